From an optimization exercise on the open Yosys and OpenROAD flow, aimed at small area, a short achievable clock period and few clock cycles; shortcuts taken in it are not production practice.
At most, simulation tests tie the RTL to the original design; equivalence was not proved.
The runs stand in the order in which they began. Some may have run side by side, so a run need not build on the results above it, and the first need not be the original design.
The series may have gaps, and a smaller design here may also do less where the tests do not look.
Only the layout flow was run in runs 3 to 9, 11, 12 and 16 to 18; the RTL was not checked for function there.
No activity file was given, so power comes from the tool's default toggle rates.

==> design.v <==
module csq (
    input  wire        clk,
    input  wire        rst_n,
    input  wire        req_valid,
    input  wire [87:0] req,
    output wire        busy,
    output reg         rsp_valid,
    output reg  [35:0] rsp,
    output reg         ev_valid,
    input  wire        ev_ready,
    output reg  [3:0]  ev_kind,
    output reg  [3:0]  ev_sel,
    output reg  [31:0] ev_wdata,
    input  wire [31:0] ev_rdata,
    output reg  [3:0]  clk_state,
    output wire        freq_valid,
    output wire [31:0] freq_out,
    output reg  [1:0]  panel_state,
    output reg         rst_line,
    output reg         bl_line
);
    localparam [31:0] F_TARGET          = 32'd168000000;
    localparam [15:0] FRAME_W           = 16'd320;
    localparam [15:0] FRAME_H           = 16'd480;
    localparam [7:0]  OSC_BUDGET        = 8'd6;
    localparam [7:0]  PLL_UNLOCK_BUDGET = 8'd5;
    localparam [7:0]  PLL_LOCK_BUDGET   = 8'd8;
    localparam [7:0]  SWITCH_BUDGET     = 8'd4;
    localparam [15:0] T_RST_LOW         = 16'd20;
    localparam [15:0] T_RST_WAIT        = 16'd50;
    localparam [31:0] VOS_MODE   = 32'h0000_0001;
    localparam [31:0] FLASH_CFG  = 32'h0000_0705;  
    localparam [31:0] PRESCALERS = 32'h0000_9400;  
    localparam [31:0] PLL_CFG    = 32'h0040_5408;  
    localparam [31:0] SRC_PLL    = 32'h0000_0002;
    localparam [31:0] BT_CTRL    = 32'h0000_5010;  
    localparam [31:0] BT_RD      = 32'h0000_3C0F;
    localparam [31:0] BT_WR      = 32'h0001_0302;
    localparam [15:0] CMD_CASET  = 16'h002A;
    localparam [15:0] CMD_PASET  = 16'h002B;
    localparam [15:0] CMD_RAMWR  = 16'h002C;
    localparam [3:0] EV_CC_WRITE  = 4'd1;
    localparam [3:0] EV_CC_READ   = 4'd2;
    localparam [3:0] EV_CC_SAMPLE = 4'd3;
    localparam [3:0] EV_BT_WRITE  = 4'd4;
    localparam [3:0] EV_BUS_WRITE = 4'd5;
    localparam [3:0] EV_BUS_READ  = 4'd6;
    localparam [3:0] EV_LINE      = 4'd7;
    localparam [3:0] EV_TICK      = 4'd8;
    localparam [3:0] EV_BARRIER   = 4'd9;
    localparam [3:0] CC_OSC_ON     = 4'd0;
    localparam [3:0] CC_PWR_CLK_EN = 4'd1;
    localparam [3:0] CC_VOS_MODE   = 4'd2;
    localparam [3:0] CC_FLASH_CFG  = 4'd3;
    localparam [3:0] CC_PRESCALERS = 4'd4;
    localparam [3:0] CC_PLL_ON     = 4'd5;
    localparam [3:0] CC_PLL_CFG    = 4'd6;
    localparam [3:0] CC_SYSCLK_SEL = 4'd7;
    localparam [3:0] FL_OSC_RDY    = 4'd8;
    localparam [3:0] FL_PLL_LOCK   = 4'd9;
    localparam [3:0] FL_SW_ACK     = 4'd10;
    localparam [7:0] OP_BRING_UP       = 8'h10;
    localparam [7:0] OP_GET_BUS_FREQ   = 8'h11;
    localparam [7:0] OP_CONFIGURE      = 8'h20;
    localparam [7:0] OP_RESET_PULSE    = 8'h30;
    localparam [7:0] OP_BACKLIGHT_SET  = 8'h31;
    localparam [7:0] OP_BACKLIGHT_ON   = 8'h32;
    localparam [7:0] OP_BACKLIGHT_OFF  = 8'h33;
    localparam [7:0] OP_WRITE_CMD      = 8'h34;
    localparam [7:0] OP_WRITE_DATA     = 8'h35;
    localparam [7:0] OP_READ_DATA      = 8'h36;
    localparam [7:0] OP_READ_DUMMY     = 8'h37;
    localparam [7:0] OP_SET_WINDOW     = 8'h40;
    localparam [7:0] OP_DRAW_PIXEL     = 8'h41;
    localparam [7:0] OP_FILL_RECT      = 8'h42;
    localparam [7:0] OP_CLEAR          = 8'h43;
    localparam [7:0] OP_PANEL_INIT     = 8'h50;
    reg [6:0]  script_idx;
    reg [15:0] script_word;
    always @(*) begin
        case (script_idx)
            7'd0:  script_word = 16'h0011;           
            7'd1:  script_word = 16'h6001;           
            7'd2:  script_word = 16'h4000 | 16'd120;
            7'd3:  script_word = 16'h6002;           
            7'd4:  script_word = 16'h00E0;           
            7'd5:  script_word = 16'h2000;
            7'd6:  script_word = 16'h2003;
            7'd7:  script_word = 16'h2009;
            7'd8:  script_word = 16'h2008;
            7'd9:  script_word = 16'h2016;
            7'd10: script_word = 16'h200A;
            7'd11: script_word = 16'h203F;
            7'd12: script_word = 16'h2078;
            7'd13: script_word = 16'h204C;
            7'd14: script_word = 16'h2009;
            7'd15: script_word = 16'h200A;
            7'd16: script_word = 16'h2008;
            7'd17: script_word = 16'h2016;
            7'd18: script_word = 16'h201A;
            7'd19: script_word = 16'h200F;
            7'd20: script_word = 16'h00E1;           
            7'd21: script_word = 16'h2000;
            7'd22: script_word = 16'h2016;
            7'd23: script_word = 16'h2019;
            7'd24: script_word = 16'h2003;
            7'd25: script_word = 16'h200F;
            7'd26: script_word = 16'h2005;
            7'd27: script_word = 16'h2032;
            7'd28: script_word = 16'h2045;
            7'd29: script_word = 16'h2046;
            7'd30: script_word = 16'h2004;
            7'd31: script_word = 16'h200E;
            7'd32: script_word = 16'h200D;
            7'd33: script_word = 16'h2035;
            7'd34: script_word = 16'h2037;
            7'd35: script_word = 16'h200F;
            7'd36: script_word = 16'h00C0;           
            7'd37: script_word = 16'h2017;
            7'd38: script_word = 16'h2015;
            7'd39: script_word = 16'h00C1;           
            7'd40: script_word = 16'h2041;
            7'd41: script_word = 16'h00C5;           
            7'd42: script_word = 16'h2000;
            7'd43: script_word = 16'h2012;
            7'd44: script_word = 16'h2080;
            7'd45: script_word = 16'h0036;           
            7'd46: script_word = 16'h2048;
            7'd47: script_word = 16'h003A;           
            7'd48: script_word = 16'h2055;
            7'd49: script_word = 16'h00B0;           
            7'd50: script_word = 16'h2000;
            7'd51: script_word = 16'h00B1;           
            7'd52: script_word = 16'h20A0;
            7'd53: script_word = 16'h00B4;           
            7'd54: script_word = 16'h2002;
            7'd55: script_word = 16'h00B6;           
            7'd56: script_word = 16'h2002;
            7'd57: script_word = 16'h2002;
            7'd58: script_word = 16'h203B;
            7'd59: script_word = 16'h00E9;           
            7'd60: script_word = 16'h2000;
            7'd61: script_word = 16'h00F7;           
            7'd62: script_word = 16'h20A9;
            7'd63: script_word = 16'h2051;
            7'd64: script_word = 16'h202C;
            7'd65: script_word = 16'h2082;
            7'd66: script_word = 16'h0029;           
            7'd67: script_word = 16'h4000 | 16'd20;
            7'd68: script_word = 16'h6003;           
            default: script_word = 16'h8000;         
        endcase
    end
    localparam [5:0]
        S_IDLE        = 6'd0,
        S_DECODE      = 6'd1,
        S_RESP        = 6'd2,
        S_OSC_ON      = 6'd3,
        S_OSC_POLL    = 6'd4,
        S_PWR_EN      = 6'd5,
        S_VOS         = 6'd6,
        S_FLASH       = 6'd7,
        S_PRESC       = 6'd8,
        S_PLL_READ    = 6'd9,
        S_PLL_OFF     = 6'd10,
        S_UNLOCK_POLL = 6'd11,
        S_PLL_CFG     = 6'd12,
        S_PLL_ON      = 6'd13,
        S_LOCK_POLL   = 6'd14,
        S_SW          = 6'd15,
        S_SW_POLL     = 6'd16,
        S_BT_DIS      = 6'd17,
        S_BT_CTRL     = 6'd18,
        S_BT_RD       = 6'd19,
        S_BT_WR       = 6'd20,
        S_BT_EN       = 6'd21,
        S_BARRIER     = 6'd22,
        S_RST_LOW     = 6'd23,
        S_RST_HIGH    = 6'd24,
        S_RST_DONE    = 6'd25,
        S_BL_WRITE    = 6'd26,
        S_CMD_WRITE   = 6'd27,
        S_DATA_WRITE  = 6'd28,
        S_READ_DUMMY  = 6'd29,
        S_READ        = 6'd30,
        S_WINDOW      = 6'd31,
        S_FILL_LOAD   = 6'd32,
        S_FILL        = 6'd33,
        S_SCRIPT      = 6'd34,
        S_WAIT_START  = 6'd35,
        S_WAIT_LOOP   = 6'd36;
    reg [5:0]  state;
    reg [5:0]  wait_ret;       
    reg [7:0]  op;
    reg [15:0] xa, xb, xc, xd, xe;
    reg [7:0]  poll_cnt;
    reg [31:0] settle_start;
    reg [15:0] settle_d;
    reg [15:0] gx0, gx1, gy0, gy1, gw, gh;
    reg [31:0] fill_cnt;
    reg [3:0]  win_idx;
    reg [31:0] freq_cache;
    reg        bt_done;
    reg        rst_done;
    reg [3:0]  rsp_status;
    reg [31:0] rsp_value;
    assign busy       = (state != S_IDLE);
    assign freq_valid = (clk_state == 4'h5);
    assign freq_out   = freq_cache;
    wire fire = ev_valid && ev_ready;
    wire accept = req_valid && !busy;
    reg  [15:0] cl_x, cl_y, cl_w, cl_h;
    always @(*) begin
        cl_x = xa;
        cl_y = xb;
        cl_w = xc;
        cl_h = xd;
        if (op == OP_DRAW_PIXEL) begin
            cl_w = 16'd1;
            cl_h = 16'd1;
        end else if (op == OP_CLEAR) begin
            cl_x = 16'd0;
            cl_y = 16'd0;
            cl_w = FRAME_W;
            cl_h = FRAME_H;
        end
    end
    wire [16:0] cl_x1_raw = {1'b0, cl_x} + {1'b0, cl_w} - 17'd1;
    wire [16:0] cl_y1_raw = {1'b0, cl_y} + {1'b0, cl_h} - 17'd1;
    wire        cl_none   = (cl_w == 16'd0) || (cl_h == 16'd0) ||
                            (cl_x >= FRAME_W) || (cl_y >= FRAME_H);
    wire [15:0] cl_x1     = (cl_x1_raw > {1'b0, FRAME_W - 16'd1}) ? FRAME_W - 16'd1 : cl_x1_raw[15:0];
    wire [15:0] cl_y1     = (cl_y1_raw > {1'b0, FRAME_H - 16'd1}) ? FRAME_H - 16'd1 : cl_y1_raw[15:0];
    wire [15:0] cl_w_out  = cl_x1 - cl_x + 16'd1;
    wire [15:0] cl_h_out  = cl_y1 - cl_y + 16'd1;
    reg        win_sel;
    reg [15:0] win_data;
    always @(*) begin
        win_sel  = 1'b1;
        win_data = 16'd0;
        case (win_idx)
            4'd0:  begin win_sel = 1'b0; win_data = CMD_CASET; end
            4'd1:  win_data = {8'd0, gx0[15:8]};
            4'd2:  win_data = {8'd0, gx0[7:0]};
            4'd3:  win_data = {8'd0, gx1[15:8]};
            4'd4:  win_data = {8'd0, gx1[7:0]};
            4'd5:  begin win_sel = 1'b0; win_data = CMD_PASET; end
            4'd6:  win_data = {8'd0, gy0[15:8]};
            4'd7:  win_data = {8'd0, gy0[7:0]};
            4'd8:  win_data = {8'd0, gy1[15:8]};
            4'd9:  win_data = {8'd0, gy1[7:0]};
            default: begin win_sel = 1'b0; win_data = CMD_RAMWR; end
        endcase
    end
    wire [31:0] elapsed     = ev_rdata - settle_start;
    always @(*) begin
        ev_valid = 1'b1;
        ev_kind  = EV_CC_WRITE;
        ev_sel   = 4'd0;
        ev_wdata = 32'd0;
        case (state)
            S_OSC_ON:      begin ev_sel = CC_OSC_ON;     ev_wdata = 32'd1; end
            S_OSC_POLL:    begin ev_kind = EV_CC_SAMPLE; ev_sel = FL_OSC_RDY; end
            S_PWR_EN:      begin ev_sel = CC_PWR_CLK_EN; ev_wdata = 32'd1; end
            S_VOS:         begin ev_sel = CC_VOS_MODE;   ev_wdata = VOS_MODE; end
            S_FLASH:       begin ev_sel = CC_FLASH_CFG;  ev_wdata = FLASH_CFG; end
            S_PRESC:       begin ev_sel = CC_PRESCALERS; ev_wdata = PRESCALERS; end
            S_PLL_READ:    begin ev_kind = EV_CC_READ;   ev_sel = CC_PLL_ON; end
            S_PLL_OFF:     begin ev_sel = CC_PLL_ON;     ev_wdata = 32'd0; end
            S_UNLOCK_POLL: begin ev_kind = EV_CC_SAMPLE; ev_sel = FL_PLL_LOCK; end
            S_PLL_CFG:     begin ev_sel = CC_PLL_CFG;    ev_wdata = PLL_CFG; end
            S_PLL_ON:      begin ev_sel = CC_PLL_ON;     ev_wdata = 32'd1; end
            S_LOCK_POLL:   begin ev_kind = EV_CC_SAMPLE; ev_sel = FL_PLL_LOCK; end
            S_SW:          begin ev_sel = CC_SYSCLK_SEL; ev_wdata = SRC_PLL; end
            S_SW_POLL:     begin ev_kind = EV_CC_SAMPLE; ev_sel = FL_SW_ACK; end
            S_BT_DIS:      begin ev_kind = EV_BT_WRITE; ev_sel = 4'd0; ev_wdata = 32'd0; end
            S_BT_CTRL:     begin ev_kind = EV_BT_WRITE; ev_sel = 4'd1; ev_wdata = BT_CTRL; end
            S_BT_RD:       begin ev_kind = EV_BT_WRITE; ev_sel = 4'd2; ev_wdata = BT_RD; end
            S_BT_WR:       begin ev_kind = EV_BT_WRITE; ev_sel = 4'd3; ev_wdata = BT_WR; end
            S_BT_EN:       begin ev_kind = EV_BT_WRITE; ev_sel = 4'd0; ev_wdata = 32'd1; end
            S_BARRIER:     begin ev_kind = EV_BARRIER; end
            S_RST_LOW:     begin ev_kind = EV_LINE; ev_sel = 4'd0; ev_wdata = 32'd0; end
            S_RST_HIGH:    begin ev_kind = EV_LINE; ev_sel = 4'd0; ev_wdata = 32'd1; end
            S_BL_WRITE:    begin
                ev_kind  = EV_LINE;
                ev_sel   = 4'd1;
                ev_wdata = {31'd0, (op == OP_BACKLIGHT_ON) ? 1'b1 :
                                   (op == OP_BACKLIGHT_OFF) ? 1'b0 : xa[0]};
            end
            S_CMD_WRITE:   begin ev_kind = EV_BUS_WRITE; ev_sel = 4'd0; ev_wdata = {16'd0, xa}; end
            S_DATA_WRITE:  begin ev_kind = EV_BUS_WRITE; ev_sel = 4'd1; ev_wdata = {16'd0, xa}; end
            S_READ_DUMMY:  begin ev_kind = EV_BUS_READ;  ev_sel = 4'd1; end
            S_READ:        begin ev_kind = EV_BUS_READ;  ev_sel = 4'd1; end
            S_WINDOW:      begin ev_kind = EV_BUS_WRITE; ev_sel = {3'd0, win_sel}; ev_wdata = {16'd0, win_data}; end
            S_FILL:        begin ev_kind = EV_BUS_WRITE; ev_sel = 4'd1; ev_wdata = {16'd0, xe}; end
            S_SCRIPT:      begin
                ev_valid = (script_word[15:13] == 3'd0) || (script_word[15:13] == 3'd1);
                ev_kind  = EV_BUS_WRITE;
                ev_sel   = (script_word[15:13] == 3'd0) ? 4'd0 : 4'd1;
                ev_wdata = {24'd0, script_word[7:0]};
            end
            S_WAIT_START:  begin ev_kind = EV_TICK; end
            S_WAIT_LOOP:   begin ev_kind = EV_TICK; end
            default:       begin ev_valid = 1'b0; end
        endcase
    end
    always @(posedge clk) begin
        rsp_valid <= 1'b0;
        if (!rst_n) begin
            state       <= S_IDLE;
            clk_state   <= 4'h0;
            panel_state <= 2'd0;
            bt_done     <= 1'b0;
            rst_done    <= 1'b0;
            rst_line    <= 1'b1;
            bl_line     <= 1'b0;
            rsp         <= 36'd0;
        end else begin
            case (state)
                S_IDLE: begin
                    if (accept) begin
                        op <= req[87:80];
                        xa <= req[79:64];
                        xb <= req[63:48];
                        xc <= req[47:32];
                        xd <= req[31:16];
                        xe <= req[15:0];
                        state <= S_DECODE;
                    end
                end
                S_DECODE: begin
                    rsp_status <= 4'h0;
                    rsp_value  <= 32'd0;
                    case (op)
                        OP_BRING_UP:      state <= S_OSC_ON;
                        OP_GET_BUS_FREQ: begin
                            rsp_value <= freq_cache;
                            state     <= S_RESP;
                        end
                        OP_CONFIGURE:     state <= S_BT_DIS;
                        OP_RESET_PULSE:   state <= S_RST_LOW;
                        OP_BACKLIGHT_SET,
                        OP_BACKLIGHT_ON,
                        OP_BACKLIGHT_OFF: state <= S_BL_WRITE;
                        OP_WRITE_CMD:     state <= S_CMD_WRITE;
                        OP_WRITE_DATA:    state <= S_DATA_WRITE;
                        OP_READ_DATA:     state <= S_READ;
                        OP_READ_DUMMY:    state <= S_READ_DUMMY;
                        OP_SET_WINDOW,
                        OP_DRAW_PIXEL,
                        OP_FILL_RECT,
                        OP_CLEAR: begin
                            gx0     <= cl_x;
                            gy0     <= cl_y;
                            gx1     <= cl_x1;
                            gy1     <= cl_y1;
                            gw      <= cl_w_out;
                            gh      <= cl_h_out;
                            win_idx <= 4'd0;
                            state   <= cl_none ? S_RESP : S_WINDOW;
                        end
                        OP_PANEL_INIT: begin
                            script_idx <= 7'd0;
                            state      <= S_SCRIPT;
                        end
                        default: begin
                            rsp_status <= 4'hF;
                            state      <= S_RESP;
                        end
                    endcase
                end
                S_RESP: begin
                    rsp_valid <= 1'b1;
                    rsp       <= {rsp_status, rsp_value};
                    state     <= S_IDLE;
                end
                S_OSC_ON: if (fire) begin
                    clk_state <= 4'h1;
                    poll_cnt  <= OSC_BUDGET;
                    state     <= S_OSC_POLL;
                end
                S_OSC_POLL: if (fire) begin
                    if (ev_rdata[0]) begin
                        clk_state <= 4'h2;
                        state     <= S_PWR_EN;
                    end else if (poll_cnt == 8'd1) begin
                        clk_state  <= 4'h9;
                        rsp_status <= 4'h1;
                        state      <= S_RESP;
                    end else begin
                        poll_cnt <= poll_cnt - 8'd1;
                    end
                end
                S_PWR_EN:   if (fire) state <= S_VOS;
                S_VOS:      if (fire) state <= S_FLASH;
                S_FLASH:    if (fire) state <= S_PRESC;
                S_PRESC:    if (fire) state <= S_PLL_READ;
                S_PLL_READ: if (fire) state <= ev_rdata[0] ? S_PLL_OFF : S_PLL_CFG;
                S_PLL_OFF: if (fire) begin
                    poll_cnt <= PLL_UNLOCK_BUDGET;
                    state    <= S_UNLOCK_POLL;
                end
                S_UNLOCK_POLL: if (fire) begin
                    if (!ev_rdata[0]) begin
                        state <= S_PLL_CFG;
                    end else if (poll_cnt == 8'd1) begin
                        clk_state  <= 4'hA;
                        rsp_status <= 4'h2;
                        state      <= S_RESP;
                    end else begin
                        poll_cnt <= poll_cnt - 8'd1;
                    end
                end
                S_PLL_CFG: if (fire) state <= S_PLL_ON;
                S_PLL_ON: if (fire) begin
                    clk_state <= 4'h3;
                    poll_cnt  <= PLL_LOCK_BUDGET;
                    state     <= S_LOCK_POLL;
                end
                S_LOCK_POLL: if (fire) begin
                    if (ev_rdata[0]) begin
                        clk_state <= 4'h4;
                        state     <= S_SW;
                    end else if (poll_cnt == 8'd1) begin
                        clk_state  <= 4'hA;
                        rsp_status <= 4'h2;
                        state      <= S_RESP;
                    end else begin
                        poll_cnt <= poll_cnt - 8'd1;
                    end
                end
                S_SW: if (fire) begin
                    poll_cnt <= SWITCH_BUDGET;
                    state    <= S_SW_POLL;
                end
                S_SW_POLL: if (fire) begin
                    if (ev_rdata[0]) begin
                        freq_cache <= F_TARGET;
                        clk_state  <= 4'h5;
                        rsp_value  <= F_TARGET;
                        state      <= S_RESP;
                    end else if (poll_cnt == 8'd1) begin
                        clk_state  <= 4'hB;
                        rsp_status <= 4'h3;
                        state      <= S_RESP;
                    end else begin
                        poll_cnt <= poll_cnt - 8'd1;
                    end
                end
                S_BT_DIS:  if (fire) state <= S_BT_CTRL;
                S_BT_CTRL: if (fire) state <= S_BT_RD;
                S_BT_RD:   if (fire) state <= S_BT_WR;
                S_BT_WR:   if (fire) state <= S_BT_EN;
                S_BT_EN:   if (fire) state <= S_BARRIER;
                S_BARRIER: if (fire) begin
                    bt_done <= 1'b1;
                    state   <= S_RESP;
                end
                S_RST_LOW: if (fire) begin
                    rst_line <= 1'b0;
                    settle_d <= T_RST_LOW;
                    wait_ret <= S_RST_HIGH;
                    state    <= S_WAIT_START;
                end
                S_RST_HIGH: if (fire) begin
                    rst_line <= 1'b1;
                    settle_d <= T_RST_WAIT;
                    wait_ret <= S_RST_DONE;
                    state    <= S_WAIT_START;
                end
                S_RST_DONE: begin
                    rst_done <= 1'b1;
                    state    <= S_RESP;
                end
                S_BL_WRITE: if (fire) begin
                    bl_line <= ev_wdata[0];
                    state   <= S_RESP;
                end
                S_CMD_WRITE:  if (fire) state <= S_RESP;
                S_DATA_WRITE: if (fire) state <= S_RESP;
                S_READ_DUMMY: if (fire) state <= S_READ;
                S_READ: if (fire) begin
                    rsp_value <= {16'd0, ev_rdata[15:0]};
                    state     <= S_RESP;
                end
                S_WINDOW: if (fire) begin
                    if (win_idx == 4'd10) begin
                        state <= (op == OP_SET_WINDOW) ? S_RESP : S_FILL_LOAD;
                    end else begin
                        win_idx <= win_idx + 4'd1;
                    end
                end
                S_FILL_LOAD: begin
                    fill_cnt <= gw * gh;
                    state    <= S_FILL;
                end
                S_FILL: if (fire) begin
                    if (fill_cnt == 32'd1) begin
                        state <= S_RESP;
                    end else begin
                        fill_cnt <= fill_cnt - 32'd1;
                    end
                end
                S_SCRIPT: begin
                    case (script_word[15:13])
                        3'd0, 3'd1: if (fire) script_idx <= script_idx + 7'd1;
                        3'd2: begin
                            settle_d   <= {3'd0, script_word[12:0]};
                            wait_ret   <= S_SCRIPT;
                            script_idx <= script_idx + 7'd1;
                            state      <= S_WAIT_START;
                        end
                        3'd3: begin
                            panel_state <= script_word[1:0];
                            script_idx  <= script_idx + 7'd1;
                        end
                        default: state <= S_RESP;
                    endcase
                end
                S_WAIT_START: if (fire) begin
                    settle_start <= ev_rdata;
                    state        <= S_WAIT_LOOP;
                end
                S_WAIT_LOOP: if (fire) begin
                    if (elapsed >= {16'd0, settle_d}) state <= wait_ret;
                end
                default: state <= S_IDLE;
            endcase
        end
    end
endmodule
==> run.sh <==
#!/bin/bash
# synth_recipe.tcl (not shown) runs the flow's synth.tcl, then flattens the netlist and writes it again
# the make line also repeats each setting of config.mk as NAME=value (left out here)
make -C /OpenROAD-flow-scripts/flow DESIGN_CONFIG=/design/flow/config.mk WORK_HOME=/design/flow/orfs CLKGATE_MAP_FILE= SYNTH_SCRIPT=/design/flow/synth_recipe.tcl finish
==> config.mk <==
export PLATFORM = sky130hd
export DESIGN_NAME = csq
export DESIGN_NICKNAME = csq
export VERILOG_FILES = /design/flow/design.v
export SDC_FILE = /design/flow/constraint.sdc
export NUM_CORES = 4
export LEC_CHECK = 0
export CAP_MARGIN = 20
export CORE_MARGIN = 2
export CORE_UTILIZATION = 40
export PLACE_DENSITY = 0.6
export SLEW_MARGIN = 20
==> constraint.sdc <==
create_clock -name core_clock -period 7.0 [get_ports {clk}]
set_input_delay 1.4000 -clock core_clock [delete_from_list [all_inputs] [get_ports {clk}]]
set_output_delay 1.4000 -clock core_clock [all_outputs]
set_load 0.01 [all_outputs]
==> results.tsv, run 1 <==
metric	value	unit
regArea	0.00987	sq mm
dpl.hpwl	66400	um
startpoint_type	flip-flop	
ys_ff_latch	344	
grt_pass1_vias	24100	
p_sw_frac	0.353	
antennaDiodeCount	0	
synth.distinct_cells	94	
cp.required	7.42	ns
grt_max_degree	97	
critPathKind	flip-flop to flip-flop	
setup_viol	0	
post-synth-top-count-cell	nand2_1	
end_kind	flip-flop	
run_status	no timing/DRC/antenna violations	
synth.yosys.seq_area_share	0.321	
postRouteAntennaNets	0	
worstSkewPairLatency	0.58	ns
cp_max_fo	18	
postCtsHoldBufs	0	
rrSetupSlack	0.30	ns
period_share	0.957	
syn-instance-count	3320	
fmax	149	MHz
portBuffers	185	
yosysWarnings	1	
synthArstFlopShare	0	
cts_buffer_depth	3	
fin_nets	4205	
clock_sinks	344	
worstMarginPinSlew	0.923	ns
core_area	0.0759	sq mm
drc	0	
power	7.46	mW
die-area	0.0790	sq mm
seq_power_share	0.345	
critPathMaxStageDelay	0.51	ns
ios	244	
slew_viol_final	0	
chipHeight	281	um
internal_power	4.82	mW
drt_pass1_iterations	7	
skew	0.0474	ns
antenna_found_initial	0	
peakVddDrop	0.193	mV
syn_area_per_cell	9.25	sq um
synth_commonest_cells	nand2_1, inv_1, edfxtp_1	
p_sw	2.63	mW
drive_gt1_frac	0.0922	
synthFlopType	edfxtp_1	
clkPwrFrac	0.288	
grt_pass1_wl	134000	um
drtIter0Drc	1979	
fill_cells	7253	
multiInputGateArea	0.0188	sq mm
routed_wl	85100	um
vias	24800	
worstHoldPathType	flip-flop to flip-flop	
critPathSlowestCell	or4_1	
drv_cap	0	
hold_violations	0	
initial_core_util	0.404	
die_w	281	um
critPathArrivalTime	7.11	ns
path_clk_slew	0.06	ns
htree_num_levels	2	
p_per_area	207	mW/mm^2
cts_tree	done	
row_count	101	
post_drt_wl_per_cell	18.2	um
gr-usage-all-layers	0.215	
finalSetupTns	0	ns
p_leak	15.4	nW
fin_crit	6.70	ns
place_congestion	0.989	
yosysTopAreaCellShare	0.291	
overflow	0	
area_growth	17.6	%
cts_buffers	42	
slew_headroom	0.384	
via_per_inst	5.31	
synth_top_area_cell	edfxtp_1	
synth_edf_count	298	
root_buffer	clkbuf_16	
synthTopCellsByArea	edfxtp_1, fa_1, ha_1, nand2_1, inv_1	
syn_area	0.0307	sq mm
p_comb_frac	0.366	
worst max-delay path, delay by kind of cell (launching register included):
kind | cells | cell delay [ns]
AOI/OAI and AO/OA | 13 | 1.89
xor gates and xnor gates | 1 | 0.16
adders and majority gates | 4 | 1.05
buffers and inverters | 6 | 0.81
DFF | 1 | 0.40
and+or+nand+nor | 11 | 2.22
timing repair:
action / in CTS / in global routing
cloned: 0 / 1
pin swaps: 11 / 50
gates resized for setup: 10 / 56
setup endpoints to repair: 7 / 15
setup buffers: 7 / 17
logic make-up (layout without fill, tap and decap cells):
| logic type | Yosys count | in the layout | synth area share |
|---|---|---|---|
| buf+inv | 606 | 848 | 0.0827 |
| xor+xnor | 121 | 121 | 0.0345 |
| compound gates | 679 | 679 | 0.146 |
| other cells | 2 | 84 | 0.000245 |
| fa+ha+maj | 471 | 471 | 0.241 |
| flops | 344 | 344 | 0.321 |
| simple gates | 1069 | 1069 | 0.165 |
| mux | 28 | 28 | 0.00990 |
metrics by stage:
step / hold WS, ns / setup slack (ns) / instance area [sq um] / utilization / std cells
final: 0.455 / 0.302 / 36100 / 0.475 / 4674
after global routing: 0.479 / -0.107 / 36100 / 0.475 / 4674
after CTS: 0.458 / 0.0132 / 35800 / 0.471 / 4656
after detailed placement: 0.451 / -0.186 / 34300 / 0.452 / 4571
after global placement: 0.445 / 0.0365 / 34300 / 0.452 / 4571
after floorplan: 0.455 / -0.0129 / 31100 / - / 3402
placed cells by master, fill, tap and decap left out, drive strengths merged, types with 13 or more instances in the layout:
master / Yosys / final
nand2: 431 / 431
inv: 414 / 417
edfxtp: 298 / 298
ha: 272 / 272
nor2: 204 / 204
fa: 199 / 199
a21oi: 198 / 198
clkdlybuf4s50: 0 / 185
buf: 88 / 169
o21ai: 147 / 147
and2: 117 / 117
conb: 2 / 84
nand3: 78 / 78
xnor2: 78 / 78
nor3: 65 / 65
clkbuf: 102 / 52
dfxtp: 46 / 46
xor2: 43 / 43
a21o: 42 / 42
nor2b: 30 / 30
nor4: 27 / 27
a211oi: 24 / 24
o211ai: 24 / 24
a22oi: 23 / 23
and3: 23 / 23
nand2b: 22 / 22
mux2i: 19 / 19
clkinv: 2 / 19
a221oi: 17 / 17
a31oi: 17 / 17
o22ai: 16 / 16
o21bai: 14 / 14
nand4: 14 / 14
nand3b: 13 / 13
or2: 13 / 13
layer usage:
layer  routed length (um)  share of wire  track usage  up-vias
met2                39400           0.46        0.346      765
met1                38600           0.45        0.300    12000
li1                     -              -            -    11900
met4                 2110          0.025       0.0568        0
met3                 5030          0.059       0.0330      125
met5                    0              0            0        -
sequential cells by signal, summed over array words and instances (netlist names), 4 cells and up:
| register | count |
|---|---|
| gy0 | 16 |
| poll_cnt | 8 |
| xc | 16 |
| state | 6 |
| op | 8 |
| xa | 16 |
| xb | 16 |
| script_idx | 7 |
| gw | 16 |
| gx1 | 16 |
| gx0 | 16 |
| rsp | 20 |
| settle_start | 32 |
| settle_d | 8 |
| gh | 16 |
| xe | 16 |
| xd | 16 |
| clk_state | 4 |
| script_word | 11 |
| fill_cnt | 32 |
| rsp_value | 17 |
| win_idx | 4 |
| gy1 | 16 |
path summary, 6_finish.rpt:
path | cells after the start | start | end
max reg2reg | 35 | op[7] | gw[15]
min reg2reg | 2 | rsp[2] | rsp[2]
min | 2 | rsp[2] | rsp[2]
max | 35 | op[7] | gw[15]
power by group through the flow:
stage | sequential [mW] | clock (mW) | combinational [mW]
2_1_floorplan | 2.58 | 0 | 1.73
3_3_place_gp | 2.62 | 0 | 2.60
3_5_place_dp | 2.61 | 0 | 2.59
4_1_cts | 2.57 | 2.21 | 2.62
5_1_grt | 2.59 | 2.28 | 3.00
6_report | 2.58 | 2.15 | 2.73
cell type report:
type | count | area share
Tap cell | 1030 | 0.0357
Clock inverter | 26 | 0.00648
Clock buffer | 52 | 0.0316
Sequential cell | 344 | 0.273
Inverter | 416 | 0.0433
Timing Repair Buffer | 354 | 0.0877
Multi-Input combinational cell | 2452 | 0.522
Testbench counts, summed over its fixed seeds: cycles 49,461.
==> run 2, diff against run 1 <==
==> design.v (replaced) <==
module csq (
    input  wire        clk,
    input  wire        rst_n,
    input  wire        req_valid,
    input  wire [87:0] req,
    output wire        busy,
    output reg         rsp_valid,
    output wire [35:0] rsp,
    output reg         ev_valid,
    input  wire        ev_ready,
    output reg  [3:0]  ev_kind,
    output reg  [3:0]  ev_sel,
    output wire [31:0] ev_wdata,
    input  wire [31:0] ev_rdata,
    output reg  [3:0]  clk_state,
    output reg         freq_valid,
    output wire [31:0] freq_out,
    output wire [1:0]  panel_state,
    output reg         rst_line,
    output reg         bl_line
);
    localparam [6:0] P_BRING_UP  = 7'd127;
    localparam [6:0] P_CONFIGURE = 7'd13;
    localparam [6:0] P_RESET     = 7'd19;
    localparam [6:0] P_INIT      = 7'd23;
    localparam [1:0] M_SEQ = 2'd0, M_SIMPLE = 2'd1, M_WIN = 2'd2, M_PIX = 2'd3;
    function [26:0] rom(input [6:0] i);
        case (i)
            7'd0: rom = {1'b0, 4'd1, 4'd0, 1'b0, 1'b0, 16'h0001};
            7'd1: rom = {1'b0, 4'd3, 4'd8, 1'b0, 1'b0, 16'h0036};
            7'd2: rom = {1'b0, 4'd1, 4'd1, 1'b0, 1'b0, 16'h0001};
            7'd3: rom = {1'b0, 4'd1, 4'd2, 1'b0, 1'b0, 16'h0001};
            7'd4: rom = {1'b0, 4'd1, 4'd3, 1'b0, 1'b0, 16'h0705};
            7'd5: rom = {1'b0, 4'd1, 4'd4, 1'b0, 1'b0, 16'h9400};
            7'd6: rom = {1'b0, 4'd2, 4'd5, 1'b0, 1'b0, 16'h0000};
            7'd7: rom = {1'b0, 4'd1, 4'd5, 1'b0, 1'b0, 16'h0000};
            7'd8: rom = {1'b0, 4'd3, 4'd9, 1'b0, 1'b0, 16'h0045};
            7'd9: rom = {1'b0, 4'd1, 4'd6, 1'b1, 1'b0, 16'h5408};
            7'd10: rom = {1'b0, 4'd1, 4'd5, 1'b0, 1'b0, 16'h0001};
            7'd11: rom = {1'b0, 4'd3, 4'd9, 1'b0, 1'b0, 16'h0058};
            7'd12: rom = {1'b0, 4'd1, 4'd7, 1'b0, 1'b0, 16'h0002};
            7'd13: rom = {1'b1, 4'd3, 4'd10, 1'b0, 1'b0, 16'h0074};
            7'd14: rom = {1'b0, 4'd4, 4'd0, 1'b0, 1'b0, 16'h0000};
            7'd15: rom = {1'b0, 4'd4, 4'd1, 1'b0, 1'b0, 16'h5010};
            7'd16: rom = {1'b0, 4'd4, 4'd2, 1'b0, 1'b0, 16'h3C0F};
            7'd17: rom = {1'b0, 4'd4, 4'd3, 1'b0, 1'b1, 16'h0302};
            7'd18: rom = {1'b0, 4'd4, 4'd0, 1'b0, 1'b0, 16'h0001};
            7'd19: rom = {1'b1, 4'd9, 4'd0, 1'b0, 1'b0, 16'h0000};
            7'd20: rom = {1'b0, 4'd7, 4'd0, 1'b0, 1'b0, 16'h0000};
            7'd21: rom = {1'b0, 4'd8, 4'd0, 1'b0, 1'b0, 16'h0014};
            7'd22: rom = {1'b0, 4'd7, 4'd0, 1'b0, 1'b0, 16'h0001};
            7'd23: rom = {1'b1, 4'd8, 4'd0, 1'b0, 1'b0, 16'h0032};
            7'd24: rom = {1'b0, 4'd5, 4'd0, 1'b0, 1'b0, 16'h0011};
            7'd25: rom = {1'b0, 4'd8, 4'd0, 1'b0, 1'b0, 16'h0078};
            7'd26: rom = {1'b0, 4'd5, 4'd0, 1'b0, 1'b0, 16'h00E0};
            7'd27: rom = {1'b0, 4'd5, 4'd1, 1'b0, 1'b0, 16'h0000};
            7'd28: rom = {1'b0, 4'd5, 4'd1, 1'b0, 1'b0, 16'h0003};
            7'd29: rom = {1'b0, 4'd5, 4'd1, 1'b0, 1'b0, 16'h0009};
            7'd30: rom = {1'b0, 4'd5, 4'd1, 1'b0, 1'b0, 16'h0008};
            7'd31: rom = {1'b0, 4'd5, 4'd1, 1'b0, 1'b0, 16'h0016};
            7'd32: rom = {1'b0, 4'd5, 4'd1, 1'b0, 1'b0, 16'h000A};
            7'd33: rom = {1'b0, 4'd5, 4'd1, 1'b0, 1'b0, 16'h003F};
            7'd34: rom = {1'b0, 4'd5, 4'd1, 1'b0, 1'b0, 16'h0078};
            7'd35: rom = {1'b0, 4'd5, 4'd1, 1'b0, 1'b0, 16'h004C};
            7'd36: rom = {1'b0, 4'd5, 4'd1, 1'b0, 1'b0, 16'h0009};
            7'd37: rom = {1'b0, 4'd5, 4'd1, 1'b0, 1'b0, 16'h000A};
            7'd38: rom = {1'b0, 4'd5, 4'd1, 1'b0, 1'b0, 16'h0008};
            7'd39: rom = {1'b0, 4'd5, 4'd1, 1'b0, 1'b0, 16'h0016};
            7'd40: rom = {1'b0, 4'd5, 4'd1, 1'b0, 1'b0, 16'h001A};
            7'd41: rom = {1'b0, 4'd5, 4'd1, 1'b0, 1'b0, 16'h000F};
            7'd42: rom = {1'b0, 4'd5, 4'd0, 1'b0, 1'b0, 16'h00E1};
            7'd43: rom = {1'b0, 4'd5, 4'd1, 1'b0, 1'b0, 16'h0000};
            7'd44: rom = {1'b0, 4'd5, 4'd1, 1'b0, 1'b0, 16'h0016};
            7'd45: rom = {1'b0, 4'd5, 4'd1, 1'b0, 1'b0, 16'h0019};
            7'd46: rom = {1'b0, 4'd5, 4'd1, 1'b0, 1'b0, 16'h0003};
            7'd47: rom = {1'b0, 4'd5, 4'd1, 1'b0, 1'b0, 16'h000F};
            7'd48: rom = {1'b0, 4'd5, 4'd1, 1'b0, 1'b0, 16'h0005};
            7'd49: rom = {1'b0, 4'd5, 4'd1, 1'b0, 1'b0, 16'h0032};
            7'd50: rom = {1'b0, 4'd5, 4'd1, 1'b0, 1'b0, 16'h0045};
            7'd51: rom = {1'b0, 4'd5, 4'd1, 1'b0, 1'b0, 16'h0046};
            7'd52: rom = {1'b0, 4'd5, 4'd1, 1'b0, 1'b0, 16'h0004};
            7'd53: rom = {1'b0, 4'd5, 4'd1, 1'b0, 1'b0, 16'h000E};
            7'd54: rom = {1'b0, 4'd5, 4'd1, 1'b0, 1'b0, 16'h000D};
            7'd55: rom = {1'b0, 4'd5, 4'd1, 1'b0, 1'b0, 16'h0035};
            7'd56: rom = {1'b0, 4'd5, 4'd1, 1'b0, 1'b0, 16'h0037};
            7'd57: rom = {1'b0, 4'd5, 4'd1, 1'b0, 1'b0, 16'h000F};
            7'd58: rom = {1'b0, 4'd5, 4'd0, 1'b0, 1'b0, 16'h00C0};
            7'd59: rom = {1'b0, 4'd5, 4'd1, 1'b0, 1'b0, 16'h0017};
            7'd60: rom = {1'b0, 4'd5, 4'd1, 1'b0, 1'b0, 16'h0015};
            7'd61: rom = {1'b0, 4'd5, 4'd0, 1'b0, 1'b0, 16'h00C1};
            7'd62: rom = {1'b0, 4'd5, 4'd1, 1'b0, 1'b0, 16'h0041};
            7'd63: rom = {1'b0, 4'd5, 4'd0, 1'b0, 1'b0, 16'h00C5};
            7'd64: rom = {1'b0, 4'd5, 4'd1, 1'b0, 1'b0, 16'h0000};
            7'd65: rom = {1'b0, 4'd5, 4'd1, 1'b0, 1'b0, 16'h0012};
            7'd66: rom = {1'b0, 4'd5, 4'd1, 1'b0, 1'b0, 16'h0080};
            7'd67: rom = {1'b0, 4'd5, 4'd0, 1'b0, 1'b0, 16'h0036};
            7'd68: rom = {1'b0, 4'd5, 4'd1, 1'b0, 1'b0, 16'h0048};
            7'd69: rom = {1'b0, 4'd5, 4'd0, 1'b0, 1'b0, 16'h003A};
            7'd70: rom = {1'b0, 4'd5, 4'd1, 1'b0, 1'b0, 16'h0055};
            7'd71: rom = {1'b0, 4'd5, 4'd0, 1'b0, 1'b0, 16'h00B0};
            7'd72: rom = {1'b0, 4'd5, 4'd1, 1'b0, 1'b0, 16'h0000};
            7'd73: rom = {1'b0, 4'd5, 4'd0, 1'b0, 1'b0, 16'h00B1};
            7'd74: rom = {1'b0, 4'd5, 4'd1, 1'b0, 1'b0, 16'h00A0};
            7'd75: rom = {1'b0, 4'd5, 4'd0, 1'b0, 1'b0, 16'h00B4};
            7'd76: rom = {1'b0, 4'd5, 4'd1, 1'b0, 1'b0, 16'h0002};
            7'd77: rom = {1'b0, 4'd5, 4'd0, 1'b0, 1'b0, 16'h00B6};
            7'd78: rom = {1'b0, 4'd5, 4'd1, 1'b0, 1'b0, 16'h0002};
            7'd79: rom = {1'b0, 4'd5, 4'd1, 1'b0, 1'b0, 16'h0002};
            7'd80: rom = {1'b0, 4'd5, 4'd1, 1'b0, 1'b0, 16'h003B};
            7'd81: rom = {1'b0, 4'd5, 4'd0, 1'b0, 1'b0, 16'h00E9};
            7'd82: rom = {1'b0, 4'd5, 4'd1, 1'b0, 1'b0, 16'h0000};
            7'd83: rom = {1'b0, 4'd5, 4'd0, 1'b0, 1'b0, 16'h00F7};
            7'd84: rom = {1'b0, 4'd5, 4'd1, 1'b0, 1'b0, 16'h00A9};
            7'd85: rom = {1'b0, 4'd5, 4'd1, 1'b0, 1'b0, 16'h0051};
            7'd86: rom = {1'b0, 4'd5, 4'd1, 1'b0, 1'b0, 16'h002C};
            7'd87: rom = {1'b0, 4'd5, 4'd1, 1'b0, 1'b0, 16'h0082};
            7'd88: rom = {1'b0, 4'd5, 4'd0, 1'b0, 1'b0, 16'h0029};
            7'd89: rom = {1'b1, 4'd8, 4'd0, 1'b0, 1'b0, 16'h0014};
            default: rom = 27'd0;
        endcase
    endfunction
    reg        busy_r;
    reg [1:0]  mode;
    reg [6:0]  ix;
    reg [15:0] wd;
    reg        wd16, wd22;
    reg        panel;
    reg        fl;             
    reg        started;        
    reg        c_sw, c_dummy;
    reg [9:0]  gx, gw, gy, gh;
    reg [15:0] ge;
    reg [31:0] ts, tt;
    assign busy        = busy_r;
    assign ev_wdata    = {9'd0, wd22, 5'd0, wd16, wd};
    assign rsp         = {ev_sel, 4'd0, wd16, 1'b0, wd16, 7'd0, wd16, wd16, wd};
    assign freq_out    = 32'h0A037A00;
    assign panel_state = {panel, panel};
    wire fire   = ev_valid & ev_ready;
    wire accept = req_valid & ~busy_r;
    wire [7:0]  op = req[87:80];
    wire [15:0] ra = req[79:64], rb = req[63:48], rc = req[47:32], rd = req[31:16];
    wire op_geo    = (op[7:2] == 6'b010000);            
    wire op_simple = (op[7:3] == 5'b00110) && (op[2:0] != 3'd0);  
    wire op_seq    = (op == 8'h10) || (op == 8'h20) || (op == 8'h30) || (op == 8'h50);
    wire op_pix    = (op[1:0] == 2'd1);
    wire op_clr    = (op[1:0] == 2'd3);
    wire g_empty   = ~op_clr & (~op_pix & ((rc == 16'd0) | (rd == 16'd0)) |
                                (ra >= 16'd320) | (rb >= 16'd480));
    wire [6:0] seq_start = op[6] ? P_INIT : (op[5:4] == 2'b11) ? P_RESET :
                           op[5] ? P_CONFIGURE : P_BRING_UP;
    wire [26:0] crom = rom(ix);
    wire        cur_last = crom[26];
    reg  [6:0]  nix;
    wire [26:0] nrom = rom(nix);
    wire [31:0] tdiff  = tt - ts;
    wire        t_done = (tdiff[31:7] != 25'd0) | (tdiff[6:0] >= wd[6:0]);
    wire [9:0] gw_clip = (gw > 10'd320) ? 10'd319 : gw - 10'd1;
    wire [9:0] gh_clip = (gh > 10'd480) ? 10'd479 : gh - 10'd1;
    always @(*) begin
        nix = ix + 7'd1;
        if (ev_kind == 4'd2 && !fl) nix = ix + 7'd3;
    end
    task automatic load_rom;
        begin
            ev_kind <= nrom[25:22];
            ev_sel  <= nrom[21:18];
            wd22    <= nrom[17];
            wd16    <= nrom[16];
            wd      <= nrom[15:0];
            ix      <= nix;
            ev_valid <= 1'b1;
        end
    endtask
    task automatic finish;
        begin
            busy_r    <= 1'b0;
            ev_valid  <= 1'b0;
            rsp_valid <= 1'b1;
            ev_sel    <= 4'h0;
        end
    endtask
    always @(posedge clk) begin
        rsp_valid <= 1'b0;
        if (!rst_n) begin
            busy_r     <= 1'b0;
            ev_valid   <= 1'b0;
            clk_state  <= 4'h0;
            freq_valid <= 1'b0;
            panel      <= 1'b0;
            rst_line   <= 1'b1;
            bl_line    <= 1'b0;
        end else if (!busy_r) begin
            if (accept) begin
                gx      <= op_clr ? 10'd0 : {1'b0, ra[8:0]};
                gy      <= op_clr ? 10'd0 : {1'b0, rb[8:0]};
                gw      <= op_clr ? 10'd320 : op_pix ? 10'd1 : {1'b0, (rc[15:9] != 7'd0) ? 9'h1FF : rc[8:0]};
                gh      <= op_clr ? 10'd480 : op_pix ? 10'd1 : {1'b0, (rd[15:9] != 7'd0) ? 9'h1FF : rd[8:0]};
                ge      <= req[15:0];
                c_sw    <= (op[1:0] == 2'd0);
                c_dummy <= (op[2:0] == 3'd7);
                started <= 1'b0;
                ix      <= op_geo ? 7'd0 : seq_start;
                mode    <= op_geo ? M_WIN : op_simple ? M_SIMPLE : M_SEQ;
                wd22    <= 1'b0;
                ev_sel  <= op_simple ? {3'd0, op[2:0] != 3'd4} : (op_geo || op_seq || op == 8'h11) ? 4'd0 : 4'hF;
                if (op_geo) begin
                    ev_kind <= 4'd5;
                    wd      <= 16'h002A;
                    wd16    <= 1'b0;
                end else if (op_simple && op[2:1] == 2'b11) begin   
                    ev_kind <= 4'd6;
                    wd      <= ra;
                    wd16    <= 1'b0;
                end else if (op_simple && op[2:1] == 2'b10) begin   
                    ev_kind <= 4'd5;
                    wd      <= ra;
                    wd16    <= 1'b0;
                end else if (op_simple && op[2] == 1'b0) begin  
                    ev_kind <= 4'd7;
                    wd      <= {15'd0, op[1] ? ~op[0] : ra[0]};
                    wd16    <= 1'b0;
                end else begin                          
                    ev_kind <= 4'd5;
                    wd      <= 16'h7A00;
                    wd16    <= 1'b1;
                end
                if ((op_geo && !g_empty) || op_simple) begin
                    busy_r   <= 1'b1;
                    ev_valid <= 1'b1;
                end else if (op_seq) begin
                    busy_r   <= 1'b1;
                end else begin
                    rsp_valid <= 1'b1;
                end
            end
        end else if (ev_valid) begin
            if (ev_ready) begin
                if (ev_kind == 4'd7) begin
                    if (ev_sel[0]) bl_line  <= wd[0];
                    else           rst_line <= wd[0];
                end
                case (mode)
                    M_SIMPLE: begin
                        wd   <= ev_rdata[15:0];
                        wd16 <= 1'b0;
                        c_dummy <= 1'b0;
                        if (!c_dummy) finish;
                    end
                    M_SEQ: begin
                        if (ev_kind == 4'd2 || ev_kind == 4'd3) begin
                            fl       <= ev_rdata[0];
                            ev_valid <= 1'b0;
                        end else if (ev_kind == 4'd8) begin
                            if (!started) begin
                                ts      <= ev_rdata;
                                started <= 1'b1;
                            end else begin
                                tt       <= ev_rdata;
                                ev_valid <= 1'b0;
                            end
                        end else if (cur_last) begin
                            finish;
                        end else begin
                            load_rom;
                        end
                    end
                    M_WIN: begin
                        ix <= ix + 7'd1;
                        ev_sel <= 4'd1;
                        case (ix[3:0])
                            4'd0: begin wd <= {15'd0, gx[8]}; gw <= gx + gw; end
                            4'd1: begin wd <= {8'd0, gx[7:0]}; gw <= gw_clip; end
                            4'd2: wd <= {15'd0, gw[8]};
                            4'd3: wd <= {8'd0, gw[7:0]};
                            4'd4: begin wd <= 16'h002B; ev_sel <= 4'd0; gw <= gw - gx; end
                            4'd5: begin wd <= {15'd0, gy[8]}; gx <= gw; gh <= gy + gh; end
                            4'd6: begin wd <= {8'd0, gy[7:0]}; gh <= gh_clip; end
                            4'd7: wd <= {15'd0, gh[8]};
                            4'd8: wd <= {8'd0, gh[7:0]};
                            4'd9: begin wd <= 16'h002C; ev_sel <= 4'd0; gh <= gh - gy; end
                            default: begin
                                wd <= ge;
                                mode <= M_PIX;
                                if (c_sw) finish;
                            end
                        endcase
                    end
                    default: begin  
                        if (gx == 10'd0) begin
                            if (gh == 10'd0) finish;
                            gh <= gh - 10'd1;
                            gx <= gw;
                        end else begin
                            gx <= gx - 10'd1;
                        end
                    end
                endcase
            end
        end else begin
            if (ev_kind == 4'd3) begin
                if (fl == wd[4]) begin
                    if (cur_last) begin
                        finish;
                        clk_state  <= 4'h5;
                        freq_valid <= 1'b1;
                        wd         <= 16'h7A00;
                        wd16       <= 1'b1;
                    end else begin
                        load_rom;
                    end
                end else if (wd[3:0] == 4'd1) begin
                    finish;
                    clk_state <= {2'b10, wd[6:5]};
                    ev_sel    <= {2'b00, wd[6:5]};
                end else begin
                    wd[3:0]  <= wd[3:0] - 4'd1;
                    ev_valid <= 1'b1;
                end
            end else if (ev_kind == 4'd8) begin
                if (t_done) begin
                    started <= 1'b0;
                    if (cur_last) begin
                        finish;
                        if (ix[6]) panel <= 1'b1;
                    end else begin
                        load_rom;
                    end
                end else begin
                    ev_valid <= 1'b1;
                end
            end else begin
                load_rom;
            end
        end
    end
endmodule
==> run 2 against run 1 <==
Sequential share of layout area up 2.4 points. Utilization down 0.22 points. Worst setup slack better by 1.7 ns. Power down 64%. Routed wire length down 35%. Critical path depth down 23. Sequential power down 54%. First-iteration DRC count up 2.1%. Largest power group is now registers. Via count down 43%. Clock-buffer cell count down 31.
==> results.tsv, run 2 <==
metric	value	unit	change
cp.required	7.29	ns	-0.13 ns
synthTopCellsByArea	edfxtp_1, ha_1, o21ai_0, a21oi_1, buf_4		
cts_buffers	17		-60%
setup_viol	0		unchanged
hold_violations	0		unchanged
synthFlopType	edfxtp_1		
area_growth	16.6	%	
dp.cells	2230		-51%
critPathSlowestCell	xor2_2		
hp-start	rst_line		
postRouteAntennaNets	0		unchanged
gr-usage-all-layers	0.287		+0.0723
grt_pass1_wl	82600	um	-38%
worstSkewPairLatency	0.46	ns	-0.12 ns
finalSetupTns	0	ns	unchanged
clock_sinks	170		-51%
path_clk_slew	0.08	ns	+0.02 ns
portBuffers	185		unchanged
routed_wl	55200	um	-35%
initial_core_util	0.406		+0.00152
slew_viol_final	0		unchanged
syn_area	0.0144	sq mm	-53%
p_leak	6.15	nW	-60%
synth_edf_count	158		-47%
cp_max_fo	21		+3
p_per_area	158	mW/mm^2	-24%
hold_path_end	rst_line		
post_drt_wl_per_cell	24.4	um	+34%
power	2.65	mW	-64%
reg_top3	ts x32, tt x32		
yosysTopAreaCellShare	0.330		+0.0381
via_per_inst	6.20		+17%
grt_max_degree	62		-36%
met2RoutedLength	25500	um	-35%
layout_common_cells	clkdlybuf4s50_1, nand2_1, edfxtp_1		
ios	244		unchanged
synth.distinct_cells	89		-5.3%
dr_wl_met3	5120	um	+1.6%
slew_headroom	0.255		-0.129
post-synth-top-count-cell	nand2_1		
antenna_found_initial	1		+1
worstHoldPathType	flip-flop to flip-flop		
startpoint_type	flip-flop		
min_path_cells	2		unchanged
ctsResizeCount	0		-10
end_kind	flip-flop		
top_layer	met4		
synthArstFlopShare	0		unchanged
drive_gt1_frac	0.0516		-0.0406
syn-instance-count	1689		-49%
peakVddDrop	0.178	mV	-8.0%
place_congestion	0.974		-1.5%
overflow	0		unchanged
dpl.hpwl	42700	um	-36%
row_count	69		-32%
grt_pass1_vias	13300		-45%
antennaDiodeCount	0		unchanged
reg2reg_depth	12		-66%
die-area	0.0375	sq mm	-52%
fin_crit	4.98	ns	-1.72 ns
path_cells	clkinv_1 -> ha_1 -> inv_1 -> nor3_1 -> nor3_1 -> xor2_2 -> buf_4 -> a21oi_1 -> a21oi_1 -> mux2_2 -> a222oi_1 -> o211ai_1		
root_buffer	clkbuf_16		
path_buf_inv	3		-3
synth_top_area_cell	edfxtp_1		
drc	0		unchanged
worstMarginPinSlew	1.11	ns	+0.190 ns
syn_area_per_cell	8.52	sq um	-7.8%
critPathArrivalTime	5.27	ns	-1.84 ns
vias	14000		-43%
run_status	no timing/DRC/antenna violations		
stdcell_count	2262		-52%
cts_tree	done		
critPathKind	flip-flop to flip-flop		
drt_pass1_iterations	9		+2
chipHeight	194	um	-31%
htree_num_levels	4		+2
critPathMaxStageDelay	0.84	ns	+0.33 ns
drv_cap	0		unchanged
core_area	0.0355	sq mm	-53%
die_w	194	um	-31%
postCtsHoldBufs	0		unchanged
wl_met1	22700	um	-41%
ys_ff_latch	170		-51%
reg2reg_from	ix[0]		
path_delay_family	buffers and inverters		
yosysWarnings	1		unchanged
period_share	0.711		-0.246
cp.depth	12		-66%
rrSetupSlack	2.02	ns	+1.72 ns
grt_setup_unrepaired	no		
r2r-end	wd[12]		
skew	0.0173	ns	-0.0302 ns
layout_commonest_cell	clkdlybuf4s50_1		
cts_buffer_depth	2		-1
synth_commonest_cells	nand2_1, edfxtp_1, o21ai_0		
fmax	201	MHz	+35%
fin_nets	1987		-53%
synth.yosys.seq_area_share	0.346		+0.0248
postCtsSetupRepairBufs	0		-7
drtIter0Drc	2021		+2.1%
-- run 2: cell types whose count changed after synthesis, sizes merged, moves of 89 or more --
| cell | before | now |
|---|---|---|
| inv | 414 | 79 |
| nand2 | 431 | 170 |
| ha | 272 | 72 |
| fa | 199 | 3 |
| edfxtp | 298 | 158 |
| and2 | 117 | 13 |
| nor2 | 204 | 115 |
-- run 2: worst min-delay path, stage by stage (launching register included) --
cell,delay (ns)
dfxtp_1,0.33
mux2i_1,0.07
nand2_1,0.06
-- run 2: how the worst max path moves through the flow --
stage / from / endpoint / slack [ns]
after global routing: ix[0] / gw[9] / 1.67
after global placement: ix[0] / gw[9] / 2.31
after detailed placement: ix[0] / gw[9] / 2.25
final: ix[0] / wd[12] / 2.02
after CTS: ix[0] / gw[9] / 2.20
after floorplan: ev_ready / ts[0] / 2.53
-- run 2: cells by family after synthesis --
group,Yosys count,synth area share
xor+xnor,92,0.0565
other cells,2,0.000522
flops,170,0.346
mux,13,0.00965
fa+ha+maj,75,0.0667
simple gates,526,0.179
compound gates,552,0.250
buf+inv,259,0.0922
-- run 2: per-stage QoR --
stage	utilization	hold slack, ns	area [sq um]	setup slack, ns
global placement	0.456	0.457	16200	2.31
global route	0.473	0.539	16800	1.67
CTS	0.473	0.480	16800	2.20
finish	0.473	0.487	16800	2.02
floorplan	-	0.483	14600	2.53
detailed placement	0.457	0.462	16200	2.25
-- run 2: final cells by class --
type	count	area, sq um
fill	3498	18700
multi-input combinational	1316	8360
sequential	170	4990
timing repair buffer	203	1990
tap	461	577
clock buffer	21	493
inverter	80	300
clock inverter	11	82.6
-- run 2: layer usage --
| metal | vias up | track usage |
|---|---|---|
| met5 | - | 0 |
| met4 | 0 | 0.103 |
| met3 | 122 | 0.0602 |
| met2 | 754 | 0.460 |
| met1 | 6796 | 0.383 |
| li1 | 6361 | - |
-- run 2: report_power, final --
| group | switching, mW | leakage [nW] | internal (mW) | total [mW] |
|---|---|---|---|---|
| clock | 0.447 | 0.288 | 0.510 | 0.956 |
| combinational | 0.298 | 4.33 | 0.205 | 0.504 |
| sequential | 0.0491 | 1.53 | 1.14 | 1.19 |
Testbench counts for the RTL of run 2, summed over its fixed seeds: cycles 43,446.
==> run 3, diff against run 2 <==
--- a/design.v
+++ b/design.v
@@ -126,10 +126,12 @@
     reg        wd16, wd22;
     reg        panel;
-    reg        fl;             
     reg        started;        
     reg        c_sw, c_dummy;
-    reg [9:0]  gx, gw, gy, gh;
+    reg [8:0]  gx, gy;
+    reg [9:0]  gw, gh;
     reg [15:0] ge;
-    reg [31:0] ts, tt;
+    wire [31:0] ts = {gx, gy, gw, gh[3:0]};
+    wire [31:0] tt = {ge, wd};
+    wire        fl = wd[15];   
     assign busy        = busy_r;
     assign ev_wdata    = {9'd0, wd22, 5'd0, wd16, wd};
@@ -150,10 +152,10 @@
     wire [6:0] seq_start = op[6] ? P_INIT : (op[5:4] == 2'b11) ? P_RESET :
                            op[5] ? P_CONFIGURE : P_BRING_UP;
-    wire [26:0] crom = rom(ix);
-    wire        cur_last = crom[26];
+    wire        cur_last = (ix == 7'd13) || (ix == 7'd19) || (ix == 7'd23) || (ix == 7'd89);
+    wire [6:0]  cur_d    = ix[1] ? 7'd50 : (ix[3] && !ix[6]) ? 7'd120 : 7'd20;
     reg  [6:0]  nix;
     wire [26:0] nrom = rom(nix);
     wire [31:0] tdiff  = tt - ts;
-    wire        t_done = (tdiff[31:7] != 25'd0) | (tdiff[6:0] >= wd[6:0]);
+    wire        t_done = (tdiff[31:7] != 25'd0) | (tdiff[6:0] >= cur_d);
     wire [9:0] gw_clip = (gw > 10'd320) ? 10'd319 : gw - 10'd1;
     wire [9:0] gh_clip = (gh > 10'd480) ? 10'd479 : gh - 10'd1;
@@ -193,6 +195,6 @@
         end else if (!busy_r) begin
             if (accept) begin
-                gx      <= op_clr ? 10'd0 : {1'b0, ra[8:0]};
-                gy      <= op_clr ? 10'd0 : {1'b0, rb[8:0]};
+                gx      <= op_clr ? 9'd0 : ra[8:0];
+                gy      <= op_clr ? 9'd0 : rb[8:0];
                 gw      <= op_clr ? 10'd320 : op_pix ? 10'd1 : {1'b0, (rc[15:9] != 7'd0) ? 9'h1FF : rc[8:0]};
                 gh      <= op_clr ? 10'd480 : op_pix ? 10'd1 : {1'b0, (rd[15:9] != 7'd0) ? 9'h1FF : rd[8:0]};
@@ -250,12 +252,12 @@
                     M_SEQ: begin
                         if (ev_kind == 4'd2 || ev_kind == 4'd3) begin
-                            fl       <= ev_rdata[0];
+                            wd[15]   <= ev_rdata[0];
                             ev_valid <= 1'b0;
                         end else if (ev_kind == 4'd8) begin
                             if (!started) begin
-                                ts      <= ev_rdata;
+                                {gx, gy, gw, gh[3:0]} <= ev_rdata;
                                 started <= 1'b1;
                             end else begin
-                                tt       <= ev_rdata;
+                                {ge, wd} <= ev_rdata;
                                 ev_valid <= 1'b0;
                             end
@@ -270,14 +272,14 @@
                         ev_sel <= 4'd1;
                         case (ix[3:0])
-                            4'd0: begin wd <= {15'd0, gx[8]}; gw <= gx + gw; end
+                            4'd0: begin wd <= {15'd0, gx[8]}; gw <= {1'b0, gx} + gw; end
                             4'd1: begin wd <= {8'd0, gx[7:0]}; gw <= gw_clip; end
                             4'd2: wd <= {15'd0, gw[8]};
                             4'd3: wd <= {8'd0, gw[7:0]};
-                            4'd4: begin wd <= 16'h002B; ev_sel <= 4'd0; gw <= gw - gx; end
-                            4'd5: begin wd <= {15'd0, gy[8]}; gx <= gw; gh <= gy + gh; end
+                            4'd4: begin wd <= 16'h002B; ev_sel <= 4'd0; gw <= gw - {1'b0, gx}; end
+                            4'd5: begin wd <= {15'd0, gy[8]}; gx <= gw[8:0]; gh <= {1'b0, gy} + gh; end
                             4'd6: begin wd <= {8'd0, gy[7:0]}; gh <= gh_clip; end
                             4'd7: wd <= {15'd0, gh[8]};
                             4'd8: wd <= {8'd0, gh[7:0]};
-                            4'd9: begin wd <= 16'h002C; ev_sel <= 4'd0; gh <= gh - gy; end
+                            4'd9: begin wd <= 16'h002C; ev_sel <= 4'd0; gh <= gh - {1'b0, gy}; end
                             default: begin
                                 wd <= ge;
@@ -288,10 +290,10 @@
                     end
                     default: begin  
-                        if (gx == 10'd0) begin
+                        if (gx == 9'd0) begin
                             if (gh == 10'd0) finish;
                             gh <= gh - 10'd1;
-                            gx <= gw;
+                            gx <= gw[8:0];
                         end else begin
-                            gx <= gx - 10'd1;
+                            gx <= gx - 9'd1;
                         end
                     end
--- a/config.mk
+++ b/config.mk
@@ -6,7 +6,9 @@
 export NUM_CORES = 4
 export LEC_CHECK = 0
+export ABC_CLOCK_PERIOD_IN_PS = 3000
 export CAP_MARGIN = 20
 export CORE_MARGIN = 2
 export CORE_UTILIZATION = 40
 export PLACE_DENSITY = 0.6
+export SETUP_SLACK_MARGIN = 4.0
 export SLEW_MARGIN = 20
==> run 3 against run 2 <==
Still clean. Global-route usage rose by 9.5 points. Sequential share of layout area is 15 points lower. Clock power decreased by 42%. Combinational power is 120% higher. Synthesized cell count increased by 8.7%. Final cell count is 14% higher. Flip-flop and latch count down 67. Area after synthesis is 5.3% lower. Register-to-register slack better by 0.78 ns. Fmax rose by 19%. First-iteration DRC count up 38%. Largest power group is now combinational cells.
==> results.tsv, run 3 <==
metric	value	unit	change
run_status	no timing/DRC/antenna violations		
setup_viol	0		unchanged
synth-adder-area-share	0.0816		+0.0148
synth-compound-area-share	0.300		+0.0509
hp-start	freq_valid		
critPathArrivalTime	4.30	ns	-0.97 ns
slew_viol_final	0		unchanged
overflow	0		unchanged
end_kind	flip-flop		
post-synth-top-count-cell	nand2_1		
power	2.38	mW	-10%
stdcell_count	2584		+14%
top_layer	met4		
layout_commonest_cell	nand2_1		
reg2reg_depth	14		+2
synth_comb_area_leader	compound AO/OA/AOI/OAI gates		
p_per_area	119	mW/mm^2	-25%
synthFlopType	edfxtp_1		
clock_sinks	103		-39%
post_drt_wl_per_cell	28.7	um	+18%
synthSimpleGateAreaFrac	0.226		+0.0477
syn_area_per_cell	7.43	sq um	-13%
cts_buffers	9		-8
worstHoldPathType	flip-flop to flip-flop		
via_per_inst	6.75		+8.7%
slew_headroom	0.248		-0.00726
grt_max_degree	63		+1.6%
path_delay_family	compound AO/OA/AOI/OAI gates		
core_area	0.0335	sq mm	-5.5%
cp-startpoint	gh[0]		
fin_crit	4.20	ns	-0.779 ns
skew	0.0208	ns	+0.00356 ns
synth_commonest_cells	nand2_1, a21oi_1, nor2_1		
met2RoutedLength	31400	um	+23%
path_cells	ha_4 -> fa_2 -> nand2b_4 -> a211oi_4 -> buf_6 -> o2111ai_4 -> a211o_1 -> a21oi_4 -> mux2_4 -> a311oi_4 -> nor4_4 -> and3_4 -> nor4_4 -> buf_6		
grt_setup_unrepaired	yes		
drt_pass1_iterations	9		unchanged
synth_top_area_cell	edfxtp_1		
ys_ff_latch	103		-39%
synthMuxAreaShare	0.0252		+0.0156
yosysWarnings	1		unchanged
drc	0		unchanged
reg2reg_from	gh[0]		
area_growth	46.9	%	
path_clk_slew	0.09	ns	about the same
dp.cells	2338		+4.8%
grt_pass1_wl	103000	um	+24%
vias	17400		+24%
dpl.hpwl	50900	um	+19%
antenna_found_initial	0		-1
r2r-end	ix[0]		
portBuffers	185		unchanged
whs	0.472	ns	-0.0154 ns
layout_common_cells	nand2_1, clkdlybuf4s50_1, buf_4		
dr_wl_met3	9560	um	+87%
wl_met1	27900	um	+23%
synthTopCellsByArea	edfxtp_1, ha_1, a21oi_1, nand2_1, o21ai_0		
drv_cap	0		unchanged
synth.distinct_cells	93		+4.5%
root_buffer	clkbuf_16		
synthXorXnorAreaFrac	0.0422		-0.0143
routed_wl	74200	um	+34%
critPathKind	flip-flop to flip-flop		
reg_top3	ge x16, wd x16		
cts_tree	done		
rrSetupSlack	2.80	ns	+0.78 ns
p_leak	7.52	nW	+22%
hold_path_end	freq_valid		
place_congestion	1.02		+5.0%
die-area	0.0356	sq mm	-5.2%
drive_gt1_frac	0.279		+0.228
hold_violations	0		unchanged
initial_core_util	0.407		+0.000955
worstSkewPairLatency	0.39	ns	-0.07 ns
grt_pass1_vias	15700		+18%
cp.required	7.10	ns	-0.19 ns
drtIter0Drc	2796		+38%
ios	244		unchanged
htree_num_levels	3		-1
synth_edf_count	92		-42%
synth.yosys.seq_area_share	0.219		-0.128
die_w	189	um	-2.6%
fmax	238	MHz	+19%
chipHeight	189	um	-2.6%
syn_area	0.0136	sq mm	-5.3%
syn-instance-count	1836		+8.7%
finalSetupTns	0	ns	unchanged
startpoint_type	flip-flop		
synthArstFlopShare	0		unchanged
postRouteAntennaNets	0		unchanged
cts_buffer_depth	2		unchanged
peakVddDrop	0.131	mV	-26%
fill_cells	2937		-16%
row_count	67		-2.9%
worstMarginPinSlew	1.13	ns	+0.0150 ns
yosysTopAreaCellShare	0.203		-0.127
fin_nets	2338		+18%
cp_max_fo	7		-67%
gr-usage-all-layers	0.382		+0.0946
min_path_cells	1		-1
critPathMaxStageDelay	0.51	ns	-0.33 ns
period_share	0.600		-0.111
critPathSlowestCell	edfxtp_1		
path_buf_inv	2		-1
[run 3: cell types whose count changed after synthesis, sizes merged, moves of 21 or more]
cell	delta
nand2	+40
nor2	+41
a21oi	+21
edfxtp	-66
nand3	+25
clkbuf	+32
[run 3: cell type report]
type                            instances  area [sq um]  share of cell area
Antenna cell                            1          2.50            0.000125
Clock buffer                           10           229              0.0114
Timing Repair Buffer                  436          4430               0.221
Multi-Input combinational cell       1514         11500               0.573
Inverter                               66           287              0.0143
Sequential cell                       103          2990               0.149
Tap cell                              448           561              0.0280
Clock inverter                          6          65.1             0.00325
[run 3: worst max-delay path by stage]
| stage | to | slack (ns) | depth (start not counted) |
|---|---|---|---|
| detailed placement | wd[13] | 2.04 | 15 |
| floorplan | wd[10] | 2.97 | 15 |
| CTS | ix[6] | 2.93 | 13 |
| finish | ix[0] | 2.80 | 14 |
| global route | ix[6] | 2.74 | 14 |
| global placement | wd[13] | 2.03 | 15 |
[run 3: cell families after synthesis]
family | after synthesis
and+or+nand+nor | 645
AOI/OAI and AO/OA | 623
buffers and inverters | 280
DFF | 103
adders and majority gates | 87
xor gates and xnor gates | 64
muxes | 32
other | 2
[run 3: timing repair]
| item | in CTS | in global routing |
|---|---|---|
| setup endpoints to repair | 176 | 111 |
| gates resized for setup | 259 | 193 |
| setup buffers | 125 | 91 |
| gates cloned | 10 | 3 |
| endpoints found under the hold margin | 0 | 0 |
| pin swaps | 106 | 130 |
| hold buffers | 0 | 0 |
[run 3: power breakdown]
part | total, mW | switching [mW] | internal, mW
combinational | 1.09 | 0.618 | 0.468
clock | 0.556 | 0.275 | 0.281
sequential | 0.738 | 0.0384 | 0.700
[run 3: worst reg2reg max path: cells and delay by family (launching register included)]
| kind | cells | cell delay, ns |
|---|---|---|
| compound gates | 5 | 1.33 |
| fa+ha+maj | 2 | 0.58 |
| buf+inv | 2 | 0.34 |
| flops | 1 | 0.51 |
| mux | 1 | 0.33 |
| simple gates | 4 | 0.83 |
[run 3: metrics by stage]
step	setup WS [ns]	utilization	cell area (sq um)
final	2.80	0.598	20000
after global routing	2.74	0.597	20000
after CTS	2.93	0.546	18300
after detailed placement	2.04	0.468	15700
after global placement	2.03	0.468	15700
after floorplan	2.97	-	14400
[run 3: routing by layer]
metal | track usage | vias up
li1 | - | 7351
met1 | 0.511 | 8211
met2 | 0.583 | 1500
met3 | 0.0853 | 371
met4 | 0.179 | 0
met5 | 0 | -
==> run 4, diff against run 3 <==
==> design.v (replaced) <==
module csq (
    input  wire        clk,
    input  wire        rst_n,
    input  wire        req_valid,
    input  wire [87:0] req,
    output wire        busy,
    output reg         rsp_valid,
    output wire [35:0] rsp,
    output reg         ev_valid,
    input  wire        ev_ready,
    output reg  [3:0]  ev_kind,
    output reg  [3:0]  ev_sel,
    output wire [31:0] ev_wdata,
    input  wire [31:0] ev_rdata,
    output reg  [3:0]  clk_state,
    output reg         freq_valid,
    output wire [31:0] freq_out,
    output wire [1:0]  panel_state,
    output reg         rst_line,
    output reg         bl_line
);
    localparam [6:0] P_BRING_UP  = 7'd0;
    localparam [6:0] P_CONFIGURE = 7'd15;
    localparam [6:0] P_RESET     = 7'd21;
    localparam [6:0] P_INIT      = 7'd25;
    localparam [1:0] M_SEQ = 2'd0, M_SIMPLE = 2'd1, M_WIN = 2'd2, M_PIX = 2'd3;
    reg  [6:0]  ix;             
    wire [25:0] nrom;
    localparam [127:0] ROM_0 = 128'h0000000002760481F78BCC24628A051D;
    localparam [127:0] ROM_1 = 128'h000000000113E0541655A74721061002;
    localparam [127:0] ROM_2 = 128'h000000000490509137FB251500422112;
    localparam [127:0] ROM_3 = 128'h0000000002A6006004C146FEC4020A00;
    localparam [127:0] ROM_4 = 128'h00000000045255D43304630D07412802;
    localparam [127:0] ROM_5 = 128'h0000000002B65D500304080C0D002002;
    localparam [127:0] ROM_6 = 128'h00000000005400A1C81808180C002900;
    localparam [127:0] ROM_7 = 128'h0000000001345D094800080008000000;
    localparam [127:0] ROM_8 = 128'h00000000000000000000000000040010;
    localparam [127:0] ROM_9 = 128'h00000000000000000000000000044010;
    localparam [127:0] ROM_10 = 128'h00000000000000000000000000020230;
    localparam [127:0] ROM_11 = 128'h00000000000000000000000000024000;
    localparam [127:0] ROM_12 = 128'h00000000000000000000000000034220;
    localparam [127:0] ROM_13 = 128'h00000000000000000000000000024000;
    localparam [127:0] ROM_14 = 128'h00000000000000000000000000014200;
    localparam [127:0] ROM_15 = 128'h00000000000000000000000000000020;
    localparam [127:0] ROM_16 = 128'h00000000000000000000000000044000;
    localparam [127:0] ROM_17 = 128'h00000000000000000000000000000200;
    localparam [127:0] ROM_18 = 128'h0000000001EBAAAEB7FFF7FFF0051DD4;
    localparam [127:0] ROM_19 = 128'h00000000000000000000000000063218;
    localparam [127:0] ROM_20 = 128'h000000000000000000000000000016E0;
    localparam [127:0] ROM_21 = 128'h00000000000000000000000000002902;
    localparam [127:0] ROM_22 = 128'h0000000003FFFFFFFFFFFFFFFAB03FBF;
    localparam [127:0] ROM_23 = 128'h00000000000000000000000000A02942;
    localparam [127:0] ROM_24 = 128'h0000000003FFFFFFFFFFFFFFFAAF8000;
    localparam [127:0] ROM_25 = 128'h00000000040000000000000005500000;
    assign nrom[0] = ROM_0[ix];
    assign nrom[1] = ROM_1[ix];
    assign nrom[2] = ROM_2[ix];
    assign nrom[3] = ROM_3[ix];
    assign nrom[4] = ROM_4[ix];
    assign nrom[5] = ROM_5[ix];
    assign nrom[6] = ROM_6[ix];
    assign nrom[7] = ROM_7[ix];
    assign nrom[8] = ROM_8[ix];
    assign nrom[9] = ROM_9[ix];
    assign nrom[10] = ROM_10[ix];
    assign nrom[11] = ROM_11[ix];
    assign nrom[12] = ROM_12[ix];
    assign nrom[13] = ROM_13[ix];
    assign nrom[14] = ROM_14[ix];
    assign nrom[15] = ROM_15[ix];
    assign nrom[16] = ROM_16[ix];
    assign nrom[17] = ROM_17[ix];
    assign nrom[18] = ROM_18[ix];
    assign nrom[19] = ROM_19[ix];
    assign nrom[20] = ROM_20[ix];
    assign nrom[21] = ROM_21[ix];
    assign nrom[22] = ROM_22[ix];
    assign nrom[23] = ROM_23[ix];
    assign nrom[24] = ROM_24[ix];
    assign nrom[25] = ROM_25[ix];
    function [9:0] add10(input [9:0] a, input [9:0] b, input ci);
        reg [9:0] p, gg, pp, tg, tp;
        integer i, s;
        begin
            p  = a ^ b;
            gg = a & b;
            gg[0] = gg[0] | (p[0] & ci);
            pp = p;
            for (s = 1; s < 10; s = s * 2) begin
                tg = gg;
                tp = pp;
                for (i = s; i < 10; i = i + 1) begin
                    tg[i] = gg[i] | (pp[i] & gg[i-s]);
                    tp[i] = pp[i] & pp[i-s];
                end
                gg = tg;
                pp = tp;
            end
            add10 = p ^ {gg[8:0], ci};
        end
    endfunction
    function [8:0] inc9(input [8:0] a);
        integer i;
        begin
            inc9[0] = ~a[0];
            for (i = 1; i < 9; i = i + 1)
                inc9[i] = a[i] ^ (&(a | ~((9'd1 << i) - 9'd1)));
        end
    endfunction
    function [9:0] dec10(input [9:0] a);
        integer i;
        begin
            dec10[0] = ~a[0];
            for (i = 1; i < 10; i = i + 1)
                dec10[i] = a[i] ^ ~(|(a & ((10'd1 << i) - 10'd1)));
        end
    endfunction
    function [6:0] inc7(input [6:0] a);
        integer i;
        begin
            inc7[0] = ~a[0];
            for (i = 1; i < 7; i = i + 1)
                inc7[i] = a[i] ^ (&(a | ~((7'd1 << i) - 7'd1)));
        end
    endfunction
    reg        busy_r;
    reg [1:0]  mode;
    reg [15:0] wd;
    reg        wd16, wd22;
    reg        panel;
    reg        started;        
    reg        c_sw, c_dummy;
    reg [8:0]  gx, gy;         
    reg [9:0]  gw, gh;         
    reg [15:0] ge;             
    wire [31:0] ts = {gx, gy, gw, gh[3:0]};
    wire [31:0] tt = {ge, wd};
    wire        fl = wd[15];   
    assign busy        = busy_r;
    assign ev_wdata    = {9'd0, wd22, 5'd0, wd16, wd};
    assign rsp         = {ev_sel, 4'd0, wd16, 1'b0, wd16, 7'd0, wd16, wd16, wd};
    assign freq_out    = 32'h0A037A00;
    assign panel_state = {panel, panel};
    wire [7:0]  op = req[87:80];
    wire [15:0] ra = req[79:64], rb = req[63:48], rc = req[47:32], rd = req[31:16];
    wire op_geo    = (op[7:2] == 6'b010000);                      
    wire op_simple = (op[7:3] == 5'b00110) && (op[2:0] != 3'd0);  
    wire op_seq    = (op == 8'h10) || (op == 8'h20) || (op == 8'h30) || (op == 8'h50);
    wire op_pix    = (op[1:0] == 2'd1);
    wire op_clr    = (op[1:0] == 2'd3);
    wire x_out     = (|ra[15:9]) | (ra[8] & (ra[7] | ra[6]));             
    wire y_out     = (|rb[15:9]) | (rb[8] & rb[7] & rb[6] & rb[5]);       
    wire g_empty   = ~op_clr & (x_out | y_out | (~op_pix & (~(|rc) | ~(|rd))));
    wire [6:0] seq_start = op[6] ? P_INIT : (op[5:4] == 2'b11) ? P_RESET :
                           op[5] ? P_CONFIGURE : P_BRING_UP;
    wire        cur_last = (ix == 7'd14) || (ix == 7'd21) || (ix == 7'd25) || (ix == 7'd91);
    wire [6:0]  cur_d    = !ix[3] ? 7'd20 : !ix[1] ? 7'd50 : ix[6] ? 7'd20 : 7'd120;
    wire [9:0]  t_lo    = add10({3'd0, tt[6:0]}, {3'd0, ~ts[6:0]}, 1'b1);   
    wire [24:0] t_x     = tt[31:7] ^ ts[31:7];
    wire        t_eq0   = ~(|t_x);                                           
    wire        t_eq1   = t_x[0] & (t_x[24:1] == (ts[30:7] & t_x[23:0]));  
    wire        t_short = t_lo[6:0] < cur_d;
    wire        t_done  = ~((gh[7] ? gh[5] : gh[6]) & gh[8]);
    task automatic load_rom;
        begin
            ev_kind  <= nrom[25:22];
            ev_sel   <= nrom[21:18];
            wd22     <= nrom[17];
            wd16     <= nrom[16];
            wd       <= nrom[15:0];
            ix       <= inc7(ix);
            ev_valid <= 1'b1;
        end
    endtask
    task automatic finish;
        begin
            busy_r    <= 1'b0;
            ev_valid  <= 1'b0;
            rsp_valid <= 1'b1;
            ev_sel    <= 4'h0;
        end
    endtask
    always @(posedge clk) begin
        rsp_valid <= 1'b0;
        if (!rst_n) begin
            busy_r     <= 1'b0;
            ev_valid   <= 1'b0;
            clk_state  <= 4'h0;
            freq_valid <= 1'b0;
            panel      <= 1'b0;
            rst_line   <= 1'b1;
            bl_line    <= 1'b0;
        end else if (!busy_r) begin
            if (req_valid) begin
                gx      <= op_clr ? 9'd0 : ra[8:0];
                gy      <= op_clr ? 9'd0 : rb[8:0];
                gw      <= op_clr ? 10'd320 : op_pix ? 10'd1 : {1'b0, rc[8:0] | {9{|rc[15:9]}}};
                gh      <= op_clr ? 10'd480 : op_pix ? 10'd1 : {1'b0, rd[8:0] | {9{|rd[15:9]}}};
                ge      <= req[15:0];
                c_sw    <= (op[1:0] == 2'd0);
                c_dummy <= (op[2:0] == 3'd7);
                started <= 1'b0;
                ix      <= op_geo ? 7'd0 : seq_start;
                mode    <= op_geo ? M_WIN : op_simple ? M_SIMPLE : M_SEQ;
                wd22    <= 1'b0;
                ev_sel  <= op_simple ? {3'd0, op[2:0] != 3'd4} :
                           (op_geo || op_seq || op == 8'h11) ? 4'd0 : 4'hF;
                if (op_geo) begin
                    ev_kind <= 4'd5;
                    wd      <= 16'h002A;
                    wd16    <= 1'b0;
                end else if (op_simple && op[2:1] == 2'b11) begin   
                    ev_kind <= 4'd6;
                    wd      <= ra;
                    wd16    <= 1'b0;
                end else if (op_simple && op[2:1] == 2'b10) begin   
                    ev_kind <= 4'd5;
                    wd      <= ra;
                    wd16    <= 1'b0;
                end else if (op_simple && op[2] == 1'b0) begin      
                    ev_kind <= 4'd7;
                    wd      <= {15'd0, op[1] ? ~op[0] : ra[0]};
                    wd16    <= 1'b0;
                end else begin                          
                    ev_kind <= 4'd5;
                    wd      <= 16'h7A00;
                    wd16    <= 1'b1;
                end
                if ((op_geo && !g_empty) || op_simple) begin
                    busy_r   <= 1'b1;
                    ev_valid <= 1'b1;
                end else if (op_seq) begin
                    busy_r   <= 1'b1;
                end else begin
                    rsp_valid <= 1'b1;
                end
            end
        end else if (ev_valid) begin
            if (ev_ready) begin
                if (ev_kind == 4'd7) begin
                    if (ev_sel[0]) bl_line  <= wd[0];
                    else           rst_line <= wd[0];
                end
                case (mode)
                    M_SIMPLE: begin
                        wd      <= ev_rdata[15:0];
                        wd16    <= 1'b0;
                        c_dummy <= 1'b0;
                        if (!c_dummy) finish;
                    end
                    M_SEQ: begin
                        if (ev_kind == 4'd2 || ev_kind == 4'd3) begin
                            wd[15]   <= ev_rdata[0];
                            ev_valid <= 1'b0;
                        end else if (ev_kind == 4'd8) begin
                            if (!started) begin
                                {gx, gy, gw, gh[3:0]} <= ev_rdata;
                                started <= 1'b1;
                            end else begin
                                {ge, wd} <= ev_rdata;
                                gh[4]    <= 1'b0;
                                ev_valid <= 1'b0;
                            end
                        end else if (cur_last) begin
                            finish;
                        end else begin
                            load_rom;
                        end
                    end
                    M_WIN: begin
                        ix     <= inc7(ix);
                        ev_sel <= 4'd1;
                        case (ix[3:0])
                            4'd0: begin wd <= {15'd0, gx[8]}; gw <= add10({1'b0, gx}, gw, 1'b0); end
                            4'd1: begin wd <= {8'd0, gx[7:0]}; gw <= (gw > 10'd320) ? 10'd319 : dec10(gw); end
                            4'd2: wd <= {15'd0, gw[8]};
                            4'd3: wd <= {8'd0, gw[7:0]};
                            4'd4: begin wd <= 16'h002B; ev_sel <= 4'd0; gh <= add10({1'b0, gy}, gh, 1'b0); end
                            4'd5: begin wd <= {15'd0, gy[8]}; gh <= (gh > 10'd480) ? 10'd479 : dec10(gh); end
                            4'd6: wd <= {8'd0, gy[7:0]};
                            4'd7: wd <= {15'd0, gh[8]};
                            4'd8: wd <= {8'd0, gh[7:0]};
                            4'd9: begin wd <= 16'h002C; ev_sel <= 4'd0; end
                            default: begin
                                wd      <= ge;
                                ge[8:0] <= gx;
                                mode    <= M_PIX;
                                if (c_sw) finish;
                            end
                        endcase
                    end
                    default: begin  
                        if (ge[8:0] == gw[8:0]) begin
                            ge[8:0] <= gx;
                            if (gy == gh[8:0]) finish;
                            gy <= inc9(gy);
                        end else begin
                            ge[8:0] <= inc9(ge[8:0]);
                        end
                    end
                endcase
            end
        end else begin
            if (ev_kind == 4'd3) begin
                if (fl == wd[4]) begin
                    load_rom;
                    if (cur_last) begin
                        finish;
                        clk_state  <= 4'h5;
                        freq_valid <= 1'b1;
                    end
                end else if (wd[3:0] == 4'd1) begin
                    finish;
                    clk_state <= {2'b10, wd[6:5]};
                    ev_sel    <= {2'b00, wd[6:5]};
                end else begin
                    wd[3:0]  <= wd[3:0] - 4'd1;
                    ev_valid <= 1'b1;
                end
            end else if (ev_kind == 4'd8 && !gh[4]) begin
                gh[4] <= 1'b1;
                gh[5] <= t_eq1;
                gh[6] <= t_eq0;
                gh[7] <= ~t_lo[7];
                gh[8] <= t_short;
            end else if (ev_kind == 4'd8) begin
                if (t_done) begin
                    started <= 1'b0;
                    if (cur_last) begin
                        finish;
                        if (ix[6]) panel <= 1'b1;
                    end else begin
                        load_rom;
                    end
                end else begin
                    ev_valid <= 1'b1;
                end
            end else if (ev_kind == 4'd2 && !fl) begin
                ix      <= {inc7({1'b0, ix[6:1]}), ix[0]};
                ev_kind <= 4'd5;
            end else begin
                load_rom;
            end
        end
    end
endmodule
--- a/config.mk
+++ b/config.mk
@@ -6,9 +6,7 @@
 export NUM_CORES = 4
 export LEC_CHECK = 0
-export ABC_CLOCK_PERIOD_IN_PS = 3000
 export CAP_MARGIN = 20
 export CORE_MARGIN = 2
 export CORE_UTILIZATION = 40
 export PLACE_DENSITY = 0.6
-export SETUP_SLACK_MARGIN = 4.0
 export SLEW_MARGIN = 20
==> run 4 against run 3 <==
Still clean. First-iteration DRC count decreased by 32%. Die area shrank 10%. Fmax rose by 0.75%. Routed wire length shrank 28%. Cell area fell by 29%. Global-route usage is 5.4 points lower. Critical path depth shrank 5. Area after synthesis shrank 10%. Sequential power increased by 3.8%. Critical endpoint is now wd[3].
==> results.tsv, run 4 <==
metric	value	unit	change
critPathArrivalTime	4.28	ns	-0.02 ns
worstMarginPinSlew	1.12	ns	-0.00965 ns
stdcell_count	2042		-21%
drv_cap	0		unchanged
place_ws	2.52	ns	+0.480 ns
synth_commonest_cells	nand2_1, o21ai_0, nor2_1		
syn-instance-count	1539		-16%
synth.distinct_cells	89		-4.3%
hp-start	freq_valid		
p_per_area	133	mW/mm^2	+12%
run_status	no timing/DRC/antenna violations		
post-synth-top-count-cell	nand2_1		
place_congestion	1.00		-2.1%
fmax	240	MHz	+0.75%
multiInputGateArea	0.00814	sq mm	-29%
dpl.hpwl	41600	um	-18%
area_growth	16.4	%	
synthArstFlopShare	0		unchanged
cp_max_fo	16		+9
ios	244		unchanged
chipHeight	179	um	-5.2%
grt_pass1_vias	11900		-24%
htree_num_levels	3		unchanged
cts_tree	done		
reg2reg_depth	9		-5
syn_area	0.0122	sq mm	-10%
postRouteAntennaNets	0		unchanged
initial_core_util	0.403		-0.00360
reg_top3	ge x16, wd x16		
root_buffer	clkbuf_16		
cp.required	7.12	ns	+0.02 ns
yosysTopAreaCellShare	0.226		+0.0232
p_leak	5.34	nW	-29%
synth_edf_count	92		unchanged
yosysWarnings	1		unchanged
period_share	0.595		-0.00444
synth_top_area_cell	edfxtp_1		
final_area	0.0142	sq mm	-29%
die_w	179	um	-5.2%
cts_buffers	9		unchanged
drtIter0Drc	1910		-32%
antenna_found_initial	2		+2
rrSetupSlack	2.83	ns	+0.03 ns
synthFlopType	edfxtp_1		
vias	13200		-24%
hold_path_end	freq_valid		
layout_commonest_cell	clkdlybuf4s50_1		
synth.yosys.seq_area_share	0.244		+0.0251
ys_ff_latch	103		unchanged
portBuffers	185		unchanged
skew	0.0133	ns	-0.00754 ns
slew_viol_final	0		unchanged
overflow	0		unchanged
peakVddDrop	0.128	mV	-2.5%
regArea	0.00299	sq mm	unchanged
grt_pass1_wl	77700	um	-24%
layout_common_cells	clkdlybuf4s50_1, nand2_1, o21ai_0		
drive_gt1_frac	0.0541		-0.225
reg2reg_from	ix[1]		
cts_buffer_depth	2		unchanged
grt_max_degree	67		+6.3%
via_per_inst	6.47		-4.1%
path_clk_slew	0.08	ns	about the same
worst_slack	2.83	ns	+0.0311 ns
postCtsHoldBufs	0		unchanged
routed_wl	53400	um	-28%
postCtsSetupRepairBufs	0		-100%
dpl_cell_area	0.0139	sq mm	-11%
worstHoldPathType	flip-flop to flip-flop		
gr-usage-all-layers	0.328		-0.0537
drt_pass1_iterations	8		-1
setup_viol	0		unchanged
r2r-end	wd[3]		
syn_area_per_cell	7.95	sq um	+7.0%
dp.cells	2024		-13%
core_area	0.0303	sq mm	-9.5%
row_count	64		-4.5%
min_path_cells	1		unchanged
drc	0		unchanged
finalSetupTns	0	ns	unchanged
slew_headroom	0.248		+0.000692
post_drt_wl_per_cell	26.2	um	-8.9%
startpoint_type	flip-flop		
fin_crit	4.17	ns	-0.0311 ns
end_kind	flip-flop		
finish.utilization	0.469		-0.128
die-area	0.0320	sq mm	-10%
fin_nets	1857		-21%
grt_setup_unrepaired	no		
critPathKind	flip-flop to flip-flop		
synthTopCellsByArea	edfxtp_1, ha_1, buf_4, o21ai_0, nand2_1		
fill_cells	3031		+3.2%
ctsResizeCount	0		-100%
worstSkewPairLatency	0.37	ns	-0.02 ns
clock_sinks	103		unchanged
hold_violations	0		unchanged
-- run 4: how the worst max path moves through the flow --
stage / start / end / slack [ns] / depth (start not counted)
3_5_place_dp: rst_n / wd[7] / 2.52 / 5
2_1_floorplan: rst_n / wd[10] / 3.81 / 4
4_1_cts: ix[1] / ge[0] / 2.93 / 7
3_3_place_gp: rst_n / wd[8] / 2.61 / 5
6_report: ix[1] / wd[3] / 2.83 / 9
5_1_grt: rst_n / wd[4] / 2.73 / 5
-- run 4: through the flow --
stage          total power [mW]  hold slack, ns
2_1_floorplan              1.10           0.465
3_3_place_gp               1.32           0.452
3_5_place_dp               1.32           0.456
4_1_cts                    1.88           0.474
5_1_grt                    1.97           0.507
6_report                   1.90           0.467
-- run 4: layout make-up --
type / count / area share
inverters: 72 / 0.0190
clock inverters: 7 / 0.00659
multi-input cells: 1244 / 0.571
well taps: 396 / 0.0348
flip-flops and latches: 103 / 0.210
clock buffers: 9 / 0.0158
repair buffers: 209 / 0.143
diodes: 2 / 0.000351
-- run 4: kinds of logic (layout without fill, tap and decap cells) --
| group | Yosys count | after routing | share of synthesized area |
|---|---|---|---|
| flip-flops | 103 | 103 | 0.244 |
| buffers and inverters | 248 | 297 | 0.109 |
| multiplexers | 24 | 24 | 0.0230 |
| XOR/XNOR | 76 | 76 | 0.0544 |
| adder cells (fa/ha/maj) | 94 | 94 | 0.0980 |
| other | 2 | 60 | 0.000614 |
| AND/OR/NAND/NOR | 491 | 491 | 0.193 |
| AO/OA/AOI/OAI | 501 | 501 | 0.278 |
-- run 4: critical path, cell delays in order (launching register included) --
cell and delay (ns):
edfxtp_1 0.69, inv_1 0.48, ha_1 0.52, buf_4 0.28
nand2_1 0.09, o21ai_1 0.33, a21boi_2 0.11, nor2_1 0.84
a221oi_1 0.23, a221o_1 0.34
-- run 4: power by group --
group / switching [mW] / total, mW / internal, mW
clock network: 0.259 / 0.574 / 0.315
registers: 0.0650 / 0.766 / 0.701
logic: 0.324 / 0.558 / 0.234
total: 0.648 / 1.90 / 1.25
-- run 4: routing by layer --
layer	vias to the layer above	track usage	part of all wire
li1	5795	-	-
met1	6309	0.456	0.40
met2	978	0.498	0.44
met3	133	0.0776	0.13
met4	0	0.107	0.035
met5	-	0	0
==> run 5, diff against run 4 <==
--- a/config.mk
+++ b/config.mk
@@ -6,7 +6,9 @@
 export NUM_CORES = 4
 export LEC_CHECK = 0
+export ABC_CLOCK_PERIOD_IN_PS = 2800
 export CAP_MARGIN = 20
 export CORE_MARGIN = 2
 export CORE_UTILIZATION = 40
 export PLACE_DENSITY = 0.6
+export SETUP_SLACK_MARGIN = 4.2
 export SLEW_MARGIN = 20
==> run 5 against run 4 <==
Still clean. Cell area increased by 12%. Combinational power increased by 18%. Clock skew increased by 0.0012 ns. Worst setup slack improved by 1.3 ns. Clock power decreased by 11%. Sequential share of layout area decreased by 2.2 points. Fmax increased by 46%. Critical path depth decreased by 2. Worst hold slack improved by 0.0075 ns. Non-clock buffer count increased by 123. First-iteration DRC count increased by 1.6%. Critical endpoint is now ev_valid.
==> results.tsv, run 5 <==
metric	value	unit	change
vias	14000		+6.3%
area_growth	30.5	%	
syn-instance-count	1539		unchanged
startpoint_type	primary input		
ys_ff_latch	103		unchanged
synth.distinct_cells	89		unchanged
worstSkewPairLatency	0.37	ns	about the same
synth.yosys.seq_area_share	0.244		unchanged
layout_common_cells	nand2_1, buf_4, o21ai_0		
drc	0		unchanged
critPathArrivalTime	3.10	ns	-1.18 ns
period_share	0.408		-0.188
root_buffer	clkbuf_16		
overflow	0		unchanged
run_status	no timing/DRC/antenna violations		
hold_violations	0		unchanged
grt_max_degree	74		+10%
fill_cells	2903		-4.2%
dpl.hpwl	42200	um	+1.5%
post-synth-top-count-cell	nand2_1		
fin_crit	2.85	ns	-1.31 ns
postRouteAntennaNets	0		unchanged
die-area	0.0320	sq mm	unchanged
synthTopCellsByArea	edfxtp_1, ha_1, buf_4, o21ai_0, nand2_1		
regArea	0.00299	sq mm	+0.13%
path_clk_slew	0.08	ns	about the same
worstMarginPinSlew	0.814	ns	-0.304 ns
cts_buffer_depth	2		unchanged
core_area	0.0303	sq mm	unchanged
yosysWarnings	1		unchanged
power	1.92	mW	+1.1%
chipHeight	179	um	unchanged
drtIter0Drc	1940		+1.6%
synth_edf_count	92		unchanged
final_area	0.0160	sq mm	+12%
synthFlopType	edfxtp_1		
post_drt_wl_per_cell	26.9	um	+2.8%
clock_sinks	103		unchanged
portBuffers	185		unchanged
cts_buffers	9		unchanged
via_per_inst	6.48		about the same
drt_pass1_iterations	6		-2
drive_gt1_frac	0.183		+0.129
fmax	350	MHz	+46%
fin_nets	1981		+6.7%
synthArstFlopShare	0		unchanged
finalSetupTns	0	ns	unchanged
grt_pass1_wl	83400	um	+7.3%
place_congestion	0.998		-0.39%
p_leak	6.33	nW	+19%
peakVddDrop	0.103	mV	-19%
min_path_cells	1		unchanged
synth_top_area_cell	edfxtp_1		
antenna_found_initial	4		+2
p_per_area	120	mW/mm^2	-9.8%
syn_area	0.0122	sq mm	unchanged
syn_area_per_cell	7.95	sq um	unchanged
layout_commonest_cell	nand2_1		
synth_commonest_cells	nand2_1, o21ai_0, nor2_1		
cp.required	7.24	ns	+0.12 ns
grt_setup_unrepaired	yes		
row_count	64		unchanged
reg2reg_depth	10		+1
worstHoldPathType	flip-flop to flip-flop		
slew_viol_final	0		unchanged
htree_num_levels	3		unchanged
ios	244		unchanged
critPathKind	primary input to flip-flop		
drv_cap	0		unchanged
initial_core_util	0.403		unchanged
grt_pass1_vias	12900		+8.5%
cts_tree	done		
postCtsHoldBufs	0		unchanged
reg_top3	ge x16, wd x16		
end_kind	flip-flop		
cp_max_fo	3		-13
gr-usage-all-layers	0.355		+0.0266
yosysTopAreaCellShare	0.226		unchanged
setup_viol	0		unchanged
skew	0.0145	ns	+0.00117 ns
multiInputGateArea	0.00873	sq mm	+7.4%
die_w	179	um	unchanged
slew_headroom	0.449		+0.200
routed_wl	58300	um	+9.1%
dpl_cell_area	0.0139	sq mm	+0.14%
finish.utilization	0.526		+0.0568
==> run 5: cell counts after synthesis <==
Identical to the previous run, type by type.
==> run 5: cell type report <==
class,instances,area share
Multi-Input combinational cell,1245,0.547
Clock inverter,7,0.00345
Antenna cell,4,0.000627
Clock buffer,9,0.0141
Inverter,72,0.0188
Sequential cell,103,0.187
Tap cell,396,0.0310
Timing Repair Buffer,332,0.198
==> run 5: per-layer routing <==
| metal | part of all wire | GRT usage | up-vias |
|---|---|---|---|
| met5 | 0 | 0 | - |
| met4 | 0.057 | 0.184 | 0 |
| met3 | 0.12 | 0.0933 | 207 |
| met2 | 0.43 | 0.523 | 1102 |
| met1 | 0.39 | 0.473 | 6657 |
| li1 | - | - | 6077 |
==> run 5: worst paths after layout <==
| path | from | end | slack [ns] |
|---|---|---|---|
| worst max register to register | ix[0] | wd[3] | 4.23 |
| worst max-delay path | req[16] | ev_valid | 4.15 |
| worst min register to register | freq_valid | freq_valid | 0.47 |
| worst min-delay path | freq_valid | freq_valid | 0.47 |
==> run 5: cells by family (layout without fill, tap and decap cells) <==
| kind of cell | after synthesis | after routing | synth area share |
|---|---|---|---|
| and+or+nand+nor | 491 | 492 | 0.193 |
| other | 2 | 62 | 0.000614 |
| adders and majority gates | 94 | 94 | 0.0980 |
| buffers and inverters | 248 | 420 | 0.109 |
| AOI/OAI and AO/OA | 501 | 501 | 0.278 |
| DFF | 103 | 103 | 0.244 |
| muxes | 24 | 24 | 0.0230 |
| xor gates and xnor gates | 76 | 76 | 0.0544 |
==> run 5: worst max-delay path, cell delays in order <==
cell and delay, ns:
clkdlybuf4s50_1 0.46, nor3_1 0.22, nand3_1 0.14, o22ai_4 0.31
a211oi_4 0.13, nor4_1 0.34, nor4_1 0.08
==> run 5: through the flow <==
step / hold WS [ns] / setup WS, ns / cells
after detailed placement: 0.457 / 2.78 / 2023
after CTS: 0.475 / 4.07 / 2126
final: 0.474 / 4.15 / 2168
after global routing: 0.500 / 4.13 / 2164
after floorplan: 0.465 / 4.12 / 1595
after global placement: 0.454 / 2.88 / 2023
==> run 5: power breakdown <==
part           leakage (nW)  switching (mW)  internal [mW]
clock                 0.133           0.266          0.246
sequential            0.940          0.0484          0.700
combinational          5.25           0.379          0.279
total                  6.33           0.693           1.23
==> run 5: what timing repair did <==
item / in CTS / in global routing
setup buffers: 85 / 35
gates cloned: 2 / 3
pin swaps: 25 / 41
resized for setup: 176 / 113
endpoints found under the setup margin: 201 / 97
==> run 6, diff against run 5 <==
--- a/design.v
+++ b/design.v
@@ -183,13 +183,5 @@
     always @(posedge clk) begin
         rsp_valid <= 1'b0;
-        if (!rst_n) begin
-            busy_r     <= 1'b0;
-            ev_valid   <= 1'b0;
-            clk_state  <= 4'h0;
-            freq_valid <= 1'b0;
-            panel      <= 1'b0;
-            rst_line   <= 1'b1;
-            bl_line    <= 1'b0;
-        end else if (!busy_r) begin
+        if (!busy_r) begin
             if (req_valid) begin
                 gx      <= op_clr ? 9'd0 : ra[8:0];
@@ -343,4 +335,14 @@
             end
         end
+        if (!rst_n) begin
+            busy_r     <= 1'b0;
+            ev_valid   <= 1'b0;
+            rsp_valid  <= 1'b0;
+            clk_state  <= 4'h0;
+            freq_valid <= 1'b0;
+            panel      <= 1'b0;
+            rst_line   <= 1'b1;
+            bl_line    <= 1'b0;
+        end
     end
 endmodule
==> flow/run.sh (new file) <==
#!/bin/bash
set -o pipefail
cp standard.sh standard_sh.log
echo 'export BUFFER_PORTS_ARGS = -buffer_cell sky130_fd_sc_hd__buf_2' >> config.mk
export BUFFER_PORTS_ARGS="-buffer_cell sky130_fd_sc_hd__buf_2"
bash standard.sh > standard.log 2>&1
==> standard.sh (new file) <==
#!/bin/bash
# synth_recipe.tcl (not shown) runs the flow's synth.tcl, then flattens the netlist and writes it again
# the make line also repeats each setting of config.mk as NAME=value (left out here)
make -C /OpenROAD-flow-scripts/flow DESIGN_CONFIG=/design/flow/config.mk WORK_HOME=/design/flow/orfs CLKGATE_MAP_FILE= SYNTH_SCRIPT=/design/flow/synth_recipe.tcl "${@:-finish}"
--- a/config.mk
+++ b/config.mk
@@ -6,9 +6,10 @@
 export NUM_CORES = 4
 export LEC_CHECK = 0
-export ABC_CLOCK_PERIOD_IN_PS = 2800
+export ABC_CLOCK_PERIOD_IN_PS = 2600
 export CAP_MARGIN = 20
 export CORE_MARGIN = 2
 export CORE_UTILIZATION = 40
 export PLACE_DENSITY = 0.6
-export SETUP_SLACK_MARGIN = 4.2
+export SETUP_SLACK_MARGIN = 4.4
 export SLEW_MARGIN = 20
+export BUFFER_PORTS_ARGS = -buffer_cell sky130_fd_sc_hd__buf_2
removed: run.sh
==> run 6 against run 5 <==
Still clean on timing, DRC and antenna. First-iteration DRC count grew 2.7%. Sequential power grew 4.0%. Area after synthesis shrank 0.13%. Worst setup slack lost 0.39 ns. Global-route usage shrank 0.25 points. Cell area shrank 0.18%. Die area shrank 0.13%. Clock power grew 15%. Clock-buffer cell count is the same. Final cell count grew 0.92%. Fmax shrank 12%.
==> results.tsv, run 6 <==
metric	value	unit	change
reg2reg_depth	10		unchanged
core_area	0.0299	sq mm	-1.6%
grt_setup_unrepaired	yes		
vias	14300		+1.5%
postCtsHoldBufs	0		unchanged
worstMarginPinSlew	0.887	ns	+0.0723 ns
ys_ff_latch	103		unchanged
worstSkewPairLatency	0.38	ns	about the same
cp.required	7.27	ns	+0.03 ns
skew	0.0203	ns	+0.00587 ns
syn-instance-count	1541		+0.13%
htree_num_levels	3		unchanged
antennaDiodeCount	0		-4
cp_max_fo	3		unchanged
drtIter0Drc	1993		+2.7%
routed_wl	58400	um	+0.29%
fin_nets	2011		+1.5%
multiInputGateArea	0.00911	sq mm	+4.3%
synthArstFlopShare	0		unchanged
ios	244		unchanged
area_growth	30.5	%	about the same
overflow	0		unchanged
synth.distinct_cells	82		-7.9%
run_status	no timing/DRC/antenna violations		
clock_sinks	103		unchanged
yosysTopAreaCellShare	0.226		+0.000301
post_drt_wl_per_cell	26.7	um	-0.62%
drt_pass1_iterations	7		+1
peakVddDrop	0.108	mV	+4.3%
reg_top3	ge x16, wd x16		
synth_edf_count	92		unchanged
initial_core_util	0.409		+0.00585
p_per_area	143	mW/mm^2	+19%
cts_buffer_depth	2		unchanged
dpl.hpwl	40100	um	-5.0%
synth_top_area_cell	edfxtp_1		
synthFlopType	edfxtp_1		
path_clk_slew	0.08	ns	about the same
root_buffer	clkbuf_16		
p_leak	6.68	nW	+5.6%
drive_gt1_frac	0.322		+0.139
critPathArrivalTime	3.52	ns	+0.42 ns
fin_crit	3.25	ns	+0.393 ns
slew_headroom	0.407		-0.0416
chipHeight	179	um	about the same
synth_commonest_cells	nand2_1, a21oi_1, o21ai_0		
period_share	0.464		+0.0561
layout_common_cells	buf_2, buf_4, nand2_1		
layout_commonest_cell	buf_2		
drv_cap	0		unchanged
fill_cells	2797		-3.7%
end_kind	flip-flop		
grt_max_degree	58		-22%
syn_area_per_cell	7.93	sq um	-0.26%
critPathKind	primary input to flip-flop		
hold_violations	0		unchanged
die-area	0.0320	sq mm	-0.13%
antenna_found_initial	0		-4
drc	0		unchanged
gr-usage-all-layers	0.352		-0.00254
postRouteAntennaNets	0		unchanged
finalSetupTns	0	ns	unchanged
die_w	179	um	about the same
post-synth-top-count-cell	nand2_1		
synth.yosys.seq_area_share	0.244		+0.000325
grt_pass1_vias	12600		-2.4%
finish.utilization	0.534		+0.00739
regArea	0.00299	sq mm	about the same
worstHoldPathType	flip-flop to flip-flop		
row_count	63		-1.6%
syn_area	0.0122	sq mm	-0.13%
setup_viol	0		unchanged
synthTopCellsByArea	edfxtp_1, ha_1, buf_4, a21oi_1, o21ai_0		
yosysWarnings	1		unchanged
portBuffers	185		unchanged
cts_tree	done		
cts_buffers	9		unchanged
via_per_inst	6.52		+0.60%
min_path_cells	2		+1
place_congestion	1.01		+0.81%
startpoint_type	primary input		
grt_pass1_wl	82800	um	-0.68%
slew_viol_final	0		unchanged
fmax	308	MHz	-12%
## run 6: cell count changes after synthesis, moves of 8 or more
cell      previous run  this run
and3_1               9        17
a21oi_1            100       114
nor2b_1             23        32
o21ai_0            127       113
nand2_1            153       141
inv_1               70        56
o211ai_1            14        24
buf_2               30        21
clkbuf_1            42        67
## run 6: final timing paths
path | startpoint | to | slack [ns]
worst min register to register | clk_state[1] | clk_state[1] | 0.46
worst min-delay path | clk_state[1] | clk_state[1] | 0.46
worst max register to register | ix[0] | wd[14] | 4.19
worst max-delay path | req[58] | rsp_valid | 3.75
## run 6: repair_timing
item | CTS | global route
gates resized for setup | 122 | 133
gates cloned | 8 | 3
pin swaps | 37 | 62
hold endpoints to repair | 0 | 0
setup buffers | 93 | 62
setup endpoints to repair | 160 | 128
## run 6: where the power goes
part | internal (mW) | total, mW | switching (mW)
Clock | 0.292 | 0.588 | 0.296
Sequential | 0.712 | 0.779 | 0.0675
Combinational | 0.378 | 0.913 | 0.535
Total | 1.38 | 2.28 | 0.899
## run 6: logic make-up after synthesis
kind of cell / count (synthesis) / synth area share
AND/OR/NAND/NOR: 495 / 0.199
XOR/XNOR: 74 / 0.0530
multiplexers: 23 / 0.0211
flip-flops: 103 / 0.244
AO/OA/AOI/OAI: 506 / 0.279
buffers and inverters: 244 / 0.105
adder cells (fa/ha/maj): 94 / 0.0981
other: 2 / 0.000615
## run 6: critical path: stages
cell and delay (ns):
buf_6 0.10, nor4_4 0.42, nand4_1 0.21, nor4_4 0.30, o211ai_1 0.32, a21oi_2 0.31, o211ai_1 0.18, a22o_1 0.26
## run 6: final cells by class
cell class                      instances  share of cell area
Clock buffer                            9              0.0141
Clock inverter                          7             0.00597
Inverter                               59              0.0148
Multi-Input combinational cell       1254               0.572
Sequential cell                       103               0.187
Tap cell                              390              0.0306
Timing Repair Buffer                  366               0.175
## run 6: routing by layer
layer / up-vias / share of wire / GRT usage
met1: 6662 / 0.39 / 0.485
met2: 1203 / 0.42 / 0.516
met5: - / 0.00084 / 0.0112
met4: 2 / 0.054 / 0.150
li1: 6137 / - / -
met3: 254 / 0.14 / 0.0927
## run 6: stage by stage
step	power [mW]	setup WS, ns	area (sq um)	std cells	hold slack [ns]
5_1_grt	2.35	3.78	15900	2188	0.503
6_report	2.28	3.75	15900	2188	0.465
3_3_place_gp	1.48	2.95	13100	2006	0.451
3_5_place_dp	1.48	2.90	13100	2006	0.459
2_1_floorplan	1.26	4.06	12700	1597	0.485
4_1_cts	2.16	3.87	14900	2123	0.476
==> run 7, diff against run 6 <==
--- a/config.mk
+++ b/config.mk
@@ -6,5 +6,5 @@
 export NUM_CORES = 4
 export LEC_CHECK = 0
-export ABC_CLOCK_PERIOD_IN_PS = 2600
+export ABC_AREA = 1
 export CAP_MARGIN = 20
 export CORE_MARGIN = 2
==> run 7 against run 6 <==
Global-route usage barely moved. Area after synthesis rose by 3.3%. Die area rose by 3.2%. Clock skew fell by 0.0056 ns. Worst setup slack improved by 0.44 ns. Routed wire length rose by 1.1%. Cell area fell by 5.5%. Non-clock buffer count fell by 95.
==> results.tsv, run 7 <==
metric	value	unit	change
drtIter0Drc	2005		+0.60%
dp.cells	2437		+21%
cts_buffer_depth	2		unchanged
final_area	0.0151	sq mm	-5.5%
vias	14800		+3.5%
synth_top_area_cell	edfxtp_1		
synth_commonest_cells	nand2_1, inv_1, nor2_1		
initial_core_util	0.403		-0.00581
synth.distinct_cells	61		-26%
portBuffers	185		unchanged
cts_tree	done		
grt_max_degree	38		-34%
hold_path_end	freq_valid		
via_per_inst	5.83		-10%
reg2reg_depth	13		+3
grt.busiest_layer	met2		
overflow	0		unchanged
p_comb_frac	0.394		-0.006
seq_power_share	0.351		+0.009
p_per_area	148	mW/mm^2	+3.5%
worst_slack	4.19	ns	+0.440 ns
grt_pass1_vias	13500		+6.7%
yosysWarnings	1		unchanged
worstSkewPairLatency	0.37	ns	about the same
cts_buffers	9		unchanged
peakVddDrop	0.0946	mV	-12%
grt_util_met3	0.0650		-0.0277
drv_cap	0		unchanged
whs	0.483	ns	+0.0183 ns
htree_num_levels	3		unchanged
clock_sinks	103		unchanged
rrSetupSlack	4.19	ns	about the same
area_growth	19.3	%	
die_w	182	um	+1.6%
postRouteAntennaNets	0		unchanged
chipHeight	182	um	+1.6%
drive_gt1_frac	0.205		-0.117
core_area	0.0313	sq mm	+4.8%
hp-start	freq_valid		
setup_viol	0		unchanged
ys_ff_latch	103		unchanged
post_drt_wl_per_cell	23.4	um	-13%
synthArstFlopShare	0		unchanged
slew_viol_final	0		unchanged
period_share	0.401		-0.0629
die-area	0.0330	sq mm	+3.2%
path_clk_slew	0.09	ns	about the same
p_leak	7.17	nW	+7.3%
run_status	no timing/DRC/antenna violations		
dpl_cell_area	0.0135	sq mm	+2.7%
fin_crit	2.81	ns	-0.440 ns
routed_wl	59100	um	+1.1%
skew	0.0147	ns	-0.00564 ns
use_met2	0.549		+0.0327
synthFlopType	edfxtp_1		
grt_setup_unrepaired	yes		
grt_pass1_wl	86600	um	+4.6%
drc	0		unchanged
syn_area_per_cell	6.54	sq um	-17%
critPathKind	flip-flop to flip-flop		
cp_max_fo	4		+1
fmax	356	MHz	+16%
synth.yosys.seq_area_share	0.236		-0.00784
slew_headroom	0.487		+0.0801
grt_use_met1	0.477		-0.00745
worstMarginPinSlew	0.761	ns	-0.125 ns
reg_top3	ge x16, wd x16		
startpoint_type	flip-flop		
synth_edf_count	92		unchanged
end_kind	flip-flop		
reg2reg_from	gh[2]		
r2r-end	gh[8]		
ios	244		unchanged
p_sw_frac	0.410		+0.0154
drt_pass1_iterations	9		+2
synthTopCellsByArea	edfxtp_1, nand2_1, ha_1, inv_1, nor2_1		
fill_cells	3232		+16%
syn_area	0.0126	sq mm	+3.3%
place_congestion	1.02		+0.92%
row_count	65		+3.2%
layout_commonest_cell	nand2_1		
stdcell_count	2530		+16%
finalSetupTns	0	ns	unchanged
worstHoldPathType	flip-flop to flip-flop		
place_ws	3.32	ns	+0.423 ns
syn-instance-count	1929		+25%
yosysTopAreaCellShare	0.219		-0.00726
critPathArrivalTime	2.92	ns	-0.60 ns
internal_power	1.32	mW	-4.7%
hold_violations	0		unchanged
clkPwrFrac	0.255		-0.003
layout_common_cells	nand2_1, inv_1, buf_2		
p_sw	0.913	mW	+1.6%
antenna_found_initial	3		+3
dpl.hpwl	45900	um	+14%
fin_nets	2340		+16%
post-synth-top-count-cell	nand2_1		
root_buffer	clkbuf_16		
gr-usage-all-layers	0.352		+0.000432
cp.required	7.11	ns	-0.16 ns
min_path_cells	2		unchanged
[run 7: cell types whose count changed after synthesis, moves of 34 or more]
cell,delta
nand3_1,+99
nor2_1,+93
inv_1,+162
o21ai_0,+34
clkbuf_1,-47
nand2_1,+331
[run 7: cells by family (layout without fill, tap and decap cells)]
logic type | after synthesis | count (layout) | synth area share
flops | 103 | 103 | 0.236
xor+xnor | 43 | 43 | 0.0298
other cells | 2 | 59 | 0.000595
compound gates | 385 | 385 | 0.177
fa+ha+maj | 94 | 94 | 0.0950
simple gates | 921 | 923 | 0.311
buf+inv | 381 | 521 | 0.150
[run 7: power by group through the flow]
| stage | Clock [mW] | Sequential [mW] | Combinational, mW |
|---|---|---|---|
| finish | 0.568 | 0.782 | 0.879 |
| global route | 0.586 | 0.783 | 0.956 |
| CTS | 0.565 | 0.782 | 0.812 |
| detailed placement | 0 | 0.803 | 0.747 |
| global placement | 0 | 0.803 | 0.749 |
| floorplan | 0 | 0.763 | 0.539 |
[run 7: repair_timing]
item	4_1_cts	5_1_grt
endpoints found under the hold margin	0	0
pin swaps	17	16
hold buffers	0	0
cloned	3	1
resized for setup	90	76
setup endpoints to repair	159	130
setup buffers	35	37
[run 7: how the worst max path moves through the flow]
stage               slack, ns  endpoint      from
floorplan                4.28     gw[0]  ev_ready
global placement         3.41     wd[0]     ix[1]
detailed placement       3.32     wd[0]     ix[1]
CTS                      4.25     gh[8]     wd[0]
global route             4.06     gh[8]     gh[2]
finish                   4.19     gh[8]     gh[2]
[run 7: worst max-delay path, stage by stage, from the launching register on]
cell and delay, ns:
edfxtp_1 0.47, inv_1 0.12, ha_2 0.41, nand2_1 0.06, o21ai_0 0.27, a21oi_1 0.11, o21bai_1 0.21, xor2_1 0.10
ha_1 0.29, nand2_1 0.05, nor2_1 0.11, o211ai_1 0.10, nand3_1 0.15, nand3_1 0.10
[run 7: per-stage QoR]
| stage | power [mW] | util |
|---|---|---|
| detailed placement | 1.55 | 0.430 |
| CTS | 2.16 | 0.463 |
| global placement | 1.55 | 0.430 |
| global route | 2.33 | 0.481 |
| floorplan | 1.30 | - |
| finish | 2.23 | 0.481 |
[run 7: final cells by class]
| class | instances | area [sq um] | area share |
|---|---|---|---|
| flip-flops and latches | 103 | 2990 | 0.198 |
| clock buffers | 10 | 239 | 0.0159 |
| repair buffers | 271 | 1760 | 0.117 |
| clock inverters | 6 | 76.3 | 0.00507 |
| well taps | 402 | 503 | 0.0334 |
| multi-input cells | 1503 | 8550 | 0.568 |
| repair inverters | 1 | 5.00 | 0.000332 |
| inverters | 233 | 941 | 0.0625 |
| diodes | 1 | 2.50 | 0.000166 |
[run 7: metal layers]
metal / routed length, um / vias to the layer above
met2: 25800 / 987
met5: 21 / -
li1: - / 6736
met4: 3000 / 4
met1: 23700 / 6865
met3: 6600 / 167
==> run 8, diff against run 7 <==
--- a/design.v
+++ b/design.v
@@ -162,4 +162,7 @@
     wire        t_short = t_lo[6:0] < cur_d;
     wire        t_done  = ~((gh[7] ? gh[5] : gh[6]) & gh[8]);
+    wire [10:0] w_s = {~ix[3] & ix[4], ~ix[2] & ix[3], ~ix[1] & ix[2], ~ix[0] & ix[1],
+                       ix[5] & ix[0], ix[4] & ~ix[5], ix[3] & ~ix[4], ix[2] & ~ix[3],
+                       ix[1] & ~ix[2], ix[0] & ~ix[1], ~ix[5] & ~ix[0]};
     task automatic load_rom;
         begin
@@ -198,21 +201,17 @@
                 ev_sel  <= op_simple ? {3'd0, op[2:0] != 3'd4} :
                            (op_geo || op_seq || op == 8'h11) ? 4'd0 : 4'hF;
-                if (op_geo) begin
+                if (op[6]) begin                                   
                     ev_kind <= 4'd5;
                     wd      <= 16'h002A;
                     wd16    <= 1'b0;
-                end else if (op_simple && op[2:1] == 2'b11) begin   
-                    ev_kind <= 4'd6;
+                end else if (op[5] & op[4] & op[2]) begin          
+                    ev_kind <= op[1] ? 4'd6 : 4'd5;
                     wd      <= ra;
                     wd16    <= 1'b0;
-                end else if (op_simple && op[2:1] == 2'b10) begin   
-                    ev_kind <= 4'd5;
-                    wd      <= ra;
-                    wd16    <= 1'b0;
-                end else if (op_simple && op[2] == 1'b0) begin      
+                end else if (op[5] & op[4]) begin                  
                     ev_kind <= 4'd7;
                     wd      <= {15'd0, op[1] ? ~op[0] : ra[0]};
                     wd16    <= 1'b0;
-                end else begin                          
+                end else begin                                     
                     ev_kind <= 4'd5;
                     wd      <= 16'h7A00;
@@ -261,24 +260,26 @@
                     end
                     M_WIN: begin
-                        ix     <= inc7(ix);
-                        ev_sel <= 4'd1;
-                        case (ix[3:0])
-                            4'd0: begin wd <= {15'd0, gx[8]}; gw <= add10({1'b0, gx}, gw, 1'b0); end
-                            4'd1: begin wd <= {8'd0, gx[7:0]}; gw <= (gw > 10'd320) ? 10'd319 : dec10(gw); end
-                            4'd2: wd <= {15'd0, gw[8]};
-                            4'd3: wd <= {8'd0, gw[7:0]};
-                            4'd4: begin wd <= 16'h002B; ev_sel <= 4'd0; gh <= add10({1'b0, gy}, gh, 1'b0); end
-                            4'd5: begin wd <= {15'd0, gy[8]}; gh <= (gh > 10'd480) ? 10'd479 : dec10(gh); end
-                            4'd6: wd <= {8'd0, gy[7:0]};
-                            4'd7: wd <= {15'd0, gh[8]};
-                            4'd8: wd <= {8'd0, gh[7:0]};
-                            4'd9: begin wd <= 16'h002C; ev_sel <= 4'd0; end
-                            default: begin
-                                wd      <= ge;
-                                ge[8:0] <= gx;
-                                mode    <= M_PIX;
-                                if (c_sw) finish;
-                            end
-                        endcase
+                        ix     <= {ix[6], ix[4:0], ~ix[5]};
+                        ev_sel <= {3'd0, ~(w_s[4] | w_s[9])};
+                        wd     <= ({16{w_s[0]}}  & {15'd0, gx[8]})   |
+                                  ({16{w_s[1]}}  & {8'd0, gx[7:0]})  |
+                                  ({16{w_s[2]}}  & {15'd0, gw[8]})   |
+                                  ({16{w_s[3]}}  & {8'd0, gw[7:0]})  |
+                                  ({16{w_s[4]}}  & 16'h002B)         |
+                                  ({16{w_s[5]}}  & {15'd0, gy[8]})   |
+                                  ({16{w_s[6]}}  & {8'd0, gy[7:0]})  |
+                                  ({16{w_s[7]}}  & {15'd0, gh[8]})   |
+                                  ({16{w_s[8]}}  & {8'd0, gh[7:0]})  |
+                                  ({16{w_s[9]}}  & 16'h002C)         |
+                                  ({16{w_s[10]}} & ge);
+                        if (w_s[0]) gw <= add10({1'b0, gx}, gw, 1'b0);
+                        if (w_s[1]) gw <= (gw > 10'd320) ? 10'd319 : dec10(gw);
+                        if (w_s[4]) gh <= add10({1'b0, gy}, gh, 1'b0);
+                        if (w_s[5]) gh <= (gh > 10'd480) ? 10'd479 : dec10(gh);
+                        if (w_s[10]) begin
+                            ge[8:0] <= gx;
+                            mode    <= M_PIX;
+                            if (c_sw) finish;
+                        end
                     end
                     default: begin  
--- a/config.mk
+++ b/config.mk
@@ -11,5 +11,5 @@
 export CORE_UTILIZATION = 40
 export PLACE_DENSITY = 0.6
-export SETUP_SLACK_MARGIN = 4.4
+export SETUP_SLACK_MARGIN = 4.5
 export SLEW_MARGIN = 20
 export BUFFER_PORTS_ARGS = -buffer_cell sky130_fd_sc_hd__buf_2
==> run 8 against run 7 <==
Largest cell class unchanged. Area after synthesis is 0.73% higher. Worst hold slack lost 0.033 ns. Critical path depth shrank 10. Synthesized cell count shrank 0.73%. Highest routed layer is now met4. Routed wire length increased by 4.6%. Still clean. Utilization up 2.7 points. Via count increased by 4.0%.
==> results.tsv, run 8 <==
metric	value	unit	change
min_path_cells	2		unchanged
cp_max_fo	3		-1
area_growth	25.3	%	
clock_sinks	103		unchanged
synthTopCellsByArea	edfxtp_1, nand2_1, ha_1, inv_1, buf_4		
post_drt_wl_per_cell	24.2	um	+3.7%
layout_commonest_cell	nand2_1		
synthArstFlopShare	0		unchanged
slew_headroom	0.501		+0.0144
dp.cells	2425		-0.49%
worst_slack	4.32	ns	+0.123 ns
worstMarginPinSlew	0.744	ns	-0.0176 ns
run_status	no timing/DRC/antenna violations		
grt_max_degree	38		unchanged
hold_path_end	clk_state[0]		
startpoint_type	flip-flop		
multiInputGateArea	0.00891	sq mm	+4.2%
synth.yosys.seq_area_share	0.235		-0.00172
antennaDiodeCount	0		-1
root_buffer	clkbuf_16		
hp-start	clk_state[0]		
cts_tree	done		
grt_pass1_wl	87000	um	+0.42%
initial_core_util	0.405		+0.00190
synth_commonest_cells	nand2_1, inv_1, nor2_1		
htree_num_levels	3		unchanged
gr-usage-all-layers	0.353		+0.00109
fin_nets	2364		+1.0%
die_w	182	um	+0.36%
path_clk_slew	0.08	ns	about the same
path_common_cell	buf_6		
drv_cap	0		unchanged
reg2reg_depth	15		+2
antenna_found_initial	1		-2
via_per_inst	6.01		+3.0%
post-synth-top-count-cell	nand2_1		
rrSetupSlack	4.34	ns	+0.15 ns
critPathSlowestCell	edfxtp_1		
synthFlopType	edfxtp_1		
cts_buffer_depth	2		unchanged
place_ws	3.33	ns	+0.0130 ns
reg_top3	ge x16, wd x16		
chipHeight	182	um	+0.36%
die-area	0.0332	sq mm	+0.72%
yosysWarnings	1		unchanged
cp.required	5.60	ns	-1.51 ns
place_congestion	1.02		+0.87%
fill_cells	3216		-0.50%
synth_edf_count	92		unchanged
dpl.hpwl	45000	um	-1.9%
critPathKind	flip-flop to primary output		
ys_ff_latch	103		unchanged
r2r-end	gh[8]		
synth_top_area_cell	edfxtp_1		
stdcell_count	2553		+0.91%
regArea	0.00299	sq mm	about the same
overflow	0		unchanged
synth.distinct_cells	63		+3.3%
cts_buffers	9		unchanged
yosysTopAreaCellShare	0.217		-0.00159
drtIter0Drc	2221		+11%
syn_area_per_cell	6.64	sq um	+1.5%
grt_setup_unrepaired	yes		
worstSkewPairLatency	0.38	ns	about the same
fmax	372	MHz	+4.6%
hold_violations	0		unchanged
p_leak	7.51	nW	+4.8%
skew	0.0146	ns	-0.000101 ns
worstHoldPathType	flip-flop to flip-flop		
critPathArrivalTime	1.28	ns	-1.64 ns
critPathMaxStageDelay	0.50	ns	+0.03 ns
peakVddDrop	0.112	mV	+19%
fin_crit	2.68	ns	-0.123 ns
core_area	0.0314	sq mm	+0.26%
reg2reg_from	wd[0]		
layout_common_cells	nand2_1, inv_1, buf_2		
vias	15300		+4.0%
syn-instance-count	1915		-0.73%
postRouteAntennaNets	0		unchanged
grt_pass1_vias	13700		+1.7%
syn_area	0.0127	sq mm	+0.73%
end_kind	primary output		
drc	0		unchanged
period_share	0.384		-0.0175
drive_gt1_frac	0.240		+0.0349
path_cells	buf_4 -> buf_6 -> buf_6		
p_per_area	140	mW/mm^2	-5.6%
ios	244		unchanged
portBuffers	185		unchanged
routed_wl	61800	um	+4.6%
slew_viol_final	0		unchanged
drt_pass1_iterations	8		-1
row_count	65		unchanged
finalSetupTns	0	ns	unchanged
setup_viol	0		unchanged
## run 8: where the power goes
part / internal (mW) / leakage [nW] / switching (mW)
combinational: 0.331 / 6.39 / 0.590
sequential: 0.716 / 0.985 / 0.0652
clock: 0.249 / 0.136 / 0.276
total: 1.30 / 7.51 / 0.931
## run 8: how the worst max path moves through the flow
stage,start,to,cells after the start
2_1_floorplan,ev_ready,gw[0],6
3_3_place_gp,ix[1],wd[11],13
3_5_place_dp,ix[1],wd[11],13
4_1_cts,wd[0],gh[8],15
5_1_grt,wd[0],gh[8],15
6_report,wd[2],rsp[2],3
## run 8: repair_timing
action,in CTS,in global routing
hold buffers,0,0
gates resized for setup,95,164
endpoints found under the setup margin,175,134
gates cloned,9,7
pin swaps,11,28
setup buffers,41,55
## run 8: per-layer routing
metal  GRT usage  vias to the layer above  routed length, um  share of wire
met5           0                        -                  0              0
met1       0.466                     7104              24100           0.39
li1            -                     6846                  -              -
met3      0.0750                      260               7510           0.12
met4       0.177                        0               4060          0.066
met2       0.549                     1132              26100           0.42
## run 8: worst max-delay path, delay by kind of cell (launching register included)
kind,cells,cell delay [ns]
flip-flops,1,0.50
buffers and inverters,3,0.40
## run 8: logic make-up after synthesis
kind of cell,after synthesis,share of synthesized area
AO/OA/AOI/OAI,405,0.185
XOR/XNOR,52,0.0358
adder cells (fa/ha/maj),94,0.0943
buffers and inverters,387,0.150
flip-flops,103,0.235
other,2,0.000591
AND/OR/NAND/NOR,872,0.300
## run 8: area by class of cell
| cell class | instances | area share |
|---|---|---|
| timing repair inverter | 1 | 0.000314 |
| sequential | 103 | 0.188 |
| timing repair buffer | 300 | 0.141 |
| clock buffer | 10 | 0.0144 |
| clock inverter | 6 | 0.00338 |
| inverter | 243 | 0.0632 |
| multi-input combinational | 1488 | 0.559 |
| tap | 402 | 0.0316 |
## run 8: metrics by stage
step | total power [mW] | hold slack [ns] | instance area, sq um | util
finish | 2.23 | 0.450 | 15900 | 0.507
global route | 2.30 | 0.464 | 15900 | 0.507
CTS | 2.11 | 0.450 | 14800 | 0.471
detailed placement | 1.54 | 0.437 | 13600 | 0.433
global placement | 1.54 | 0.434 | 13600 | 0.433
floorplan | 1.29 | 0.465 | 13100 | -
==> run 9, diff against run 8 <==
--- a/design.v
+++ b/design.v
@@ -139,5 +139,5 @@
     assign busy        = busy_r;
     assign ev_wdata    = {9'd0, wd22, 5'd0, wd16, wd};
-    assign rsp         = {ev_sel, 4'd0, wd16, 1'b0, wd16, 7'd0, wd16, wd16, wd};
+    assign rsp         = {ev_sel, 4'd0, wd16, 1'b0, wd16, 7'd0, wd16, wd16, ge};
     assign freq_out    = 32'h0A037A00;
     assign panel_state = {panel, panel};
@@ -160,5 +160,5 @@
     wire        t_eq0   = ~(|t_x);                                           
     wire        t_eq1   = t_x[0] & (t_x[24:1] == (ts[30:7] & t_x[23:0]));  
-    wire        t_short = t_lo[6:0] < cur_d;
+    wire        t_short = wd[6:0] < cur_d;    
     wire        t_done  = ~((gh[7] ? gh[5] : gh[6]) & gh[8]);
     wire [10:0] w_s = {~ix[3] & ix[4], ~ix[2] & ix[3], ~ix[1] & ix[2], ~ix[0] & ix[1],
@@ -192,10 +192,12 @@
                 gw      <= op_clr ? 10'd320 : op_pix ? 10'd1 : {1'b0, rc[8:0] | {9{|rc[15:9]}}};
                 gh      <= op_clr ? 10'd480 : op_pix ? 10'd1 : {1'b0, rd[8:0] | {9{|rd[15:9]}}};
-                ge      <= req[15:0];
+                ge      <= (~op[6] & ~op[5] & op[4]) ? 16'h7A00 : req[15:0];   
                 c_sw    <= (op[1:0] == 2'd0);
                 c_dummy <= (op[2:0] == 3'd7);
                 started <= 1'b0;
-                ix      <= op_geo ? 7'd0 : seq_start;
-                mode    <= op_geo ? M_WIN : op_simple ? M_SIMPLE : M_SEQ;
+                ix      <= (op[6] & ~op[4]) ? 7'd0 : op[6] ? P_INIT :
+                           op[5] ? (op[4] ? P_RESET : P_CONFIGURE) : P_BRING_UP;
+                mode    <= (op[6] & ~op[4]) ? M_WIN :
+                           (~op[6] & op[5] & op[4] & (op[2:0] != 3'd0)) ? M_SIMPLE : M_SEQ;
                 wd22    <= 1'b0;
                 ev_sel  <= op_simple ? {3'd0, op[2:0] != 3'd4} :
@@ -235,5 +237,5 @@
                 case (mode)
                     M_SIMPLE: begin
-                        wd      <= ev_rdata[15:0];
+                        ge      <= ev_rdata[15:0];
                         wd16    <= 1'b0;
                         c_dummy <= 1'b0;
@@ -251,4 +253,5 @@
                                 {ge, wd} <= ev_rdata;
                                 gh[4]    <= 1'b0;
+                                gh[9]    <= 1'b0;
                                 ev_valid <= 1'b0;
                             end
@@ -301,4 +304,5 @@
                         finish;
                         clk_state  <= 4'h5;
+                        ge         <= 16'h7A00;
                         freq_valid <= 1'b1;
                     end
@@ -316,4 +320,7 @@
                 gh[6] <= t_eq0;
                 gh[7] <= ~t_lo[7];
+                wd[6:0] <= t_lo[6:0];
+            end else if (ev_kind == 4'd8 && !gh[9]) begin
+                gh[9] <= 1'b1;
                 gh[8] <= t_short;
             end else if (ev_kind == 4'd8) begin
==> run 9 against run 8 <==
Die area hardly changed. Fmax grew 5.1%. Area after synthesis about the same. Utilization fell by 0.71 points. Via count is 1.1% lower. Final cell count increased by 0.98%. Flip-flop and latch count stayed put. Worst setup slack improved by 0.13 ns. Critical path type is now primary input to flip-flop. Largest cell class unchanged. Largest power group unchanged. Highest routed layer unchanged.
==> results.tsv, run 9 <==
metric	value	unit	change
post_drt_wl_per_cell	24.4	um	+0.82%
syn_area_per_cell	6.58	sq um	-0.84%
p_sw	0.912	mW	-2.0%
finalSetupTns	0	ns	unchanged
cp.required	7.13	ns	+1.53 ns
dp.cells	2459		+1.4%
worstMarginPinSlew	0.930	ns	+0.186 ns
vias	15200		-1.1%
worstSkewPairLatency	0.38	ns	about the same
slew_viol_final	0		unchanged
synthFlopType	edfxtp_1		
via_per_inst	5.88		-2.1%
area_growth	23.7	%	
yosysWarnings	1		unchanged
gr-usage-all-layers	0.367		+0.0140
layout_commonest_cell	nand2_1		
path_clk_slew	0.07	ns	about the same
drv_cap	0		unchanged
critPathSlowestCell	a21oi_2		
end_kind	flip-flop		
fin_crit	2.55	ns	-0.130 ns
synth_commonest_cells	nand2_1, inv_1, nor2_1		
syn_area	0.0127	sq mm	about the same
antenna_found_initial	0		-1
grt_pass1_vias	14000		+2.6%
drive_gt1_frac	0.233		-0.00678
startpoint_type	primary input		
setup_viol	0		unchanged
cts_tree	done		
dpl_cell_area	0.0137	sq mm	+1.1%
path_cells	clkbuf_4 -> nand2_2 -> nor2_2 -> o21ai_0 -> o211a_1 -> a21oi_2 -> nand3_1 -> a21oi_1 -> nand2_1		
r2r-end	wd[0]		
p_per_area	142	mW/mm^2	+1.3%
chipHeight	182	um	about the same
postRouteAntennaNets	0		unchanged
ys_ff_latch	103		unchanged
synth.yosys.seq_area_share	0.234		about the same
cp-startpoint	req[84]		
dpl.hpwl	48000	um	+6.7%
period_share	0.365		-0.0186
initial_core_util	0.404		-0.000689
cts_buffer_depth	2		unchanged
worstHoldPathType	flip-flop to flip-flop		
synth.distinct_cells	64		+1.6%
finish.utilization	0.500		-0.00708
clock_sinks	103		unchanged
power	2.23	mW	+0.12%
reg2reg_from	ix[1]		
reg_top3	ge x16, wd x16		
layout_common_cells	nand2_1, inv_1, buf_2		
ios	244		unchanged
grt_max_degree	40		+5.3%
yosysTopAreaCellShare	0.217		about the same
root_buffer	clkbuf_16		
reg2reg_depth	14		-1
seq_power_share	0.347		-0.004
critPathKind	primary input to flip-flop		
whs	0.453	ns	+0.00365 ns
grt_setup_unrepaired	yes		
drtIter0Drc	1848		-17%
drc	0		unchanged
run_status	no timing/DRC/antenna violations		
slew_headroom	0.380		-0.122
peakVddDrop	0.223	mV	+98%
stdcell_count	2578		+0.98%
synth_top_area_cell	edfxtp_1		
p_leak	7.53	nW	+0.21%
critPathMaxStageDelay	0.21	ns	-0.29 ns
skew	0.00881	ns	-0.00577 ns
final_area	0.0157	sq mm	-1.1%
overflow	0		unchanged
routed_wl	62900	um	+1.8%
die_w	182	um	about the same
place_ws	3.21	ns	-0.128 ns
hold_path_end	bl_line		
synthArstFlopShare	0		unchanged
clkPwrFrac	0.243		+0.007
critPathArrivalTime	2.69	ns	+1.41 ns
place_congestion	1.01		-0.96%
htree_num_levels	3		unchanged
min_path_cells	2		unchanged
cts_buffers	9		unchanged
grt_pass1_wl	90400	um	+4.0%
row_count	65		unchanged
cp_max_fo	5		+2
p_comb_frac	0.410		-0.003
post-synth-top-count-cell	nand2_1		
synthTopCellsByArea	edfxtp_1, nand2_1, ha_1, inv_1, nand3_1		
p_sw_frac	0.409		-0.00889
syn-instance-count	1933		+0.94%
core_area	0.0315	sq mm	+0.26%
synth_edf_count	92		unchanged
portBuffers	185		unchanged
hold_violations	0		unchanged
die-area	0.0333	sq mm	about the same
worst_slack	4.45	ns	+0.130 ns
fin_nets	2391		+1.1%
drt_pass1_iterations	6		-2
fmax	391	MHz	+5.1%
rrSetupSlack	4.50	ns	+0.16 ns
internal_power	1.32	mW	+1.6%
hp-start	bl_line		
## run 9: power by group through the flow
stage	clock network (mW)	registers, mW	logic, mW
6_report	0.542	0.774	0.914
5_1_grt	0.559	0.775	0.987
2_1_floorplan	0	0.772	0.516
3_5_place_dp	0	0.804	0.741
3_3_place_gp	0	0.804	0.740
4_1_cts	0.539	0.775	0.828
## run 9: area by class of cell
cell class              count  area (sq um)
diodes                      1          2.50
fillers                  3312         15700
multi-input cells        1525          8930
flip-flops and latches    103          2990
repair buffers            297          2080
well taps                 402           503
clock buffers              14           275
clock inverters             2          12.5
repair inverters            1          5.00
inverters                 233           950
## run 9: cell families (layout without fill, tap and decap cells)
group	count (synthesis)	count (layout)	synth area share
adders and majority gates	97	97	0.0971
xor gates and xnor gates	55	55	0.0378
buffers and inverters	362	547	0.136
DFF	103	103	0.234
other	2	59	0.000590
AOI/OAI and AO/OA	375	375	0.175
and+or+nand+nor	939	940	0.319
## run 9: how the worst max path moves through the flow
stage	to	slack [ns]	depth (start not counted)
CTS	wd[0]	4.44	9
global placement	wd[0]	3.39	12
detailed placement	wd[0]	3.21	12
global route	wd[0]	4.34	9
finish	wd[0]	4.45	9
floorplan	gw[0]	4.42	6
## run 9: critical path: cells and delay by family
| kind | cells | cell delay [ns] |
|---|---|---|
| buffers and inverters | 1 | 0.17 |
| AO/OA/AOI/OAI | 4 | 0.60 |
| AND/OR/NAND/NOR | 4 | 0.51 |
## run 9: layer usage
metal	up-vias	track usage	part of all wire
met5	-	0	0
met4	0	0.204	0.062
met3	199	0.0742	0.10
met2	1026	0.585	0.45
met1	7041	0.467	0.39
li1	6904	-	-
## run 9: repair_timing
action	in CTS	in global routing
resized for setup	113	117
pin swaps	19	41
setup endpoints to repair	170	153
hold buffers	0	0
setup buffers	59	35
cloned	3	5
==> run 10, diff against run 9 <==
--- a/design.v
+++ b/design.v
@@ -139,5 +139,5 @@
     assign busy        = busy_r;
     assign ev_wdata    = {9'd0, wd22, 5'd0, wd16, wd};
-    assign rsp         = {ev_sel, 4'd0, wd16, 1'b0, wd16, 7'd0, wd16, wd16, ge};
+    assign rsp         = {ev_sel, 4'd0, wd16, 1'b0, wd16, 7'd0, wd16, wd16, wd};
     assign freq_out    = 32'h0A037A00;
     assign panel_state = {panel, panel};
@@ -192,5 +192,5 @@
                 gw      <= op_clr ? 10'd320 : op_pix ? 10'd1 : {1'b0, rc[8:0] | {9{|rc[15:9]}}};
                 gh      <= op_clr ? 10'd480 : op_pix ? 10'd1 : {1'b0, rd[8:0] | {9{|rd[15:9]}}};
-                ge      <= (~op[6] & ~op[5] & op[4]) ? 16'h7A00 : req[15:0];   
+                ge      <= req[15:0];
                 c_sw    <= (op[1:0] == 2'd0);
                 c_dummy <= (op[2:0] == 3'd7);
@@ -237,5 +237,5 @@
                 case (mode)
                     M_SIMPLE: begin
-                        ge      <= ev_rdata[15:0];
+                        wd      <= ev_rdata[15:0];
                         wd16    <= 1'b0;
                         c_dummy <= 1'b0;
@@ -304,5 +304,4 @@
                         finish;
                         clk_state  <= 4'h5;
-                        ge         <= 16'h7A00;
                         freq_valid <= 1'b1;
                     end
==> run 10 against run 9 <==
Largest power group unchanged. Clock power grew 6.1%. Highest routed layer unchanged. First-iteration DRC count grew 12%. Cell area shrank 0.74%. Routed wire length shrank 3.0%. Final cell count grew 1.2%. Global-route usage shrank 1.5 points. Flip-flop and latch count is the same. Utilization shrank 0.37 points. Worst setup slack lost 0.027 ns. Critical path type is now flip-flop to primary output. Die area grew 0.19%. Via count grew 1.1%. Area after synthesis grew 0.20%.
==> results.tsv, run 10 <==
metric	value	unit	change
run_status	no timing/DRC/antenna violations		
synth.yosys.seq_area_share	0.234		-0.000460
top_layer	met4		
finalSetupTns	0	ns	unchanged
cts_tree	done		
initial_core_util	0.405		+0.000795
path_delay_family	flip-flops		
fin_crit	2.58	ns	+0.0271 ns
layout_common_cells	nand2_1, inv_1, buf_2		
drive_gt1_frac	0.224		-0.00897
critPathKind	flip-flop to primary output		
p_leak	7.48	nW	-0.58%
drc	0		unchanged
worstHoldPathType	flip-flop to flip-flop		
gr-usage-all-layers	0.352		-0.0153
ios	244		unchanged
finish.utilization	0.497		-0.00370
fin_nets	2418		+1.1%
grt_setup_unrepaired	yes		
reg_top3	ge x16, wd x16		
die_w	183	um	about the same
fmax	387	MHz	-1.1%
die-area	0.0333	sq mm	+0.19%
syn_area_per_cell	6.48	sq um	-1.6%
critPathSlowestCell	edfxtp_1		
synth_commonest_cells	nand2_1, inv_1, nor2_1		
hold_violations	0		unchanged
cts_buffer_depth	2		unchanged
yosysWarnings	1		unchanged
cp_max_fo	4		-1
core_area	0.0315	sq mm	unchanged
period_share	0.369		+0.00387
dp.cells	2473		+0.57%
yosysTopAreaCellShare	0.217		-0.000426
dpl.hpwl	45900	um	-4.4%
p_per_area	144	mW/mm^2	+2.0%
htree_num_levels	3		unchanged
postCtsHoldBufs	0		unchanged
path_buf_inv	1		unchanged
critPathMaxStageDelay	0.58	ns	+0.37 ns
stdcell_count	2609		+1.2%
grt_max_degree	45		+13%
met2RoutedLength	26000	um	-7.5%
row_count	65		unchanged
synth_edf_count	92		unchanged
clock_sinks	103		unchanged
power	2.26	mW	+1.2%
dr_wl_met3	8320	um	+31%
synth.distinct_cells	52		-19%
slew_viol_final	0		unchanged
setup_viol	0		unchanged
routed_wl	61100	um	-3.0%
post_drt_wl_per_cell	23.4	um	-4.1%
cp.required	5.60	ns	-1.53 ns
synth_top_area_cell	edfxtp_1		
place_congestion	1.03		+2.0%
grt_pass1_wl	87100	um	-3.7%
startpoint_type	flip-flop		
drt_pass1_iterations	6		unchanged
grt_pass1_vias	13700		-2.8%
skew	0.0155	ns	+0.00667 ns
antenna_found_initial	2		+2
final_area	0.0156	sq mm	-0.74%
worstSkewPairLatency	0.38	ns	about the same
drtIter0Drc	2062		+12%
wl_met1	24600	um	+0.44%
slew_headroom	0.317		-0.0625
syn-instance-count	1968		+1.8%
cts_buffers	9		unchanged
worstMarginPinSlew	1.02	ns	+0.0911 ns
postRouteAntennaNets	0		unchanged
synthArstFlopShare	0		unchanged
critPathArrivalTime	1.18	ns	-1.51 ns
dpl_cell_area	0.0136	sq mm	-1.0%
area_growth	22.6	%	
path_cells	buf_2		
synthFlopType	edfxtp_1		
via_per_inst	5.88		about the same
vias	15300		+1.1%
root_buffer	clkbuf_16		
synthTopCellsByArea	edfxtp_1, nand2_1, ha_1, inv_1, nor2_1		
syn_area	0.0128	sq mm	+0.20%
path_clk_slew	0.09	ns	+0.02 ns
end_kind	primary output		
overflow	0		unchanged
layout_commonest_cell	nand2_1		
post-synth-top-count-cell	nand2_1		
chipHeight	183	um	about the same
ys_ff_latch	103		unchanged
peakVddDrop	0.103	mV	-54%
drv_cap	0		unchanged
portBuffers	185		unchanged
## run 10: cell count changes after synthesis, moves of 14 or more
| cell | change |
|---|---|
| buf_4 | +18 |
| o21ai_1 | +14 |
| a21oi_1 | +25 |
| o21ai_0 | -23 |
| inv_1 | +15 |
| nand2_1 | +35 |
## run 10: cell type report
cell class	count	area, sq um
Sequential cell	103	2980
Inverter	240	986
Clock buffer	9	225
Fill cell	3239	15800
Antenna cell	3	7.51
Timing Repair Buffer	309	2070
Tap cell	402	503
Multi-Input combinational cell	1536	8770
Clock inverter	7	83.8
## run 10: cell families (layout without fill, tap and decap cells)
logic type / count (synthesis) / count (layout) / share of synthesized area
buffers and inverters: 386 / 565 / 0.148
other: 2 / 61 / 0.000589
XOR/XNOR: 51 / 51 / 0.0350
AO/OA/AOI/OAI: 383 / 383 / 0.173
adder cells (fa/ha/maj): 95 / 95 / 0.0950
flip-flops: 103 / 103 / 0.234
AND/OR/NAND/NOR: 948 / 949 / 0.315
## run 10: repair_timing
item,4_1_cts,5_1_grt
setup buffers,55,60
pin swaps,18,27
gates cloned,2,0
resized for setup,94,117
endpoints found under the setup margin,179,134
## run 10: where the power goes
part / switching [mW] / total [mW] / internal (mW)
Combinational: 0.574 / 0.899 / 0.325
Clock: 0.316 / 0.575 / 0.258
Sequential: 0.0669 / 0.783 / 0.716
## run 10: worst register-to-register path: cells and delay by family (launching register included)
kind	cells	cell delay (ns)
fa+ha+maj	1	0.31
flops	1	0.59
simple gates	6	1.32
## run 10: worst paths after layout
| path | from | slack (ns) | cells after the start | end |
|---|---|---|---|---|
| hold reg to reg | clk_state[3] | 0.47 | 2 | clk_state[3] |
| setup / recovery | wd[12] | 4.42 | 1 | rsp[12] |
| setup reg to reg | gy[8] | 4.48 | 7 | ev_sel[0] |
| hold / removal | clk_state[3] | 0.47 | 2 | clk_state[3] |
## run 10: through the flow
step | hold slack [ns] | setup WS [ns]
after floorplan | 0.465 | 4.26
after global placement | 0.454 | 3.51
after detailed placement | 0.457 | 3.42
after CTS | 0.471 | 4.38
after global routing | 0.485 | 4.38
final | 0.472 | 4.42
## run 10: metal layers
| metal | vias to the layer above | track usage |
|---|---|---|
| li1 | 6942 | - |
| met4 | 0 | 0.115 |
| met2 | 1164 | 0.530 |
| met3 | 146 | 0.0908 |
| met5 | - | 0 |
| met1 | 7086 | 0.491 |
Testbench counts for the RTL of run 10, summed over its fixed seeds: cycles 43,786.
==> run 11, diff against run 10 <==
--- a/design.v
+++ b/design.v
@@ -156,5 +156,8 @@
     wire        cur_last = (ix == 7'd14) || (ix == 7'd21) || (ix == 7'd25) || (ix == 7'd91);
     wire [6:0]  cur_d    = !ix[3] ? 7'd20 : !ix[1] ? 7'd50 : ix[6] ? 7'd20 : 7'd120;
-    wire [9:0]  t_lo    = add10({3'd0, tt[6:0]}, {3'd0, ~ts[6:0]}, 1'b1);   
+    wire [9:0]  sh_a    = mode[1] ? (ix[0] ? {1'b0, gy} : {1'b0, gx}) : {3'd0, tt[6:0]};
+    wire [9:0]  sh_b    = mode[1] ? (ix[0] ? gh : gw) : {3'd0, ~ts[6:0]};
+    wire [9:0]  sh_sum  = add10(sh_a, sh_b, ~mode[1]);
+    wire [9:0]  t_lo    = sh_sum;                                           
     wire [24:0] t_x     = tt[31:7] ^ ts[31:7];
     wire        t_eq0   = ~(|t_x);                                           
@@ -276,7 +279,7 @@
                                   ({16{w_s[9]}}  & 16'h002C)         |
                                   ({16{w_s[10]}} & ge);
-                        if (w_s[0]) gw <= add10({1'b0, gx}, gw, 1'b0);
+                        if (w_s[0]) gw <= sh_sum;
                         if (w_s[1]) gw <= (gw > 10'd320) ? 10'd319 : dec10(gw);
-                        if (w_s[4]) gh <= add10({1'b0, gy}, gh, 1'b0);
+                        if (w_s[4]) gh <= sh_sum;
                         if (w_s[5]) gh <= (gh > 10'd480) ? 10'd479 : dec10(gh);
                         if (w_s[10]) begin
==> run 11 against run 10 <==
Critical endpoint is now gh[8]. Sequential share of layout area decreased by 0.83 points. Area after synthesis decreased by 4.0%. Flip-flop and latch count unchanged. Highest routed layer is now met5. Synthesized cell count decreased by 4.0%. Critical path type is now flip-flop to flip-flop. Routed wire length increased by 12%. Final cell count decreased by 1.7%. First-iteration DRC count increased by 25%.
==> results.tsv, run 11 <==
metric	value	unit	change
postCtsHoldBufs	0		unchanged
portBuffers	185		unchanged
drt_pass1_iterations	10		+4
syn_area_per_cell	6.48	sq um	about the same
p_sw	1.07	mW	+12%
syn_area	0.0122	sq mm	-4.0%
clkPwrFrac	0.200		-0.055
fmax	340	MHz	-12%
htree_num_levels	3		unchanged
p_comb_frac	0.478		+0.080
postRouteAntennaNets	0		unchanged
worstMarginPinSlew	0.820	ns	-0.201 ns
grt_pass1_wl	95600	um	+9.8%
place_ws	2.65	ns	-0.762 ns
drtIter0Drc	2574		+25%
yosysTopAreaCellShare	0.226		+0.00901
antennaDiodeCount	0		-3
synth_top_area_cell	edfxtp_1		
grt_pass1_vias	14300		+4.7%
worstHoldPathType	flip-flop to flip-flop		
slew_headroom	0.453		+0.136
area_growth	33.7	%	
critPathArrivalTime	3.04	ns	+1.86 ns
antenna_found_initial	1		-1
run_status	no timing/DRC/antenna violations		
grt_setup_unrepaired	yes		
finalSetupTns	0	ns	unchanged
hold_violations	0		unchanged
layout_common_cells	nand2_1, inv_1, buf_2		
grt_max_degree	35		-22%
place_congestion	1.05		+1.8%
initial_core_util	0.403		-0.00176
cts_buffer_depth	2		unchanged
setup_viol	0		unchanged
ios	244		unchanged
layout_commonest_cell	nand2_1		
drv_cap	0		unchanged
synthArstFlopShare	0		unchanged
power	2.47	mW	+9.4%
cts_buffers	9		unchanged
synth_commonest_cells	nand2_1, inv_1, nor2_1		
post_drt_wl_per_cell	26.6	um	+14%
yosysWarnings	1		unchanged
gr-usage-all-layers	0.415		+0.0626
synth.yosys.seq_area_share	0.244		+0.00973
synthTopCellsByArea	edfxtp_1, nand2_1, ha_1, inv_1, o21ai_0		
whs	0.458	ns	-0.0133 ns
end_kind	flip-flop		
stdcell_count	2564		-1.7%
via_per_inst	6.10		+3.8%
cts_tree	done		
skew	0.0138	ns	-0.00166 ns
synth_edf_count	92		unchanged
p_sw_frac	0.434		+0.0102
cp_max_fo	6		+2
core_area	0.0303	sq mm	-3.6%
fin_nets	2364		-2.2%
finish.utilization	0.539		+0.0426
peakVddDrop	0.104	mV	+0.98%
reg_top3	ge x16, wd x16		
dpl.hpwl	51000	um	+11%
p_leak	7.67	nW	+2.4%
slew_viol_final	0		unchanged
p_per_area	151	mW/mm^2	+4.5%
post-synth-top-count-cell	nand2_1		
die_w	179	um	-2.0%
syn-instance-count	1889		-4.0%
period_share	0.420		+0.0508
vias	15600		+2.0%
row_count	64		-1.5%
final_area	0.0164	sq mm	+4.7%
clock_sinks	103		unchanged
critPathKind	flip-flop to flip-flop		
path_clk_slew	0.08	ns	about the same
drive_gt1_frac	0.285		+0.0605
dp.cells	2392		-3.3%
routed_wl	68300	um	+12%
root_buffer	clkbuf_16		
overflow	0		unchanged
worst_slack	4.06	ns	-0.356 ns
synth.distinct_cells	56		+7.7%
startpoint_type	flip-flop		
drc	0		unchanged
synthFlopType	edfxtp_1		
internal_power	1.40	mW	+7.5%
worstSkewPairLatency	0.37	ns	about the same
chipHeight	179	um	-2.0%
fin_crit	2.94	ns	+0.356 ns
dpl_cell_area	0.0132	sq mm	-3.2%
seq_power_share	0.322		-0.025
cp.required	7.10	ns	+1.50 ns
ys_ff_latch	103		unchanged
die-area	0.0320	sq mm	-3.9%
## run 11: cell count changes in the layout (fill, tap and decap cells not counted), moves of 10 or more
cell / delta
nand3_1: -30
inv_1: -12
nor2_1: -12
o21ai_2: +21
buf_12: +10
nand2_4: +12
a21oi_2: +14
buf_6: +22
buf_4: +13
ha_1: -12
nand2_1: -71
o21ai_0: -12
## run 11: final timing paths
path / from / to / slack [ns] / cells after the start
setup / recovery: ix[0] / gh[8] / 4.06 / 15
hold / removal: freq_valid / freq_valid / 0.46 / 2
setup reg to reg: ix[0] / gh[8] / 4.06 / 15
hold reg to reg: freq_valid / freq_valid / 0.46 / 2
## run 11: cells by family (layout without fill, tap and decap cells)
logic type	after synthesis	after routing	synth area share
xor gates and xnor gates	44	44	0.0315
adders and majority gates	77	77	0.0799
and+or+nand+nor	868	870	0.298
DFF	103	103	0.244
other	2	58	0.000613
buffers and inverters	377	598	0.147
AOI/OAI and AO/OA	416	416	0.198
muxes	2	2	0.00164
## run 11: layout make-up
class | count | area, sq um
Timing Repair Buffer | 355 | 2710
Tap cell | 396 | 495
Fill cell | 3114 | 14000
Inverter | 224 | 957
Clock buffer | 10 | 229
Clock inverter | 6 | 27.5
Multi-Input combinational cell | 1467 | 8920
Sequential cell | 103 | 2990
Timing Repair inverter | 3 | 43.8
## run 11: metal layers
layer / track usage / share of wire / vias to the layer above
li1: - / - / 6808
met1: 0.561 / 0.39 / 7222
met2: 0.629 / 0.42 / 1351
met3: 0.0912 / 0.13 / 265
met4: 0.191 / 0.060 / 2
met5: 0 / 0.00019 / -
## run 11: timing repair
action / 4_1_cts / 5_1_grt
setup buffers: 96 / 49
pin swaps: 56 / 55
resized for setup: 251 / 146
endpoints found under the setup margin: 188 / 119
hold endpoints to repair: 0 / 0
cloned: 9 / 2
## run 11: power groups by stage
stage | clock network, mW | logic, mW | registers [mW]
4_1_cts | 0.491 | 1.04 | 0.792
3_5_place_dp | 0 | 0.798 | 0.815
6_report | 0.495 | 1.18 | 0.795
2_1_floorplan | 0 | 0.538 | 0.771
5_1_grt | 0.512 | 1.24 | 0.793
3_3_place_gp | 0 | 0.805 | 0.815
## run 11: critical path: stages, from the launching register on
cell and delay, ns:
edfxtp_1 0.51, buf_12 0.21, buf_6 0.12, o21ai_2 0.11, o21ai_2 0.07, fa_2 0.43
inv_2 0.09, fa_2 0.21, nand3_2 0.09, nand2_4 0.11, nand2_1 0.07, o211ai_1 0.13
nor2_1 0.08, nand3b_1 0.22, nand3_2 0.12, o211ai_1 0.10
==> run 12, diff against run 11 <==
--- a/config.mk
+++ b/config.mk
@@ -13,3 +13,4 @@
 export SETUP_SLACK_MARGIN = 4.5
 export SLEW_MARGIN = 20
+export TNS_END_PERCENT = 5
 export BUFFER_PORTS_ARGS = -buffer_cell sky130_fd_sc_hd__buf_2
==> run 12 against run 11 <==
Critical path type unchanged. Fmax grew 1.6%. Via count shrank 2.7%. Critical path depth shrank 5. Synthesized cell count is the same. Flip-flop and latch count is the same. Power shrank 3.0%. Worst hold slack lost 0.0034 ns. Sequential share of layout area grew 1.9 points. Worst setup slack gained 0.046 ns.
==> results.tsv, run 12 <==
metric	value	unit	change
worstMarginPinSlew	0.909	ns	+0.0889 ns
cp.required	7.24	ns	+0.14 ns
p_sw	1.04	mW	-3.1%
cts_tree	done		
post_drt_wl_per_cell	26.2	um	-1.4%
synth.yosys.seq_area_share	0.244		unchanged
htree_num_levels	3		unchanged
peakVddDrop	0.109	mV	+4.2%
clkPwrFrac	0.246		+0.046
syn_area	0.0122	sq mm	unchanged
power	2.39	mW	-3.0%
p_comb_frac	0.418		-0.060
fmax	346	MHz	+1.6%
multiInputGateArea	0.00825	sq mm	-7.5%
drv_cap	0		unchanged
setup_viol	0		unchanged
layout_common_cells	nand2_1, inv_1, buf_2		
layout_commonest_cell	nand2_1		
slew_viol_final	0		unchanged
regArea	0.00298	sq mm	-0.13%
ios	244		unchanged
synth_commonest_cells	nand2_1, inv_1, nor2_1		
grt_max_degree	46		+31%
initial_core_util	0.403		unchanged
row_count	64		unchanged
fin_crit	2.89	ns	-0.0459 ns
seq_power_share	0.336		+0.014
p_leak	7.07	nW	-7.8%
root_buffer	clkbuf_16		
grt_pass1_wl	91300	um	-4.5%
fin_nets	2280		-3.6%
worstHoldPathType	flip-flop to flip-flop		
area_growth	20.7	%	
fill_cells	3178		+2.1%
run_status	no timing/DRC/antenna violations		
startpoint_type	flip-flop		
cts_buffers	9		unchanged
reg_top3	ge x16, wd x16		
synthFlopType	edfxtp_1		
drive_gt1_frac	0.197		-0.0874
synthArstFlopShare	0		unchanged
hold_violations	0		unchanged
portBuffers	185		unchanged
critPathArrivalTime	3.13	ns	+0.09 ns
ys_ff_latch	103		unchanged
postRouteAntennaNets	0		unchanged
reg2reg_from	ix[0]		
end_kind	flip-flop		
yosysTopAreaCellShare	0.226		unchanged
path_clk_slew	0.09	ns	about the same
cp-startpoint	ix[0]		
chipHeight	179	um	unchanged
routed_wl	65100	um	-4.6%
cts_buffer_depth	2		unchanged
hp-start	freq_valid		
synth_edf_count	92		unchanged
vias	15200		-2.7%
synth_top_area_cell	edfxtp_1		
grt_setup_unrepaired	yes		
cp_max_fo	7		+1
synthTopCellsByArea	edfxtp_1, nand2_1, ha_1, inv_1, o21ai_0		
period_share	0.413		-0.00655
skew	0.0111	ns	-0.00275 ns
clock_sinks	103		unchanged
postCtsHoldBufs	0		unchanged
critPathKind	flip-flop to flip-flop		
worstSkewPairLatency	0.38	ns	about the same
p_sw_frac	0.434		about the same
drtIter0Drc	2609		+1.4%
via_per_inst	6.14		+0.53%
syn-instance-count	1889		unchanged
slew_headroom	0.392		-0.0609
internal_power	1.36	mW	-3.0%
overflow	0		unchanged
final_area	0.0148	sq mm	-9.7%
place_congestion	1.02		-2.7%
dpl_cell_area	0.0131	sq mm	-0.18%
syn_area_per_cell	6.48	sq um	unchanged
finalSetupTns	0	ns	unchanged
post-synth-top-count-cell	nand2_1		
yosysWarnings	1		unchanged
dpl.hpwl	50000	um	-1.9%
grt_pass1_vias	13500		-5.4%
synth.distinct_cells	56		unchanged
gr-usage-all-layers	0.396		-0.0184
drt_pass1_iterations	7		-3
core_area	0.0303	sq mm	unchanged
antenna_found_initial	4		+3
die_w	179	um	unchanged
drc	0		unchanged
die-area	0.0320	sq mm	unchanged
p_per_area	162	mW/mm^2	+7.4%
run 12: cell counts after synthesis:
Identical to the previous run, type by type.
run 12: area by class of cell:
class / count / area share
Multi-Input combinational cell: 1468 / 0.558
Sequential cell: 103 / 0.202
Timing Repair Buffer: 271 / 0.122
Inverter: 224 / 0.0614
Tap cell: 396 / 0.0335
Clock buffer: 9 / 0.0152
Clock inverter: 7 / 0.00660
Timing Repair inverter: 2 / 0.000846
Antenna cell: 1 / 0.000169
run 12: kinds of logic after synthesis:
family | Yosys count | share of synthesized area
and+or+nand+nor | 868 | 0.298
AOI/OAI and AO/OA | 416 | 0.198
buffers and inverters | 377 | 0.147
DFF | 103 | 0.244
adders and majority gates | 77 | 0.0799
xor gates and xnor gates | 44 | 0.0315
other | 2 | 0.000613
muxes | 2 | 0.00164
run 12: worst paths after layout:
kind         cells past startpoint  slack [ns]          to
min                              2        0.46  freq_valid
min reg2reg                      2        0.46  freq_valid
max                             10        4.11       gh[4]
max reg2reg                     10        4.11       gh[4]
run 12: repair_timing:
action,4_1_cts,5_1_grt
setup buffers,35,25
resized for setup,102,76
pin swaps,18,29
cloned,7,4
endpoints found under the hold margin,0,0
endpoints found under the setup margin,183,178
run 12: per-stage QoR:
| stage | utilization | hold slack, ns | cells | setup slack (ns) |
|---|---|---|---|---|
| finish | 0.487 | 0.455 | 2481 | 4.11 |
| global route | 0.487 | 0.499 | 2480 | 4.07 |
| CTS | 0.469 | 0.460 | 2451 | 4.16 |
| global placement | 0.433 | 0.441 | 2393 | 3.30 |
| floorplan | - | 0.465 | 1945 | 4.30 |
| detailed placement | 0.433 | 0.447 | 2393 | 3.17 |
run 12: critical path: stages, from the launching register on:
cell	delay, ns
edfxtp_1	0.48
inv_4	0.13
bufbuf_16	0.27
nor2_1	0.04
o22ai_1	0.24
ha_1	0.35
a21oi_2	0.27
nand2_4	0.10
xor2_1	0.47
o211ai_1	0.29
nand3_1	0.12
run 12: power by group through the flow:
stage | Sequential (mW) | Combinational, mW | Clock, mW
floorplan | 0.770 | 0.531 | 0
global placement | 0.814 | 0.795 | 0
detailed placement | 0.813 | 0.792 | 0
CTS | 0.796 | 0.887 | 0.583
global route | 0.803 | 1.06 | 0.604
finish | 0.805 | 1.00 | 0.588
run 12: per-layer routing:
| layer | global-route usage | vias up | wire, um |
|---|---|---|---|
| li1 | - | 6648 | - |
| met1 | 0.568 | 7090 | 25900 |
| met2 | 0.590 | 1295 | 27300 |
| met3 | 0.0848 | 185 | 9230 |
| met4 | 0.126 | 4 | 2630 |
| met5 | 0 | - | 25 |
==> run 13, diff against run 12 <==
--- a/design.v
+++ b/design.v
@@ -156,8 +156,5 @@
     wire        cur_last = (ix == 7'd14) || (ix == 7'd21) || (ix == 7'd25) || (ix == 7'd91);
     wire [6:0]  cur_d    = !ix[3] ? 7'd20 : !ix[1] ? 7'd50 : ix[6] ? 7'd20 : 7'd120;
-    wire [9:0]  sh_a    = mode[1] ? (ix[0] ? {1'b0, gy} : {1'b0, gx}) : {3'd0, tt[6:0]};
-    wire [9:0]  sh_b    = mode[1] ? (ix[0] ? gh : gw) : {3'd0, ~ts[6:0]};
-    wire [9:0]  sh_sum  = add10(sh_a, sh_b, ~mode[1]);
-    wire [9:0]  t_lo    = sh_sum;                                           
+    wire [9:0]  t_lo    = add10({3'd0, tt[6:0]}, {3'd0, ~ts[6:0]}, 1'b1);   
     wire [24:0] t_x     = tt[31:7] ^ ts[31:7];
     wire        t_eq0   = ~(|t_x);                                           
@@ -279,7 +276,7 @@
                                   ({16{w_s[9]}}  & 16'h002C)         |
                                   ({16{w_s[10]}} & ge);
-                        if (w_s[0]) gw <= sh_sum;
+                        if (w_s[0]) gw <= add10({1'b0, gx}, gw, 1'b0);
                         if (w_s[1]) gw <= (gw > 10'd320) ? 10'd319 : dec10(gw);
-                        if (w_s[4]) gh <= sh_sum;
+                        if (w_s[4]) gh <= add10({1'b0, gy}, gh, 1'b0);
                         if (w_s[5]) gh <= (gh > 10'd480) ? 10'd479 : dec10(gh);
                         if (w_s[10]) begin
--- a/config.mk
+++ b/config.mk
@@ -9,8 +9,7 @@
 export CAP_MARGIN = 20
 export CORE_MARGIN = 2
-export CORE_UTILIZATION = 40
-export PLACE_DENSITY = 0.6
+export CORE_UTILIZATION = 55
+export PLACE_DENSITY = 0.75
 export SETUP_SLACK_MARGIN = 4.5
 export SLEW_MARGIN = 20
-export TNS_END_PERCENT = 5
 export BUFFER_PORTS_ARGS = -buffer_cell sky130_fd_sc_hd__buf_2
==> run 13 against run 12 <==
Flip-flop and latch count unchanged. Die area down 24%. Worst setup slack better by 0.28 ns. Final cell count up 0.16%. Area after synthesis up 4.2%. Non-clock buffer count up 32. Cell area up 3.3%. Sequential share of layout area down 0.64 points. Clock-buffer cell count unchanged. Critical path type unchanged. Via count up 5.2%. Register-to-register slack better by 0.28 ns.
==> results.tsv, run 13 <==
metric	value	unit	change
run_status	no timing/DRC/antenna violations		
synthTopCellsByArea	edfxtp_1, nand2_1, ha_1, inv_1, nor2_1		
place_congestion	1.06		+3.9%
startpoint_type	flip-flop		
ios	244		unchanged
reg_top3	ge x16, wd x16		
p_leak	7.44	nW	+5.2%
critPathKind	flip-flop to flip-flop		
drc	0		unchanged
ys_ff_latch	103		unchanged
worstHoldPathType	flip-flop to flip-flop		
peakVddDrop	0.114	mV	+4.8%
yosysWarnings	1		unchanged
worstSkewPairLatency	0.38	ns	about the same
root_buffer	clkbuf_16		
power	2.21	mW	-7.7%
layout_commonest_cell	nand2_1		
htree_num_levels	3		unchanged
finalSetupTns	0	ns	unchanged
setup_viol	0		unchanged
post-synth-top-count-cell	nand2_1		
cts_buffer_depth	2		unchanged
drv_cap	0		unchanged
drtIter0Drc	2569		-1.5%
path_clk_slew	0.09	ns	about the same
regArea	0.00299	sq mm	about the same
slew_viol_final	0		unchanged
dpl.hpwl	45400	um	-9.3%
fill_cells	2062		-35%
die-area	0.0244	sq mm	-24%
worstMarginPinSlew	1.07	ns	+0.162 ns
area_growth	19.8	%	
clock_sinks	103		unchanged
grt.busiest_layer	met2		
row_count	55		-14%
synthArstFlopShare	0		unchanged
routed_wl	60100	um	-7.8%
p_per_area	145	mW/mm^2	-11%
drt_pass1_iterations	11		+4
end_kind	flip-flop		
cp_max_fo	22		+15
drive_gt1_frac	0.219		+0.0215
portBuffers	185		unchanged
syn_area_per_cell	6.48	sq um	about the same
cp.required	7.07	ns	-0.17 ns
period_share	0.373		-0.0404
multiInputGateArea	0.00862	sq mm	+4.4%
synth_commonest_cells	nand2_1, inv_1, nor2_1		
grt_pass1_vias	14200		+4.8%
synth_top_area_cell	edfxtp_1		
antenna_found_initial	3		-1
vias	16000		+5.2%
grt_util_met3	0.191		+0.106
die_w	156	um	-13%
yosysTopAreaCellShare	0.217		-0.00901
hold_violations	0		unchanged
grt_pass1_wl	85000	um	-7.0%
syn_area	0.0128	sq mm	+4.2%
dp.cells	2360		-1.4%
stdcell_count	2485		+0.16%
skew	0.0177	ns	+0.00666 ns
initial_core_util	0.562		+0.158
overflow	0		unchanged
core_area	0.0227	sq mm	-25%
chipHeight	156	um	-13%
synth.yosys.seq_area_share	0.234		-0.00973
grt_max_degree	56		+22%
layout_common_cells	nand2_1, inv_1, buf_2		
use_met2	0.669		+0.0788
syn-instance-count	1968		+4.2%
cts_buffers	9		unchanged
fin_nets	2413		+5.8%
postRouteAntennaNets	0		unchanged
gr-usage-all-layers	0.469		+0.0722
critPathArrivalTime	2.68	ns	-0.45 ns
synth_edf_count	92		unchanged
synth.distinct_cells	52		-7.1%
cts_tree	done		
grt_setup_unrepaired	yes		
fin_crit	2.61	ns	-0.283 ns
via_per_inst	6.45		+5.1%
slew_headroom	0.284		-0.108
post_drt_wl_per_cell	24.2	um	-7.9%
grt_use_met1	0.613		+0.0445
fmax	383	MHz	+11%
synthFlopType	edfxtp_1		
run 13: path summary, 6_finish.rpt:
kind                start            to  slack [ns]  cells after the start
max               mode[0]         wd[3]        4.39                     13
max reg2reg       mode[0]         wd[3]        4.39                     13
min          clk_state[3]  clk_state[3]        0.47                      2
min reg2reg  clk_state[3]  clk_state[3]        0.47                      2
run 13: timing repair:
| item | 4_1_cts | 5_1_grt |
|---|---|---|
| hold buffers | 0 | 0 |
| resized for setup | 86 | 92 |
| gates cloned | 4 | 1 |
| setup buffers | 40 | 63 |
| pin swaps | 7 | 18 |
| setup endpoints to repair | 158 | 122 |
run 13: through the flow:
stage / util / cell area, sq um / setup WS [ns] / hold slack [ns]
6_report: 0.673 / 15300 / 4.39 / 0.467
5_1_grt: 0.673 / 15300 / 4.41 / 0.505
4_1_cts: 0.637 / 14500 / 4.42 / 0.464
3_5_place_dp: 0.594 / 13500 / 3.52 / 0.451
3_3_place_gp: 0.594 / 13500 / 3.61 / 0.442
2_1_floorplan: - / 13100 / 4.26 / 0.465
run 13: cell families (layout without fill, tap and decap cells):
logic type / Yosys count / after routing / synth area share
and+or+nand+nor: 948 / 949 / 0.315
buffers and inverters: 386 / 560 / 0.148
AOI/OAI and AO/OA: 383 / 383 / 0.173
DFF: 103 / 103 / 0.234
adders and majority gates: 95 / 95 / 0.0950
xor gates and xnor gates: 51 / 51 / 0.0350
other: 2 / 59 / 0.000589
run 13: where the power goes:
group / switching (mW) / internal (mW) / leakage, nW
Combinational: 0.582 / 0.303 / 6.31
Sequential: 0.0589 / 0.716 / 0.986
Clock: 0.296 / 0.254 / 0.143
run 13: per-layer routing:
metal,wire length (um),share of wire
met1,21700,0.36
met2,23700,0.39
met3,10800,0.18
met4,3810,0.063
met5,27,0.00045
run 13: cell type report:
cell class / count / share of cell area
Antenna cell: 1 / 0.000164
Timing Repair inverter: 1 / 0.000328
Timing Repair Buffer: 303 / 0.133
Inverter: 240 / 0.0644
Clock buffer: 9 / 0.0147
Multi-Input combinational cell: 1536 / 0.564
Sequential cell: 103 / 0.195
Tap cell: 285 / 0.0233
Clock inverter: 7 / 0.00475
run 13: critical path: stages, from the launching register on:
cell        delay (ns)
edfxtp_1          0.45
inv_1             0.15
ha_1              0.21
buf_12            0.19
clkinvlp_4        0.14
nand2_4           0.13
nor2_2            0.11
inv_2             0.13
nor2_1            0.06
a21oi_1           0.18
inv_2             0.11
nor2_4            0.12
nand2_2           0.10
nor2_4            0.21
Testbench counts for the RTL of run 13, summed over its fixed seeds: cycles 43,786.
==> run 14, diff against run 13 <==
--- a/config.mk
+++ b/config.mk
@@ -9,7 +9,8 @@
 export CAP_MARGIN = 20
 export CORE_MARGIN = 2
-export CORE_UTILIZATION = 55
-export PLACE_DENSITY = 0.75
+export CORE_UTILIZATION = 40
+export PLACE_DENSITY = 0.6
 export SETUP_SLACK_MARGIN = 4.5
 export SLEW_MARGIN = 20
+export TNS_END_PERCENT = 0
 export BUFFER_PORTS_ARGS = -buffer_cell sky130_fd_sc_hd__buf_2
==> run 14 against run 13 <==
Worst setup slack got worse by 0.014 ns. Clock power rose by 0.7%. Area after synthesis did not move. Still clean on timing, DRC and antenna. Clock skew rose by 0.0036 ns. Largest cell class unchanged. Via count fell by 5.1%. Flip-flop and latch count did not move.
==> results.tsv, run 14 <==
metric	value	unit	change
synth.yosys.seq_area_share	0.234		unchanged
initial_core_util	0.405		-0.156
drtIter0Drc	2189		-15%
synthTopCellsByArea	edfxtp_1, nand2_1, ha_1, inv_1, nor2_1		
dpl.hpwl	48000	um	+5.8%
yosysTopAreaCellShare	0.217		unchanged
drt_pass1_iterations	7		-4
min_path_cells	2		unchanged
critPathKind	flip-flop to flip-flop		
synthArstFlopShare	0		unchanged
hold_path_end	rst_line		
slew_viol_final	0		unchanged
vias	15200		-5.1%
drive_gt1_frac	0.194		-0.0247
layout_commonest_cell	nand2_1		
startpoint_type	flip-flop		
overflow	0		unchanged
period_share	0.375		+0.00207
die-area	0.0333	sq mm	+36%
die_w	183	um	+17%
synth.distinct_cells	52		unchanged
power	2.19	mW	-0.89%
reg2reg_depth	6		-7
finalSetupTns	0	ns	unchanged
row_count	65		+18%
peakVddDrop	0.122	mV	+7.5%
worstMarginPinSlew	0.924	ns	-0.146 ns
setup_viol	0		unchanged
fin_nets	2363		-2.1%
antenna_found_initial	1		-2
post-synth-top-count-cell	nand2_1		
core_area	0.0315	sq mm	+39%
chipHeight	183	um	+17%
grt_pass1_wl	88600	um	+4.3%
synth_commonest_cells	nand2_1, inv_1, nor2_1		
root_buffer	clkbuf_16		
cts_tree	done		
cts_buffers	9		unchanged
cts_buffer_depth	2		unchanged
postRouteAntennaNets	0		unchanged
drc	0		unchanged
yosysWarnings	1		unchanged
path_clk_slew	0.09	ns	about the same
rrSetupSlack	4.38	ns	about the same
p_per_area	146	mW/mm^2	+1.0%
regArea	0.00298	sq mm	about the same
cp.required	7.05	ns	-0.02 ns
worstHoldPathType	flip-flop to flip-flop		
synth_edf_count	92		unchanged
clock_sinks	103		unchanged
synth_top_area_cell	edfxtp_1		
hold_violations	0		unchanged
p_leak	7.20	nW	-3.2%
synthFlopType	edfxtp_1		
end_kind	flip-flop		
worst_slack	4.38	ns	-0.0145 ns
run_status	no timing/DRC/antenna violations		
via_per_inst	5.96		-7.6%
portBuffers	185		unchanged
routed_wl	62000	um	+3.3%
ios	244		unchanged
fmax	381	MHz	-0.55%
worstSkewPairLatency	0.38	ns	about the same
hp-start	rst_line		
fill_cells	3340		+62%
fin_crit	2.62	ns	+0.0145 ns
syn-instance-count	1968		unchanged
place_ws	3.44	ns	-0.0780 ns
multiInputGateArea	0.00864	sq mm	+0.29%
post_drt_wl_per_cell	24.3	um	+0.62%
critPathArrivalTime	2.68	ns	about the same
drv_cap	0		unchanged
postCtsHoldBufs	0		unchanged
grt_setup_unrepaired	yes		
cp_max_fo	14		-36%
reg2reg_from	busy_r		
reg_top3	ge x16, wd x16		
syn_area_per_cell	6.48	sq um	unchanged
htree_num_levels	3		unchanged
skew	0.0213	ns	+0.00360 ns
gr-usage-all-layers	0.358		-0.110
ys_ff_latch	103		unchanged
layout_common_cells	nand2_1, inv_1, buf_2		
area_growth	17.5	%	
grt_pass1_vias	13600		-3.8%
place_congestion	1.02		-4.7%
syn_area	0.0128	sq mm	unchanged
slew_headroom	0.378		+0.0946
r2r-end	gh[5]		
antennaDiodeCount	0		-1
grt_max_degree	45		-20%
==> run 14: cell types whose count changed in the layout (fill, tap and decap cells not counted), moves of 3 or more <==
cell	previous run	this run
buf_6	10	5
nor2_1	168	177
buf_4	100	58
ha_1	85	81
nand2_1	490	494
ha_4	3	6
o21ai_0	103	106
clkinvlp_4	12	7
nand2_2	17	12
inv_1	199	205
o21ai_1	34	30
nor2_2	25	18
==> run 14: stage by stage <==
| stage | std cells | area (sq um) | hold WS [ns] | util |
|---|---|---|---|---|
| floorplan | 2024 | 13100 | 0.465 | - |
| detailed placement | 2476 | 13600 | 0.458 | 0.432 |
| CTS | 2520 | 14300 | 0.479 | 0.456 |
| global placement | 2476 | 13600 | 0.454 | 0.432 |
| global route | 2551 | 15000 | 0.505 | 0.476 |
| finish | 2551 | 15000 | 0.471 | 0.476 |
==> run 14: worst max-delay path: stages (launching register included) <==
cell and delay [ns]:
dfxtp_2 0.39, buf_12 0.17, nand2_2 0.47, clkinvlp_4 0.53, nand3_1 0.25, nand4_1 0.18
nor2_1 0.30
==> run 14: worst max-delay path by stage <==
stage,from,endpoint,slack (ns),depth (start not counted)
after detailed placement,ix[1],wd[12],3.44,13
after global routing,gw[8],gy[8],4.39,7
after floorplan,ev_ready,gy[0],4.26,7
after CTS,ev_ready,gh[1],4.39,8
final,busy_r,gh[5],4.38,6
after global placement,ix[1],wd[14],3.47,9
==> run 14: repair_timing <==
item                                    4_1_cts  5_1_grt
gates cloned                                  0        3
endpoints found under the setup margin      173      164
pin swaps                                     8       21
resized for setup                            56      115
setup buffers                                28       28
==> run 14: kinds of logic after synthesis <==
| group | Yosys count | share of synthesized area |
|---|---|---|
| AO/OA/AOI/OAI | 383 | 0.173 |
| XOR/XNOR | 51 | 0.0350 |
| adder cells (fa/ha/maj) | 95 | 0.0950 |
| buffers and inverters | 386 | 0.148 |
| flip-flops | 103 | 0.234 |
| other | 2 | 0.000589 |
| AND/OR/NAND/NOR | 948 | 0.315 |
==> run 14: layer usage <==
layer | wire length, um | global-route usage | up-vias
met4 | 1600 | 0.0997 | 0
met2 | 25400 | 0.522 | 1176
met5 | 0 | 0 | -
li1 | - | - | 6809
met1 | 26100 | 0.527 | 7104
met3 | 8930 | 0.0824 | 111
==> run 14: cell type report <==
class / instances / share of cell area
clock buffers: 9 / 0.0150
clock inverters: 7 / 0.00493
inverters: 240 / 0.0648
multi-input cells: 1536 / 0.577
flip-flops and latches: 103 / 0.199
well taps: 402 / 0.0336
repair buffers: 253 / 0.105
repair inverters: 1 / 0.000334
==> run 14: power breakdown <==
group	switching, mW	internal (mW)	leakage (nW)
Sequential	0.0728	0.716	0.985
Combinational	0.559	0.289	6.06
Clock	0.299	0.255	0.147
Total	0.931	1.26	7.20
==> run 15, diff against run 14 <==
--- a/config.mk
+++ b/config.mk
@@ -13,4 +13,4 @@
 export SETUP_SLACK_MARGIN = 4.5
 export SLEW_MARGIN = 20
-export TNS_END_PERCENT = 0
+export TNS_END_PERCENT = 5
 export BUFFER_PORTS_ARGS = -buffer_cell sky130_fd_sc_hd__buf_2
==> run 15 against run 14 <==
Cell area up 1.0%. Synthesized cell count unchanged. Flip-flop and latch count unchanged. Area after synthesis unchanged. Sequential share of layout area down 0.21 points. Largest power group unchanged. Fmax up 1.3%. Final cell count up 0.35%. Worst hold slack about the same. Routed wire length up 0.13%. Utilization up 0.50 points. Register-to-register slack better by 0.03 ns.
==> results.tsv, run 15 <==
metric	value	unit	change
cts_buffer_depth	2		unchanged
via_per_inst	5.93		-0.45%
clkPwrFrac	0.251		-0.002
worstSkewPairLatency	0.38	ns	about the same
synth_top_area_cell	edfxtp_1		
fill_cells	3324		-0.48%
layout_common_cells	nand2_1, inv_1, buf_2		
yosysTopAreaCellShare	0.217		unchanged
skew	0.0179	ns	-0.00347 ns
ys_ff_latch	103		unchanged
cp_max_fo	6		-8
dpl.hpwl	48000	um	unchanged
clock_sinks	103		unchanged
drt_pass1_iterations	6		-1
critPathKind	flip-flop to flip-flop		
reg2reg_from	ix[1]		
p_comb_frac	0.391		+0.004
overflow	0		unchanged
grt_max_degree	45		unchanged
reg2reg_depth	11		+5
startpoint_type	flip-flop		
r2r-end	wd[1]		
internal_power	1.27	mW	+0.57%
layout_commonest_cell	nand2_1		
drv_cap	0		unchanged
routed_wl	62100	um	+0.13%
seq_power_share	0.359		about the same
cp-startpoint	ix[1]		
drc	0		unchanged
htree_num_levels	3		unchanged
synthArstFlopShare	0		unchanged
antennaDiodeCount	0		unchanged
post_drt_wl_per_cell	24.3	um	-0.23%
drive_gt1_frac	0.203		+0.00939
root_buffer	clkbuf_16		
path_clk_slew	0.09	ns	about the same
syn_area	0.0128	sq mm	unchanged
die_w	183	um	unchanged
yosysWarnings	1		unchanged
synth_commonest_cells	nand2_1, inv_1, nor2_1		
vias	15200		-0.099%
slew_headroom	0.368		-0.0102
die-area	0.0333	sq mm	unchanged
initial_core_util	0.405		unchanged
synth_edf_count	92		unchanged
area_growth	18.7	%	
row_count	65		unchanged
cts_buffers	9		unchanged
period_share	0.370		-0.00478
multiInputGateArea	0.00869	sq mm	+0.58%
stdcell_count	2560		+0.35%
hold_violations	0		unchanged
critPathArrivalTime	2.72	ns	+0.04 ns
gr-usage-all-layers	0.361		+0.00214
p_per_area	145	mW/mm^2	-0.68%
portBuffers	185		unchanged
synthFlopType	edfxtp_1		
fin_crit	2.59	ns	-0.0335 ns
syn_area_per_cell	6.48	sq um	unchanged
chipHeight	183	um	unchanged
slew_viol_final	0		unchanged
ios	244		unchanged
dp.cells	2476		unchanged
fin_nets	2372		+0.38%
drtIter0Drc	2156		-1.5%
p_sw_frac	0.424		-0.00125
peakVddDrop	0.122	mV	-0.43%
synthTopCellsByArea	edfxtp_1, nand2_1, ha_1, inv_1, nor2_1		
postCtsHoldBufs	0		unchanged
p_sw	0.931	mW	about the same
place_congestion	1.02		unchanged
worstHoldPathType	flip-flop to flip-flop		
regArea	0.00298	sq mm	unchanged
crit_path_end	wd[1]		
postRouteAntennaNets	0		unchanged
syn-instance-count	1968		unchanged
synth.distinct_cells	52		unchanged
run_status	no timing/DRC/antenna violations		
rrSetupSlack	4.41	ns	+0.03 ns
end_kind	flip-flop		
core_area	0.0315	sq mm	unchanged
reg_top3	ge x16, wd x16		
grt_pass1_vias	13700		+0.15%
setup_viol	0		unchanged
antenna_found_initial	1		unchanged
worstMarginPinSlew	0.939	ns	+0.0152 ns
grt_setup_unrepaired	yes		
fmax	386	MHz	+1.3%
finalSetupTns	0	ns	unchanged
post-synth-top-count-cell	nand2_1		
min_path_cells	2		unchanged
grt_pass1_wl	89000	um	+0.41%
cp.required	7.13	ns	+0.08 ns
cts_tree	done		
synth.yosys.seq_area_share	0.234		unchanged
p_leak	7.24	nW	+0.64%
==> run 15: cell count changes in the layout (fill, tap and decap cells not counted), sizes merged <==
cell	previous run	this run
clkinvlp	8	9
inv	236	235
buf	250	259
==> run 15: power by group through the flow <==
stage	logic, mW	registers (mW)	clock network, mW
after floorplan	0.521	0.765	0
after detailed placement	0.730	0.806	0
after CTS	0.783	0.784	0.553
after global placement	0.735	0.806	0
after global routing	0.930	0.788	0.576
final	0.859	0.788	0.551
==> run 15: worst min path at each step <==
| stage | startpoint | endpoint | slack (ns) |
|---|---|---|---|
| floorplan | panel | panel | 0.47 |
| global placement | freq_valid | freq_valid | 0.45 |
| detailed placement | rst_line | rst_line | 0.46 |
| CTS | rst_line | rst_line | 0.48 |
| global route | rst_line | rst_line | 0.50 |
| finish | rst_line | rst_line | 0.47 |
==> run 15: area by class of cell <==
type | count | area share
multi-input cells | 1536 | 0.574
flip-flops and latches | 103 | 0.197
repair buffers | 262 | 0.111
inverters | 240 | 0.0646
well taps | 402 | 0.0332
clock buffers | 9 | 0.0149
clock inverters | 7 | 0.00488
repair inverters | 1 | 0.000331
==> run 15: through the flow <==
step                      cell area, sq um  power, mW  utilization  setup slack (ns)  hold slack (ns)
after floorplan                      13100       1.29            -              4.26            0.465
after global placement               13600       1.54        0.432              3.47            0.454
after detailed placement             13600       1.54        0.432              3.44            0.458
after CTS                            14400       2.12        0.458              4.39            0.479
after global routing                 15100       2.29        0.481              4.37            0.505
final                                15100       2.20        0.481              4.41            0.471
==> run 15: cell families after synthesis <==
| logic type | count (synthesis) | share of synthesized area |
|---|---|---|
| AOI/OAI and AO/OA | 383 | 0.173 |
| xor gates and xnor gates | 51 | 0.0350 |
| adders and majority gates | 95 | 0.0950 |
| buffers and inverters | 386 | 0.148 |
| DFF | 103 | 0.234 |
| other | 2 | 0.000589 |
| and+or+nand+nor | 948 | 0.315 |
==> run 15: timing repair <==
| action | 4_1_cts | 5_1_grt |
|---|---|---|
| setup buffers | 32 | 33 |
| gates resized for setup | 62 | 131 |
| pin swaps | 11 | 29 |
| gates cloned | 1 | 2 |
| endpoints found under the setup margin | 173 | 158 |
==> run 15: worst max-delay path: stages, from the launching register on <==
cell	delay (ns)
edfxtp_1	0.49
clkinvlp_4	0.16
buf_4	0.18
ha_1	0.33
inv_2	0.21
o211ai_1	0.10
o21ai_0	0.38
nand3_1	0.18
a21oi_1	0.15
nand2_1	0.07
inv_1	0.05
nand2_1	0.04
==> run 15: per-layer routing <==
metal / GRT usage / vias up / routed length [um]
met5: 0 / - / 56
met4: 0.0990 / 2 / 1590
met3: 0.0882 / 108 / 8440
met2: 0.523 / 1103 / 25500
met1: 0.528 / 7144 / 26500
li1: - / 6828 / -
==> run 16, diff against run 15 <==
--- a/design.v
+++ b/design.v
@@ -187,5 +187,5 @@
         rsp_valid <= 1'b0;
         if (!busy_r) begin
-            if (req_valid) begin
+            begin
                 gx      <= op_clr ? 9'd0 : ra[8:0];
                 gy      <= op_clr ? 9'd0 : rb[8:0];
@@ -220,5 +220,6 @@
                     wd16    <= 1'b1;
                 end
-                if ((op_geo && !g_empty) || op_simple) begin
+                if (!req_valid) begin
+                end else if ((op_geo && !g_empty) || op_simple) begin
                     busy_r   <= 1'b1;
                     ev_valid <= 1'b1;
==> run 16 against run 15 <==
Routed wire length fell by 0.10%. Flip-flop and latch count unchanged. Sequential power rose by 1%. Worst hold slack worse by 0.022 ns. Non-clock buffer count down 3. Clock power increased by 7.6%. Die area decreased by 0.11%. Clock skew down 0.0027 ns. Power increased by 4.6%. Global-route usage increased by 0.57 points. Clock-buffer cell count unchanged. Register-to-register slack got worse by 0.19 ns. Critical endpoint is now ev_sel[0].
==> results.tsv, run 16 <==
metric	value	unit	change
run_status	no timing/DRC/antenna violations		
drive_gt1_frac	0.190		-0.0133
finalSetupTns	0	ns	unchanged
critPathKind	flip-flop to flip-flop		
r2r-end	ev_sel[0]		
via_per_inst	6.02		+1.5%
syn_area_per_cell	6.58	sq um	+1.6%
skew	0.0152	ns	-0.00270 ns
cts_buffers	9		unchanged
clkPwrFrac	0.258		+0.007
internal_power	1.32	mW	+3.8%
grt_pass1_vias	13800		+1.1%
root_buffer	clkbuf_16		
portBuffers	185		unchanged
final_area	0.0150	sq mm	-0.91%
place_ws	3.21	ns	-0.227 ns
post-synth-top-count-cell	nand2_1		
p_per_area	153	mW/mm^2	+5.5%
synth.yosys.seq_area_share	0.233		-0.00130
overflow	0		unchanged
slew_viol_final	0		unchanged
multiInputGateArea	0.00849	sq mm	-2.3%
fin_nets	2334		-1.6%
p_comb_frac	0.394		+0.003
post_drt_wl_per_cell	24.6	um	+1.4%
postRouteAntennaNets	0		unchanged
synthTopCellsByArea	edfxtp_1, nand2_1, ha_1, inv_1, buf_4		
reg2reg_depth	6		-5
antennaDiodeCount	0		unchanged
worstMarginPinSlew	0.900	ns	-0.0390 ns
drc	0		unchanged
reg2reg_from	gy[2]		
period_share	0.398		+0.0278
ios	244		unchanged
grt_setup_unrepaired	yes		
synth_edf_count	90		-2.2%
p_leak	7.36	nW	+1.7%
synth_commonest_cells	nand2_1, inv_1, nor2_1		
place_congestion	1.01		-0.15%
htree_num_levels	3		unchanged
vias	15200		+0.020%
hold_violations	0		unchanged
initial_core_util	0.405		-0.000477
synth_top_area_cell	edfxtp_1		
cts_buffer_depth	2		unchanged
area_growth	17.8	%	
slew_headroom	0.393		+0.0252
drv_cap	0		unchanged
setup_viol	0		unchanged
syn_area	0.0127	sq mm	-0.12%
synth.distinct_cells	62		+19%
drtIter0Drc	1975		-8.4%
path_clk_slew	0.09	ns	about the same
drt_pass1_iterations	6		unchanged
rrSetupSlack	4.22	ns	-0.19 ns
fin_crit	2.78	ns	+0.194 ns
finish.utilization	0.477		-0.00437
grt_pass1_wl	90400	um	+1.6%
ys_ff_latch	103		unchanged
yosysWarnings	1		unchanged
syn-instance-count	1935		-1.7%
min_path_cells	2		unchanged
fill_cells	3300		-0.72%
hp-start	bl_line		
startpoint_type	flip-flop		
cp_max_fo	5		-1
synthFlopType	edfxtp_1		
reg_top3	ge x16, wd x16		
routed_wl	62100	um	-0.10%
p_sw_frac	0.428		+0.00401
cp.required	7.03	ns	-0.10 ns
stdcell_count	2522		-1.5%
row_count	65		unchanged
clock_sinks	103		unchanged
core_area	0.0315	sq mm	unchanged
layout_commonest_cell	nand2_1		
cts_tree	done		
postCtsHoldBufs	0		unchanged
peakVddDrop	0.103	mV	-15%
end_kind	flip-flop		
dp.cells	2444		-1.3%
seq_power_share	0.348		-0.011
gr-usage-all-layers	0.366		+0.00566
die-area	0.0333	sq mm	-0.11%
worst_slack	4.22	ns	-0.194 ns
layout_common_cells	nand2_1, inv_1, buf_2		
yosysTopAreaCellShare	0.212		-0.00446
chipHeight	182	um	about the same
worstHoldPathType	flip-flop to flip-flop		
die_w	182	um	about the same
p_sw	0.983	mW	+5.5%
worstSkewPairLatency	0.38	ns	about the same
antenna_found_initial	2		+1
hold_path_end	bl_line		
fmax	359	MHz	-7.0%
synthArstFlopShare	0		unchanged
regArea	0.00297	sq mm	-0.59%
grt_max_degree	39		-13%
whs	0.449	ns	-0.0217 ns
power	2.30	mW	+4.6%
dpl.hpwl	47500	um	-0.92%
dpl_cell_area	0.0136	sq mm	-0.18%
critPathArrivalTime	2.82	ns	+0.10 ns
[run 16: cell count changes in the layout (fill, tap and decap cells not counted), sizes merged, moves of 8 or more]
cell and delta:
nor2 -41, nand3 -10, nor4 +8, a21oi -8, nand2 -27
[run 16: logic make-up after synthesis]
group,count (synthesis),share of synthesized area
and+or+nand+nor,877,0.294
buffers and inverters,395,0.149
adders and majority gates,95,0.0951
AOI/OAI and AO/OA,407,0.190
DFF,103,0.233
other,2,0.000590
xor gates and xnor gates,56,0.0385
[run 16: timing repair]
action | 4_1_cts | 5_1_grt
endpoints found under the setup margin | 158 | 146
gates cloned | 4 | 1
gates resized for setup | 75 | 62
setup buffers | 33 | 24
pin swaps | 9 | 14
[run 16: metal layers]
metal,vias to the layer above,global-route usage,share of wire
met5,-,0,0.00021
met4,2,0.119,0.034
met3,142,0.0527,0.12
met2,1150,0.551,0.42
met1,7107,0.537,0.43
li1,6787,-,-
[run 16: how the worst max path moves through the flow]
stage | from | end | cells after the start
floorplan | ev_ready | gx[0] | 4
global placement | ix[1] | wd[4] | 14
detailed placement | ix[1] | wd[4] | 14
CTS | wd[0] | ev_wdata[0] | 2
global route | wd[0] | rsp[0] | 3
finish | gy[2] | ev_sel[0] | 6
[run 16: power groups by stage]
stage | combinational (mW) | sequential [mW] | clock [mW]
2_1_floorplan | 0.569 | 0.766 | 0
3_3_place_gp | 0.806 | 0.811 | 0
3_5_place_dp | 0.799 | 0.812 | 0
4_1_cts | 0.850 | 0.793 | 0.590
5_1_grt | 0.981 | 0.798 | 0.608
6_report | 0.906 | 0.799 | 0.593
[run 16: critical path: stages (launching register included)]
cell      delay [ns]
edfxtp_1        0.61
ha_1            0.45
inv_1           0.10
nand3_1         0.13
nor4_4          0.39
nand3_2         0.27
a221oi_4        0.48
[run 16: area by class of cell]
type	count	share of cell area
Clock buffer	9	0.0150
Multi-Input combinational cell	1494	0.566
Clock inverter	7	0.00667
Inverter	247	0.0667
Timing Repair Buffer	259	0.113
Tap cell	402	0.0335
Sequential cell	103	0.198
Timing Repair inverter	1	0.000751
==> run 17, diff against run 16 <==
--- a/design.v
+++ b/design.v
@@ -187,5 +187,5 @@
         rsp_valid <= 1'b0;
         if (!busy_r) begin
-            begin
+            if (req_valid) begin
                 gx      <= op_clr ? 9'd0 : ra[8:0];
                 gy      <= op_clr ? 9'd0 : rb[8:0];
@@ -220,6 +220,5 @@
                     wd16    <= 1'b1;
                 end
-                if (!req_valid) begin
-                end else if ((op_geo && !g_empty) || op_simple) begin
+                if ((op_geo && !g_empty) || op_simple) begin
                     busy_r   <= 1'b1;
                     ev_valid <= 1'b1;
@@ -283,4 +282,6 @@
                         if (w_s[10]) begin
                             ge[8:0] <= gx;
+                            gw[9]   <= (gx == gw[8:0]);
+                            gh[9]   <= (gy == gh[8:0]);
                             mode    <= M_PIX;
                             if (c_sw) finish;
@@ -288,10 +289,13 @@
                     end
                     default: begin  
-                        if (ge[8:0] == gw[8:0]) begin
+                        if (gw[9]) begin
                             ge[8:0] <= gx;
-                            if (gy == gh[8:0]) finish;
-                            gy <= inc9(gy);
+                            gw[9]   <= (gx == gw[8:0]);
+                            if (gh[9]) finish;
+                            gy      <= inc9(gy);
+                            gh[9]   <= (inc9(gy) == gh[8:0]);
                         end else begin
                             ge[8:0] <= inc9(ge[8:0]);
+                            gw[9]   <= (inc9(ge[8:0]) == gw[8:0]);
                         end
                     end
==> run 17 against run 16 <==
Area after synthesis is 1.8% higher. Clock skew is 0.0083 ns lower. Routed wire length is 4.4% higher. Power is 1.2% higher. Combinational power is 2.4% higher. Sequential share of layout area is 0.36 points lower. Clock power is 3% higher. Die area is 1.8% higher. Sequential power is 1% lower. Cell area is 2.6% higher. Critical path depth is 5 higher.
==> results.tsv, run 17 <==
metric	value	unit	change
core_area	0.0317	sq mm	+0.78%
skew	0.00685	ns	-0.00831 ns
worstMarginPinSlew	1.08	ns	+0.181 ns
hold_violations	0		unchanged
cp.required	7.11	ns	+0.08 ns
internal_power	1.35	mW	+2.6%
grt_max_degree	36		-7.7%
synthArstFlopShare	0		unchanged
cts_buffers	9		unchanged
peakVddDrop	0.139	mV	+35%
drive_gt1_frac	0.206		+0.0162
initial_core_util	0.409		+0.00418
syn_area_per_cell	6.57	sq um	-0.19%
setup_viol	0		unchanged
yosysWarnings	1		unchanged
worst_slack	4.34	ns	+0.124 ns
fmax	376	MHz	+4.7%
post-synth-top-count-cell	nand2_1		
chipHeight	184	um	+0.89%
post_drt_wl_per_cell	25.1	um	+2.1%
p_sw_frac	0.419		-0.00827
root_buffer	clkbuf_16		
hold_path_end	freq_valid		
synthXorXnorAreaFrac	0.0362		-0.00233
fill_cells	3319		+0.58%
power	2.32	mW	+1.2%
stdcell_count	2579		+2.3%
portBuffers	185		unchanged
cp_max_fo	21		+16
synth_top_area_cell	edfxtp_1		
critPathKind	flip-flop to flip-flop		
htree_num_levels	3		unchanged
overflow	0		unchanged
path_clk_slew	0.08	ns	about the same
synthSimpleGateAreaFrac	0.317		+0.0235
postCtsHoldBufs	0		unchanged
synth_edf_count	92		+2.2%
cts_buffer_depth	2		unchanged
place_congestion	1.07		+5.9%
grt_pass1_vias	14100		+2.2%
cp-startpoint	busy_r		
die_w	184	um	+0.89%
hp-start	freq_valid		
gr-usage-all-layers	0.372		+0.00626
worstSkewPairLatency	0.39	ns	about the same
synthFlopType	edfxtp_1		
synthTopCellsByArea	edfxtp_1, nand2_1, ha_1, inv_1, nor2_1		
place_ws	3.45	ns	+0.240 ns
dp.cells	2487		+1.8%
slew_headroom	0.276		-0.117
dpl_cell_area	0.0139	sq mm	+2.1%
p_leak	7.31	nW	-0.66%
r2r-end	ev_sel[1]		
dpl.hpwl	50200	um	+5.6%
fin_crit	2.66	ns	-0.124 ns
fin_nets	2390		+2.4%
ys_ff_latch	103		unchanged
synth_comb_area_leader	simple AND/OR/NAND/NOR gates		
reg2reg_depth	11		+5
synth-adder-area-share	0.0934		-0.00170
grt_setup_unrepaired	yes		
period_share	0.380		-0.0177
run_status	no timing/DRC/antenna violations		
worstHoldPathType	flip-flop to flip-flop		
synth-compound-area-share	0.178		-0.0125
startpoint_type	flip-flop		
die-area	0.0339	sq mm	+1.8%
ios	244		unchanged
drc	0		unchanged
antenna_found_initial	3		+1
p_comb_frac	0.399		+0.005
synth.yosys.seq_area_share	0.230		-0.00261
end_kind	flip-flop		
grt_pass1_wl	91700	um	+1.5%
area_growth	18.7	%	
synth_commonest_cells	nand2_1, inv_1, nor2_1		
layout_commonest_cell	nand2_1		
row_count	65		unchanged
p_per_area	151	mW/mm^2	-1.4%
postRouteAntennaNets	0		unchanged
p_sw	0.975	mW	-0.80%
vias	15600		+2.5%
syn_area	0.0130	sq mm	+1.8%
routed_wl	64800	um	+4.4%
clock_sinks	103		unchanged
critPathArrivalTime	2.77	ns	-0.05 ns
drtIter0Drc	2063		+4.5%
min_path_cells	2		unchanged
via_per_inst	6.03		+0.21%
synthMuxAreaShare	0		unchanged
synth.distinct_cells	64		+3.2%
seq_power_share	0.339		-0.009
rrSetupSlack	4.34	ns	+0.12 ns
drt_pass1_iterations	8		+2
syn-instance-count	1974		+2.0%
reg_top3	ge x16, wd x16		
reg2reg_from	busy_r		
layout_common_cells	nand2_1, inv_1, nor2_1		
final_area	0.0154	sq mm	+2.6%
clkPwrFrac	0.261		+0.003
drv_cap	0		unchanged
yosysTopAreaCellShare	0.213		+0.000844
slew_viol_final	0		unchanged
cts_tree	done		
finalSetupTns	0	ns	unchanged
run 17: cells by family (layout without fill, tap and decap cells):
logic type,after synthesis,in the layout
adder cells (fa/ha/maj),95,95
AND/OR/NAND/NOR,951,954
AO/OA/AOI/OAI,386,386
buffers and inverters,385,528
XOR/XNOR,52,52
other,2,59
flip-flops,103,103
run 17: layout make-up:
cell class,count,area [sq um],share of cell area
Multi-Input combinational cell,1545,8850,0.575
Clock buffer,9,225,0.0146
Timing Repair inverter,1,8.76,0.000569
Sequential cell,103,2990,0.194
Tap cell,402,503,0.0327
Inverter,242,976,0.0634
Timing Repair Buffer,269,1730,0.113
Antenna cell,1,2.50,0.000163
Clock inverter,7,104,0.00675
run 17: metrics by stage:
step	util	hold WS [ns]
detailed placement	0.437	0.459
finish	0.485	0.465
floorplan	-	0.465
global route	0.485	0.497
global placement	0.436	0.443
CTS	0.468	0.472
run 17: critical path: stages (launching register included):
cell	delay, ns
dfxtp_4	0.39
buf_12	0.18
nand2_1	0.11
buf_4	0.26
inv_1	0.06
buf_4	0.24
nand2_1	0.20
a211oi_1	0.06
a21oi_1	0.31
nand2_1	0.16
a211oi_4	0.17
buf_4	0.19
run 17: worst max path at each step:
stage | to | slack (ns) | cells after the start
2_1_floorplan | gw[0] | 4.30 | 8
3_3_place_gp | wd[6] | 3.58 | 15
3_5_place_dp | wd[13] | 3.45 | 15
4_1_cts | busy | 4.32 | 2
5_1_grt | wd[8] | 4.36 | 10
6_report | ev_sel[1] | 4.34 | 11
run 17: power groups by stage:
stage               clock network [mW]  logic (mW)  registers (mW)
global placement                     0       0.800           0.810
finish                           0.608       0.928           0.789
global route                     0.626       0.995           0.790
floorplan                            0       0.559           0.768
detailed placement                   0       0.793           0.810
CTS                              0.606       0.854           0.789
run 17: routing by layer:
layer	routed length, um	GRT usage	share of wire
met5	32	0	0.00049
met2	26800	0.551	0.41
met1	26100	0.513	0.40
met3	9060	0.0977	0.14
met4	2890	0.153	0.045
run 17: what timing repair did:
action / 4_1_cts / 5_1_grt
setup buffers: 35 / 35
resized for setup: 74 / 71
setup endpoints to repair: 182 / 172
pin swaps: 7 / 14
gates cloned: 3 / 2
==> run 18, diff against run 17 <==
--- a/design.v
+++ b/design.v
@@ -131,4 +131,6 @@
     reg        started;        
     reg        c_sw, c_dummy;
+    reg        st_f;           
+    reg [1:0]  st_c;           
     reg [8:0]  gx, gy;         
     reg [9:0]  gw, gh;         
@@ -139,5 +141,5 @@
     assign busy        = busy_r;
     assign ev_wdata    = {9'd0, wd22, 5'd0, wd16, wd};
-    assign rsp         = {ev_sel, 4'd0, wd16, 1'b0, wd16, 7'd0, wd16, wd16, wd};
+    assign rsp         = {st_f, st_f, st_f | st_c[1], st_f | st_c[0], 4'd0, wd16, 1'b0, wd16, 7'd0, wd16, wd16, wd};
     assign freq_out    = 32'h0A037A00;
     assign panel_state = {panel, panel};
@@ -181,5 +183,4 @@
             ev_valid  <= 1'b0;
             rsp_valid <= 1'b1;
-            ev_sel    <= 4'h0;
         end
     endtask
@@ -201,6 +202,7 @@
                            (~op[6] & op[5] & op[4] & (op[2:0] != 3'd0)) ? M_SIMPLE : M_SEQ;
                 wd22    <= 1'b0;
-                ev_sel  <= op_simple ? {3'd0, op[2:0] != 3'd4} :
-                           (op_geo || op_seq || op == 8'h11) ? 4'd0 : 4'hF;
+                ev_sel  <= {3'd0, ~op[6] & op[5] & op[4] & (op[2:0] != 3'd4)};
+                st_f    <= ~(op_simple || op_geo || op_seq || op == 8'h11);
+                st_c    <= 2'd0;
                 if (op[6]) begin                                   
                     ev_kind <= 4'd5;
@@ -314,5 +316,5 @@
                     finish;
                     clk_state <= {2'b10, wd[6:5]};
-                    ev_sel    <= {2'b00, wd[6:5]};
+                    st_c      <= wd[6:5];
                 end else begin
                     wd[3:0]  <= wd[3:0] - 4'd1;
==> run 18 against run 17 <==
Still clean on timing, DRC and antenna. Cell area fell by 1.3%. Critical path depth fell by 9. Synthesized cell count is 1.6% lower. Utilization shrank 0.39 points. Critical endpoint is now rsp[33]. Non-clock buffer count increased by 2. Largest power group unchanged.
==> results.tsv, run 18 <==
metric	value	unit	change
p_sw_frac	0.427		+0.00809
post-synth-top-count-cell	nand2_1		
postCtsHoldBufs	0		unchanged
htree_num_levels	3		unchanged
synthFlopType	edfxtp_1		
die-area	0.0335	sq mm	-1.1%
startpoint_type	flip-flop		
postRouteAntennaNets	0		unchanged
synthTopCellsByArea	edfxtp_1, nand2_1, ha_1, inv_1, nor2_1		
yosysTopAreaCellShare	0.222		+0.00939
critPathKind	flip-flop to primary output		
fin_crit	2.63	ns	-0.0286 ns
chipHeight	183	um	-0.54%
synth.distinct_cells	63		-1.6%
end_kind	primary output		
initial_core_util	0.406		-0.00241
cts_buffers	9		unchanged
critPathSlowestCell	edfxtp_1		
cts_buffer_depth	2		unchanged
drv_cap	0		unchanged
layout_common_cells	nand2_1, inv_1, buf_2		
row_count	65		unchanged
p_sw	0.970	mW	-0.54%
place_congestion	1.03		-3.9%
grt_pass1_vias	13700		-3.0%
drc	0		unchanged
ys_ff_latch	106		+2.9%
yosysWarnings	1		unchanged
post_drt_wl_per_cell	24.7	um	-1.9%
drt_pass1_iterations	6		-2
fin_nets	2357		-1.4%
gr-usage-all-layers	0.367		-0.00525
grt_setup_unrepaired	yes		
fmax	380	MHz	+1.1%
finalSetupTns	0	ns	unchanged
p_leak	7.18	nW	-1.8%
core_area	0.0316	sq mm	-0.51%
run_status	no timing/DRC/antenna violations		
multiInputGateArea	0.00870	sq mm	-1.7%
regArea	0.00308	sq mm	+3.0%
p_comb_frac	0.395		-0.004
peakVddDrop	0.127	mV	-8.6%
slew_headroom	0.509		+0.233
vias	15100		-2.8%
drive_gt1_frac	0.202		-0.00429
layout_commonest_cell	nand2_1		
overflow	0		unchanged
worstSkewPairLatency	0.41	ns	+0.02 ns
fill_cells	3387		+2.0%
clkPwrFrac	0.249		-0.012
hold_violations	0		unchanged
cp.required	5.60	ns	-1.51 ns
area_growth	18.4	%	
synthArstFlopShare	0		unchanged
root_buffer	clkbuf_16		
antenna_found_initial	3		unchanged
cts_tree	done		
critPathArrivalTime	1.23	ns	-1.54 ns
dpl.hpwl	49600	um	-1.2%
via_per_inst	5.94		-1.6%
cp_max_fo	3		-86%
synth_edf_count	95		+3.3%
slew_viol_final	0		unchanged
internal_power	1.30	mW	-3.8%
critPathMaxStageDelay	0.44	ns	+0.05 ns
routed_wl	62800	um	-3.1%
syn-instance-count	1942		-1.6%
syn_area_per_cell	6.60	sq um	+0.53%
p_per_area	149	mW/mm^2	-1.1%
period_share	0.376		-0.00408
synth_top_area_cell	edfxtp_1		
worstHoldPathType	flip-flop to flip-flop		
power	2.27	mW	-2.4%
grt_max_degree	45		+25%
reg_top3	ge x16, wd x16		
skew	0.0316	ns	+0.0248 ns
syn_area	0.0128	sq mm	-1.1%
path_clk_slew	0.11	ns	+0.03 ns
seq_power_share	0.356		+0.017
ios	244		unchanged
path_cells	or2_4 -> buf_2		
synth.yosys.seq_area_share	0.240		+0.00958
synth_commonest_cells	nand2_1, inv_1, nor2_1		
drtIter0Drc	1962		-4.9%
grt_pass1_wl	90100	um	-1.8%
die_w	183	um	-0.54%
worstMarginPinSlew	0.736	ns	-0.346 ns
clock_sinks	106		+2.9%
setup_viol	0		unchanged
path_delay_family	flip-flops		
portBuffers	185		unchanged
path_buf_inv	1		-4
run 18: cell count changes in the layout (fill, tap and decap cells not counted), moves of 5 or more:
| cell | change |
|---|---|
| a21oi_1 | +29 |
| buf_6 | -5 |
| inv_1 | -22 |
| nand2_1 | +13 |
| nand2_2 | -6 |
| nand3_1 | +8 |
| nand4_1 | -7 |
| nor2_1 | -28 |
| nor3_1 | -7 |
| o21ai_0 | +7 |
| o22ai_1 | -9 |
| o31ai_1 | -8 |
run 18: final timing paths:
kind | endpoint | start | cells past startpoint | slack, ns
worst max register to register | ev_kind[0] | ix[4] | 7 | 4.37
worst min register to register | freq_valid | freq_valid | 2 | 0.46
worst min-delay path | freq_valid | freq_valid | 2 | 0.46
worst max-delay path | rsp[33] | st_f | 2 | 4.37
run 18: stage by stage:
stage	util	hold slack (ns)	area [sq um]	cells	setup slack, ns
after floorplan	-	0.465	13100	1998	4.36
after global placement	0.434	0.442	13700	2452	3.14
after detailed placement	0.434	0.450	13700	2452	3.00
after CTS	0.461	0.462	14500	2499	4.26
after global routing	0.481	0.486	15200	2545	4.32
final	0.481	0.458	15200	2547	4.37
run 18: worst min-delay path, stage by stage (launching register included):
cell,delay [ns]
dfxtp_1,0.32
inv_1,0.05
a21oi_1,0.05
run 18: logic make-up after synthesis:
| group | Yosys count | share of synthesized area |
|---|---|---|
| xor gates and xnor gates | 54 | 0.0408 |
| buffers and inverters | 362 | 0.137 |
| adders and majority gates | 95 | 0.0944 |
| and+or+nand+nor | 925 | 0.308 |
| AOI/OAI and AO/OA | 398 | 0.180 |
| other | 2 | 0.000586 |
| DFF | 106 | 0.240 |
run 18: layer usage:
layer,track usage,wire [um],vias to the layer above
met5,0,13,-
met3,0.111,8590,150
met4,0.149,2460,2
met1,0.512,26000,7054
met2,0.527,25700,1074
li1,-,-,6851
run 18: layout make-up:
type	count	share of cell area
antenna	2	0.000330
clock buffer	9	0.0148
clock inverter	7	0.00470
inverter	219	0.0592
multi-input combinational	1531	0.573
sequential	106	0.203
tap	402	0.0331
timing repair buffer	271	0.113
run 18: power groups by stage:
stage	Clock, mW	Sequential [mW]	Combinational [mW]
3_5_place_dp	0	0.826	0.765
4_1_cts	0.562	0.807	0.817
3_3_place_gp	0	0.826	0.767
5_1_grt	0.581	0.808	0.966
6_report	0.566	0.808	0.895
2_1_floorplan	0	0.788	0.537
run 18: what timing repair did:
action                                  in CTS  in global routing
endpoints found under the setup margin     198                187
pin swaps                                    9                 15
gates cloned                                 1                  0
resized for setup                           74                 83
setup buffers                               30                 46
==> run 19, diff against run 18 <==
==> design.v: back to that of run 10 <==
--- a/config.mk
+++ b/config.mk
@@ -11,5 +11,5 @@
 export CORE_UTILIZATION = 40
 export PLACE_DENSITY = 0.6
-export SETUP_SLACK_MARGIN = 4.5
+export SETUP_SLACK_MARGIN = 4.7
 export SLEW_MARGIN = 20
 export TNS_END_PERCENT = 5
==> run 19 against run 18 <==
Non-clock buffer count rose by 45. Final cell count up 2.7%. Flip-flop and latch count shrank 3. Clock-buffer cell count stayed put. Global-route usage is 0.50 points higher. Utilization rose by 2.7 points. Worst setup slack better by 0.083 ns. Combinational power grew 4.9%. Clock skew fell by 0.0098 ns. Via count grew 3.2%. Highest routed layer is now met4.
==> results.tsv, run 19 <==
metric	value	unit	change
run_status	no timing/DRC/antenna violations		
synthArstFlopShare	0		unchanged
synthFlopType	edfxtp_1		
initial_core_util	0.405		-0.00130
rrSetupSlack	4.45	ns	+0.08 ns
portBuffers	185		unchanged
routed_wl	64100	um	+2.1%
reg_top3	ge x16, wd x16		
grt_pass1_vias	14100		+3.0%
overflow	0		unchanged
dpl.hpwl	48000	um	-3.3%
syn_area_per_cell	6.48	sq um	-1.9%
yosysTopAreaCellShare	0.217		-0.00578
synthTopCellsByArea	edfxtp_1, nand2_1, ha_1, inv_1, nor2_1		
worstSkewPairLatency	0.38	ns	-0.03 ns
setup_viol	0		unchanged
grt_setup_unrepaired	yes		
synth.distinct_cells	52		-17%
worstMarginPinSlew	1.12	ns	+0.389 ns
slew_viol_final	0		unchanged
cp_max_fo	8		+5
fill_cells	3250		-4.0%
yosysWarnings	1		unchanged
period_share	0.364		-0.0119
synth_commonest_cells	nand2_1, inv_1, nor2_1		
chipHeight	183	um	-0.28%
crit_path_end	wd[13]		
fmax	392	MHz	+3.3%
cts_buffer_depth	2		unchanged
fin_nets	2429		+3.1%
post_drt_wl_per_cell	24.5	um	-0.66%
synth.yosys.seq_area_share	0.234		-0.00568
skew	0.0218	ns	-0.00979 ns
syn-instance-count	1968		+1.3%
grt_pass1_wl	91700	um	+1.8%
layout_commonest_cell	nand2_1		
worstHoldPathType	flip-flop to flip-flop		
cp-startpoint	wd[15]		
drt_pass1_iterations	6		unchanged
postCtsHoldBufs	0		unchanged
antenna_found_initial	0		-3
p_per_area	142	mW/mm^2	-4.9%
grt_max_degree	45		unchanged
die-area	0.0333	sq mm	-0.56%
row_count	65		unchanged
ios	244		unchanged
post-synth-top-count-cell	nand2_1		
end_kind	flip-flop		
place_congestion	1.02		-1.6%
core_area	0.0315	sq mm	-0.26%
drtIter0Drc	2066		+5.3%
gr-usage-all-layers	0.372		+0.00503
reg2reg_from	wd[15]		
critPathArrivalTime	2.66	ns	+1.43 ns
root_buffer	clkbuf_16		
synth_edf_count	92		-3.2%
p_leak	7.59	nW	+5.7%
die_w	183	um	-0.28%
area_growth	25.6	%	
htree_num_levels	3		unchanged
peakVddDrop	0.121	mV	-4.7%
critPathKind	flip-flop to flip-flop		
cp.required	7.11	ns	+1.51 ns
drc	0		unchanged
whs	0.470	ns	+0.0118 ns
drive_gt1_frac	0.252		+0.0503
clock_sinks	103		-2.8%
ys_ff_latch	103		-2.8%
drv_cap	0		unchanged
via_per_inst	5.97		+0.44%
reg2reg_depth	11		+4
final_area	0.0160	sq mm	+5.4%
cts_tree	done		
syn_area	0.0128	sq mm	-0.58%
hold_violations	0		unchanged
slew_headroom	0.243		-0.266
startpoint_type	flip-flop		
vias	15600		+3.2%
fin_crit	2.55	ns	-0.0833 ns
r2r-end	wd[13]		
cts_buffers	9		unchanged
dpl_cell_area	0.0136	sq mm	-0.75%
antennaDiodeCount	0		-2
finalSetupTns	0	ns	unchanged
path_clk_slew	0.09	ns	-0.02 ns
postRouteAntennaNets	0		unchanged
synth_top_area_cell	edfxtp_1		
layout_common_cells	nand2_1, inv_1, buf_2		
run 19: logic make-up (layout without fill, tap and decap cells):
logic type / after synthesis / count (layout) / share of synthesized area
AOI/OAI and AO/OA: 383 / 383 / 0.173
xor gates and xnor gates: 51 / 51 / 0.0350
other: 2 / 58 / 0.000589
adders and majority gates: 95 / 95 / 0.0950
and+or+nand+nor: 948 / 950 / 0.315
buffers and inverters: 386 / 575 / 0.148
DFF: 103 / 103 / 0.234
run 19: worst min-delay path by stage:
stage          startpoint          to  slack (ns)  cells past startpoint
4_1_cts          rst_line    rst_line        0.48                      2
5_1_grt          rst_line    rst_line        0.50                      2
6_report         rst_line    rst_line        0.47                      2
3_5_place_dp     rst_line    rst_line        0.46                      2
2_1_floorplan       panel       panel        0.47                      2
3_3_place_gp   freq_valid  freq_valid        0.45                      2
run 19: final cells by class:
type	instances	area (sq um)	share of cell area
Clock buffer	9	225	0.0141
Clock inverter	7	73.8	0.00461
Inverter	240	971	0.0606
Multi-Input combinational cell	1537	9040	0.564
Sequential cell	103	2980	0.186
Tap cell	402	503	0.0314
Timing Repair Buffer	316	2200	0.137
Timing Repair inverter	3	22.5	0.00141
run 19: repair_timing:
| action | CTS | global route |
|---|---|---|
| hold endpoints to repair | 0 | 0 |
| gates resized for setup | 152 | 141 |
| pin swaps | 20 | 42 |
| setup buffers | 72 | 46 |
| setup endpoints to repair | 228 | 215 |
| gates cloned | 6 | 1 |
run 19: where the power goes:
group          internal, mW  switching (mW)  total [mW]  leakage (nW)
Sequential            0.716          0.0670       0.783         0.985
Combinational         0.340           0.599       0.939          6.46
Clock                 0.255           0.299       0.553         0.147
run 19: worst max-delay path: stages, from the launching register on:
cell and delay [ns]:
edfxtp_1 0.50, buf_4 0.20, inv_2 0.20, nand2_1 0.10, nand2_2 0.16, inv_1 0.10, nand2_1 0.22, nand2_1 0.12
nor2_1 0.15, inv_1 0.14, nor3_4 0.23, buf_12 0.16
run 19: metal layers:
layer / track usage / wire length (um)
met3: 0.0948 / 8970
met2: 0.541 / 26200
met5: 0 / 0
met1: 0.537 / 26700
met4: 0.116 / 2230
run 19: per-stage QoR:
stage,worst slack [ns],utilization,instances,power (mW)
finish,4.45,0.509,2617,2.28
global route,4.40,0.509,2617,2.36
CTS,4.49,0.481,2570,2.17
detailed placement,3.44,0.432,2476,1.54
global placement,3.47,0.432,2476,1.54
floorplan,4.26,-,2024,1.29
Testbench counts for the RTL of run 19, summed over its fixed seeds: cycles 43,786.
==> run 20, diff against run 19 <==
--- a/config.mk
+++ b/config.mk
@@ -6,10 +6,10 @@
 export NUM_CORES = 4
 export LEC_CHECK = 0
-export ABC_AREA = 1
+export ABC_CLOCK_PERIOD_IN_PS = 2500
 export CAP_MARGIN = 20
 export CORE_MARGIN = 2
 export CORE_UTILIZATION = 40
 export PLACE_DENSITY = 0.6
-export SETUP_SLACK_MARGIN = 4.7
+export SETUP_SLACK_MARGIN = 4.5
 export SLEW_MARGIN = 20
 export TNS_END_PERCENT = 5
==> run 20 against run 19 <==
Clock skew shrank 0.0071 ns. Non-clock buffer count fell by 47. Sequential power up 0.8%. Register-to-register slack got worse by 0.20 ns. Sequential share of layout area increased by 1.8 points. Die area shrank 2.4%. Cell area fell by 8.6%. Power decreased by 4.9%. Global-route usage is 2.8 points lower. Area after synthesis down 2.4%. Worst hold slack lost 0.00071 ns.
==> results.tsv, run 20 <==
metric	value	unit	change
p_comb_frac	0.379		-0.034
yosysTopAreaCellShare	0.222		+0.00540
clkPwrFrac	0.257		+0.014
cp.required	5.60	ns	-1.51 ns
routed_wl	58700	um	-8.5%
final_area	0.0146	sq mm	-8.6%
grt_pass1_wl	84400	um	-7.9%
finalSetupTns	0	ns	unchanged
critPathKind	flip-flop to primary output		
startpoint_type	flip-flop		
place_congestion	1.01		-0.39%
cp_max_fo	9		+1
slew_headroom	0.310		+0.0667
synth_top_area_cell	edfxtp_1		
drv_cap	0		unchanged
gr-usage-all-layers	0.344		-0.0282
drtIter0Drc	2259		+9.3%
synth.distinct_cells	98		+88%
hold_violations	0		unchanged
root_buffer	clkbuf_16		
synth_commonest_cells	nor2_1, nand2_1, buf_4		
p_leak	6.00	nW	-21%
ios	244		unchanged
synthArstFlopShare	0		unchanged
grt_max_degree	57		+27%
htree_num_levels	3		unchanged
antenna_found_initial	1		+1
p_per_area	148	mW/mm^2	+4.1%
vias	13900		-11%
worst_slack	4.24	ns	-0.214 ns
skew	0.0148	ns	-0.00706 ns
slew_viol_final	0		unchanged
portBuffers	185		unchanged
synth_edf_count	92		unchanged
reg_top3	ge x16, wd x16		
peakVddDrop	0.111	mV	-8.7%
ys_ff_latch	103		unchanged
path_buf_inv	1		-4
whs	0.469	ns	-0.000712 ns
fin_crit	2.76	ns	+0.214 ns
dpl.hpwl	43100	um	-10%
die-area	0.0325	sq mm	-2.4%
area_growth	17.6	%	
end_kind	primary output		
dpl_cell_area	0.0131	sq mm	-3.3%
layout_commonest_cell	buf_2		
post_drt_wl_per_cell	28.1	um	+15%
path_delay_family	flip-flops		
syn_area	0.0124	sq mm	-2.4%
overflow	0		unchanged
die_w	180	um	-1.2%
run_status	no timing/DRC/antenna violations		
critPathArrivalTime	1.36	ns	-1.30 ns
seq_power_share	0.364		+0.020
core_area	0.0306	sq mm	-2.8%
grt_setup_unrepaired	yes		
place_ws	3.24	ns	-0.200 ns
initial_core_util	0.407		+0.00157
p_sw	0.884	mW	-8.3%
syn-instance-count	1532		-22%
clock_sinks	103		unchanged
fin_nets	1904		-22%
synth.yosys.seq_area_share	0.240		+0.00583
via_per_inst	6.64		+11%
layout_common_cells	buf_2, nor2_1, nand2_1		
internal_power	1.28	mW	-2.4%
synthFlopType	edfxtp_1		
yosysWarnings	1		unchanged
drt_pass1_iterations	6		unchanged
fmax	362	MHz	-7.7%
period_share	0.395		+0.0305
setup_viol	0		unchanged
path_clk_slew	0.09	ns	about the same
row_count	64		-1.5%
drive_gt1_frac	0.241		-0.0115
worstMarginPinSlew	1.03	ns	-0.0918 ns
cts_tree	done		
drc	0		unchanged
worstSkewPairLatency	0.38	ns	about the same
cts_buffer_depth	2		unchanged
grt_pass1_vias	12700		-10%
cts_buffers	9		unchanged
syn_area_per_cell	8.12	sq um	+25%
postRouteAntennaNets	0		unchanged
path_cells	buf_2		
worstHoldPathType	flip-flop to flip-flop		
critPathSlowestCell	edfxtp_1		
chipHeight	180	um	-1.2%
synthTopCellsByArea	edfxtp_1, ha_1, buf_4, a21oi_1, nor2_1		
post-synth-top-count-cell	nor2_1		
p_sw_frac	0.409		-0.0152
critPathMaxStageDelay	0.74	ns	+0.24 ns
-- run 20: changes by cell type after synthesis, sizes merged, moves of 20 or more --
cell and delta:
nor2 -88, o21ai -24, nand2 -407, nand3 -98, o211ai -20, a22oi +23
clkbuf +36, nor2b +28, inv -178, a21oi -27
-- run 20: path summary, 6_finish.rpt --
| check | start | end | slack [ns] | cells after the start |
|---|---|---|---|---|
| worst min register to register | bl_line | bl_line | 0.47 | 2 |
| worst max-delay path | wd[15] | ev_wdata[15] | 4.24 | 1 |
| worst max register to register | ix[4] | ev_sel[1] | 4.25 | 7 |
| worst min-delay path | bl_line | bl_line | 0.47 | 2 |
-- run 20: final cells by class --
type | count | area, sq um
fillers | 3090 | 16000
multi-input cells | 1235 | 8820
flip-flops and latches | 103 | 2990
repair buffers | 269 | 1750
well taps | 396 | 495
inverters | 66 | 267
clock buffers | 9 | 225
clock inverters | 7 | 72.6
repair inverters | 1 | 7.51
diodes | 3 | 7.51
-- run 20: power groups by stage --
stage	combinational (mW)	sequential [mW]	clock (mW)
after floorplan	0.505	0.767	0
after global placement	0.685	0.818	0
after detailed placement	0.682	0.818	0
after CTS	0.750	0.792	0.548
after global routing	0.873	0.789	0.567
final	0.820	0.789	0.556
-- run 20: per-layer routing --
layer | up-vias | part of all wire | global-route usage | wire [um]
li1 | 5973 | - | - | -
met1 | 6610 | 0.40 | 0.479 | 23400
met2 | 1107 | 0.42 | 0.512 | 24800
met3 | 189 | 0.13 | 0.0849 | 7840
met4 | 0 | 0.045 | 0.130 | 2620
met5 | - | 0 | 0 | 0
-- run 20: through the flow --
stage          cells  power [mW]   util
6_report        2089        2.16  0.478
5_1_grt         2087        2.23  0.478
4_1_cts         2049        2.09  0.462
3_5_place_dp    2003        1.50  0.430
3_3_place_gp    2003        1.50  0.430
2_1_floorplan   1588        1.27      -
-- run 20: cells by family (layout without fill, tap and decap cells) --
| group | after synthesis | after routing | synth area share |
|---|---|---|---|
| AND/OR/NAND/NOR | 469 | 471 | 0.192 |
| other | 2 | 61 | 0.000604 |
| adder cells (fa/ha/maj) | 95 | 95 | 0.0973 |
| AO/OA/AOI/OAI | 513 | 513 | 0.283 |
| XOR/XNOR | 70 | 70 | 0.0508 |
| flip-flops | 103 | 103 | 0.240 |
| buffers and inverters | 252 | 352 | 0.110 |
| multiplexers | 28 | 28 | 0.0266 |
-- run 20: timing repair --
item                       in CTS  in global routing
setup endpoints to repair     172                173
hold buffers                    0                  0
setup buffers                  25                 36
gates resized for setup        92                 43
gates cloned                    5                  1
pin swaps                       8                 14
-- run 20: worst reg2reg max path: cells and delay by family, from the launching register on --
kind | cells | cell delay [ns]
buf+inv | 2 | 0.47
simple gates | 2 | 0.76
flops | 1 | 0.40
compound gates | 3 | 0.89
==> run 21, diff against run 20 <==
--- a/config.mk
+++ b/config.mk
@@ -6,10 +6,10 @@
 export NUM_CORES = 4
 export LEC_CHECK = 0
-export ABC_CLOCK_PERIOD_IN_PS = 2500
+export ABC_AREA = 1
 export CAP_MARGIN = 20
 export CORE_MARGIN = 2
 export CORE_UTILIZATION = 40
 export PLACE_DENSITY = 0.6
-export SETUP_SLACK_MARGIN = 4.5
+export SETUP_SLACK_MARGIN = 4.3
 export SLEW_MARGIN = 20
 export TNS_END_PERCENT = 5
==> run 21 against run 20 <==
Power up 1.6%. Die area up 2.4%. Fmax down 1.6%. Sequential power about the same. Critical path type is now flip-flop to flip-flop. First-iteration DRC count up 4.1%. Routed wire length down 0.35%. Flip-flop and latch count unchanged.
==> results.tsv, run 21 <==
metric	value	unit	change
run_status	no timing/DRC/antenna violations		
final_area	0.0143	sq mm	-2.0%
drtIter0Drc	2351		+4.1%
area_growth	12.5	%	
post_drt_wl_per_cell	23.2	um	-17%
stdcell_count	2521		+21%
whs	0.470	ns	+0.000964 ns
yosysWarnings	1		unchanged
syn_area	0.0128	sq mm	+2.5%
critPathKind	flip-flop to flip-flop		
chipHeight	183	um	+1.2%
syn_area_per_cell	6.48	sq um	-20%
cp-startpoint	ev_kind[0]		
grt_pass1_vias	13300		+4.7%
p_comb_frac	0.357		-0.022
postRouteAntennaNets	0		unchanged
antenna_found_initial	0		-1
synth_commonest_cells	nand2_1, inv_1, nor2_1		
place_ws	3.43	ns	+0.192 ns
dpl_cell_area	0.0136	sq mm	+3.2%
reg2reg_from	ev_kind[0]		
routed_wl	58500	um	-0.35%
grt_pass1_wl	84700	um	+0.34%
row_count	65		+1.6%
drv_cap	0		unchanged
core_area	0.0315	sq mm	+2.9%
period_share	0.401		+0.00645
setup_viol	0		unchanged
vias	14900		+7.5%
cts_buffers	9		unchanged
hp-start	freq_valid		
fmax	356	MHz	-1.6%
drc	0		unchanged
htree_num_levels	3		unchanged
grt_setup_unrepaired	yes		
power	2.20	mW	+1.6%
drt_pass1_iterations	6		unchanged
critPathArrivalTime	2.85	ns	+1.49 ns
hold_violations	0		unchanged
ios	244		unchanged
dp.cells	2474		+24%
finish.utilization	0.456		-0.0229
fin_nets	2332		+22%
path_clk_slew	0.08	ns	about the same
path_cells	nor2_2 -> nand2_4 -> inv_4 -> nand2_1 -> a211o_1 -> a311oi_4		
layout_commonest_cell	nand2_1		
startpoint_type	flip-flop		
worstMarginPinSlew	0.998	ns	-0.0350 ns
worstSkewPairLatency	0.39	ns	about the same
cts_buffer_depth	2		unchanged
seq_power_share	0.358		-0.006
syn-instance-count	1968		+28%
skew	0.0220	ns	+0.00725 ns
drive_gt1_frac	0.153		-0.0879
gr-usage-all-layers	0.342		-0.00226
dpl.hpwl	46300	um	+7.5%
finalSetupTns	0	ns	unchanged
synth_edf_count	92		unchanged
slew_headroom	0.332		+0.0223
peakVddDrop	0.125	mV	+13%
p_sw_frac	0.409		+0.000691
clkPwrFrac	0.284		+0.027
cp_max_fo	19		+10
portBuffers	185		unchanged
critPathMaxStageDelay	0.48	ns	-0.26 ns
fin_crit	2.81	ns	+0.0451 ns
die-area	0.0333	sq mm	+2.4%
grt_max_degree	45		-21%
synthFlopType	edfxtp_1		
worstHoldPathType	flip-flop to flip-flop		
end_kind	flip-flop		
p_per_area	153	mW/mm^2	+3.7%
via_per_inst	5.92		-11%
synthArstFlopShare	0		unchanged
synth_top_area_cell	edfxtp_1		
slew_viol_final	0		unchanged
cp.required	7.04	ns	+1.44 ns
initial_core_util	0.405		-0.00157
synthTopCellsByArea	edfxtp_1, nand2_1, ha_1, inv_1, nor2_1		
worst_slack	4.19	ns	-0.0451 ns
postCtsHoldBufs	0		unchanged
layout_common_cells	nand2_1, inv_1, nor2_1		
clock_sinks	103		unchanged
overflow	0		unchanged
synth.yosys.seq_area_share	0.234		-0.00583
reg_top3	ge x16, wd x16		
p_sw	0.900	mW	+1.8%
die_w	183	um	+1.2%
yosysTopAreaCellShare	0.217		-0.00540
root_buffer	clkbuf_16		
internal_power	1.30	mW	+1.5%
cts_tree	done		
ys_ff_latch	103		unchanged
p_leak	7.03	nW	+17%
place_congestion	1.03		+1.6%
synth.distinct_cells	52		-47%
post-synth-top-count-cell	nand2_1		
critPathSlowestCell	edfxtp_1		
==> run 21: cell count changes in the layout (fill, tap and decap cells not counted), sizes merged, moves of 23 or more <==
cell,delta
nand3,+98
nor2,+87
nand2,+407
buf,-41
o21ai,+24
a21oi,+27
nor2b,-28
inv,+174
a22oi,-23
==> run 21: worst paths after layout <==
kind / endpoint / slack (ns) / depth (start not counted)
max: gh[1] / 4.19 / 6
min: freq_valid / 0.47 / 2
max reg2reg: gh[1] / 4.19 / 6
min reg2reg: freq_valid / 0.47 / 2
==> run 21: layout make-up <==
class,count,area (sq um)
Timing Repair Buffer,224,1290
Multi-Input combinational cell,1535,8280
Clock buffer,9,225
Clock inverter,7,113
Inverter,240,936
Fill cell,3374,17100
Sequential cell,103,2990
Antenna cell,1,2.50
Tap cell,402,503
==> run 21: worst max-delay path, delay by kind of cell, from the launching register on <==
family,cells,cell delay (ns)
buf+inv,1,0.32
simple gates,3,0.78
compound gates,2,0.86
flops,1,0.48
==> run 21: logic make-up after synthesis <==
logic type	after synthesis	synth area share
buf+inv	386	0.148
flops	103	0.234
fa+ha+maj	95	0.0950
compound gates	383	0.173
simple gates	948	0.315
other cells	2	0.000589
xor+xnor	51	0.0350
==> run 21: what timing repair did <==
action / 4_1_cts / 5_1_grt
cloned: 0 / 0
gates resized for setup: 18 / 37
setup buffers: 17 / 13
pin swaps: 2 / 3
setup endpoints to repair: 147 / 117
==> run 21: power by group through the flow <==
stage	combinational (mW)	clock, mW	sequential (mW)
3_5_place_dp	0.717	0	0.806
4_1_cts	0.742	0.624	0.786
6_report	0.786	0.625	0.789
5_1_grt	0.851	0.641	0.788
2_1_floorplan	0.521	0	0.765
3_3_place_gp	0.720	0	0.806
==> run 21: layer usage <==
layer  GRT usage  share of wire
met5           0              0
met4       0.102          0.029
met3      0.0675           0.14
met2       0.503           0.41
met1       0.502           0.42

re-timing with driven ports:
No port has a modelled driver above. Below, the same layouts with a new extraction and two added sets of constraints.
Step 1 assumes that a clkbuf_16 drives the clock port and a buf_2 every other input.
Step 2 moves the port delays by t, midway between the first and last clock arrival at a register: inputs arrive t later, outputs are due t later. That takes back most of the time a late clock gives input paths.
Slacks: ideal ports / drivers / drivers and shift; pairs: ideal ports / drivers.
| run | t (ns) | setup WS [ns] | slew at the worst register clock pin (ns) |
|---|---|---|---|
| run 1 | 0.627 | 0.302 / 0.302 / 0.302 | 0.06 / 0.06 |
| run 2 | 0.510 | 2.022 / 2.022 / 2.022 | 0.08 / 0.08 |
| run 3 | 0.432 | 2.801 / 2.801 / 2.801 | 0.09 / 0.09 |
| run 4 | 0.409 | 2.832 / 2.832 / 2.510 | 0.08 / 0.08 |
| run 5 | 0.411 | 4.145 / 4.160 / 3.759 | 0.08 / 0.08 |
| run 6 | 0.426 | 3.752 / 3.774 / 3.348 | 0.09 / 0.09 |
| run 7 | 0.415 | 4.193 / 4.193 / 4.041 | 0.09 / 0.09 |
| run 8 | 0.428 | 4.315 / 4.261 / 4.023 | 0.09 / 0.09 |
| run 9 | 0.432 | 4.446 / 4.444 / 4.040 | 0.08 / 0.08 |
| run 10 | 0.427 | 4.419 / 4.367 / 3.996 | 0.10 / 0.10 |
| run 11 | 0.416 | 4.063 / 4.063 / 3.840 | 0.08 / 0.08 |
| run 12 | 0.419 | 4.109 / 4.109 / 3.852 | 0.09 / 0.09 |
| run 13 | 0.418 | 4.392 / 4.392 / 4.043 | 0.09 / 0.09 |
| run 14 | 0.423 | 4.377 / 4.377 / 3.994 | 0.09 / 0.09 |
| run 15 | 0.423 | 4.411 / 4.370 / 3.995 | 0.09 / 0.09 |
| run 16 | 0.421 | 4.216 / 4.170 / 3.917 | 0.10 / 0.10 |
| run 17 | 0.442 | 4.340 / 4.293 / 3.965 | 0.08 / 0.08 |
| run 18 | 0.451 | 4.369 / 4.315 / 3.997 | 0.11 / 0.11 |
| run 19 | 0.427 | 4.452 / 4.424 / 4.029 | 0.09 / 0.09 |
| run 20 | 0.429 | 4.238 / 4.186 / 3.839 | 0.09 / 0.09 |
| run 21 | 0.429 | 4.193 / 4.193 / 3.818 | 0.10 / 0.10 |
After both steps every run listed still meets setup and hold.
